Context: an optimization exercise on an open-source flow, tuned for small area, a short achievable clock period and few clock cycles per item. The choices shown serve that exercise and are no tape-out recipe. Only simulation tests tie the RTL to the original design; equivalence was not proved. Order is by start time. A run may have started before the one above it ended, and the first run may already hold edits. Not every run is shown, and edits may drop behaviour that the tests do not exercise.

--- flow/config.mk ---
export PLATFORM = sky130hd
export DESIGN_NAME = bc4_block_decoder
export DESIGN_NICKNAME = bc4_block_decoder
export VERILOG_FILES = /design/flow/design.v
export SDC_FILE = /design/flow/constraint.sdc
export NUM_CORES = 4
export LEC_CHECK = 0
export CAP_MARGIN = 20
export CORE_MARGIN = 2
export CORE_UTILIZATION = 40
export SLEW_MARGIN = 20
--- flow/constraint.sdc ---
create_clock -name core_clock -period 12.0 [get_ports {clk}]
set_input_delay 2.4000 -clock core_clock [delete_from_list [all_inputs] [get_ports {clk}]]
set_output_delay 2.4000 -clock core_clock [all_outputs]
set_load 0.01 [all_outputs]
--- flow/design.v ---
module bc4_block_decoder (
    input  wire         clk,
    input  wire         rst,
    input  wire         in_valid,
    output wire         in_ready,
    input  wire [63:0]  in_block,
    output wire         out_valid,
    input  wire         out_ready,
    output wire [127:0] out_texels
);
    function [11:0] g_tab;
        input [8:0] x;
        begin
            case (x)
                9'd0: g_tab = 12'd0;
                9'd1: g_tab = 12'd0;
                9'd2: g_tab = 12'd0;
                9'd3: g_tab = 12'd0;
                9'd4: g_tab = 12'd0;
                9'd5: g_tab = 12'd0;
                9'd6: g_tab = 12'd0;
                9'd7: g_tab = 12'd0;
                9'd8: g_tab = 12'd0;
                9'd9: g_tab = 12'd0;
                9'd10: g_tab = 12'd0;
                9'd11: g_tab = 12'd0;
                9'd12: g_tab = 12'd0;
                9'd13: g_tab = 12'd0;
                9'd14: g_tab = 12'd0;
                9'd15: g_tab = 12'd0;
                9'd16: g_tab = 12'd0;
                9'd17: g_tab = 12'd0;
                9'd18: g_tab = 12'd0;
                9'd19: g_tab = 12'd0;
                9'd20: g_tab = 12'd0;
                9'd21: g_tab = 12'd0;
                9'd22: g_tab = 12'd0;
                9'd23: g_tab = 12'd0;
                9'd24: g_tab = 12'd0;
                9'd25: g_tab = 12'd0;
                9'd26: g_tab = 12'd0;
                9'd27: g_tab = 12'd0;
                9'd28: g_tab = 12'd0;
                9'd29: g_tab = 12'd0;
                9'd30: g_tab = 12'd0;
                9'd31: g_tab = 12'd0;
                9'd32: g_tab = 12'd0;
                9'd33: g_tab = 12'd0;
                9'd34: g_tab = 12'd0;
                9'd35: g_tab = 12'd0;
                9'd36: g_tab = 12'd0;
                9'd37: g_tab = 12'd0;
                9'd38: g_tab = 12'd0;
                9'd39: g_tab = 12'd0;
                9'd40: g_tab = 12'd0;
                9'd41: g_tab = 12'd0;
                9'd42: g_tab = 12'd0;
                9'd43: g_tab = 12'd0;
                9'd44: g_tab = 12'd0;
                9'd45: g_tab = 12'd0;
                9'd46: g_tab = 12'd0;
                9'd47: g_tab = 12'd0;
                9'd48: g_tab = 12'd0;
                9'd49: g_tab = 12'd0;
                9'd50: g_tab = 12'd0;
                9'd51: g_tab = 12'd0;
                9'd52: g_tab = 12'd0;
                9'd53: g_tab = 12'd0;
                9'd54: g_tab = 12'd0;
                9'd55: g_tab = 12'd0;
                9'd56: g_tab = 12'd0;
                9'd57: g_tab = 12'd0;
                9'd58: g_tab = 12'd0;
                9'd59: g_tab = 12'd0;
                9'd60: g_tab = 12'd0;
                9'd61: g_tab = 12'd0;
                9'd62: g_tab = 12'd0;
                9'd63: g_tab = 12'd0;
                9'd64: g_tab = 12'd0;
                9'd65: g_tab = 12'd256;
                9'd66: g_tab = 12'd0;
                9'd67: g_tab = 12'd258;
                9'd68: g_tab = 12'd0;
                9'd69: g_tab = 12'd256;
                9'd70: g_tab = 12'd0;
                9'd71: g_tab = 12'd258;
                9'd72: g_tab = 12'd0;
                9'd73: g_tab = 12'd256;
                9'd74: g_tab = 12'd0;
                9'd75: g_tab = 12'd258;
                9'd76: g_tab = 12'd0;
                9'd77: g_tab = 12'd256;
                9'd78: g_tab = 12'd0;
                9'd79: g_tab = 12'd258;
                9'd80: g_tab = 12'd0;
                9'd81: g_tab = 12'd256;
                9'd82: g_tab = 12'd0;
                9'd83: g_tab = 12'd258;
                9'd84: g_tab = 12'd0;
                9'd85: g_tab = 12'd256;
                9'd86: g_tab = 12'd0;
                9'd87: g_tab = 12'd258;
                9'd88: g_tab = 12'd0;
                9'd89: g_tab = 12'd256;
                9'd90: g_tab = 12'd0;
                9'd91: g_tab = 12'd258;
                9'd92: g_tab = 12'd0;
                9'd93: g_tab = 12'd256;
                9'd94: g_tab = 12'd0;
                9'd95: g_tab = 12'd258;
                9'd96: g_tab = 12'd0;
                9'd97: g_tab = 12'd256;
                9'd98: g_tab = 12'd0;
                9'd99: g_tab = 12'd258;
                9'd100: g_tab = 12'd0;
                9'd101: g_tab = 12'd256;
                9'd102: g_tab = 12'd0;
                9'd103: g_tab = 12'd384;
                9'd104: g_tab = 12'd0;
                9'd105: g_tab = 12'd0;
                9'd106: g_tab = 12'd0;
                9'd107: g_tab = 12'd392;
                9'd108: g_tab = 12'd0;
                9'd109: g_tab = 12'd0;
                9'd110: g_tab = 12'd0;
                9'd111: g_tab = 12'd384;
                9'd112: g_tab = 12'd0;
                9'd113: g_tab = 12'd0;
                9'd114: g_tab = 12'd0;
                9'd115: g_tab = 12'd386;
                9'd116: g_tab = 12'd0;
                9'd117: g_tab = 12'd0;
                9'd118: g_tab = 12'd0;
                9'd119: g_tab = 12'd384;
                9'd120: g_tab = 12'd0;
                9'd121: g_tab = 12'd0;
                9'd122: g_tab = 12'd0;
                9'd123: g_tab = 12'd388;
                9'd124: g_tab = 12'd0;
                9'd125: g_tab = 12'd0;
                9'd126: g_tab = 12'd0;
                9'd127: g_tab = 12'd384;
                9'd128: g_tab = 12'd0;
                9'd129: g_tab = 12'd0;
                9'd130: g_tab = 12'd512;
                9'd131: g_tab = 12'd392;
                9'd132: g_tab = 12'd0;
                9'd133: g_tab = 12'd0;
                9'd134: g_tab = 12'd514;
                9'd135: g_tab = 12'd384;
                9'd136: g_tab = 12'd0;
                9'd137: g_tab = 12'd0;
                9'd138: g_tab = 12'd512;
                9'd139: g_tab = 12'd386;
                9'd140: g_tab = 12'd0;
                9'd141: g_tab = 12'd0;
                9'd142: g_tab = 12'd514;
                9'd143: g_tab = 12'd384;
                9'd144: g_tab = 12'd0;
                9'd145: g_tab = 12'd0;
                9'd146: g_tab = 12'd512;
                9'd147: g_tab = 12'd388;
                9'd148: g_tab = 12'd0;
                9'd149: g_tab = 12'd0;
                9'd150: g_tab = 12'd514;
                9'd151: g_tab = 12'd384;
                9'd152: g_tab = 12'd0;
                9'd153: g_tab = 12'd0;
                9'd154: g_tab = 12'd512;
                9'd155: g_tab = 12'd392;
                9'd156: g_tab = 12'd0;
                9'd157: g_tab = 12'd0;
                9'd158: g_tab = 12'd514;
                9'd159: g_tab = 12'd384;
                9'd160: g_tab = 12'd0;
                9'd161: g_tab = 12'd0;
                9'd162: g_tab = 12'd512;
                9'd163: g_tab = 12'd416;
                9'd164: g_tab = 12'd0;
                9'd165: g_tab = 12'd0;
                9'd166: g_tab = 12'd514;
                9'd167: g_tab = 12'd384;
                9'd168: g_tab = 12'd0;
                9'd169: g_tab = 12'd0;
                9'd170: g_tab = 12'd512;
                9'd171: g_tab = 12'd448;
                9'd172: g_tab = 12'd0;
                9'd173: g_tab = 12'd0;
                9'd174: g_tab = 12'd514;
                9'd175: g_tab = 12'd384;
                9'd176: g_tab = 12'd0;
                9'd177: g_tab = 12'd0;
                9'd178: g_tab = 12'd512;
                9'd179: g_tab = 12'd512;
                9'd180: g_tab = 12'd0;
                9'd181: g_tab = 12'd0;
                9'd182: g_tab = 12'd514;
                9'd183: g_tab = 12'd384;
                9'd184: g_tab = 12'd0;
                9'd185: g_tab = 12'd0;
                9'd186: g_tab = 12'd512;
                9'd187: g_tab = 12'd512;
                9'd188: g_tab = 12'd0;
                9'd189: g_tab = 12'd0;
                9'd190: g_tab = 12'd514;
                9'd191: g_tab = 12'd384;
                9'd192: g_tab = 12'd0;
                9'd193: g_tab = 12'd0;
                9'd194: g_tab = 12'd512;
                9'd195: g_tab = 12'd512;
                9'd196: g_tab = 12'd0;
                9'd197: g_tab = 12'd0;
                9'd198: g_tab = 12'd514;
                9'd199: g_tab = 12'd384;
                9'd200: g_tab = 12'd0;
                9'd201: g_tab = 12'd0;
                9'd202: g_tab = 12'd512;
                9'd203: g_tab = 12'd512;
                9'd204: g_tab = 12'd0;
                9'd205: g_tab = 12'd512;
                9'd206: g_tab = 12'd768;
                9'd207: g_tab = 12'd0;
                9'd208: g_tab = 12'd528;
                9'd209: g_tab = 12'd0;
                9'd210: g_tab = 12'd0;
                9'd211: g_tab = 12'd768;
                9'd212: g_tab = 12'd0;
                9'd213: g_tab = 12'd0;
                9'd214: g_tab = 12'd2048;
                9'd215: g_tab = 12'd0;
                9'd216: g_tab = 12'd0;
                9'd217: g_tab = 12'd0;
                9'd218: g_tab = 12'd0;
                9'd219: g_tab = 12'd640;
                9'd220: g_tab = 12'd0;
                9'd221: g_tab = 12'd512;
                9'd222: g_tab = 12'd768;
                9'd223: g_tab = 12'd0;
                9'd224: g_tab = 12'd576;
                9'd225: g_tab = 12'd0;
                9'd226: g_tab = 12'd0;
                9'd227: g_tab = 12'd768;
                9'd228: g_tab = 12'd0;
                9'd229: g_tab = 12'd0;
                9'd230: g_tab = 12'd2048;
                9'd231: g_tab = 12'd0;
                9'd232: g_tab = 12'd0;
                9'd233: g_tab = 12'd0;
                9'd234: g_tab = 12'd0;
                9'd235: g_tab = 12'd512;
                9'd236: g_tab = 12'd0;
                9'd237: g_tab = 12'd512;
                9'd238: g_tab = 12'd768;
                9'd239: g_tab = 12'd0;
                9'd240: g_tab = 12'd640;
                9'd241: g_tab = 12'd0;
                9'd242: g_tab = 12'd0;
                9'd243: g_tab = 12'd768;
                9'd244: g_tab = 12'd0;
                9'd245: g_tab = 12'd0;
                9'd246: g_tab = 12'd2048;
                9'd247: g_tab = 12'd0;
                9'd248: g_tab = 12'd0;
                9'd249: g_tab = 12'd0;
                9'd250: g_tab = 12'd0;
                9'd251: g_tab = 12'd512;
                9'd252: g_tab = 12'd0;
                9'd253: g_tab = 12'd512;
                9'd254: g_tab = 12'd2048;
                9'd255: g_tab = 12'd0;
                9'd256: g_tab = 12'd0;
                9'd257: g_tab = 12'd0;
                9'd258: g_tab = 12'd0;
                9'd259: g_tab = 12'd0;
                9'd260: g_tab = 12'd0;
                9'd261: g_tab = 12'd0;
                9'd262: g_tab = 12'd0;
                9'd263: g_tab = 12'd0;
                9'd264: g_tab = 12'd0;
                9'd265: g_tab = 12'd0;
                9'd266: g_tab = 12'd0;
                9'd267: g_tab = 12'd0;
                9'd268: g_tab = 12'd0;
                9'd269: g_tab = 12'd0;
                9'd270: g_tab = 12'd0;
                9'd271: g_tab = 12'd0;
                9'd272: g_tab = 12'd0;
                9'd273: g_tab = 12'd0;
                9'd274: g_tab = 12'd0;
                9'd275: g_tab = 12'd0;
                9'd276: g_tab = 12'd0;
                9'd277: g_tab = 12'd0;
                9'd278: g_tab = 12'd0;
                9'd279: g_tab = 12'd0;
                9'd280: g_tab = 12'd0;
                9'd281: g_tab = 12'd0;
                9'd282: g_tab = 12'd0;
                9'd283: g_tab = 12'd0;
                9'd284: g_tab = 12'd0;
                9'd285: g_tab = 12'd0;
                9'd286: g_tab = 12'd0;
                9'd287: g_tab = 12'd0;
                9'd288: g_tab = 12'd0;
                9'd289: g_tab = 12'd0;
                9'd290: g_tab = 12'd0;
                9'd291: g_tab = 12'd0;
                9'd292: g_tab = 12'd0;
                9'd293: g_tab = 12'd0;
                9'd294: g_tab = 12'd0;
                9'd295: g_tab = 12'd0;
                9'd296: g_tab = 12'd0;
                9'd297: g_tab = 12'd0;
                9'd298: g_tab = 12'd0;
                9'd299: g_tab = 12'd0;
                9'd300: g_tab = 12'd0;
                9'd301: g_tab = 12'd0;
                9'd302: g_tab = 12'd0;
                9'd303: g_tab = 12'd0;
                9'd304: g_tab = 12'd0;
                9'd305: g_tab = 12'd0;
                9'd306: g_tab = 12'd0;
                9'd307: g_tab = 12'd0;
                9'd308: g_tab = 12'd0;
                9'd309: g_tab = 12'd0;
                9'd310: g_tab = 12'd0;
                9'd311: g_tab = 12'd0;
                9'd312: g_tab = 12'd0;
                9'd313: g_tab = 12'd0;
                9'd314: g_tab = 12'd0;
                9'd315: g_tab = 12'd0;
                9'd316: g_tab = 12'd0;
                9'd317: g_tab = 12'd0;
                9'd318: g_tab = 12'd0;
                9'd319: g_tab = 12'd0;
                9'd320: g_tab = 12'd0;
                9'd321: g_tab = 12'd260;
                9'd322: g_tab = 12'd0;
                9'd323: g_tab = 12'd256;
                9'd324: g_tab = 12'd0;
                9'd325: g_tab = 12'd260;
                9'd326: g_tab = 12'd0;
                9'd327: g_tab = 12'd256;
                9'd328: g_tab = 12'd0;
                9'd329: g_tab = 12'd388;
                9'd330: g_tab = 12'd0;
                9'd331: g_tab = 12'd0;
                9'd332: g_tab = 12'd0;
                9'd333: g_tab = 12'd384;
                9'd334: g_tab = 12'd0;
                9'd335: g_tab = 12'd0;
                9'd336: g_tab = 12'd0;
                9'd337: g_tab = 12'd386;
                9'd338: g_tab = 12'd0;
                9'd339: g_tab = 12'd0;
                9'd340: g_tab = 12'd0;
                9'd341: g_tab = 12'd384;
                9'd342: g_tab = 12'd0;
                9'd343: g_tab = 12'd0;
                9'd344: g_tab = 12'd0;
                9'd345: g_tab = 12'd400;
                9'd346: g_tab = 12'd0;
                9'd347: g_tab = 12'd0;
                9'd348: g_tab = 12'd0;
                9'd349: g_tab = 12'd384;
                9'd350: g_tab = 12'd0;
                9'd351: g_tab = 12'd0;
                9'd352: g_tab = 12'd0;
                9'd353: g_tab = 12'd416;
                9'd354: g_tab = 12'd0;
                9'd355: g_tab = 12'd0;
                9'd356: g_tab = 12'd0;
                9'd357: g_tab = 12'd384;
                9'd358: g_tab = 12'd0;
                9'd359: g_tab = 12'd0;
                9'd360: g_tab = 12'd0;
                9'd361: g_tab = 12'd392;
                9'd362: g_tab = 12'd0;
                9'd363: g_tab = 12'd0;
                9'd364: g_tab = 12'd0;
                9'd365: g_tab = 12'd384;
                9'd366: g_tab = 12'd0;
                9'd367: g_tab = 12'd0;
                9'd368: g_tab = 12'd0;
                9'd369: g_tab = 12'd400;
                9'd370: g_tab = 12'd0;
                9'd371: g_tab = 12'd0;
                9'd372: g_tab = 12'd0;
                9'd373: g_tab = 12'd384;
                9'd374: g_tab = 12'd0;
                9'd375: g_tab = 12'd0;
                9'd376: g_tab = 12'd0;
                9'd377: g_tab = 12'd386;
                9'd378: g_tab = 12'd0;
                9'd379: g_tab = 12'd0;
                9'd380: g_tab = 12'd0;
                9'd381: g_tab = 12'd384;
                9'd382: g_tab = 12'd0;
                9'd383: g_tab = 12'd0;
                9'd384: g_tab = 12'd0;
                9'd385: g_tab = 12'd400;
                9'd386: g_tab = 12'd520;
                9'd387: g_tab = 12'd642;
                9'd388: g_tab = 12'd0;
                9'd389: g_tab = 12'd384;
                9'd390: g_tab = 12'd512;
                9'd391: g_tab = 12'd640;
                9'd392: g_tab = 12'd0;
                9'd393: g_tab = 12'd416;
                9'd394: g_tab = 12'd516;
                9'd395: g_tab = 12'd656;
                9'd396: g_tab = 12'd0;
                9'd397: g_tab = 12'd384;
                9'd398: g_tab = 12'd512;
                9'd399: g_tab = 12'd640;
                9'd400: g_tab = 12'd0;
                9'd401: g_tab = 12'd392;
                9'd402: g_tab = 12'd776;
                9'd403: g_tab = 12'd896;
                9'd404: g_tab = 12'd0;
                9'd405: g_tab = 12'd0;
                9'd406: g_tab = 12'd0;
                9'd407: g_tab = 12'd392;
                9'd408: g_tab = 12'd512;
                9'd409: g_tab = 12'd672;
                9'd410: g_tab = 12'd768;
                9'd411: g_tab = 12'd912;
                9'd412: g_tab = 12'd0;
                9'd413: g_tab = 12'd0;
                9'd414: g_tab = 12'd0;
                9'd415: g_tab = 12'd384;
                9'd416: g_tab = 12'd516;
                9'd417: g_tab = 12'd640;
                9'd418: g_tab = 12'd772;
                9'd419: g_tab = 12'd896;
                9'd420: g_tab = 12'd0;
                9'd421: g_tab = 12'd0;
                9'd422: g_tab = 12'd0;
                9'd423: g_tab = 12'd388;
                9'd424: g_tab = 12'd512;
                9'd425: g_tab = 12'd656;
                9'd426: g_tab = 12'd768;
                9'd427: g_tab = 12'd904;
                9'd428: g_tab = 12'd0;
                9'd429: g_tab = 12'd0;
                9'd430: g_tab = 12'd0;
                9'd431: g_tab = 12'd384;
                9'd432: g_tab = 12'd512;
                9'd433: g_tab = 12'd640;
                9'd434: g_tab = 12'd772;
                9'd435: g_tab = 12'd896;
                9'd436: g_tab = 12'd0;
                9'd437: g_tab = 12'd0;
                9'd438: g_tab = 12'd0;
                9'd439: g_tab = 12'd416;
                9'd440: g_tab = 12'd512;
                9'd441: g_tab = 12'd656;
                9'd442: g_tab = 12'd768;
                9'd443: g_tab = 12'd928;
                9'd444: g_tab = 12'd0;
                9'd445: g_tab = 12'd0;
                9'd446: g_tab = 12'd0;
                9'd447: g_tab = 12'd384;
                9'd448: g_tab = 12'd520;
                9'd449: g_tab = 12'd640;
                9'd450: g_tab = 12'd784;
                9'd451: g_tab = 12'd896;
                9'd452: g_tab = 12'd0;
                9'd453: g_tab = 12'd0;
                9'd454: g_tab = 12'd0;
                9'd455: g_tab = 12'd512;
                9'd456: g_tab = 12'd512;
                9'd457: g_tab = 12'd768;
                9'd458: g_tab = 12'd768;
                9'd459: g_tab = 12'd1024;
                9'd460: g_tab = 12'd0;
                9'd461: g_tab = 12'd0;
                9'd462: g_tab = 12'd0;
                9'd463: g_tab = 12'd384;
                9'd464: g_tab = 12'd516;
                9'd465: g_tab = 12'd640;
                9'd466: g_tab = 12'd776;
                9'd467: g_tab = 12'd896;
                9'd468: g_tab = 12'd0;
                9'd469: g_tab = 12'd0;
                9'd470: g_tab = 12'd0;
                9'd471: g_tab = 12'd512;
                9'd472: g_tab = 12'd512;
                9'd473: g_tab = 12'd768;
                9'd474: g_tab = 12'd768;
                9'd475: g_tab = 12'd1024;
                9'd476: g_tab = 12'd0;
                9'd477: g_tab = 12'd0;
                9'd478: g_tab = 12'd0;
                9'd479: g_tab = 12'd384;
                9'd480: g_tab = 12'd544;
                9'd481: g_tab = 12'd640;
                9'd482: g_tab = 12'd800;
                9'd483: g_tab = 12'd896;
                9'd484: g_tab = 12'd0;
                9'd485: g_tab = 12'd0;
                9'd486: g_tab = 12'd0;
                9'd487: g_tab = 12'd512;
                9'd488: g_tab = 12'd512;
                9'd489: g_tab = 12'd768;
                9'd490: g_tab = 12'd768;
                9'd491: g_tab = 12'd1024;
                9'd492: g_tab = 12'd0;
                9'd493: g_tab = 12'd0;
                9'd494: g_tab = 12'd0;
                9'd495: g_tab = 12'd0;
                9'd496: g_tab = 12'd640;
                9'd497: g_tab = 12'd512;
                9'd498: g_tab = 12'd896;
                9'd499: g_tab = 12'd768;
                9'd500: g_tab = 12'd0;
                9'd501: g_tab = 12'd0;
                9'd502: g_tab = 12'd0;
                9'd503: g_tab = 12'd512;
                9'd504: g_tab = 12'd512;
                9'd505: g_tab = 12'd768;
                9'd506: g_tab = 12'd768;
                9'd507: g_tab = 12'd1024;
                9'd508: g_tab = 12'd0;
                9'd509: g_tab = 12'd0;
                9'd510: g_tab = 12'd0;
                9'd511: g_tab = 12'd0;
                default: g_tab = 12'd0;
            endcase
        end
    endfunction
    function [11:0] t3_tab;
        input [7:0] x;
        begin
            case (x)
                8'd0: t3_tab = 12'd0;
                8'd1: t3_tab = 12'd4;
                8'd2: t3_tab = 12'd8;
                8'd3: t3_tab = 12'd8;
                8'd4: t3_tab = 12'd16;
                8'd5: t3_tab = 12'd16;
                8'd6: t3_tab = 12'd16;
                8'd7: t3_tab = 12'd16;
                8'd8: t3_tab = 12'd32;
                8'd9: t3_tab = 12'd32;
                8'd10: t3_tab = 12'd32;
                8'd11: t3_tab = 12'd32;
                8'd12: t3_tab = 12'd32;
                8'd13: t3_tab = 12'd32;
                8'd14: t3_tab = 12'd32;
                8'd15: t3_tab = 12'd32;
                8'd16: t3_tab = 12'd64;
                8'd17: t3_tab = 12'd64;
                8'd18: t3_tab = 12'd64;
                8'd19: t3_tab = 12'd64;
                8'd20: t3_tab = 12'd64;
                8'd21: t3_tab = 12'd64;
                8'd22: t3_tab = 12'd64;
                8'd23: t3_tab = 12'd64;
                8'd24: t3_tab = 12'd64;
                8'd25: t3_tab = 12'd64;
                8'd26: t3_tab = 12'd64;
                8'd27: t3_tab = 12'd64;
                8'd28: t3_tab = 12'd64;
                8'd29: t3_tab = 12'd64;
                8'd30: t3_tab = 12'd64;
                8'd31: t3_tab = 12'd64;
                8'd32: t3_tab = 12'd128;
                8'd33: t3_tab = 12'd128;
                8'd34: t3_tab = 12'd128;
                8'd35: t3_tab = 12'd128;
                8'd36: t3_tab = 12'd128;
                8'd37: t3_tab = 12'd128;
                8'd38: t3_tab = 12'd128;
                8'd39: t3_tab = 12'd128;
                8'd40: t3_tab = 12'd128;
                8'd41: t3_tab = 12'd128;
                8'd42: t3_tab = 12'd128;
                8'd43: t3_tab = 12'd128;
                8'd44: t3_tab = 12'd128;
                8'd45: t3_tab = 12'd128;
                8'd46: t3_tab = 12'd128;
                8'd47: t3_tab = 12'd128;
                8'd48: t3_tab = 12'd128;
                8'd49: t3_tab = 12'd128;
                8'd50: t3_tab = 12'd128;
                8'd51: t3_tab = 12'd128;
                8'd52: t3_tab = 12'd128;
                8'd53: t3_tab = 12'd128;
                8'd54: t3_tab = 12'd128;
                8'd55: t3_tab = 12'd128;
                8'd56: t3_tab = 12'd128;
                8'd57: t3_tab = 12'd128;
                8'd58: t3_tab = 12'd128;
                8'd59: t3_tab = 12'd128;
                8'd60: t3_tab = 12'd128;
                8'd61: t3_tab = 12'd128;
                8'd62: t3_tab = 12'd128;
                8'd63: t3_tab = 12'd128;
                8'd64: t3_tab = 12'd256;
                8'd65: t3_tab = 12'd128;
                8'd66: t3_tab = 12'd256;
                8'd67: t3_tab = 12'd128;
                8'd68: t3_tab = 12'd256;
                8'd69: t3_tab = 12'd128;
                8'd70: t3_tab = 12'd256;
                8'd71: t3_tab = 12'd128;
                8'd72: t3_tab = 12'd256;
                8'd73: t3_tab = 12'd128;
                8'd74: t3_tab = 12'd256;
                8'd75: t3_tab = 12'd128;
                8'd76: t3_tab = 12'd256;
                8'd77: t3_tab = 12'd128;
                8'd78: t3_tab = 12'd256;
                8'd79: t3_tab = 12'd128;
                8'd80: t3_tab = 12'd256;
                8'd81: t3_tab = 12'd128;
                8'd82: t3_tab = 12'd256;
                8'd83: t3_tab = 12'd128;
                8'd84: t3_tab = 12'd256;
                8'd85: t3_tab = 12'd128;
                8'd86: t3_tab = 12'd256;
                8'd87: t3_tab = 12'd128;
                8'd88: t3_tab = 12'd256;
                8'd89: t3_tab = 12'd128;
                8'd90: t3_tab = 12'd256;
                8'd91: t3_tab = 12'd128;
                8'd92: t3_tab = 12'd256;
                8'd93: t3_tab = 12'd128;
                8'd94: t3_tab = 12'd256;
                8'd95: t3_tab = 12'd128;
                8'd96: t3_tab = 12'd256;
                8'd97: t3_tab = 12'd128;
                8'd98: t3_tab = 12'd256;
                8'd99: t3_tab = 12'd128;
                8'd100: t3_tab = 12'd256;
                8'd101: t3_tab = 12'd128;
                8'd102: t3_tab = 12'd256;
                8'd103: t3_tab = 12'd128;
                8'd104: t3_tab = 12'd256;
                8'd105: t3_tab = 12'd128;
                8'd106: t3_tab = 12'd256;
                8'd107: t3_tab = 12'd128;
                8'd108: t3_tab = 12'd256;
                8'd109: t3_tab = 12'd128;
                8'd110: t3_tab = 12'd256;
                8'd111: t3_tab = 12'd128;
                8'd112: t3_tab = 12'd256;
                8'd113: t3_tab = 12'd128;
                8'd114: t3_tab = 12'd256;
                8'd115: t3_tab = 12'd128;
                8'd116: t3_tab = 12'd256;
                8'd117: t3_tab = 12'd128;
                8'd118: t3_tab = 12'd256;
                8'd119: t3_tab = 12'd128;
                8'd120: t3_tab = 12'd256;
                8'd121: t3_tab = 12'd128;
                8'd122: t3_tab = 12'd256;
                8'd123: t3_tab = 12'd128;
                8'd124: t3_tab = 12'd256;
                8'd125: t3_tab = 12'd128;
                8'd126: t3_tab = 12'd256;
                8'd127: t3_tab = 12'd128;
                8'd128: t3_tab = 12'd512;
                8'd129: t3_tab = 12'd384;
                8'd130: t3_tab = 12'd256;
                8'd131: t3_tab = 12'd384;
                8'd132: t3_tab = 12'd512;
                8'd133: t3_tab = 12'd384;
                8'd134: t3_tab = 12'd256;
                8'd135: t3_tab = 12'd384;
                8'd136: t3_tab = 12'd512;
                8'd137: t3_tab = 12'd384;
                8'd138: t3_tab = 12'd256;
                8'd139: t3_tab = 12'd384;
                8'd140: t3_tab = 12'd512;
                8'd141: t3_tab = 12'd384;
                8'd142: t3_tab = 12'd256;
                8'd143: t3_tab = 12'd384;
                8'd144: t3_tab = 12'd512;
                8'd145: t3_tab = 12'd384;
                8'd146: t3_tab = 12'd256;
                8'd147: t3_tab = 12'd384;
                8'd148: t3_tab = 12'd512;
                8'd149: t3_tab = 12'd384;
                8'd150: t3_tab = 12'd256;
                8'd151: t3_tab = 12'd384;
                8'd152: t3_tab = 12'd512;
                8'd153: t3_tab = 12'd384;
                8'd154: t3_tab = 12'd256;
                8'd155: t3_tab = 12'd384;
                8'd156: t3_tab = 12'd512;
                8'd157: t3_tab = 12'd384;
                8'd158: t3_tab = 12'd256;
                8'd159: t3_tab = 12'd384;
                8'd160: t3_tab = 12'd512;
                8'd161: t3_tab = 12'd384;
                8'd162: t3_tab = 12'd256;
                8'd163: t3_tab = 12'd384;
                8'd164: t3_tab = 12'd512;
                8'd165: t3_tab = 12'd384;
                8'd166: t3_tab = 12'd256;
                8'd167: t3_tab = 12'd384;
                8'd168: t3_tab = 12'd512;
                8'd169: t3_tab = 12'd384;
                8'd170: t3_tab = 12'd256;
                8'd171: t3_tab = 12'd384;
                8'd172: t3_tab = 12'd512;
                8'd173: t3_tab = 12'd128;
                8'd174: t3_tab = 12'd256;
                8'd175: t3_tab = 12'd384;
                8'd176: t3_tab = 12'd512;
                8'd177: t3_tab = 12'd640;
                8'd178: t3_tab = 12'd256;
                8'd179: t3_tab = 12'd384;
                8'd180: t3_tab = 12'd512;
                8'd181: t3_tab = 12'd128;
                8'd182: t3_tab = 12'd256;
                8'd183: t3_tab = 12'd384;
                8'd184: t3_tab = 12'd512;
                8'd185: t3_tab = 12'd640;
                8'd186: t3_tab = 12'd256;
                8'd187: t3_tab = 12'd384;
                8'd188: t3_tab = 12'd512;
                8'd189: t3_tab = 12'd128;
                8'd190: t3_tab = 12'd256;
                8'd191: t3_tab = 12'd384;
                8'd192: t3_tab = 12'd512;
                8'd193: t3_tab = 12'd640;
                8'd194: t3_tab = 12'd256;
                8'd195: t3_tab = 12'd384;
                8'd196: t3_tab = 12'd512;
                8'd197: t3_tab = 12'd128;
                8'd198: t3_tab = 12'd256;
                8'd199: t3_tab = 12'd384;
                8'd200: t3_tab = 12'd512;
                8'd201: t3_tab = 12'd640;
                8'd202: t3_tab = 12'd256;
                8'd203: t3_tab = 12'd384;
                8'd204: t3_tab = 12'd512;
                8'd205: t3_tab = 12'd128;
                8'd206: t3_tab = 12'd256;
                8'd207: t3_tab = 12'd384;
                8'd208: t3_tab = 12'd512;
                8'd209: t3_tab = 12'd640;
                8'd210: t3_tab = 12'd256;
                8'd211: t3_tab = 12'd384;
                8'd212: t3_tab = 12'd512;
                8'd213: t3_tab = 12'd128;
                8'd214: t3_tab = 12'd256;
                8'd215: t3_tab = 12'd384;
                8'd216: t3_tab = 12'd512;
                8'd217: t3_tab = 12'd640;
                8'd218: t3_tab = 12'd256;
                8'd219: t3_tab = 12'd384;
                8'd220: t3_tab = 12'd512;
                8'd221: t3_tab = 12'd128;
                8'd222: t3_tab = 12'd256;
                8'd223: t3_tab = 12'd384;
                8'd224: t3_tab = 12'd512;
                8'd225: t3_tab = 12'd640;
                8'd226: t3_tab = 12'd256;
                8'd227: t3_tab = 12'd384;
                8'd228: t3_tab = 12'd512;
                8'd229: t3_tab = 12'd128;
                8'd230: t3_tab = 12'd256;
                8'd231: t3_tab = 12'd384;
                8'd232: t3_tab = 12'd512;
                8'd233: t3_tab = 12'd640;
                8'd234: t3_tab = 12'd256;
                8'd235: t3_tab = 12'd384;
                8'd236: t3_tab = 12'd512;
                8'd237: t3_tab = 12'd128;
                8'd238: t3_tab = 12'd256;
                8'd239: t3_tab = 12'd384;
                8'd240: t3_tab = 12'd512;
                8'd241: t3_tab = 12'd640;
                8'd242: t3_tab = 12'd256;
                8'd243: t3_tab = 12'd384;
                8'd244: t3_tab = 12'd512;
                8'd245: t3_tab = 12'd128;
                8'd246: t3_tab = 12'd256;
                8'd247: t3_tab = 12'd384;
                8'd248: t3_tab = 12'd512;
                8'd249: t3_tab = 12'd640;
                8'd250: t3_tab = 12'd256;
                8'd251: t3_tab = 12'd384;
                8'd252: t3_tab = 12'd512;
                8'd253: t3_tab = 12'd128;
                8'd254: t3_tab = 12'd256;
                8'd255: t3_tab = 12'd384;
                default: t3_tab = 12'd0;
            endcase
        end
    endfunction
    function [11:0] t5_tab;
        input [7:0] x;
        begin
            case (x)
                8'd0: t5_tab = 12'd0;
                8'd1: t5_tab = 12'd4;
                8'd2: t5_tab = 12'd8;
                8'd3: t5_tab = 12'd8;
                8'd4: t5_tab = 12'd16;
                8'd5: t5_tab = 12'd16;
                8'd6: t5_tab = 12'd16;
                8'd7: t5_tab = 12'd32;
                8'd8: t5_tab = 12'd32;
                8'd9: t5_tab = 12'd32;
                8'd10: t5_tab = 12'd32;
                8'd11: t5_tab = 12'd32;
                8'd12: t5_tab = 12'd32;
                8'd13: t5_tab = 12'd64;
                8'd14: t5_tab = 12'd64;
                8'd15: t5_tab = 12'd64;
                8'd16: t5_tab = 12'd64;
                8'd17: t5_tab = 12'd64;
                8'd18: t5_tab = 12'd64;
                8'd19: t5_tab = 12'd64;
                8'd20: t5_tab = 12'd64;
                8'd21: t5_tab = 12'd64;
                8'd22: t5_tab = 12'd64;
                8'd23: t5_tab = 12'd64;
                8'd24: t5_tab = 12'd64;
                8'd25: t5_tab = 12'd64;
                8'd26: t5_tab = 12'd128;
                8'd27: t5_tab = 12'd128;
                8'd28: t5_tab = 12'd128;
                8'd29: t5_tab = 12'd128;
                8'd30: t5_tab = 12'd128;
                8'd31: t5_tab = 12'd128;
                8'd32: t5_tab = 12'd128;
                8'd33: t5_tab = 12'd128;
                8'd34: t5_tab = 12'd128;
                8'd35: t5_tab = 12'd128;
                8'd36: t5_tab = 12'd128;
                8'd37: t5_tab = 12'd128;
                8'd38: t5_tab = 12'd128;
                8'd39: t5_tab = 12'd128;
                8'd40: t5_tab = 12'd128;
                8'd41: t5_tab = 12'd128;
                8'd42: t5_tab = 12'd128;
                8'd43: t5_tab = 12'd128;
                8'd44: t5_tab = 12'd128;
                8'd45: t5_tab = 12'd128;
                8'd46: t5_tab = 12'd128;
                8'd47: t5_tab = 12'd128;
                8'd48: t5_tab = 12'd128;
                8'd49: t5_tab = 12'd128;
                8'd50: t5_tab = 12'd128;
                8'd51: t5_tab = 12'd128;
                8'd52: t5_tab = 12'd256;
                8'd53: t5_tab = 12'd128;
                8'd54: t5_tab = 12'd256;
                8'd55: t5_tab = 12'd128;
                8'd56: t5_tab = 12'd256;
                8'd57: t5_tab = 12'd128;
                8'd58: t5_tab = 12'd256;
                8'd59: t5_tab = 12'd128;
                8'd60: t5_tab = 12'd256;
                8'd61: t5_tab = 12'd128;
                8'd62: t5_tab = 12'd256;
                8'd63: t5_tab = 12'd128;
                8'd64: t5_tab = 12'd256;
                8'd65: t5_tab = 12'd384;
                8'd66: t5_tab = 12'd256;
                8'd67: t5_tab = 12'd384;
                8'd68: t5_tab = 12'd256;
                8'd69: t5_tab = 12'd384;
                8'd70: t5_tab = 12'd256;
                8'd71: t5_tab = 12'd384;
                8'd72: t5_tab = 12'd256;
                8'd73: t5_tab = 12'd384;
                8'd74: t5_tab = 12'd256;
                8'd75: t5_tab = 12'd384;
                8'd76: t5_tab = 12'd256;
                8'd77: t5_tab = 12'd384;
                8'd78: t5_tab = 12'd256;
                8'd79: t5_tab = 12'd384;
                8'd80: t5_tab = 12'd256;
                8'd81: t5_tab = 12'd384;
                8'd82: t5_tab = 12'd256;
                8'd83: t5_tab = 12'd384;
                8'd84: t5_tab = 12'd256;
                8'd85: t5_tab = 12'd384;
                8'd86: t5_tab = 12'd256;
                8'd87: t5_tab = 12'd384;
                8'd88: t5_tab = 12'd256;
                8'd89: t5_tab = 12'd384;
                8'd90: t5_tab = 12'd256;
                8'd91: t5_tab = 12'd384;
                8'd92: t5_tab = 12'd256;
                8'd93: t5_tab = 12'd384;
                8'd94: t5_tab = 12'd256;
                8'd95: t5_tab = 12'd384;
                8'd96: t5_tab = 12'd256;
                8'd97: t5_tab = 12'd384;
                8'd98: t5_tab = 12'd256;
                8'd99: t5_tab = 12'd384;
                8'd100: t5_tab = 12'd256;
                8'd101: t5_tab = 12'd384;
                8'd102: t5_tab = 12'd256;
                8'd103: t5_tab = 12'd128;
                8'd104: t5_tab = 12'd512;
                8'd105: t5_tab = 12'd384;
                8'd106: t5_tab = 12'd256;
                8'd107: t5_tab = 12'd128;
                8'd108: t5_tab = 12'd512;
                8'd109: t5_tab = 12'd384;
                8'd110: t5_tab = 12'd256;
                8'd111: t5_tab = 12'd128;
                8'd112: t5_tab = 12'd512;
                8'd113: t5_tab = 12'd384;
                8'd114: t5_tab = 12'd256;
                8'd115: t5_tab = 12'd128;
                8'd116: t5_tab = 12'd512;
                8'd117: t5_tab = 12'd384;
                8'd118: t5_tab = 12'd256;
                8'd119: t5_tab = 12'd128;
                8'd120: t5_tab = 12'd512;
                8'd121: t5_tab = 12'd384;
                8'd122: t5_tab = 12'd256;
                8'd123: t5_tab = 12'd128;
                8'd124: t5_tab = 12'd512;
                8'd125: t5_tab = 12'd384;
                8'd126: t5_tab = 12'd256;
                8'd127: t5_tab = 12'd128;
                8'd128: t5_tab = 12'd512;
                8'd129: t5_tab = 12'd384;
                8'd130: t5_tab = 12'd768;
                8'd131: t5_tab = 12'd640;
                8'd132: t5_tab = 12'd512;
                8'd133: t5_tab = 12'd896;
                8'd134: t5_tab = 12'd768;
                8'd135: t5_tab = 12'd640;
                8'd136: t5_tab = 12'd512;
                8'd137: t5_tab = 12'd384;
                8'd138: t5_tab = 12'd768;
                8'd139: t5_tab = 12'd640;
                8'd140: t5_tab = 12'd512;
                8'd141: t5_tab = 12'd896;
                8'd142: t5_tab = 12'd768;
                8'd143: t5_tab = 12'd640;
                8'd144: t5_tab = 12'd512;
                8'd145: t5_tab = 12'd384;
                8'd146: t5_tab = 12'd768;
                8'd147: t5_tab = 12'd640;
                8'd148: t5_tab = 12'd512;
                8'd149: t5_tab = 12'd896;
                8'd150: t5_tab = 12'd768;
                8'd151: t5_tab = 12'd640;
                8'd152: t5_tab = 12'd512;
                8'd153: t5_tab = 12'd384;
                8'd154: t5_tab = 12'd768;
                8'd155: t5_tab = 12'd640;
                8'd156: t5_tab = 12'd512;
                8'd157: t5_tab = 12'd896;
                8'd158: t5_tab = 12'd768;
                8'd159: t5_tab = 12'd640;
                8'd160: t5_tab = 12'd512;
                8'd161: t5_tab = 12'd384;
                8'd162: t5_tab = 12'd768;
                8'd163: t5_tab = 12'd640;
                8'd164: t5_tab = 12'd512;
                8'd165: t5_tab = 12'd896;
                8'd166: t5_tab = 12'd768;
                8'd167: t5_tab = 12'd640;
                8'd168: t5_tab = 12'd512;
                8'd169: t5_tab = 12'd384;
                8'd170: t5_tab = 12'd768;
                8'd171: t5_tab = 12'd640;
                8'd172: t5_tab = 12'd512;
                8'd173: t5_tab = 12'd896;
                8'd174: t5_tab = 12'd768;
                8'd175: t5_tab = 12'd640;
                8'd176: t5_tab = 12'd512;
                8'd177: t5_tab = 12'd384;
                8'd178: t5_tab = 12'd768;
                8'd179: t5_tab = 12'd640;
                8'd180: t5_tab = 12'd512;
                8'd181: t5_tab = 12'd896;
                8'd182: t5_tab = 12'd768;
                8'd183: t5_tab = 12'd640;
                8'd184: t5_tab = 12'd512;
                8'd185: t5_tab = 12'd384;
                8'd186: t5_tab = 12'd768;
                8'd187: t5_tab = 12'd640;
                8'd188: t5_tab = 12'd512;
                8'd189: t5_tab = 12'd896;
                8'd190: t5_tab = 12'd768;
                8'd191: t5_tab = 12'd640;
                8'd192: t5_tab = 12'd512;
                8'd193: t5_tab = 12'd384;
                8'd194: t5_tab = 12'd768;
                8'd195: t5_tab = 12'd640;
                8'd196: t5_tab = 12'd512;
                8'd197: t5_tab = 12'd896;
                8'd198: t5_tab = 12'd768;
                8'd199: t5_tab = 12'd640;
                8'd200: t5_tab = 12'd512;
                8'd201: t5_tab = 12'd384;
                8'd202: t5_tab = 12'd768;
                8'd203: t5_tab = 12'd640;
                8'd204: t5_tab = 12'd512;
                8'd205: t5_tab = 12'd896;
                8'd206: t5_tab = 12'd256;
                8'd207: t5_tab = 12'd640;
                8'd208: t5_tab = 12'd1024;
                8'd209: t5_tab = 12'd384;
                8'd210: t5_tab = 12'd768;
                8'd211: t5_tab = 12'd128;
                8'd212: t5_tab = 12'd512;
                8'd213: t5_tab = 12'd896;
                8'd214: t5_tab = 12'd256;
                8'd215: t5_tab = 12'd640;
                8'd216: t5_tab = 12'd1024;
                8'd217: t5_tab = 12'd384;
                8'd218: t5_tab = 12'd768;
                8'd219: t5_tab = 12'd1152;
                8'd220: t5_tab = 12'd512;
                8'd221: t5_tab = 12'd896;
                8'd222: t5_tab = 12'd256;
                8'd223: t5_tab = 12'd640;
                8'd224: t5_tab = 12'd1024;
                8'd225: t5_tab = 12'd384;
                8'd226: t5_tab = 12'd768;
                8'd227: t5_tab = 12'd128;
                8'd228: t5_tab = 12'd512;
                8'd229: t5_tab = 12'd896;
                8'd230: t5_tab = 12'd256;
                8'd231: t5_tab = 12'd640;
                8'd232: t5_tab = 12'd1024;
                8'd233: t5_tab = 12'd384;
                8'd234: t5_tab = 12'd768;
                8'd235: t5_tab = 12'd1152;
                8'd236: t5_tab = 12'd512;
                8'd237: t5_tab = 12'd896;
                8'd238: t5_tab = 12'd256;
                8'd239: t5_tab = 12'd640;
                8'd240: t5_tab = 12'd1024;
                8'd241: t5_tab = 12'd384;
                8'd242: t5_tab = 12'd768;
                8'd243: t5_tab = 12'd128;
                8'd244: t5_tab = 12'd512;
                8'd245: t5_tab = 12'd896;
                8'd246: t5_tab = 12'd256;
                8'd247: t5_tab = 12'd640;
                8'd248: t5_tab = 12'd1024;
                8'd249: t5_tab = 12'd384;
                8'd250: t5_tab = 12'd768;
                8'd251: t5_tab = 12'd1152;
                8'd252: t5_tab = 12'd512;
                8'd253: t5_tab = 12'd896;
                8'd254: t5_tab = 12'd256;
                8'd255: t5_tab = 12'd640;
                default: t5_tab = 12'd0;
            endcase
        end
    endfunction
    function [7:0] msb1;
        input [7:0] x;
        integer i;
        begin
            msb1 = 8'd0;
            for (i = 0; i < 8; i = i + 1)
                if (x[i]) msb1 = 8'd1 << i;
        end
    endfunction
    reg  [63:0]  ib, sk;
    reg          ib_v, sk_v;
    reg          rdy;
    reg  [127:0] ob;
    reg          ob_v;
    wire         ob_free = !ob_v || out_ready;
    wire         deq     = ib_v && ob_free;
    wire         acc     = in_valid && rdy;
    wire [1:0]   cnt_nx  = {1'b0, ib_v} + {1'b0, sk_v} - {1'b0, deq} + {1'b0, acc};
    wire [127:0] texels;
    always @(posedge clk) begin
        if (rst) begin
            ib_v <= 1'b0;
            sk_v <= 1'b0;
            ob_v <= 1'b0;
            rdy  <= 1'b1;
        end else begin
            ib_v <= (cnt_nx != 2'd0);
            sk_v <= (cnt_nx == 2'd2);
            rdy  <= (cnt_nx != 2'd2);
            if (ob_free) ob_v <= ib_v;
        end
        if (deq || !ib_v) ib <= sk_v ? sk : in_block;
        if (deq || !sk_v) sk <= in_block;
        if (ob_free) ob <= texels;
    end
    assign in_ready   = rdy;
    assign out_valid  = ob_v;
    assign out_texels = ob;
    wire [7:0]  a   = ib[7:0];
    wire [7:0]  b   = ib[15:8];
    wire        six = (a > b);
    wire [7:0]  u   = six ? (a - b) : (b - a);
    wire [5:0]  q   = six ? (u / 8'd7) : (u / 8'd5);
    wire [2:0]  r   = six ? (u % 8'd7) : (u % 8'd5);
    wire        exact = (r == 3'd0);
    wire [7:0]  pa = msb1(a);
    wire [7:0]  pb = msb1(b);
    wire [11:0] ta1 = {4'd0, pa};
    wire [11:0] ta2 = {3'd0, pa, 1'b0};
    wire [11:0] ta4 = {2'd0, pa, 2'b0};
    wire [11:0] ta3 = t3_tab(a);
    wire [11:0] ta5 = t5_tab(a);
    wire [11:0] ta6 = {ta3[10:0], 1'b0};
    wire [11:0] tb1 = {4'd0, pb};
    wire [11:0] tb2 = {3'd0, pb, 1'b0};
    wire [11:0] tb4 = {2'd0, pb, 2'b0};
    wire [11:0] tb3 = t3_tab(b);
    wire [11:0] tb5 = t5_tab(b);
    wire [11:0] tb6 = {tb3[10:0], 1'b0};
    wire [11:0] tsum1 = tb1 + (six ? ta6 : ta4);
    wire [11:0] tsum2 = tb2 + (six ? ta5 : ta3);
    wire [11:0] tsum3 = tb3 + (six ? ta4 : ta2);
    wire [11:0] tsum4 = tb4 + (six ? ta3 : ta1);
    wire [11:0] tsum5 = tb5 + ta2;
    wire [11:0] tsum6 = tb6 + ta1;
    function [7:0] entry;
        input        six_i;
        input [7:0]  a_i;
        input [5:0]  q_i;
        input [2:0]  r_i;
        input [2:0]  s_i;
        reg   [8:0]  sq;
        reg   [5:0]  sr;
        reg   [5:0]  f;
        begin
            sq = q_i * s_i;
            sr = s_i * r_i;
            if (six_i) begin
                f = (sr + 6'd6) / 6'd7;
                entry = a_i - sq[7:0] - {2'd0, f};
            end else begin
                f = sr / 6'd5;
                entry = a_i + sq[7:0] + {2'd0, f};
            end
        end
    endfunction
    wire [7:0] e1 = entry(six, a, q, r, 3'd1);
    wire [7:0] e2 = entry(six, a, q, r, 3'd2);
    wire [7:0] e3 = entry(six, a, q, r, 3'd3);
    wire [7:0] e4 = entry(six, a, q, r, 3'd4);
    wire [7:0] e5 = entry(1'b1, a, q, r, 3'd5);
    wire [7:0] e6 = entry(1'b1, a, q, r, 3'd6);
    wire c1 = exact && (tsum1 < g_tab({six, e1}));
    wire c2 = exact && (tsum2 < g_tab({six, e2}));
    wire c3 = exact && (tsum3 < g_tab({six, e3}));
    wire c4 = exact && (tsum4 < g_tab({six, e4}));
    wire c5 = exact && (tsum5 < g_tab({1'b1, e5}));
    wire c6 = exact && (tsum6 < g_tab({1'b1, e6}));
    wire [7:0] p0 = a;
    wire [7:0] p1 = b;
    wire [7:0] p2 = e1 - {7'd0, c1};
    wire [7:0] p3 = e2 - {7'd0, c2};
    wire [7:0] p4 = e3 - {7'd0, c3};
    wire [7:0] p5 = e4 - {7'd0, c4};
    wire [7:0] p6 = six ? (e5 - {7'd0, c5}) : 8'd0;
    wire [7:0] p7 = six ? (e6 - {7'd0, c6}) : 8'd255;
    genvar t;
    generate
        for (t = 0; t < 16; t = t + 1) begin : g_texel
            wire [2:0] c = ib[16 + 3*t +: 3];
            assign texels[8*t +: 8] =
                (c == 3'd0) ? p0 : (c == 3'd1) ? p1 : (c == 3'd2) ? p2 : (c == 3'd3) ? p3 :
                (c == 3'd4) ? p4 : (c == 3'd5) ? p5 : (c == 3'd6) ? p6 : p7;
        end
    endgenerate
endmodule
--- flow/run.sh ---
#!/bin/bash
# synth_recipe.tcl (not shown) runs the flow's synth.tcl, then flattens the netlist and writes it again
# the make line also repeats each setting of config.mk as NAME=value (left out here)
make -C /OpenROAD-flow-scripts/flow DESIGN_CONFIG=/design/flow/config.mk WORK_HOME=/design/flow/orfs CLKGATE_MAP_FILE= SYNTH_SCRIPT=/design/flow/synth_recipe.tcl finish
==> results of run 1 <==
==> impl_results.md, run 1 <==
* Stage where the run ended: 1_2_yosys
* Outcome: did not finish
* Err: ERROR: TCL interpreter returned an error: Source files actually used in the design:
* Yosys warns at 1
Testbench counts, summed over its fixed seeds: cycles 976, items 960.
==> run 2: too many edits to list; what changed since run 1 <==
flow/design.v: 1174 -> 2613 lines; modules unchanged: 0
  bc4_block_decoder: edited, 1174 -> 2613 lines, shown in part
==> module bc4_block_decoder as of run 2, first 52 of 2613 lines <==
module bc4_block_decoder (
    input  wire         clk,
    input  wire         rst,
    input  wire         in_valid,
    output wire         in_ready,
    input  wire [63:0]  in_block,
    output wire         out_valid,
    input  wire         out_ready,
    output wire [127:0] out_texels
);
    reg  [63:0]  ib, sk;
    reg          ib_v, sk_v;
    reg          rdy;
    reg          pr_v;
    reg  [127:0] ob;
    reg          ob_v;
    wire         ob_free = !ob_v || out_ready;
    wire         pr_free = !pr_v || ob_free;
    wire         deq     = ib_v && pr_free;
    wire         acc     = in_valid && rdy;
    wire [1:0]   cnt_nx  = {1'b0, ib_v} + {1'b0, sk_v} - {1'b0, deq} + {1'b0, acc};
    always @(posedge clk) begin
        if (rst) begin
            ib_v <= 1'b0;
            sk_v <= 1'b0;
            pr_v <= 1'b0;
            ob_v <= 1'b0;
            rdy  <= 1'b1;
        end else begin
            ib_v <= (cnt_nx != 2'd0);
            sk_v <= (cnt_nx == 2'd2);
            rdy  <= (cnt_nx != 2'd2);
            if (pr_free) pr_v <= ib_v;
            if (ob_free) ob_v <= pr_v;
        end
        if (deq || !ib_v) ib <= sk_v ? sk : in_block;
        if (deq || !sk_v) sk <= in_block;
    end
    assign in_ready   = rdy;
    assign out_valid  = ob_v;
    assign out_texels = ob;
    wire [7:0]  a_1 = ib[7:0];
    wire [7:0]  b_1 = ib[15:8];
    wire [8:0]  dab = {1'b0, a_1} - {1'b0, b_1};
    wire        six_1 = !dab[8] && (dab[7:0] != 8'd0);        
    wire [8:0] m1_i = dab;
    wire [7:0] m1_n1 = m1_i[2] ? 8'd0 : 8'd1;
    wire [7:0] m1_n2 = m1_i[0] ? 8'd1 : 8'd2;
    wire [7:0] m1_n3 = m1_i[1] ? m1_n2 : 8'd2;
    wire [7:0] m1_n4 = m1_i[1] ? 8'd2 : 8'd3;
    wire [7:0] m1_n5 = m1_i[2] ? m1_n3 : m1_n4;
    wire [7:0] m1_n6 = m1_i[3] ? m1_n1 : m1_n5;
==> impl_results.md, run 2 <==
* Outcome: no timing/DRC/antenna violations
* Period utilization at between 60% and 70%
* Worst R2R Setup Slack at 4.45 ns
* Setup clock skew after layout at roughly 0.032 ns
* Most common cell after layout, fill and taps aside: nor2_1
* Register area at around 0.011 mm²
* Reg2reg end: e3[7]
* Clock transition at the registers of the reported paths at around 0.06 ns
* # resized after CTS at 0
* Worst-margin pin slew at approximately 1.2 ns
* Avg Cell Area, Syn at just over 8 µm²
* Hold endpoint: idx[6]
* Antenna Nets Post-Route at 0
* Cell with the most instances after synthesis: nor2_1
* CTS sink cnt at 375
* Final hold viol count at 0
* Critical path launch point type: flop
* CP max-delay cell: ha_1
* Max reg flops at approximately 130
* Buffers on Ports at about 200
* CP Max Fanout at 37
* Worst hold start: ib[22]
* Routed length per placed instance at roughly 27 µm
* Cell variety after synth at 109
* CTS H-tree lvls at 2
* Setup bufs post-CTS at 0
* Layout area overhead at 9.98%
* Die height at between 300 and 400 µm
* Slew Viols, Final at 0
* Filler Cells Inserted at 9488
* Root Driver: clkbuf_16
* Largest net degree at the start of global routing at about 120
* DRC violation count after routing at 0
* Total grt overflow at 0
* DR iter-0 viols at 6582
* Worst-path cell chain: inv_1, ha_1, inv_1, fa_1, buf_4, inv_1, ha_1, buf_4, inv_1, ha_1, nor2_1, o311ai_0, o211ai_1, o21ai_0, xor2_1, a221oi_1, ha_1, nor3_1, nor2_1, o211ai_1, nand2_1, a311o_1
* Synthesized Nets at between 4k and 5k
* Top flop regs: ob: 128 flops, ib: 64 flops, sk: 64 flops
* RSZ-0062 raised after global routing: no
* RR Startpoint: ib[0]
* Slowest Stage Delay on Critical Path at ~0.87 ns
* Initial antenna violation count at 8
* Post-synth EDFFs at between 300 and 400
* Min-delay worst type: flop to flop
* # IOs at 198
* Top-area cell type share of the netlist area at between 20% and 30%
* Initial core utilization at ~40%
* Die ar. at 0.0989 mm²
* CP Capture Type: flop
* Inserted Clock Buffers at 41
* Synth Register Bits at between 300 and 400
* Post-synthesis sequential area ratio at around 29%
* Synthesized netlist cell count at between 4k and 5k
* Total negative setup slack at 0 ns
* Hold Path Depth at 0
* Commonest cells post-synth: nor2_1 (483), a21oi_1 (466), nand2_1 (386)
* Routability congestion estimate at around 1.0
* First-pass GRT wire length at 234000 µm
* Syn Std Cell Area at 0.0386 mm²
* Crit-path leading delay family: adder cells
* Primary FF master, synth: edfxtp_1
* Fin nets at between 4k and 5k
* Via density at around 6.7
* Worst endpoint required time at ~12 ns
* Post-Route WL at around 160000 µm
* Vias in the first global route at roughly 36k
* Num rows at 113
* Max-slew headroom at approximately 17%
* Worst Path Class, Setup: flop to flop
* Commonest cells after routing, fill and taps aside: nor2_1 (477), a21oi_1 (466), nand2_1 (383)
* # setup viols final at 0
* FFs w/ async S/R, synth at 0%
* Synth area leaders: edfxtp_1 (29%), a21oi_1 (6.0%), ha_1 (5.4%)
* Total Routing Usage GR at 30.9%
* Final Hold Slack at slightly above 0.4 ns
* Yosys warns at 1
* Fraction of layout cells with a size suffix above 1 at 9.17%
* Area of the multi-input gates at 0.0248 mm²
* Hold_buf cts at 0
* Clk buf depth at 3
* Core area at 0.0953 mm²
* Post-DP HPWL at about 110000 µm
* Fmax at around 130 MHz
* Reg with most FFs: ob
* Area leader, netlist: edfxtp_1
* Max_cap viols at 0
* Die Wd at 314 µm
* CTS tree: done
* TritonRoute pass-1 iters at 9
* Worst-skew pair later-pin latency at 0.60 ns
* Post-route minimum period at ~7.5 ns
* Worst EP arrival at between 7 and 8 ns
* Buf+Inv Stages, Crit Path at 6
* Total number of vias at 39.4k
* Reg2Reg Depth at 22
[run 2: how the worst max path moves through the flow]
stage | start | end | slack, ns | cells after the start
finish | ib[0] | e3[7] | 4.45 | 22
detailed placement | ib[0] | e3[7] | 4.74 | 22
global placement | ib[0] | e3[7] | 4.79 | 22
global route | ib[0] | e1[7] | 4.06 | 24
floorplan | out_ready | sk[0] | 4.87 | 5
CTS | ib[0] | e3[7] | 4.73 | 22
[run 2: worst register-to-register path, cell delays in order, from the launching register on]
cell and delay, ns:
edfxtp_1 0.59, inv_1 0.31, ha_1 0.22, inv_1 0.06, fa_1 0.49, buf_4 0.43, inv_1 0.56, ha_1 0.39
buf_4 0.22, inv_1 0.31, ha_1 0.87, nor2_1 0.24, o311ai_0 0.38, o211ai_1 0.14, o21ai_0 0.13, xor2_1 0.10
a221oi_1 0.71, ha_1 0.37, nor3_1 0.19, nor2_1 0.09, o211ai_1 0.11, nand2_1 0.10, a311o_1 0.32
[run 2: cell type report]
class	count	share of cell area, %
diodes	1	0.00590
clock buffers	47	2.47
clock inverters	27	0.785
inverters	164	1.46
multi-input cells	3662	58.5
flip-flops and latches	375	26.4
well taps	1265	3.73
repair buffers	305	6.60
[run 2: metrics by stage]
| step | util (%) | setup WS, ns | area [µm²] | instances |
|---|---|---|---|---|
| floorplan | - | 4.87 | 38600 | 4693 |
| global placement | 43.0 | 4.79 | 41000 | 5770 |
| detailed placement | 43.0 | 4.74 | 41000 | 5770 |
| CTS | 44.5 | 4.73 | 42400 | 5844 |
| global route | 44.5 | 4.06 | 42400 | 5845 |
| finish | 44.5 | 4.45 | 42400 | 5846 |
[run 2: layer usage]
metal  up-vias  routed length, µm  part of all wire [%]  track usage [%]
met5         -                 29                 0.018                0
met4         4               9000                   5.6             15.1
met3       569              19200                    12             6.98
met2      2732              65500                    41             44.1
met1     18600              65800                    41             43.9
li1      17600                  -                     -                -
[run 2: kinds of logic after synthesis]
family                   count (synthesis)  synth area share, %
AO/OA/AOI/OAI                         1741                 29.8
AND/OR/NAND/NOR                       1340                 15.9
buffers and inverters                  656                 7.12
flip-flops                             375                 29.1
multiplexers                           282                 9.22
adder cells (fa/ha/maj)                179                 6.05
XOR/XNOR                               120                 2.85
Testbench counts for the RTL of run 2, summed over its fixed seeds: cycles 984, items 960.
Power of run 2 is not shown: the default activity estimate is doubtful for this run.
==> inputs of run 3 (changes only) <==
==> flow/design.v (replaced) <==
module bc4_block_decoder (
    input  wire         clk,
    input  wire         rst,
    input  wire         in_valid,
    output wire         in_ready,
    input  wire [63:0]  in_block,
    output wire         out_valid,
    input  wire         out_ready,
    output wire [127:0] out_texels
);
    function [12:0] fadd;
        input [11:0] x;
        input [11:0] y;
        input        cin;
        reg   [11:0] g, p, gg, pp;
        reg   [12:0] c;
        integer i, d;
        begin
            g  = x & y;
            p  = x ^ y;
            gg = g;
            pp = p;
            gg[0] = g[0] | (p[0] & cin);
            for (d = 1; d < 12; d = d * 2)
                for (i = 11; i >= d; i = i - 1) begin
                    gg[i] = gg[i] | (pp[i] & gg[i-d]);
                    pp[i] = pp[i] & pp[i-d];
                end
            c[0] = cin;
            for (i = 1; i <= 12; i = i + 1)
                c[i] = gg[i-1];
            fadd = {c[12], p ^ c[11:0]};
        end
    endfunction
    reg  [73:0]  ib, sk;
    reg          ib_v, sk_v;
    reg          rdy;
    reg          pr_v;
    reg          ob_v;
    wire         ob_free = !ob_v || out_ready;
    wire         pr_free = !pr_v || ob_free;
    wire         deq     = ib_v && pr_free;
    wire         acc     = in_valid && rdy;
    wire [1:0]   cnt_nx  = {1'b0, ib_v} + {1'b0, sk_v} - {1'b0, deq} + {1'b0, acc};
    wire [12:0]  din_f = fadd({4'd0, in_block[7:0]}, {4'hf, ~in_block[15:8]}, 1'b1);
    wire [8:0]   din   = din_f[8:0];                               
    wire         sin   = !din[8] && (din[7:0] != 8'd0);            
    wire [73:0]  qin   = {in_block[63:16], sin, din, in_block[15:0]};
    always @(posedge clk) begin
        if (rst) begin
            ib_v <= 1'b0;
            sk_v <= 1'b0;
            pr_v <= 1'b0;
            ob_v <= 1'b0;
            rdy  <= 1'b1;
        end else begin
            ib_v <= (cnt_nx != 2'd0);
            sk_v <= (cnt_nx == 2'd2);
            rdy  <= (cnt_nx != 2'd2);
            if (pr_free) pr_v <= ib_v;
            if (ob_free) ob_v <= pr_v;
        end
        if (deq || !ib_v) ib <= sk_v ? sk : qin;
        if (deq || !sk_v) sk <= qin;
    end
    assign in_ready  = rdy;
    assign out_valid = ob_v;
    wire [7:0]  a_1   = ib[7:0];
    wire [7:0]  b_1   = ib[15:8];
    wire [8:0]  dab   = ib[24:16];
    wire        six_1 = ib[25];
    wire [8:0] qt_i = dab;
    wire [5:0] qt_n1 = qt_i[2] ? 6'd0 : 6'd1;
    wire [5:0] qt_n2 = qt_i[0] ? 6'd1 : 6'd2;
    wire [5:0] qt_n3 = qt_i[1] ? qt_n2 : 6'd2;
    wire [5:0] qt_n4 = qt_i[1] ? 6'd2 : 6'd3;
    wire [5:0] qt_n5 = qt_i[2] ? qt_n3 : qt_n4;
    wire [5:0] qt_n6 = qt_i[3] ? qt_n1 : qt_n5;
    wire [5:0] qt_n7 = qt_i[0] ? 6'd3 : 6'd4;
    wire [5:0] qt_n8 = qt_i[1] ? 6'd3 : qt_n7;
    wire [5:0] qt_n9 = qt_i[2] ? qt_n8 : 6'd4;
    wire [5:0] qt_n10 = qt_i[0] ? 6'd5 : 6'd6;
    wire [5:0] qt_n11 = qt_i[1] ? qt_n10 : 6'd6;
    wire [5:0] qt_n12 = qt_i[2] ? 6'd5 : qt_n11;
    wire [5:0] qt_n13 = qt_i[3] ? qt_n9 : qt_n12;
    wire [5:0] qt_n14 = qt_i[4] ? qt_n6 : qt_n13;
    wire [5:0] qt_n15 = qt_i[1] ? 6'd6 : 6'd7;
    wire [5:0] qt_n16 = qt_i[0] ? 6'd7 : 6'd8;
    wire [5:0] qt_n17 = qt_i[1] ? 6'd7 : qt_n16;
    wire [5:0] qt_n18 = qt_i[2] ? qt_n15 : qt_n17;
    wire [5:0] qt_n19 = qt_i[2] ? 6'd8 : 6'd9;
    wire [5:0] qt_n20 = qt_i[3] ? qt_n18 : qt_n19;
    wire [5:0] qt_n21 = qt_i[0] ? 6'd9 : 6'd10;
    wire [5:0] qt_n22 = qt_i[1] ? qt_n21 : 6'd10;
    wire [5:0] qt_n23 = qt_i[1] ? 6'd10 : 6'd11;
    wire [5:0] qt_n24 = qt_i[2] ? qt_n22 : qt_n23;
    wire [5:0] qt_n25 = qt_i[0] ? 6'd11 : 6'd12;
    wire [5:0] qt_n26 = qt_i[1] ? 6'd11 : qt_n25;
    wire [5:0] qt_n27 = qt_i[2] ? qt_n26 : 6'd12;
    wire [5:0] qt_n28 = qt_i[3] ? qt_n24 : qt_n27;
    wire [5:0] qt_n29 = qt_i[4] ? qt_n20 : qt_n28;
    wire [5:0] qt_n30 = qt_i[5] ? qt_n14 : qt_n29;
    wire [5:0] qt_n31 = qt_i[0] ? 6'd13 : 6'd14;
    wire [5:0] qt_n32 = qt_i[1] ? qt_n31 : 6'd14;
    wire [5:0] qt_n33 = qt_i[2] ? 6'd13 : qt_n32;
    wire [5:0] qt_n34 = qt_i[1] ? 6'd14 : 6'd15;
    wire [5:0] qt_n35 = qt_i[0] ? 6'd15 : 6'd16;
    wire [5:0] qt_n36 = qt_i[1] ? 6'd15 : qt_n35;
    wire [5:0] qt_n37 = qt_i[2] ? qt_n34 : qt_n36;
    wire [5:0] qt_n38 = qt_i[3] ? qt_n33 : qt_n37;
    wire [5:0] qt_n39 = qt_i[2] ? 6'd16 : 6'd17;
    wire [5:0] qt_n40 = qt_i[0] ? 6'd17 : 6'd18;
    wire [5:0] qt_n41 = qt_i[1] ? qt_n40 : 6'd18;
    wire [5:0] qt_n42 = qt_i[1] ? 6'd18 : 6'd19;
    wire [5:0] qt_n43 = qt_i[2] ? qt_n41 : qt_n42;
    wire [5:0] qt_n44 = qt_i[3] ? qt_n39 : qt_n43;
    wire [5:0] qt_n45 = qt_i[4] ? qt_n38 : qt_n44;
    wire [5:0] qt_n46 = qt_i[0] ? 6'd19 : 6'd20;
    wire [5:0] qt_n47 = qt_i[1] ? 6'd19 : qt_n46;
    wire [5:0] qt_n48 = qt_i[2] ? qt_n47 : 6'd20;
    wire [5:0] qt_n49 = qt_i[0] ? 6'd21 : 6'd22;
    wire [5:0] qt_n50 = qt_i[1] ? qt_n49 : 6'd22;
    wire [5:0] qt_n51 = qt_i[2] ? 6'd21 : qt_n50;
    wire [5:0] qt_n52 = qt_i[3] ? qt_n48 : qt_n51;
    wire [5:0] qt_n53 = qt_i[1] ? 6'd22 : 6'd23;
    wire [5:0] qt_n54 = qt_i[0] ? 6'd23 : 6'd24;
    wire [5:0] qt_n55 = qt_i[1] ? 6'd23 : qt_n54;
    wire [5:0] qt_n56 = qt_i[2] ? qt_n53 : qt_n55;
    wire [5:0] qt_n57 = qt_i[2] ? 6'd24 : 6'd25;
    wire [5:0] qt_n58 = qt_i[3] ? qt_n56 : qt_n57;
    wire [5:0] qt_n59 = qt_i[4] ? qt_n52 : qt_n58;
    wire [5:0] qt_n60 = qt_i[5] ? qt_n45 : qt_n59;
    wire [5:0] qt_n61 = qt_i[6] ? qt_n30 : qt_n60;
    wire [5:0] qt_n62 = qt_i[0] ? 6'd25 : 6'd26;
    wire [5:0] qt_n63 = qt_i[1] ? qt_n62 : 6'd26;
    wire [5:0] qt_n64 = qt_i[1] ? 6'd26 : 6'd27;
    wire [5:0] qt_n65 = qt_i[2] ? qt_n63 : qt_n64;
    wire [5:0] qt_n66 = qt_i[0] ? 6'd27 : 6'd28;
    wire [5:0] qt_n67 = qt_i[1] ? 6'd27 : qt_n66;
    wire [5:0] qt_n68 = qt_i[2] ? qt_n67 : 6'd28;
    wire [5:0] qt_n69 = qt_i[3] ? qt_n65 : qt_n68;
    wire [5:0] qt_n70 = qt_i[0] ? 6'd29 : 6'd30;
    wire [5:0] qt_n71 = qt_i[1] ? qt_n70 : 6'd30;
    wire [5:0] qt_n72 = qt_i[2] ? 6'd29 : qt_n71;
    wire [5:0] qt_n73 = qt_i[1] ? 6'd30 : 6'd31;
    wire [5:0] qt_n74 = qt_i[0] ? 6'd31 : 6'd32;
    wire [5:0] qt_n75 = qt_i[1] ? 6'd31 : qt_n74;
    wire [5:0] qt_n76 = qt_i[2] ? qt_n73 : qt_n75;
    wire [5:0] qt_n77 = qt_i[3] ? qt_n72 : qt_n76;
    wire [5:0] qt_n78 = qt_i[4] ? qt_n69 : qt_n77;
    wire [5:0] qt_n79 = qt_i[2] ? 6'd32 : 6'd33;
    wire [5:0] qt_n80 = qt_i[0] ? 6'd33 : 6'd34;
    wire [5:0] qt_n81 = qt_i[1] ? qt_n80 : 6'd34;
    wire [5:0] qt_n82 = qt_i[1] ? 6'd34 : 6'd35;
    wire [5:0] qt_n83 = qt_i[2] ? qt_n81 : qt_n82;
    wire [5:0] qt_n84 = qt_i[3] ? qt_n79 : qt_n83;
    wire [5:0] qt_n85 = qt_i[0] ? 6'd35 : 6'd36;
    wire [5:0] qt_n86 = qt_i[1] ? 6'd35 : qt_n85;
    wire [5:0] qt_n87 = qt_i[2] ? qt_n86 : 6'd36;
    wire [5:0] qt_n88 = qt_i[0] ? 6'd37 : 6'd38;
    wire [5:0] qt_n89 = qt_i[1] ? qt_n88 : 6'd38;
    wire [5:0] qt_n90 = qt_i[2] ? 6'd37 : qt_n89;
    wire [5:0] qt_n91 = qt_i[3] ? qt_n87 : qt_n90;
    wire [5:0] qt_n92 = qt_i[4] ? qt_n84 : qt_n91;
    wire [5:0] qt_n93 = qt_i[5] ? qt_n78 : qt_n92;
    wire [5:0] qt_n94 = qt_i[1] ? 6'd38 : 6'd39;
    wire [5:0] qt_n95 = qt_i[0] ? 6'd39 : 6'd40;
    wire [5:0] qt_n96 = qt_i[1] ? 6'd39 : qt_n95;
    wire [5:0] qt_n97 = qt_i[2] ? qt_n94 : qt_n96;
    wire [5:0] qt_n98 = qt_i[2] ? 6'd40 : 6'd41;
    wire [5:0] qt_n99 = qt_i[3] ? qt_n97 : qt_n98;
    wire [5:0] qt_n100 = qt_i[0] ? 6'd41 : 6'd42;
    wire [5:0] qt_n101 = qt_i[1] ? qt_n100 : 6'd42;
    wire [5:0] qt_n102 = qt_i[1] ? 6'd42 : 6'd43;
    wire [5:0] qt_n103 = qt_i[2] ? qt_n101 : qt_n102;
    wire [5:0] qt_n104 = qt_i[0] ? 6'd43 : 6'd44;
    wire [5:0] qt_n105 = qt_i[1] ? 6'd43 : qt_n104;
    wire [5:0] qt_n106 = qt_i[2] ? qt_n105 : 6'd44;
    wire [5:0] qt_n107 = qt_i[3] ? qt_n103 : qt_n106;
    wire [5:0] qt_n108 = qt_i[4] ? qt_n99 : qt_n107;
    wire [5:0] qt_n109 = qt_i[0] ? 6'd45 : 6'd46;
    wire [5:0] qt_n110 = qt_i[1] ? qt_n109 : 6'd46;
    wire [5:0] qt_n111 = qt_i[2] ? 6'd45 : qt_n110;
    wire [5:0] qt_n112 = qt_i[1] ? 6'd46 : 6'd47;
    wire [5:0] qt_n113 = qt_i[0] ? 6'd47 : 6'd48;
    wire [5:0] qt_n114 = qt_i[1] ? 6'd47 : qt_n113;
    wire [5:0] qt_n115 = qt_i[2] ? qt_n112 : qt_n114;
    wire [5:0] qt_n116 = qt_i[3] ? qt_n111 : qt_n115;
    wire [5:0] qt_n117 = qt_i[2] ? 6'd48 : 6'd49;
    wire [5:0] qt_n118 = qt_i[0] ? 6'd49 : 6'd50;
    wire [5:0] qt_n119 = qt_i[1] ? qt_n118 : 6'd50;
    wire [5:0] qt_n120 = qt_i[1] ? 6'd50 : 6'd51;
    wire [5:0] qt_n121 = qt_i[2] ? qt_n119 : qt_n120;
    wire [5:0] qt_n122 = qt_i[3] ? qt_n117 : qt_n121;
    wire [5:0] qt_n123 = qt_i[4] ? qt_n116 : qt_n122;
    wire [5:0] qt_n124 = qt_i[5] ? qt_n108 : qt_n123;
    wire [5:0] qt_n125 = qt_i[6] ? qt_n93 : qt_n124;
    wire [5:0] qt_n126 = qt_i[7] ? qt_n61 : qt_n125;
    wire [5:0] qt_n127 = qt_i[2] ? 6'd36 : 6'd35;
    wire [5:0] qt_n128 = qt_i[0] ? 6'd35 : 6'd34;
    wire [5:0] qt_n129 = qt_i[1] ? 6'd35 : qt_n128;
    wire [5:0] qt_n130 = qt_i[2] ? qt_n129 : 6'd34;
    wire [5:0] qt_n131 = qt_i[3] ? qt_n127 : qt_n130;
    wire [5:0] qt_n132 = qt_i[1] ? 6'd34 : 6'd33;
    wire [5:0] qt_n133 = qt_i[2] ? qt_n132 : 6'd33;
    wire [5:0] qt_n134 = qt_i[0] ? 6'd33 : 6'd32;
    wire [5:0] qt_n135 = qt_i[1] ? qt_n134 : 6'd32;
    wire [5:0] qt_n136 = qt_i[2] ? qt_n135 : 6'd32;
    wire [5:0] qt_n137 = qt_i[3] ? qt_n133 : qt_n136;
    wire [5:0] qt_n138 = qt_i[4] ? qt_n131 : qt_n137;
    wire [5:0] qt_n139 = qt_i[0] ? 6'd31 : 6'd30;
    wire [5:0] qt_n140 = qt_i[1] ? 6'd31 : qt_n139;
    wire [5:0] qt_n141 = qt_i[2] ? 6'd31 : qt_n140;
    wire [5:0] qt_n142 = qt_i[1] ? 6'd30 : 6'd29;
    wire [5:0] qt_n143 = qt_i[2] ? 6'd30 : qt_n142;
    wire [5:0] qt_n144 = qt_i[3] ? qt_n141 : qt_n143;
    wire [5:0] qt_n145 = qt_i[0] ? 6'd29 : 6'd28;
    wire [5:0] qt_n146 = qt_i[1] ? qt_n145 : 6'd28;
    wire [5:0] qt_n147 = qt_i[2] ? 6'd29 : qt_n146;
    wire [5:0] qt_n148 = qt_i[2] ? 6'd28 : 6'd27;
    wire [5:0] qt_n149 = qt_i[3] ? qt_n147 : qt_n148;
    wire [5:0] qt_n150 = qt_i[4] ? qt_n144 : qt_n149;
    wire [5:0] qt_n151 = qt_i[5] ? qt_n138 : qt_n150;
    wire [5:0] qt_n152 = qt_i[0] ? 6'd27 : 6'd26;
    wire [5:0] qt_n153 = qt_i[1] ? 6'd27 : qt_n152;
    wire [5:0] qt_n154 = qt_i[2] ? qt_n153 : 6'd26;
    wire [5:0] qt_n155 = qt_i[1] ? 6'd26 : 6'd25;
    wire [5:0] qt_n156 = qt_i[2] ? qt_n155 : 6'd25;
    wire [5:0] qt_n157 = qt_i[3] ? qt_n154 : qt_n156;
    wire [5:0] qt_n158 = qt_i[0] ? 6'd25 : 6'd24;
    wire [5:0] qt_n159 = qt_i[1] ? qt_n158 : 6'd24;
    wire [5:0] qt_n160 = qt_i[2] ? qt_n159 : 6'd24;
    wire [5:0] qt_n161 = qt_i[0] ? 6'd23 : 6'd22;
    wire [5:0] qt_n162 = qt_i[1] ? 6'd23 : qt_n161;
    wire [5:0] qt_n163 = qt_i[2] ? 6'd23 : qt_n162;
    wire [5:0] qt_n164 = qt_i[3] ? qt_n160 : qt_n163;
    wire [5:0] qt_n165 = qt_i[4] ? qt_n157 : qt_n164;
    wire [5:0] qt_n166 = qt_i[1] ? 6'd22 : 6'd21;
    wire [5:0] qt_n167 = qt_i[2] ? 6'd22 : qt_n166;
    wire [5:0] qt_n168 = qt_i[0] ? 6'd21 : 6'd20;
    wire [5:0] qt_n169 = qt_i[1] ? qt_n168 : 6'd20;
    wire [5:0] qt_n170 = qt_i[2] ? 6'd21 : qt_n169;
    wire [5:0] qt_n171 = qt_i[3] ? qt_n167 : qt_n170;
    wire [5:0] qt_n172 = qt_i[2] ? 6'd20 : 6'd19;
    wire [5:0] qt_n173 = qt_i[0] ? 6'd19 : 6'd18;
    wire [5:0] qt_n174 = qt_i[1] ? 6'd19 : qt_n173;
    wire [5:0] qt_n175 = qt_i[2] ? qt_n174 : 6'd18;
    wire [5:0] qt_n176 = qt_i[3] ? qt_n172 : qt_n175;
    wire [5:0] qt_n177 = qt_i[4] ? qt_n171 : qt_n176;
    wire [5:0] qt_n178 = qt_i[5] ? qt_n165 : qt_n177;
    wire [5:0] qt_n179 = qt_i[6] ? qt_n151 : qt_n178;
    wire [5:0] qt_n180 = qt_i[1] ? 6'd18 : 6'd17;
    wire [5:0] qt_n181 = qt_i[2] ? qt_n180 : 6'd17;
    wire [5:0] qt_n182 = qt_i[0] ? 6'd17 : 6'd16;
    wire [5:0] qt_n183 = qt_i[1] ? qt_n182 : 6'd16;
    wire [5:0] qt_n184 = qt_i[2] ? qt_n183 : 6'd16;
    wire [5:0] qt_n185 = qt_i[3] ? qt_n181 : qt_n184;
    wire [5:0] qt_n186 = qt_i[0] ? 6'd15 : 6'd14;
    wire [5:0] qt_n187 = qt_i[1] ? 6'd15 : qt_n186;
    wire [5:0] qt_n188 = qt_i[2] ? 6'd15 : qt_n187;
    wire [5:0] qt_n189 = qt_i[1] ? 6'd14 : 6'd13;
    wire [5:0] qt_n190 = qt_i[2] ? 6'd14 : qt_n189;
    wire [5:0] qt_n191 = qt_i[3] ? qt_n188 : qt_n190;
    wire [5:0] qt_n192 = qt_i[4] ? qt_n185 : qt_n191;
    wire [5:0] qt_n193 = qt_i[0] ? 6'd13 : 6'd12;
    wire [5:0] qt_n194 = qt_i[1] ? qt_n193 : 6'd12;
    wire [5:0] qt_n195 = qt_i[2] ? 6'd13 : qt_n194;
    wire [5:0] qt_n196 = qt_i[2] ? 6'd12 : 6'd11;
    wire [5:0] qt_n197 = qt_i[3] ? qt_n195 : qt_n196;
    wire [5:0] qt_n198 = qt_i[0] ? 6'd11 : 6'd10;
    wire [5:0] qt_n199 = qt_i[1] ? 6'd11 : qt_n198;
    wire [5:0] qt_n200 = qt_i[2] ? qt_n199 : 6'd10;
    wire [5:0] qt_n201 = qt_i[1] ? 6'd10 : 6'd9;
    wire [5:0] qt_n202 = qt_i[2] ? qt_n201 : 6'd9;
    wire [5:0] qt_n203 = qt_i[3] ? qt_n200 : qt_n202;
    wire [5:0] qt_n204 = qt_i[4] ? qt_n197 : qt_n203;
    wire [5:0] qt_n205 = qt_i[5] ? qt_n192 : qt_n204;
    wire [5:0] qt_n206 = qt_i[0] ? 6'd9 : 6'd8;
    wire [5:0] qt_n207 = qt_i[1] ? qt_n206 : 6'd8;
    wire [5:0] qt_n208 = qt_i[2] ? qt_n207 : 6'd8;
    wire [5:0] qt_n209 = qt_i[0] ? 6'd7 : 6'd6;
    wire [5:0] qt_n210 = qt_i[1] ? 6'd7 : qt_n209;
    wire [5:0] qt_n211 = qt_i[2] ? 6'd7 : qt_n210;
    wire [5:0] qt_n212 = qt_i[3] ? qt_n208 : qt_n211;
    wire [5:0] qt_n213 = qt_i[1] ? 6'd6 : 6'd5;
    wire [5:0] qt_n214 = qt_i[2] ? 6'd6 : qt_n213;
    wire [5:0] qt_n215 = qt_i[0] ? 6'd5 : 6'd4;
    wire [5:0] qt_n216 = qt_i[1] ? qt_n215 : 6'd4;
    wire [5:0] qt_n217 = qt_i[2] ? 6'd5 : qt_n216;
    wire [5:0] qt_n218 = qt_i[3] ? qt_n214 : qt_n217;
    wire [5:0] qt_n219 = qt_i[4] ? qt_n212 : qt_n218;
    wire [5:0] qt_n220 = qt_i[2] ? 6'd4 : 6'd3;
    wire [5:0] qt_n221 = qt_i[0] ? 6'd3 : 6'd2;
    wire [5:0] qt_n222 = qt_i[1] ? 6'd3 : qt_n221;
    wire [5:0] qt_n223 = qt_i[2] ? qt_n222 : 6'd2;
    wire [5:0] qt_n224 = qt_i[3] ? qt_n220 : qt_n223;
    wire [5:0] qt_n225 = qt_i[1] ? 6'd2 : 6'd1;
    wire [5:0] qt_n226 = qt_i[2] ? qt_n225 : 6'd1;
    wire [5:0] qt_n227 = qt_i[0] ? 6'd1 : 6'd0;
    wire [5:0] qt_n228 = qt_i[1] ? qt_n227 : 6'd0;
    wire [5:0] qt_n229 = qt_i[2] ? qt_n228 : 6'd0;
    wire [5:0] qt_n230 = qt_i[3] ? qt_n226 : qt_n229;
    wire [5:0] qt_n231 = qt_i[4] ? qt_n224 : qt_n230;
    wire [5:0] qt_n232 = qt_i[5] ? qt_n219 : qt_n231;
    wire [5:0] qt_n233 = qt_i[6] ? qt_n205 : qt_n232;
    wire [5:0] qt_n234 = qt_i[7] ? qt_n179 : qt_n233;
    wire [5:0] qt_n235 = qt_i[8] ? qt_n126 : qt_n234;
    wire [5:0] qt = qt_n235;
    wire [8:0] rt_i = dab;
    wire [2:0] rt_n1 = rt_i[0] ? 3'd1 : 3'd2;
    wire [2:0] rt_n2 = rt_i[0] ? 3'd3 : 3'd4;
    wire [2:0] rt_n3 = rt_i[1] ? rt_n1 : rt_n2;
    wire [2:0] rt_n4 = rt_i[0] ? 3'd0 : 3'd1;
    wire [2:0] rt_n5 = rt_i[0] ? 3'd2 : 3'd3;
    wire [2:0] rt_n6 = rt_i[1] ? rt_n4 : rt_n5;
    wire [2:0] rt_n7 = rt_i[2] ? rt_n3 : rt_n6;
    wire [2:0] rt_n8 = rt_i[0] ? 3'd4 : 3'd0;
    wire [2:0] rt_n9 = rt_i[1] ? rt_n8 : rt_n1;
    wire [2:0] rt_n10 = rt_i[1] ? rt_n2 : rt_n4;
    wire [2:0] rt_n11 = rt_i[2] ? rt_n9 : rt_n10;
    wire [2:0] rt_n12 = rt_i[3] ? rt_n7 : rt_n11;
    wire [2:0] rt_n13 = rt_i[1] ? rt_n5 : rt_n8;
    wire [2:0] rt_n14 = rt_i[2] ? rt_n13 : rt_n3;
    wire [2:0] rt_n15 = rt_i[2] ? rt_n6 : rt_n9;
    wire [2:0] rt_n16 = rt_i[3] ? rt_n14 : rt_n15;
    wire [2:0] rt_n17 = rt_i[4] ? rt_n12 : rt_n16;
    wire [2:0] rt_n18 = rt_i[2] ? rt_n10 : rt_n13;
    wire [2:0] rt_n19 = rt_i[3] ? rt_n18 : rt_n7;
    wire [2:0] rt_n20 = rt_i[3] ? rt_n11 : rt_n14;
    wire [2:0] rt_n21 = rt_i[4] ? rt_n19 : rt_n20;
    wire [2:0] rt_n22 = rt_i[5] ? rt_n17 : rt_n21;
    wire [2:0] rt_n23 = rt_i[3] ? rt_n15 : rt_n18;
    wire [2:0] rt_n24 = rt_i[4] ? rt_n23 : rt_n12;
    wire [2:0] rt_n25 = rt_i[4] ? rt_n16 : rt_n19;
    wire [2:0] rt_n26 = rt_i[5] ? rt_n24 : rt_n25;
    wire [2:0] rt_n27 = rt_i[6] ? rt_n22 : rt_n26;
    wire [2:0] rt_n28 = rt_i[4] ? rt_n20 : rt_n23;
    wire [2:0] rt_n29 = rt_i[5] ? rt_n28 : rt_n17;
    wire [2:0] rt_n30 = rt_i[5] ? rt_n21 : rt_n24;
    wire [2:0] rt_n31 = rt_i[6] ? rt_n29 : rt_n30;
    wire [2:0] rt_n32 = rt_i[7] ? rt_n27 : rt_n31;
    wire [2:0] rt_n33 = rt_i[0] ? 3'd3 : 3'd2;
    wire [2:0] rt_n34 = rt_i[0] ? 3'd1 : 3'd0;
    wire [2:0] rt_n35 = rt_i[1] ? rt_n33 : rt_n34;
    wire [2:0] rt_n36 = rt_i[0] ? 3'd6 : 3'd5;
    wire [2:0] rt_n37 = rt_i[0] ? 3'd4 : 3'd3;
    wire [2:0] rt_n38 = rt_i[1] ? rt_n36 : rt_n37;
    wire [2:0] rt_n39 = rt_i[2] ? rt_n35 : rt_n38;
    wire [2:0] rt_n40 = rt_i[0] ? 3'd2 : 3'd1;
    wire [2:0] rt_n41 = rt_i[0] ? 3'd0 : 3'd6;
    wire [2:0] rt_n42 = rt_i[1] ? rt_n40 : rt_n41;
    wire [2:0] rt_n43 = rt_i[0] ? 3'd5 : 3'd4;
    wire [2:0] rt_n44 = rt_i[1] ? rt_n43 : rt_n33;
    wire [2:0] rt_n45 = rt_i[2] ? rt_n42 : rt_n44;
    wire [2:0] rt_n46 = rt_i[3] ? rt_n39 : rt_n45;
    wire [2:0] rt_n47 = rt_i[1] ? rt_n34 : rt_n36;
    wire [2:0] rt_n48 = rt_i[1] ? rt_n37 : rt_n40;
    wire [2:0] rt_n49 = rt_i[2] ? rt_n47 : rt_n48;
    wire [2:0] rt_n50 = rt_i[1] ? rt_n41 : rt_n43;
    wire [2:0] rt_n51 = rt_i[2] ? rt_n50 : rt_n35;
    wire [2:0] rt_n52 = rt_i[3] ? rt_n49 : rt_n51;
    wire [2:0] rt_n53 = rt_i[4] ? rt_n46 : rt_n52;
    wire [2:0] rt_n54 = rt_i[2] ? rt_n38 : rt_n42;
    wire [2:0] rt_n55 = rt_i[2] ? rt_n44 : rt_n47;
    wire [2:0] rt_n56 = rt_i[3] ? rt_n54 : rt_n55;
    wire [2:0] rt_n57 = rt_i[2] ? rt_n48 : rt_n50;
    wire [2:0] rt_n58 = rt_i[3] ? rt_n57 : rt_n39;
    wire [2:0] rt_n59 = rt_i[4] ? rt_n56 : rt_n58;
    wire [2:0] rt_n60 = rt_i[5] ? rt_n53 : rt_n59;
    wire [2:0] rt_n61 = rt_i[3] ? rt_n45 : rt_n49;
    wire [2:0] rt_n62 = rt_i[3] ? rt_n51 : rt_n54;
    wire [2:0] rt_n63 = rt_i[4] ? rt_n61 : rt_n62;
    wire [2:0] rt_n64 = rt_i[3] ? rt_n55 : rt_n57;
    wire [2:0] rt_n65 = rt_i[4] ? rt_n64 : rt_n46;
    wire [2:0] rt_n66 = rt_i[5] ? rt_n63 : rt_n65;
    wire [2:0] rt_n67 = rt_i[6] ? rt_n60 : rt_n66;
    wire [2:0] rt_n68 = rt_i[4] ? rt_n52 : rt_n56;
    wire [2:0] rt_n69 = rt_i[4] ? rt_n58 : rt_n61;
    wire [2:0] rt_n70 = rt_i[5] ? rt_n68 : rt_n69;
    wire [2:0] rt_n71 = rt_i[4] ? rt_n62 : rt_n64;
    wire [2:0] rt_n72 = rt_i[5] ? rt_n71 : rt_n53;
    wire [2:0] rt_n73 = rt_i[6] ? rt_n70 : rt_n72;
    wire [2:0] rt_n74 = rt_i[7] ? rt_n67 : rt_n73;
    wire [2:0] rt_n75 = rt_i[8] ? rt_n32 : rt_n74;
    wire [2:0] rt = rt_n75;
    wire [5:0]  q = qt;
    wire [2:0]  r = rt;
    wire        exact_1 = (r == 3'd0);
    wire [12:0] q3_f = fadd({6'd0, q}, {5'd0, q, 1'b0}, 1'b0);
    wire [7:0]  q1 = {2'd0, q};
    wire [7:0]  q2 = {1'd0, q, 1'b0};
    wire [7:0]  q3 = q3_f[7:0];
    wire [3:0] sm1_i = {six_1, r};
    wire [2:0] sm1_n1 = sm1_i[0] ? 3'd0 : 3'd1;
    wire [2:0] sm1_n2 = sm1_i[1] ? sm1_n1 : 3'd1;
    wire [2:0] sm1_n3 = sm1_i[0] ? 3'd1 : 3'd0;
    wire [2:0] sm1_n4 = sm1_i[1] ? 3'd1 : sm1_n3;
    wire [2:0] sm1_n5 = sm1_i[2] ? sm1_n2 : sm1_n4;
    wire [2:0] sm1_n6 = sm1_i[3] ? sm1_n5 : 3'd0;
    wire [2:0] sm1 = sm1_n6;
    wire [12:0] mm1_f = fadd({4'd0, q1}, {9'd0, sm1}, 1'b0);
    wire        sub1 = six_1;
    wire [12:0] e1_f = fadd({4'd0, a_1}, {4'd0, {8{sub1}} ^ mm1_f[7:0]}, sub1);
    wire [7:0]  e1_1 = e1_f[7:0];
    wire [3:0] sm2_i = {six_1, r};
    wire [2:0] sm2_n1 = sm2_i[0] ? 3'd0 : 3'd2;
    wire [2:0] sm2_n2 = sm2_i[1] ? sm2_n1 : 3'd2;
    wire [2:0] sm2_n3 = sm2_i[0] ? 3'd1 : 3'd0;
    wire [2:0] sm2_n4 = sm2_i[1] ? 3'd1 : sm2_n3;
    wire [2:0] sm2_n5 = sm2_i[2] ? sm2_n2 : sm2_n4;
    wire [2:0] sm2_n6 = sm2_i[0] ? 3'd0 : 3'd1;
    wire [2:0] sm2_n7 = sm2_i[1] ? 3'd0 : sm2_n6;
    wire [2:0] sm2_n8 = sm2_i[1] ? sm2_n3 : 3'd0;
    wire [2:0] sm2_n9 = sm2_i[2] ? sm2_n7 : sm2_n8;
    wire [2:0] sm2_n10 = sm2_i[3] ? sm2_n5 : sm2_n9;
    wire [2:0] sm2 = sm2_n10;
    wire [12:0] mm2_f = fadd({4'd0, q2}, {9'd0, sm2}, 1'b0);
    wire        sub2 = six_1;
    wire [12:0] e2_f = fadd({4'd0, a_1}, {4'd0, {8{sub2}} ^ mm2_f[7:0]}, sub2);
    wire [7:0]  e2_1 = e2_f[7:0];
    wire [3:0] sm3_i = {six_1, r};
    wire [2:0] sm3_n1 = sm3_i[0] ? 3'd0 : 3'd3;
    wire [2:0] sm3_n2 = sm3_i[0] ? 3'd3 : 3'd2;
    wire [2:0] sm3_n3 = sm3_i[1] ? sm3_n1 : sm3_n2;
    wire [2:0] sm3_n4 = sm3_i[0] ? 3'd2 : 3'd1;
    wire [2:0] sm3_n5 = sm3_i[0] ? 3'd1 : 3'd0;
    wire [2:0] sm3_n6 = sm3_i[1] ? sm3_n4 : sm3_n5;
    wire [2:0] sm3_n7 = sm3_i[2] ? sm3_n3 : sm3_n6;
    wire [2:0] sm3_n8 = sm3_i[0] ? 3'd0 : 3'd2;
    wire [2:0] sm3_n9 = sm3_i[1] ? 3'd0 : sm3_n8;
    wire [2:0] sm3_n10 = sm3_i[2] ? sm3_n9 : sm3_n6;
    wire [2:0] sm3_n11 = sm3_i[3] ? sm3_n7 : sm3_n10;
    wire [2:0] sm3 = sm3_n11;
    wire [12:0] mm3_f = fadd({4'd0, (six_1 ? q3 : q2)}, {9'd0, sm3}, 1'b0);
    wire        sub3 = 1'b1;
    wire [12:0] e3_f = fadd({4'd0, (six_1 ? a_1 : b_1)}, {4'd0, {8{sub3}} ^ mm3_f[7:0]}, sub3);
    wire [7:0]  e3_1 = e3_f[7:0];
    wire [3:0] sm4_i = {six_1, r};
    wire [2:0] sm4_n1 = sm4_i[0] ? 3'd0 : 3'd2;
    wire [2:0] sm4_n2 = sm4_i[0] ? 3'd2 : 3'd1;
    wire [2:0] sm4_n3 = sm4_i[1] ? sm4_n1 : sm4_n2;
    wire [2:0] sm4_n4 = sm4_i[0] ? 3'd1 : 3'd0;
    wire [2:0] sm4_n5 = sm4_i[1] ? sm4_n4 : 3'd0;
    wire [2:0] sm4_n6 = sm4_i[2] ? sm4_n3 : sm4_n5;
    wire [2:0] sm4_n7 = sm4_i[0] ? 3'd0 : 3'd1;
    wire [2:0] sm4_n8 = sm4_i[1] ? 3'd0 : sm4_n7;
    wire [2:0] sm4_n9 = sm4_i[1] ? 3'd1 : sm4_n4;
    wire [2:0] sm4_n10 = sm4_i[2] ? sm4_n8 : sm4_n9;
    wire [2:0] sm4_n11 = sm4_i[3] ? sm4_n6 : sm4_n10;
    wire [2:0] sm4 = sm4_n11;
    wire [12:0] mm4_f = fadd({4'd0, (six_1 ? q3 : q1)}, {9'd0, sm4}, 1'b0);
    wire        sub4 = !six_1;
    wire [12:0] e4_f = fadd({4'd0, b_1}, {4'd0, {8{sub4}} ^ mm4_f[7:0]}, sub4);
    wire [7:0]  e4_1 = e4_f[7:0];
    wire [3:0] sm5_i = {six_1, r};
    wire [2:0] sm5_n1 = sm5_i[0] ? 3'd0 : 3'd1;
    wire [2:0] sm5_n2 = sm5_i[1] ? sm5_n1 : 3'd1;
    wire [2:0] sm5_n3 = sm5_i[2] ? sm5_n2 : 3'd0;
    wire [2:0] sm5_n4 = sm5_i[3] ? sm5_n3 : 3'd0;
    wire [2:0] sm5 = sm5_n4;
    wire [12:0] mm5_f = fadd({4'd0, q2}, {9'd0, sm5}, 1'b0);
    wire        sub5 = 1'b0;
    wire [12:0] e5_f = fadd({4'd0, b_1}, {4'd0, {8{sub5}} ^ mm5_f[7:0]}, sub5);
    wire [7:0]  e5_1 = e5_f[7:0];
    wire [3:0] sm6_i = {six_1, r};
    wire [2:0] sm6 = 3'd0;
    wire [12:0] mm6_f = fadd({4'd0, q1}, {9'd0, sm6}, 1'b0);
    wire        sub6 = 1'b0;
    wire [12:0] e6_f = fadd({4'd0, b_1}, {4'd0, {8{sub6}} ^ mm6_f[7:0]}, sub6);
    wire [7:0]  e6_1 = e6_f[7:0];
    reg  [7:0]  a, b, e1, e2, e3, e4, e5, e6;
    reg         six, exact;
    reg  [47:0] idx;
    always @(posedge clk) begin
        if (pr_free) begin
            a     <= a_1;
            b     <= b_1;
            six   <= six_1;
            exact <= exact_1;
            e1    <= e1_1;
            e2    <= e2_1;
            e3    <= e3_1;
            e4    <= e4_1;
            e5    <= e5_1;
            e6    <= e6_1;
            idx   <= ib[73:26];
        end
    end
    function [7:0] msb1;
        input [7:0] x;
        integer i;
        begin
            msb1 = 8'd0;
            for (i = 0; i < 8; i = i + 1)
                if (x[i]) msb1 = 8'd1 << i;
        end
    endfunction
    wire [7:0]  pa = msb1(a);
    wire [7:0]  pb = msb1(b);
    wire [10:0] ta1 = {3'd0, pa};
    wire [10:0] ta2 = {2'd0, pa, 1'b0};
    wire [10:0] ta4 = {1'd0, pa, 2'b0};
    wire [7:0] t3a_i = a;
    wire [10:0] t3a_n1 = t3a_i[0] ? 11'd384 : 11'd256;
    wire [10:0] t3a_n2 = t3a_i[0] ? 11'd128 : 11'd512;
    wire [10:0] t3a_n3 = t3a_i[1] ? t3a_n1 : t3a_n2;
    wire [10:0] t3a_n4 = t3a_i[0] ? 11'd640 : 11'd512;
    wire [10:0] t3a_n5 = t3a_i[1] ? t3a_n1 : t3a_n4;
    wire [10:0] t3a_n6 = t3a_i[2] ? t3a_n3 : t3a_n5;
    wire [10:0] t3a_n7 = t3a_i[0] ? 11'd384 : 11'd512;
    wire [10:0] t3a_n8 = t3a_i[1] ? t3a_n1 : t3a_n7;
    wire [10:0] t3a_n9 = t3a_i[2] ? t3a_n3 : t3a_n8;
    wire [10:0] t3a_n10 = t3a_i[3] ? t3a_n9 : t3a_n8;
    wire [10:0] t3a_n11 = t3a_i[4] ? t3a_n6 : t3a_n10;
    wire [10:0] t3a_n12 = t3a_i[5] ? t3a_n11 : t3a_n8;
    wire [10:0] t3a_n13 = t3a_i[6] ? t3a_n6 : t3a_n12;
    wire [10:0] t3a_n14 = t3a_i[0] ? 11'd128 : 11'd256;
    wire [10:0] t3a_n15 = t3a_i[0] ? 11'd4 : 11'd0;
    wire [10:0] t3a_n16 = t3a_i[1] ? 11'd8 : t3a_n15;
    wire [10:0] t3a_n17 = t3a_i[2] ? 11'd16 : t3a_n16;
    wire [10:0] t3a_n18 = t3a_i[3] ? 11'd32 : t3a_n17;
    wire [10:0] t3a_n19 = t3a_i[4] ? 11'd64 : t3a_n18;
    wire [10:0] t3a_n20 = t3a_i[5] ? 11'd128 : t3a_n19;
    wire [10:0] t3a_n21 = t3a_i[6] ? t3a_n14 : t3a_n20;
    wire [10:0] t3a_n22 = t3a_i[7] ? t3a_n13 : t3a_n21;
    wire [10:0] t3a = t3a_n22;
    wire [7:0] t5a_i = a;
    wire [10:0] t5a_n1 = t5a_i[0] ? 11'd640 : 11'd256;
    wire [10:0] t5a_n2 = t5a_i[0] ? 11'd896 : 11'd512;
    wire [10:0] t5a_n3 = t5a_i[1] ? t5a_n1 : t5a_n2;
    wire [10:0] t5a_n4 = t5a_i[0] ? 11'd1152 : 11'd768;
    wire [10:0] t5a_n5 = t5a_i[0] ? 11'd384 : 11'd1024;
    wire [10:0] t5a_n6 = t5a_i[1] ? t5a_n4 : t5a_n5;
    wire [10:0] t5a_n7 = t5a_i[2] ? t5a_n3 : t5a_n6;
    wire [10:0] t5a_n8 = t5a_i[0] ? 11'd128 : 11'd768;
    wire [10:0] t5a_n9 = t5a_i[1] ? t5a_n8 : t5a_n5;
    wire [10:0] t5a_n10 = t5a_i[2] ? t5a_n3 : t5a_n9;
    wire [10:0] t5a_n11 = t5a_i[3] ? t5a_n7 : t5a_n10;
    wire [10:0] t5a_n12 = t5a_i[0] ? 11'd640 : 11'd768;
    wire [10:0] t5a_n13 = t5a_i[0] ? 11'd384 : 11'd512;
    wire [10:0] t5a_n14 = t5a_i[1] ? t5a_n12 : t5a_n13;
    wire [10:0] t5a_n15 = t5a_i[2] ? t5a_n3 : t5a_n14;
    wire [10:0] t5a_n16 = t5a_i[1] ? t5a_n12 : t5a_n2;
    wire [10:0] t5a_n17 = t5a_i[2] ? t5a_n16 : t5a_n14;
    wire [10:0] t5a_n18 = t5a_i[3] ? t5a_n15 : t5a_n17;
    wire [10:0] t5a_n19 = t5a_i[4] ? t5a_n11 : t5a_n18;
    wire [10:0] t5a_n20 = t5a_i[5] ? t5a_n11 : t5a_n19;
    wire [10:0] t5a_n21 = t5a_i[6] ? t5a_n20 : t5a_n17;
    wire [10:0] t5a_n22 = t5a_i[0] ? 11'd128 : 11'd256;
    wire [10:0] t5a_n23 = t5a_i[1] ? t5a_n22 : t5a_n13;
    wire [10:0] t5a_n24 = t5a_i[0] ? 11'd384 : 11'd256;
    wire [10:0] t5a_n25 = t5a_i[1] ? t5a_n22 : t5a_n24;
    wire [10:0] t5a_n26 = t5a_i[2] ? t5a_n25 : t5a_n24;
    wire [10:0] t5a_n27 = t5a_i[3] ? t5a_n23 : t5a_n26;
    wire [10:0] t5a_n28 = t5a_i[4] ? t5a_n23 : t5a_n27;
    wire [10:0] t5a_n29 = t5a_i[5] ? t5a_n28 : t5a_n24;
    wire [10:0] t5a_n30 = t5a_i[2] ? t5a_n22 : 11'd128;
    wire [10:0] t5a_n31 = t5a_i[3] ? t5a_n22 : t5a_n30;
    wire [10:0] t5a_n32 = t5a_i[4] ? t5a_n31 : 11'd128;
    wire [10:0] t5a_n33 = t5a_i[1] ? 11'd128 : 11'd64;
    wire [10:0] t5a_n34 = t5a_i[2] ? 11'd128 : t5a_n33;
    wire [10:0] t5a_n35 = t5a_i[3] ? t5a_n34 : 11'd64;
    wire [10:0] t5a_n36 = t5a_i[0] ? 11'd64 : 11'd32;
    wire [10:0] t5a_n37 = t5a_i[1] ? 11'd64 : t5a_n36;
    wire [10:0] t5a_n38 = t5a_i[2] ? t5a_n37 : 11'd32;
    wire [10:0] t5a_n39 = t5a_i[0] ? 11'd32 : 11'd16;
    wire [10:0] t5a_n40 = t5a_i[1] ? t5a_n39 : 11'd16;
    wire [10:0] t5a_n41 = t5a_i[0] ? 11'd4 : 11'd0;
    wire [10:0] t5a_n42 = t5a_i[1] ? 11'd8 : t5a_n41;
    wire [10:0] t5a_n43 = t5a_i[2] ? t5a_n40 : t5a_n42;
    wire [10:0] t5a_n44 = t5a_i[3] ? t5a_n38 : t5a_n43;
    wire [10:0] t5a_n45 = t5a_i[4] ? t5a_n35 : t5a_n44;
    wire [10:0] t5a_n46 = t5a_i[5] ? t5a_n32 : t5a_n45;
    wire [10:0] t5a_n47 = t5a_i[6] ? t5a_n29 : t5a_n46;
    wire [10:0] t5a_n48 = t5a_i[7] ? t5a_n21 : t5a_n47;
    wire [10:0] t5a = t5a_n48;
    wire [7:0] t3b_i = b;
    wire [10:0] t3b_n1 = t3b_i[0] ? 11'd384 : 11'd256;
    wire [10:0] t3b_n2 = t3b_i[0] ? 11'd128 : 11'd512;
    wire [10:0] t3b_n3 = t3b_i[1] ? t3b_n1 : t3b_n2;
    wire [10:0] t3b_n4 = t3b_i[0] ? 11'd640 : 11'd512;
    wire [10:0] t3b_n5 = t3b_i[1] ? t3b_n1 : t3b_n4;
    wire [10:0] t3b_n6 = t3b_i[2] ? t3b_n3 : t3b_n5;
    wire [10:0] t3b_n7 = t3b_i[0] ? 11'd384 : 11'd512;
    wire [10:0] t3b_n8 = t3b_i[1] ? t3b_n1 : t3b_n7;
    wire [10:0] t3b_n9 = t3b_i[2] ? t3b_n3 : t3b_n8;
    wire [10:0] t3b_n10 = t3b_i[3] ? t3b_n9 : t3b_n8;
    wire [10:0] t3b_n11 = t3b_i[4] ? t3b_n6 : t3b_n10;
    wire [10:0] t3b_n12 = t3b_i[5] ? t3b_n11 : t3b_n8;
    wire [10:0] t3b_n13 = t3b_i[6] ? t3b_n6 : t3b_n12;
    wire [10:0] t3b_n14 = t3b_i[0] ? 11'd128 : 11'd256;
    wire [10:0] t3b_n15 = t3b_i[0] ? 11'd4 : 11'd0;
    wire [10:0] t3b_n16 = t3b_i[1] ? 11'd8 : t3b_n15;
    wire [10:0] t3b_n17 = t3b_i[2] ? 11'd16 : t3b_n16;
    wire [10:0] t3b_n18 = t3b_i[3] ? 11'd32 : t3b_n17;
    wire [10:0] t3b_n19 = t3b_i[4] ? 11'd64 : t3b_n18;
    wire [10:0] t3b_n20 = t3b_i[5] ? 11'd128 : t3b_n19;
    wire [10:0] t3b_n21 = t3b_i[6] ? t3b_n14 : t3b_n20;
    wire [10:0] t3b_n22 = t3b_i[7] ? t3b_n13 : t3b_n21;
    wire [10:0] t3b = t3b_n22;
    wire [7:0] t5b_i = b;
    wire [10:0] t5b_n1 = t5b_i[0] ? 11'd640 : 11'd256;
    wire [10:0] t5b_n2 = t5b_i[0] ? 11'd896 : 11'd512;
    wire [10:0] t5b_n3 = t5b_i[1] ? t5b_n1 : t5b_n2;
    wire [10:0] t5b_n4 = t5b_i[0] ? 11'd1152 : 11'd768;
    wire [10:0] t5b_n5 = t5b_i[0] ? 11'd384 : 11'd1024;
    wire [10:0] t5b_n6 = t5b_i[1] ? t5b_n4 : t5b_n5;
    wire [10:0] t5b_n7 = t5b_i[2] ? t5b_n3 : t5b_n6;
    wire [10:0] t5b_n8 = t5b_i[0] ? 11'd128 : 11'd768;
    wire [10:0] t5b_n9 = t5b_i[1] ? t5b_n8 : t5b_n5;
    wire [10:0] t5b_n10 = t5b_i[2] ? t5b_n3 : t5b_n9;
    wire [10:0] t5b_n11 = t5b_i[3] ? t5b_n7 : t5b_n10;
    wire [10:0] t5b_n12 = t5b_i[0] ? 11'd640 : 11'd768;
    wire [10:0] t5b_n13 = t5b_i[0] ? 11'd384 : 11'd512;
    wire [10:0] t5b_n14 = t5b_i[1] ? t5b_n12 : t5b_n13;
    wire [10:0] t5b_n15 = t5b_i[2] ? t5b_n3 : t5b_n14;
    wire [10:0] t5b_n16 = t5b_i[1] ? t5b_n12 : t5b_n2;
    wire [10:0] t5b_n17 = t5b_i[2] ? t5b_n16 : t5b_n14;
    wire [10:0] t5b_n18 = t5b_i[3] ? t5b_n15 : t5b_n17;
    wire [10:0] t5b_n19 = t5b_i[4] ? t5b_n11 : t5b_n18;
    wire [10:0] t5b_n20 = t5b_i[5] ? t5b_n11 : t5b_n19;
    wire [10:0] t5b_n21 = t5b_i[6] ? t5b_n20 : t5b_n17;
    wire [10:0] t5b_n22 = t5b_i[0] ? 11'd128 : 11'd256;
    wire [10:0] t5b_n23 = t5b_i[1] ? t5b_n22 : t5b_n13;
    wire [10:0] t5b_n24 = t5b_i[0] ? 11'd384 : 11'd256;
    wire [10:0] t5b_n25 = t5b_i[1] ? t5b_n22 : t5b_n24;
    wire [10:0] t5b_n26 = t5b_i[2] ? t5b_n25 : t5b_n24;
    wire [10:0] t5b_n27 = t5b_i[3] ? t5b_n23 : t5b_n26;
    wire [10:0] t5b_n28 = t5b_i[4] ? t5b_n23 : t5b_n27;
    wire [10:0] t5b_n29 = t5b_i[5] ? t5b_n28 : t5b_n24;
    wire [10:0] t5b_n30 = t5b_i[2] ? t5b_n22 : 11'd128;
    wire [10:0] t5b_n31 = t5b_i[3] ? t5b_n22 : t5b_n30;
    wire [10:0] t5b_n32 = t5b_i[4] ? t5b_n31 : 11'd128;
    wire [10:0] t5b_n33 = t5b_i[1] ? 11'd128 : 11'd64;
    wire [10:0] t5b_n34 = t5b_i[2] ? 11'd128 : t5b_n33;
    wire [10:0] t5b_n35 = t5b_i[3] ? t5b_n34 : 11'd64;
    wire [10:0] t5b_n36 = t5b_i[0] ? 11'd64 : 11'd32;
    wire [10:0] t5b_n37 = t5b_i[1] ? 11'd64 : t5b_n36;
    wire [10:0] t5b_n38 = t5b_i[2] ? t5b_n37 : 11'd32;
    wire [10:0] t5b_n39 = t5b_i[0] ? 11'd32 : 11'd16;
    wire [10:0] t5b_n40 = t5b_i[1] ? t5b_n39 : 11'd16;
    wire [10:0] t5b_n41 = t5b_i[0] ? 11'd4 : 11'd0;
    wire [10:0] t5b_n42 = t5b_i[1] ? 11'd8 : t5b_n41;
    wire [10:0] t5b_n43 = t5b_i[2] ? t5b_n40 : t5b_n42;
    wire [10:0] t5b_n44 = t5b_i[3] ? t5b_n38 : t5b_n43;
    wire [10:0] t5b_n45 = t5b_i[4] ? t5b_n35 : t5b_n44;
    wire [10:0] t5b_n46 = t5b_i[5] ? t5b_n32 : t5b_n45;
    wire [10:0] t5b_n47 = t5b_i[6] ? t5b_n29 : t5b_n46;
    wire [10:0] t5b_n48 = t5b_i[7] ? t5b_n21 : t5b_n47;
    wire [10:0] t5b = t5b_n48;
    wire [10:0] ta3 = t3a;
    wire [10:0] ta5 = t5a;
    wire [10:0] ta6 = {ta3[9:0], 1'b0};
    wire [10:0] tb1 = {3'd0, pb};
    wire [10:0] tb2 = {2'd0, pb, 1'b0};
    wire [10:0] tb3 = t3b;
    wire [10:0] tb4 = {1'd0, pb, 2'b0};
    wire [10:0] tb5 = t5b;
    wire [10:0] tb6 = {tb3[9:0], 1'b0};
    wire [10:0] tw1 = six ? ta6 : ta4;
    wire [10:0] tw2 = six ? ta5 : ta3;
    wire [10:0] tw3 = six ? ta4 : ta2;
    wire [10:0] tw4 = six ? ta3 : ta1;
    wire [12:0] ts1_f = fadd({1'b0, tw1 >> 6}, {1'b0, tb1 >> 6}, 1'b0);
    wire [11:0] ts1 = ts1_f[11:0];
    wire [12:0] ts2_f = fadd({1'b0, tw2 >> 2}, {1'b0, tb2 >> 2}, 1'b0);
    wire [11:0] ts2 = ts2_f[11:0];
    wire [12:0] ts3_f = fadd({1'b0, tw3 >> 1}, {1'b0, tb3 >> 1}, 1'b0);
    wire [11:0] ts3 = ts3_f[11:0];
    wire [12:0] ts4_f = fadd({1'b0, tw4 >> 2}, {1'b0, tb4 >> 2}, 1'b0);
    wire [11:0] ts4 = ts4_f[11:0];
    wire [12:0] ts5_f = fadd({1'b0, ta2 >> 2}, {1'b0, tb5 >> 2}, 1'b0);
    wire [11:0] ts5 = ts5_f[11:0];
    wire [12:0] ts6_f = fadd({1'b0, ta1 >> 7}, {1'b0, tb6 >> 7}, 1'b0);
    wire [11:0] ts6 = ts6_f[11:0];
    wire [8:0] g1_i = {six, e1};
    wire [3:0] g1_n1 = g1_i[0] ? 4'd15 : 4'd11;
    wire [3:0] g1_n2 = g1_i[0] ? 4'd11 : 4'd7;
    wire [3:0] g1_n3 = g1_i[1] ? g1_n1 : g1_n2;
    wire [3:0] g1_n4 = g1_i[2] ? 4'd0 : g1_n3;
    wire [3:0] g1_n5 = g1_i[0] ? 4'd7 : 4'd0;
    wire [3:0] g1_n6 = g1_i[1] ? g1_n5 : 4'd0;
    wire [3:0] g1_n7 = g1_i[1] ? 4'd11 : 4'd7;
    wire [3:0] g1_n8 = g1_i[2] ? g1_n6 : g1_n7;
    wire [3:0] g1_n9 = g1_i[3] ? g1_n4 : g1_n8;
    wire [3:0] g1_n10 = g1_i[0] ? 4'd14 : 4'd11;
    wire [3:0] g1_n11 = g1_i[0] ? 4'd10 : 4'd7;
    wire [3:0] g1_n12 = g1_i[1] ? g1_n10 : g1_n11;
    wire [3:0] g1_n13 = g1_i[2] ? g1_n6 : g1_n12;
    wire [3:0] g1_n14 = g1_i[3] ? g1_n4 : g1_n13;
    wire [3:0] g1_n15 = g1_i[4] ? g1_n9 : g1_n14;
    wire [3:0] g1_n16 = g1_i[0] ? 4'd6 : 4'd0;
    wire [3:0] g1_n17 = g1_i[1] ? g1_n16 : 4'd0;
    wire [3:0] g1_n18 = g1_i[2] ? g1_n17 : g1_n3;
    wire [3:0] g1_n19 = g1_i[3] ? g1_n18 : g1_n13;
    wire [3:0] g1_n20 = g1_i[5] ? g1_n15 : g1_n19;
    wire [3:0] g1_n21 = g1_i[2] ? g1_n6 : g1_n3;
    wire [3:0] g1_n22 = g1_i[1] ? g1_n10 : 4'd0;
    wire [3:0] g1_n23 = g1_i[2] ? g1_n6 : g1_n22;
    wire [3:0] g1_n24 = g1_i[3] ? g1_n21 : g1_n23;
    wire [3:0] g1_n25 = g1_i[0] ? 4'd11 : 4'd0;
    wire [3:0] g1_n26 = g1_i[1] ? g1_n25 : 4'd0;
    wire [3:0] g1_n27 = g1_i[4] ? g1_n24 : g1_n26;
    wire [3:0] g1_n28 = g1_i[5] ? g1_n19 : g1_n27;
    wire [3:0] g1_n29 = g1_i[6] ? g1_n20 : g1_n28;
    wire [3:0] g1_n30 = g1_i[1] ? 4'd0 : g1_n5;
    wire [3:0] g1_n31 = g1_i[3] ? g1_n30 : 4'd0;
    wire [3:0] g1_n32 = g1_i[4] ? g1_n30 : g1_n31;
    wire [3:0] g1_n33 = g1_i[5] ? g1_n30 : g1_n32;
    wire [3:0] g1_n34 = g1_i[6] ? g1_n33 : 4'd0;
    wire [3:0] g1_n35 = g1_i[7] ? g1_n29 : g1_n34;
    wire [3:0] g1_n36 = g1_i[0] ? 4'd0 : 4'd11;
    wire [3:0] g1_n37 = g1_i[1] ? g1_n36 : 4'd0;
    wire [3:0] g1_n38 = g1_i[2] ? g1_n37 : 4'd0;
    wire [3:0] g1_n39 = g1_i[2] ? g1_n37 : g1_n26;
    wire [3:0] g1_n40 = g1_i[3] ? g1_n38 : g1_n39;
    wire [3:0] g1_n41 = g1_i[3] ? g1_n38 : 4'd0;
    wire [3:0] g1_n42 = g1_i[4] ? g1_n40 : g1_n41;
    wire [3:0] g1_n43 = g1_i[5] ? g1_n40 : g1_n42;
    wire [3:0] g1_n44 = g1_i[0] ? 4'd0 : 4'd7;
    wire [3:0] g1_n45 = g1_i[1] ? g1_n44 : 4'd0;
    wire [3:0] g1_n46 = g1_i[1] ? 4'd7 : 4'd0;
    wire [3:0] g1_n47 = g1_i[2] ? g1_n45 : g1_n46;
    wire [3:0] g1_n48 = g1_i[3] ? 4'd0 : g1_n47;
    wire [3:0] g1_n49 = g1_i[4] ? g1_n48 : g1_n47;
    wire [3:0] g1_n50 = g1_i[5] ? 4'd0 : g1_n49;
    wire [3:0] g1_n51 = g1_i[6] ? g1_n43 : g1_n50;
    wire [3:0] g1_n52 = g1_i[2] ? g1_n17 : g1_n26;
    wire [3:0] g1_n53 = g1_i[0] ? 4'd5 : 4'd0;
    wire [3:0] g1_n54 = g1_i[1] ? g1_n53 : 4'd0;
    wire [3:0] g1_n55 = g1_i[2] ? g1_n17 : g1_n54;
    wire [3:0] g1_n56 = g1_i[3] ? g1_n52 : g1_n55;
    wire [3:0] g1_n57 = g1_i[4] ? g1_n52 : g1_n56;
    wire [3:0] g1_n58 = g1_i[0] ? 4'd4 : 4'd0;
    wire [3:0] g1_n59 = g1_i[1] ? g1_n53 : g1_n58;
    wire [3:0] g1_n60 = g1_i[2] ? g1_n54 : g1_n59;
    wire [3:0] g1_n61 = g1_i[3] ? g1_n60 : g1_n59;
    wire [3:0] g1_n62 = g1_i[4] ? g1_n54 : g1_n61;
    wire [3:0] g1_n63 = g1_i[5] ? g1_n57 : g1_n62;
    wire [3:0] g1_n64 = g1_i[6] ? g1_n63 : 4'd0;
    wire [3:0] g1_n65 = g1_i[7] ? g1_n51 : g1_n64;
    wire [3:0] g1_n66 = g1_i[8] ? g1_n35 : g1_n65;
    wire [3:0] g1 = g1_n66;
    wire [8:0] g2_i = {six, e2};
    wire [7:0] g2_n1 = g2_i[0] ? 8'd225 : 8'd161;
    wire [7:0] g2_n2 = g2_i[1] ? g2_n1 : 8'd0;
    wire [7:0] g2_n3 = g2_i[2] ? 8'd0 : g2_n2;
    wire [7:0] g2_n4 = g2_i[0] ? 8'd161 : 8'd193;
    wire [7:0] g2_n5 = g2_i[0] ? 8'd97 : 8'd161;
    wire [7:0] g2_n6 = g2_i[1] ? g2_n4 : g2_n5;
    wire [7:0] g2_n7 = g2_i[2] ? 8'd0 : g2_n6;
    wire [7:0] g2_n8 = g2_i[3] ? g2_n3 : g2_n7;
    wire [7:0] g2_n9 = g2_i[0] ? 8'd161 : 8'd0;
    wire [7:0] g2_n10 = g2_i[1] ? g2_n1 : g2_n9;
    wire [7:0] g2_n11 = g2_i[2] ? 8'd0 : g2_n10;
    wire [7:0] g2_n12 = g2_i[0] ? 8'd97 : 8'd0;
    wire [7:0] g2_n13 = g2_i[1] ? g2_n12 : 8'd0;
    wire [7:0] g2_n14 = g2_i[2] ? g2_n13 : g2_n6;
    wire [7:0] g2_n15 = g2_i[3] ? g2_n11 : g2_n14;
    wire [7:0] g2_n16 = g2_i[4] ? g2_n8 : g2_n15;
    wire [7:0] g2_n17 = g2_i[0] ? 8'd161 : 8'd97;
    wire [7:0] g2_n18 = g2_i[1] ? g2_n1 : g2_n17;
    wire [7:0] g2_n19 = g2_i[2] ? 8'd0 : g2_n18;
    wire [7:0] g2_n20 = g2_i[1] ? 8'd193 : 8'd129;
    wire [7:0] g2_n21 = g2_i[2] ? g2_n13 : g2_n20;
    wire [7:0] g2_n22 = g2_i[3] ? g2_n19 : g2_n21;
    wire [7:0] g2_n23 = g2_i[0] ? 8'd65 : 8'd0;
    wire [7:0] g2_n24 = g2_i[1] ? g2_n23 : 8'd0;
    wire [7:0] g2_n25 = g2_i[2] ? g2_n24 : g2_n18;
    wire [7:0] g2_n26 = g2_i[3] ? g2_n25 : g2_n21;
    wire [7:0] g2_n27 = g2_i[4] ? g2_n22 : g2_n26;
    wire [7:0] g2_n28 = g2_i[5] ? g2_n16 : g2_n27;
    wire [7:0] g2_n29 = g2_i[0] ? 8'd129 : 8'd97;
    wire [7:0] g2_n30 = g2_i[1] ? 8'd193 : g2_n29;
    wire [7:0] g2_n31 = g2_i[2] ? g2_n13 : g2_n30;
    wire [7:0] g2_n32 = g2_i[3] ? g2_n25 : g2_n31;
    wire [7:0] g2_n33 = g2_i[2] ? g2_n13 : g2_n18;
    wire [7:0] g2_n34 = g2_i[3] ? g2_n33 : g2_n31;
    wire [7:0] g2_n35 = g2_i[4] ? g2_n32 : g2_n34;
    wire [7:0] g2_n36 = g2_i[1] ? 8'd193 : 8'd0;
    wire [7:0] g2_n37 = g2_i[2] ? g2_n13 : g2_n36;
    wire [7:0] g2_n38 = g2_i[3] ? g2_n33 : g2_n37;
    wire [7:0] g2_n39 = g2_i[0] ? 8'd129 : 8'd0;
    wire [7:0] g2_n40 = g2_i[1] ? g2_n39 : 8'd0;
    wire [7:0] g2_n41 = g2_i[1] ? g2_n9 : 8'd0;
    wire [7:0] g2_n42 = g2_i[2] ? g2_n40 : g2_n41;
    wire [7:0] g2_n43 = g2_i[3] ? g2_n42 : g2_n40;
    wire [7:0] g2_n44 = g2_i[4] ? g2_n38 : g2_n43;
    wire [7:0] g2_n45 = g2_i[5] ? g2_n35 : g2_n44;
    wire [7:0] g2_n46 = g2_i[6] ? g2_n28 : g2_n45;
    wire [7:0] g2_n47 = g2_i[1] ? 8'd0 : g2_n12;
    wire [7:0] g2_n48 = g2_i[1] ? 8'd0 : g2_n23;
    wire [7:0] g2_n49 = g2_i[2] ? g2_n47 : g2_n48;
    wire [7:0] g2_n50 = g2_i[3] ? g2_n49 : g2_n47;
    wire [7:0] g2_n51 = g2_i[4] ? g2_n50 : g2_n47;
    wire [7:0] g2_n52 = g2_i[3] ? g2_n47 : g2_n49;
    wire [7:0] g2_n53 = g2_i[2] ? g2_n47 : 8'd0;
    wire [7:0] g2_n54 = g2_i[3] ? g2_n53 : 8'd0;
    wire [7:0] g2_n55 = g2_i[4] ? g2_n52 : g2_n54;
    wire [7:0] g2_n56 = g2_i[5] ? g2_n51 : g2_n55;
    wire [7:0] g2_n57 = g2_i[6] ? g2_n56 : 8'd0;
    wire [7:0] g2_n58 = g2_i[7] ? g2_n46 : g2_n57;
    wire [7:0] g2_n59 = g2_i[0] ? 8'd0 : 8'd129;
    wire [7:0] g2_n60 = g2_i[1] ? g2_n59 : g2_n39;
    wire [7:0] g2_n61 = g2_i[2] ? g2_n60 : 8'd0;
    wire [7:0] g2_n62 = g2_i[0] ? 8'd0 : 8'd193;
    wire [7:0] g2_n63 = g2_i[1] ? g2_n62 : 8'd0;
    wire [7:0] g2_n64 = g2_i[0] ? 8'd193 : 8'd0;
    wire [7:0] g2_n65 = g2_i[1] ? g2_n64 : g2_n59;
    wire [7:0] g2_n66 = g2_i[2] ? g2_n63 : g2_n65;
    wire [7:0] g2_n67 = g2_i[3] ? g2_n61 : g2_n66;
    wire [7:0] g2_n68 = g2_i[2] ? g2_n60 : g2_n40;
    wire [7:0] g2_n69 = g2_i[3] ? g2_n68 : g2_n66;
    wire [7:0] g2_n70 = g2_i[4] ? g2_n67 : g2_n69;
    wire [7:0] g2_n71 = g2_i[1] ? g2_n59 : 8'd0;
    wire [7:0] g2_n72 = g2_i[2] ? g2_n71 : g2_n40;
    wire [7:0] g2_n73 = g2_i[3] ? g2_n68 : g2_n72;
    wire [7:0] g2_n74 = g2_i[4] ? g2_n69 : g2_n73;
    wire [7:0] g2_n75 = g2_i[5] ? g2_n70 : g2_n74;
    wire [7:0] g2_n76 = g2_i[1] ? g2_n29 : 8'd0;
    wire [7:0] g2_n77 = g2_i[2] ? g2_n71 : g2_n76;
    wire [7:0] g2_n78 = g2_i[4] ? g2_n72 : g2_n77;
    wire [7:0] g2_n79 = g2_i[5] ? g2_n72 : g2_n78;
    wire [7:0] g2_n80 = g2_i[6] ? g2_n75 : g2_n79;
    wire [7:0] g2_n81 = g2_i[2] ? g2_n24 : g2_n40;
    wire [7:0] g2_n82 = g2_i[0] ? 8'd81 : 8'd0;
    wire [7:0] g2_n83 = g2_i[1] ? g2_n82 : 8'd0;
    wire [7:0] g2_n84 = g2_i[2] ? g2_n83 : g2_n40;
    wire [7:0] g2_n85 = g2_i[3] ? g2_n81 : g2_n84;
    wire [7:0] g2_n86 = g2_i[2] ? g2_n83 : g2_n24;
    wire [7:0] g2_n87 = g2_i[3] ? g2_n84 : g2_n86;
    wire [7:0] g2_n88 = g2_i[4] ? g2_n85 : g2_n87;
    wire [7:0] g2_n89 = g2_i[0] ? 8'd49 : 8'd0;
    wire [7:0] g2_n90 = g2_i[1] ? g2_n23 : g2_n89;
    wire [7:0] g2_n91 = g2_i[3] ? g2_n24 : g2_n90;
    wire [7:0] g2_n92 = g2_i[4] ? g2_n24 : g2_n91;
    wire [7:0] g2_n93 = g2_i[5] ? g2_n88 : g2_n92;
    wire [7:0] g2_n94 = g2_i[6] ? g2_n93 : 8'd0;
    wire [7:0] g2_n95 = g2_i[7] ? g2_n80 : g2_n94;
    wire [7:0] g2_n96 = g2_i[8] ? g2_n58 : g2_n95;
    wire [7:0] g2 = g2_n96;
    wire [8:0] g3_i = {six, e3};
    wire [8:0] g3_n1 = g3_i[0] ? 9'd449 : 9'd0;
    wire [8:0] g3_n2 = g3_i[0] ? 9'd385 : 9'd0;
    wire [8:0] g3_n3 = g3_i[1] ? g3_n1 : g3_n2;
    wire [8:0] g3_n4 = g3_i[2] ? 9'd0 : g3_n3;
    wire [8:0] g3_n5 = g3_i[0] ? 9'd0 : 9'd385;
    wire [8:0] g3_n6 = g3_i[1] ? g3_n5 : 9'd0;
    wire [8:0] g3_n7 = g3_i[2] ? 9'd0 : g3_n6;
    wire [8:0] g3_n8 = g3_i[3] ? g3_n4 : g3_n7;
    wire [8:0] g3_n9 = g3_i[1] ? 9'd385 : 9'd0;
    wire [8:0] g3_n10 = g3_i[2] ? 9'd0 : g3_n9;
    wire [8:0] g3_n11 = g3_i[3] ? g3_n4 : g3_n10;
    wire [8:0] g3_n12 = g3_i[4] ? g3_n8 : g3_n11;
    wire [8:0] g3_n13 = g3_i[5] ? g3_n8 : g3_n12;
    wire [8:0] g3_n14 = g3_i[0] ? 9'd449 : 9'd321;
    wire [8:0] g3_n15 = g3_i[1] ? g3_n14 : g3_n2;
    wire [8:0] g3_n16 = g3_i[2] ? 9'd0 : g3_n15;
    wire [8:0] g3_n17 = g3_i[3] ? g3_n16 : g3_n10;
    wire [8:0] g3_n18 = g3_i[4] ? g3_n11 : g3_n17;
    wire [8:0] g3_n19 = g3_i[0] ? 9'd289 : 9'd0;
    wire [8:0] g3_n20 = g3_i[1] ? g3_n19 : 9'd0;
    wire [8:0] g3_n21 = g3_i[1] ? g3_n2 : 9'd0;
    wire [8:0] g3_n22 = g3_i[2] ? g3_n20 : g3_n21;
    wire [8:0] g3_n23 = g3_i[4] ? g3_n17 : g3_n22;
    wire [8:0] g3_n24 = g3_i[5] ? g3_n18 : g3_n23;
    wire [8:0] g3_n25 = g3_i[6] ? g3_n13 : g3_n24;
    wire [8:0] g3_n26 = g3_i[0] ? 9'd193 : 9'd0;
    wire [8:0] g3_n27 = g3_i[1] ? 9'd0 : g3_n26;
    wire [8:0] g3_n28 = g3_i[2] ? 9'd0 : g3_n27;
    wire [8:0] g3_n29 = g3_i[0] ? 9'd161 : 9'd0;
    wire [8:0] g3_n30 = g3_i[1] ? 9'd0 : g3_n29;
    wire [8:0] g3_n31 = g3_i[2] ? g3_n30 : g3_n27;
    wire [8:0] g3_n32 = g3_i[3] ? g3_n28 : g3_n31;
    wire [8:0] g3_n33 = g3_i[1] ? 9'd0 : g3_n2;
    wire [8:0] g3_n34 = g3_i[2] ? g3_n30 : g3_n33;
    wire [8:0] g3_n35 = g3_i[3] ? g3_n34 : 9'd0;
    wire [8:0] g3_n36 = g3_i[4] ? g3_n32 : g3_n35;
    wire [8:0] g3_n37 = g3_i[5] ? g3_n28 : g3_n36;
    wire [8:0] g3_n38 = g3_i[6] ? g3_n37 : 9'd0;
    wire [8:0] g3_n39 = g3_i[7] ? g3_n25 : g3_n38;
    wire [8:0] g3_n40 = g3_i[0] ? 9'd0 : 9'd257;
    wire [8:0] g3_n41 = g3_i[1] ? g3_n40 : g3_n26;
    wire [8:0] g3_n42 = g3_i[1] ? g3_n26 : 9'd0;
    wire [8:0] g3_n43 = g3_i[2] ? g3_n41 : g3_n42;
    wire [8:0] g3_n44 = g3_i[1] ? g3_n2 : g3_n40;
    wire [8:0] g3_n45 = g3_i[2] ? g3_n6 : g3_n44;
    wire [8:0] g3_n46 = g3_i[3] ? g3_n43 : g3_n45;
    wire [8:0] g3_n47 = g3_i[1] ? 9'd193 : 9'd0;
    wire [8:0] g3_n48 = g3_i[2] ? g3_n41 : g3_n47;
    wire [8:0] g3_n49 = g3_i[0] ? 9'd129 : 9'd257;
    wire [8:0] g3_n50 = g3_i[1] ? g3_n49 : 9'd0;
    wire [8:0] g3_n51 = g3_i[2] ? g3_n50 : g3_n47;
    wire [8:0] g3_n52 = g3_i[3] ? g3_n48 : g3_n51;
    wire [8:0] g3_n53 = g3_i[4] ? g3_n46 : g3_n52;
    wire [8:0] g3_n54 = g3_i[5] ? g3_n46 : g3_n53;
    wire [8:0] g3_n55 = g3_i[0] ? 9'd193 : 9'd257;
    wire [8:0] g3_n56 = g3_i[1] ? g3_n55 : 9'd0;
    wire [8:0] g3_n57 = g3_i[2] ? g3_n56 : g3_n47;
    wire [8:0] g3_n58 = g3_i[3] ? g3_n51 : g3_n57;
    wire [8:0] g3_n59 = g3_i[4] ? g3_n58 : g3_n57;
    wire [8:0] g3_n60 = g3_i[5] ? g3_n51 : g3_n59;
    wire [8:0] g3_n61 = g3_i[6] ? g3_n54 : g3_n60;
    wire [8:0] g3_n62 = g3_i[0] ? 9'd97 : 9'd0;
    wire [8:0] g3_n63 = g3_i[1] ? g3_n26 : g3_n62;
    wire [8:0] g3_n64 = g3_i[0] ? 9'd129 : 9'd0;
    wire [8:0] g3_n65 = g3_i[1] ? g3_n64 : g3_n62;
    wire [8:0] g3_n66 = g3_i[2] ? g3_n63 : g3_n65;
    wire [8:0] g3_n67 = g3_i[3] ? g3_n42 : g3_n66;
    wire [8:0] g3_n68 = g3_i[4] ? g3_n42 : g3_n67;
    wire [8:0] g3_n69 = g3_i[2] ? g3_n65 : g3_n63;
    wire [8:0] g3_n70 = g3_i[3] ? g3_n63 : g3_n69;
    wire [8:0] g3_n71 = g3_i[4] ? g3_n70 : g3_n63;
    wire [8:0] g3_n72 = g3_i[5] ? g3_n68 : g3_n71;
    wire [8:0] g3_n73 = g3_i[6] ? g3_n72 : 9'd0;
    wire [8:0] g3_n74 = g3_i[7] ? g3_n61 : g3_n73;
    wire [8:0] g3_n75 = g3_i[8] ? g3_n39 : g3_n74;
    wire [8:0] g3 = g3_n75;
    wire [8:0] g4_i = {six, e4};
    wire [7:0] g4_n1 = g4_i[0] ? 8'd225 : 8'd0;
    wire [7:0] g4_n2 = g4_i[0] ? 8'd193 : 8'd0;
    wire [7:0] g4_n3 = g4_i[1] ? g4_n1 : g4_n2;
    wire [7:0] g4_n4 = g4_i[2] ? 8'd0 : g4_n3;
    wire [7:0] g4_n5 = g4_i[0] ? 8'd0 : 8'd193;
    wire [7:0] g4_n6 = g4_i[1] ? g4_n5 : 8'd0;
    wire [7:0] g4_n7 = g4_i[2] ? 8'd0 : g4_n6;
    wire [7:0] g4_n8 = g4_i[3] ? g4_n4 : g4_n7;
    wire [7:0] g4_n9 = g4_i[0] ? 8'd97 : 8'd0;
    wire [7:0] g4_n10 = g4_i[1] ? 8'd193 : g4_n9;
    wire [7:0] g4_n11 = g4_i[2] ? 8'd0 : g4_n10;
    wire [7:0] g4_n12 = g4_i[3] ? g4_n4 : g4_n11;
    wire [7:0] g4_n13 = g4_i[0] ? 8'd225 : 8'd129;
    wire [7:0] g4_n14 = g4_i[1] ? g4_n13 : g4_n2;
    wire [7:0] g4_n15 = g4_i[2] ? 8'd0 : g4_n14;
    wire [7:0] g4_n16 = g4_i[3] ? g4_n15 : g4_n11;
    wire [7:0] g4_n17 = g4_i[4] ? g4_n12 : g4_n16;
    wire [7:0] g4_n18 = g4_i[0] ? 8'd129 : 8'd97;
    wire [7:0] g4_n19 = g4_i[0] ? 8'd65 : 8'd0;
    wire [7:0] g4_n20 = g4_i[1] ? g4_n18 : g4_n19;
    wire [7:0] g4_n21 = g4_i[0] ? 8'd193 : 8'd129;
    wire [7:0] g4_n22 = g4_i[1] ? g4_n21 : g4_n9;
    wire [7:0] g4_n23 = g4_i[2] ? g4_n20 : g4_n22;
    wire [7:0] g4_n24 = g4_i[2] ? g4_n20 : g4_n10;
    wire [7:0] g4_n25 = g4_i[3] ? g4_n23 : g4_n24;
    wire [7:0] g4_n26 = g4_i[4] ? g4_n16 : g4_n25;
    wire [7:0] g4_n27 = g4_i[5] ? g4_n17 : g4_n26;
    wire [7:0] g4_n28 = g4_i[6] ? g4_n8 : g4_n27;
    wire [7:0] g4_n29 = g4_i[1] ? 8'd0 : g4_n19;
    wire [7:0] g4_n30 = g4_i[1] ? 8'd0 : g4_n9;
    wire [7:0] g4_n31 = g4_i[2] ? g4_n29 : g4_n30;
    wire [7:0] g4_n32 = g4_i[0] ? 8'd49 : 8'd0;
    wire [7:0] g4_n33 = g4_i[1] ? g4_n32 : g4_n19;
    wire [7:0] g4_n34 = g4_i[1] ? g4_n32 : g4_n9;
    wire [7:0] g4_n35 = g4_i[2] ? g4_n33 : g4_n34;
    wire [7:0] g4_n36 = g4_i[3] ? g4_n31 : g4_n35;
    wire [7:0] g4_n37 = g4_i[4] ? g4_n31 : g4_n36;
    wire [7:0] g4_n38 = g4_i[5] ? g4_n31 : g4_n37;
    wire [7:0] g4_n39 = g4_i[6] ? g4_n38 : 8'd0;
    wire [7:0] g4_n40 = g4_i[7] ? g4_n28 : g4_n39;
    wire [7:0] g4_n41 = g4_i[0] ? 8'd0 : 8'd161;
    wire [7:0] g4_n42 = g4_i[1] ? g4_n41 : 8'd0;
    wire [7:0] g4_n43 = g4_i[2] ? g4_n42 : 8'd0;
    wire [7:0] g4_n44 = g4_i[0] ? 8'd161 : 8'd0;
    wire [7:0] g4_n45 = g4_i[1] ? g4_n44 : 8'd0;
    wire [7:0] g4_n46 = g4_i[2] ? g4_n42 : g4_n45;
    wire [7:0] g4_n47 = g4_i[3] ? g4_n43 : g4_n46;
    wire [7:0] g4_n48 = g4_i[0] ? 8'd145 : 8'd0;
    wire [7:0] g4_n49 = g4_i[1] ? g4_n48 : 8'd0;
    wire [7:0] g4_n50 = g4_i[2] ? g4_n42 : g4_n49;
    wire [7:0] g4_n51 = g4_i[3] ? g4_n50 : g4_n46;
    wire [7:0] g4_n52 = g4_i[3] ? g4_n43 : 8'd0;
    wire [7:0] g4_n53 = g4_i[4] ? g4_n51 : g4_n52;
    wire [7:0] g4_n54 = g4_i[5] ? g4_n47 : g4_n53;
    wire [7:0] g4_n55 = g4_i[6] ? g4_n54 : 8'd0;
    wire [7:0] g4_n56 = g4_i[0] ? 8'd81 : 8'd0;
    wire [7:0] g4_n57 = g4_i[1] ? g4_n56 : 8'd0;
    wire [7:0] g4_n58 = g4_i[2] ? g4_n57 : 8'd0;
    wire [7:0] g4_n59 = g4_i[3] ? g4_n57 : g4_n58;
    wire [7:0] g4_n60 = g4_i[4] ? g4_n57 : g4_n59;
    wire [7:0] g4_n61 = g4_i[5] ? g4_n60 : 8'd0;
    wire [7:0] g4_n62 = g4_i[6] ? g4_n61 : 8'd0;
    wire [7:0] g4_n63 = g4_i[7] ? g4_n55 : g4_n62;
    wire [7:0] g4_n64 = g4_i[8] ? g4_n40 : g4_n63;
    wire [7:0] g4 = g4_n64;
    wire [7:0] g5_i = e5;
    wire [7:0] g5_n1 = g5_i[0] ? 8'd0 : 8'd161;
    wire [7:0] g5_n2 = g5_i[1] ? 8'd161 : g5_n1;
    wire [7:0] g5_n3 = g5_i[2] ? 8'd0 : g5_n2;
    wire [7:0] g5_n4 = g5_i[3] ? 8'd0 : g5_n3;
    wire [7:0] g5_n5 = g5_i[0] ? 8'd225 : 8'd161;
    wire [7:0] g5_n6 = g5_i[0] ? 8'd161 : 8'd0;
    wire [7:0] g5_n7 = g5_i[1] ? g5_n5 : g5_n6;
    wire [7:0] g5_n8 = g5_i[2] ? 8'd0 : g5_n7;
    wire [7:0] g5_n9 = g5_i[0] ? 8'd97 : 8'd0;
    wire [7:0] g5_n10 = g5_i[1] ? g5_n9 : 8'd0;
    wire [7:0] g5_n11 = g5_i[0] ? 8'd161 : 8'd225;
    wire [7:0] g5_n12 = g5_i[1] ? g5_n11 : g5_n1;
    wire [7:0] g5_n13 = g5_i[2] ? g5_n10 : g5_n12;
    wire [7:0] g5_n14 = g5_i[3] ? g5_n8 : g5_n13;
    wire [7:0] g5_n15 = g5_i[4] ? g5_n4 : g5_n14;
    wire [7:0] g5_n16 = g5_i[0] ? 8'd225 : 8'd0;
    wire [7:0] g5_n17 = g5_i[1] ? g5_n16 : g5_n6;
    wire [7:0] g5_n18 = g5_i[2] ? 8'd0 : g5_n17;
    wire [7:0] g5_n19 = g5_i[1] ? g5_n11 : 8'd0;
    wire [7:0] g5_n20 = g5_i[2] ? 8'd0 : g5_n19;
    wire [7:0] g5_n21 = g5_i[3] ? g5_n18 : g5_n20;
    wire [7:0] g5_n22 = g5_i[4] ? g5_n14 : g5_n21;
    wire [7:0] g5_n23 = g5_i[5] ? g5_n15 : g5_n22;
    wire [7:0] g5_n24 = g5_i[0] ? 8'd97 : 8'd161;
    wire [7:0] g5_n25 = g5_i[1] ? g5_n11 : g5_n24;
    wire [7:0] g5_n26 = g5_i[2] ? 8'd0 : g5_n25;
    wire [7:0] g5_n27 = g5_i[3] ? g5_n18 : g5_n26;
    wire [7:0] g5_n28 = g5_i[4] ? g5_n21 : g5_n27;
    wire [7:0] g5_n29 = g5_i[1] ? g5_n11 : g5_n9;
    wire [7:0] g5_n30 = g5_i[2] ? g5_n10 : g5_n29;
    wire [7:0] g5_n31 = g5_i[3] ? g5_n8 : g5_n30;
    wire [7:0] g5_n32 = g5_i[1] ? 8'd161 : g5_n9;
    wire [7:0] g5_n33 = g5_i[2] ? g5_n10 : g5_n32;
    wire [7:0] g5_n34 = g5_i[4] ? g5_n31 : g5_n33;
    wire [7:0] g5_n35 = g5_i[5] ? g5_n28 : g5_n34;
    wire [7:0] g5_n36 = g5_i[6] ? g5_n23 : g5_n35;
    wire [7:0] g5_n37 = g5_i[1] ? 8'd0 : g5_n9;
    wire [7:0] g5_n38 = g5_i[2] ? 8'd0 : g5_n37;
    wire [7:0] g5_n39 = g5_i[0] ? 8'd65 : 8'd0;
    wire [7:0] g5_n40 = g5_i[1] ? 8'd0 : g5_n39;
    wire [7:0] g5_n41 = g5_i[2] ? g5_n40 : g5_n37;
    wire [7:0] g5_n42 = g5_i[3] ? g5_n38 : g5_n41;
    wire [7:0] g5_n43 = g5_i[3] ? g5_n41 : g5_n38;
    wire [7:0] g5_n44 = g5_i[4] ? g5_n42 : g5_n43;
    wire [7:0] g5_n45 = g5_i[0] ? 8'd81 : 8'd0;
    wire [7:0] g5_n46 = g5_i[1] ? 8'd0 : g5_n45;
    wire [7:0] g5_n47 = g5_i[2] ? g5_n46 : g5_n37;
    wire [7:0] g5_n48 = g5_i[3] ? g5_n38 : g5_n47;
    wire [7:0] g5_n49 = g5_i[3] ? g5_n47 : g5_n40;
    wire [7:0] g5_n50 = g5_i[4] ? g5_n48 : g5_n49;
    wire [7:0] g5_n51 = g5_i[5] ? g5_n44 : g5_n50;
    wire [7:0] g5_n52 = g5_i[6] ? g5_n51 : 8'd0;
    wire [7:0] g5_n53 = g5_i[7] ? g5_n36 : g5_n52;
    wire [7:0] g5 = g5_n53;
    wire [7:0] g6_i = e6;
    wire [3:0] g6_n1 = g6_i[0] ? 4'd6 : 4'd0;
    wire [3:0] g6_n2 = g6_i[1] ? g6_n1 : 4'd0;
    wire [3:0] g6_n3 = g6_i[2] ? 4'd0 : g6_n2;
    wire [3:0] g6_n4 = g6_i[3] ? 4'd0 : g6_n3;
    wire [3:0] g6_n5 = g6_i[0] ? 4'd6 : 4'd4;
    wire [3:0] g6_n6 = g6_i[1] ? g6_n1 : g6_n5;
    wire [3:0] g6_n7 = g6_i[2] ? 4'd0 : g6_n6;
    wire [3:0] g6_n8 = g6_i[0] ? 4'd4 : 4'd0;
    wire [3:0] g6_n9 = g6_i[1] ? g6_n8 : 4'd0;
    wire [3:0] g6_n10 = g6_i[1] ? 4'd6 : 4'd4;
    wire [3:0] g6_n11 = g6_i[2] ? g6_n9 : g6_n10;
    wire [3:0] g6_n12 = g6_i[3] ? g6_n7 : g6_n11;
    wire [3:0] g6_n13 = g6_i[4] ? g6_n4 : g6_n12;
    wire [3:0] g6_n14 = g6_i[0] ? 4'd8 : 4'd6;
    wire [3:0] g6_n15 = g6_i[1] ? g6_n14 : g6_n5;
    wire [3:0] g6_n16 = g6_i[2] ? 4'd0 : g6_n15;
    wire [3:0] g6_n17 = g6_i[3] ? g6_n16 : g6_n11;
    wire [3:0] g6_n18 = g6_i[5] ? g6_n13 : g6_n17;
    wire [3:0] g6_n19 = g6_i[1] ? g6_n14 : g6_n1;
    wire [3:0] g6_n20 = g6_i[2] ? 4'd0 : g6_n19;
    wire [3:0] g6_n21 = g6_i[1] ? 4'd6 : 4'd0;
    wire [3:0] g6_n22 = g6_i[2] ? 4'd0 : g6_n21;
    wire [3:0] g6_n23 = g6_i[3] ? g6_n20 : g6_n22;
    wire [3:0] g6_n24 = g6_i[4] ? g6_n17 : g6_n23;
    wire [3:0] g6_n25 = g6_i[1] ? 4'd6 : g6_n8;
    wire [3:0] g6_n26 = g6_i[2] ? 4'd0 : g6_n25;
    wire [3:0] g6_n27 = g6_i[3] ? g6_n20 : g6_n26;
    wire [3:0] g6_n28 = g6_i[1] ? 4'd4 : 4'd0;
    wire [3:0] g6_n29 = g6_i[1] ? g6_n5 : g6_n8;
    wire [3:0] g6_n30 = g6_i[2] ? g6_n28 : g6_n29;
    wire [3:0] g6_n31 = g6_i[4] ? g6_n27 : g6_n30;
    wire [3:0] g6_n32 = g6_i[5] ? g6_n24 : g6_n31;
    wire [3:0] g6_n33 = g6_i[6] ? g6_n18 : g6_n32;
    wire [3:0] g6_n34 = g6_i[1] ? 4'd0 : g6_n8;
    wire [3:0] g6_n35 = g6_i[2] ? 4'd0 : g6_n34;
    wire [3:0] g6_n36 = g6_i[0] ? 4'd3 : 4'd0;
    wire [3:0] g6_n37 = g6_i[1] ? 4'd0 : g6_n36;
    wire [3:0] g6_n38 = g6_i[2] ? g6_n37 : g6_n34;
    wire [3:0] g6_n39 = g6_i[4] ? g6_n35 : g6_n38;
    wire [3:0] g6_n40 = g6_i[3] ? g6_n38 : 4'd0;
    wire [3:0] g6_n41 = g6_i[4] ? g6_n38 : g6_n40;
    wire [3:0] g6_n42 = g6_i[5] ? g6_n39 : g6_n41;
    wire [3:0] g6_n43 = g6_i[6] ? g6_n42 : 4'd0;
    wire [3:0] g6_n44 = g6_i[7] ? g6_n33 : g6_n43;
    wire [3:0] g6 = g6_n44;
    wire [12:0] lt1_f = fadd(ts1, ~{{(12-4){1'b0}}, g1}, 1'b1);
    wire c1 = exact && !lt1_f[12];    
    wire [12:0] lt2_f = fadd(ts2, ~{{(12-8){1'b0}}, g2}, 1'b1);
    wire c2 = exact && !lt2_f[12];    
    wire [12:0] lt3_f = fadd(ts3, ~{{(12-9){1'b0}}, g3}, 1'b1);
    wire c3 = exact && !lt3_f[12];    
    wire [12:0] lt4_f = fadd(ts4, ~{{(12-8){1'b0}}, g4}, 1'b1);
    wire c4 = exact && !lt4_f[12];    
    wire [12:0] lt5_f = fadd(ts5, ~{{(12-8){1'b0}}, g5}, 1'b1);
    wire c5 = exact && !lt5_f[12];    
    wire [12:0] lt6_f = fadd(ts6, ~{{(12-4){1'b0}}, g6}, 1'b1);
    wire c6 = exact && !lt6_f[12];    
    wire [7:0] p0 = a;
    wire [7:0] p1 = b;
    wire [12:0] d1_f = fadd({4'd0, e1}, 12'hfff, 1'b0);
    wire [7:0] d1 = d1_f[7:0];
    wire [12:0] d2_f = fadd({4'd0, e2}, 12'hfff, 1'b0);
    wire [7:0] d2 = d2_f[7:0];
    wire [12:0] d3_f = fadd({4'd0, e3}, 12'hfff, 1'b0);
    wire [7:0] d3 = d3_f[7:0];
    wire [12:0] d4_f = fadd({4'd0, e4}, 12'hfff, 1'b0);
    wire [7:0] d4 = d4_f[7:0];
    wire [12:0] d5_f = fadd({4'd0, e5}, 12'hfff, 1'b0);
    wire [7:0] d5 = d5_f[7:0];
    wire [12:0] d6_f = fadd({4'd0, e6}, 12'hfff, 1'b0);
    wire [7:0] d6 = d6_f[7:0];
    wire [7:0] p2 = c1 ? d1 : e1;
    wire [7:0] p3 = c2 ? d2 : e2;
    wire [7:0] p4 = c3 ? d3 : e3;
    wire [7:0] p5 = c4 ? d4 : e4;
    wire [7:0] p6 = !six ? 8'd0   : c5 ? d5 : e5;
    wire [7:0] p7 = !six ? 8'd255 : c6 ? d6 : e6;
    reg  [63:0] pal;
    reg  [47:0] oidx;
    always @(posedge clk) begin
        if (ob_free) begin
            pal  <= {p7, p6, p5, p4, p3, p2, p1, p0};
            oidx <= idx;
        end
    end
    genvar t, j;
    generate
        for (t = 0; t < 16; t = t + 1) begin : g_texel
            wire [2:0] c  = oidx[3*t +: 3];
            wire [7:0] oh = 8'd1 << c;
            for (j = 0; j < 8; j = j + 1) begin : g_bit
                assign out_texels[8*t + j] = |(oh & {pal[56+j], pal[48+j], pal[40+j], pal[32+j],
                                                     pal[24+j], pal[16+j], pal[8+j], pal[j]});
            end
        end
    endgenerate
endmodule
--- a/flow/config.mk
+++ b/flow/config.mk
@@ -7,5 +7,8 @@
 export LEC_CHECK = 0
+export ABC_AREA = 1
 export CAP_MARGIN = 20
 export CORE_MARGIN = 2
-export CORE_UTILIZATION = 40
+export CORE_UTILIZATION = 60
+export PLACE_DENSITY = 0.7
+export SETUP_SLACK_MARGIN = 5
 export SLEW_MARGIN = 20
==> impl_results.md, run 3 <==
* Outcome: no timing/DRC/antenna violations
* Synthesized Nets at 4244
* Worst R2R Setup Slack at just under 6 ns
* Area leader, netlist: edfxtp_1
* Max_cap viols at 0
* Buffers on Ports at 197
* Post-DP HPWL at 84500 µm
* Reg2Reg Depth at 29
* CTS sink cnt at around 380
* DR iter-0 viols at about 6.3k
* Worst hold start: idx[15]
* Hold endpoint: oidx[15]
* Synth Register Bits at between 300 and 400
* Post-route minimum period at ~6.3 ns
* Post-synth EDFFs at 374
* DRC violation count after routing at 0
* Cell with the most instances after synthesis: nand2_1
* Top flop regs: ib: 74 flops, sk: 74 flops, pal: 64 flops
* Setup bufs post-CTS at 0
* Synthesized netlist cell count at about 4.0k
* Setup WS post-layout at 5.68 ns
* Synth area leaders: edfxtp_1 (36%), nand2_1 (10%), ha_1 (7.3%)
* Die ar. at 0.0538 mm²
* Max-slew headroom at 20.1%
* Total negative setup slack at 0 ns
* Hold_buf cts at 0
* Inserted Clock Buffers at 39
* TritonRoute pass-1 iters at 17
* Total number of vias at around 33k
* Antenna Nets Post-Route at 0
* Largest net degree at the start of global routing at ~120
* Routability congestion estimate at around 1.1
* Primary FF master, synth: edfxtp_1
* First-pass GRT wire length at about 180000 µm
* Setup clock skew after layout at approximately 0.065 ns
* Commonest cells after routing, fill and taps aside: nand2_1 (864), inv_1 (479), edfxtp_1 (374)
* Syn Std Cell Area at slightly above 0.03 mm²
* Num rows at 83
* CTS H-tree lvls at 2
* Worst endpoint required time at 9.60 ns
* Fin nets at 4341
* Fmax at around 160 MHz
* Initial antenna violation count at 4
* # setup viols final at 0
* Worst-skew pair later-pin latency at about 0.61 ns
* CP Capture Type: primary output
* Die height at roughly 230 µm
* # resized after CTS at 0
* Most common cell after layout, fill and taps aside: nand2_1
* Root Driver: clkbuf_16
* Cells after DPL at ~4.7k
* Total grt overflow at 0
* Worst Path Class, Setup: flop to primary output
* Final hold viol count at 0
* CP Max Fanout at 10
* # IOs at about 200
* Initial core utilization at 60.8%
* Vias in the first global route at roughly 30k
* Reg2reg end: e4[7]
* Worst-margin pin slew at 1.20 ns
* Post-Route WL at roughly 120000 µm
* Cell variety after synth at 66
* RR Startpoint: ib[18]
* Min-delay worst type: flop to flop
* Fraction of layout cells with a size suffix above 1 at ~3.5%
* Commonest cells post-synth: nand2_1 (866), inv_1 (481), edfxtp_1 (374)
* Pre-CTS WS at between 5 and 6 ns
* Critical path launch point type: flop
* Hold Path Depth at 0
* Period utilization at approximately 53%
* FFs w/ async S/R, synth at 0%
* Core area at between 0.05 and 0.06 mm²
* Slew Viols, Final at 0
* Clk buf depth at 3
* Total Routing Usage GR at 44.9%
* Finished Layout Cells at 4791
* Top-area cell type share of the netlist area at between 30% and 40%
* Die Wd at between 200 and 250 µm
* Post-synthesis sequential area ratio at 36.3%
* RSZ-0062 raised after global routing: no
* CTS tree: done
* Yosys warns at 1
* Layout area overhead at 11.1%
* Worst EP arrival at ~3.9 ns
* Via density at approximately 6.9
* Routed length per placed instance at 25.8 µm
* Avg Cell Area, Syn at ~7.8 µm²
* Clock transition at the registers of the reported paths at approximately 0.060 ns
-- run 3: critical path, cell delays in order (launching register included) --
cell and delay (ns):
edfxtp_1 0.94, clkinv_1 0.94, nor2_1 0.29, a21oi_1 0.06, o2111ai_1 0.37, clkdlybuf4s50_1 0.69
-- run 3: cells by family after synthesis --
kind of cell | share of synthesized area, %
AO/OA/AOI/OAI | 22.1
buffers and inverters | 8.66
AND/OR/NAND/NOR | 21.0
XOR/XNOR | 3.57
adder cells (fa/ha/maj) | 8.33
flip-flops | 36.3
-- run 3: how the worst max path moves through the flow --
stage	to	start	slack (ns)
6_report	out_texels[78]	pal[62]	5.68
5_1_grt	e4[7]	ib[17]	5.19
4_1_cts	sk[2]	out_ready	5.67
3_5_place_dp	sk[2]	out_ready	5.13
3_3_place_gp	sk[18]	out_ready	5.24
2_1_floorplan	sk[0]	out_ready	5.23
-- run 3: layer usage --
metal	wire length (µm)	share of wire (%)	track usage (%)	vias up
met4	9380	7.6	24.2	8
met1	45100	37	58.5	15100
met5	139	0.11	1.19	-
met3	19100	15	18.5	752
met2	49900	40	63.1	2824
li1	-	-	-	14500
-- run 3: final cells by class --
class                           instances  area (µm²)
Multi-Input combinational cell       2922       17200
Tap cell                              680         851
Fill cell                            4317       16700
Timing Repair Buffer                  209        2060
Clock inverter                         25         230
Antenna cell                            6        15.0
Inverter                              524        1980
Sequential cell                       379       11300
Clock buffer                           46        1000
-- run 3: per-stage QoR --
step	instance area, µm²	hold WS, ns	utilization (%)
2_1_floorplan	31200	0.400	-
5_1_grt	34600	0.408	67.5
4_1_cts	34600	0.399	67.5
6_report	34600	0.392	67.5
3_5_place_dp	33400	0.405	65.1
3_3_place_gp	33400	0.401	65.1
Testbench counts for the RTL of run 3, summed over its fixed seeds: cycles 984, items 960.
Power of run 3 is not shown: the default activity estimate is doubtful for this run.
==> inputs of run 4 (changes only) <==
==> flow/flow/run.sh (new file) <==
#!/bin/bash
set -euo pipefail
bash standard.sh SETUP_SLACK_MARGIN=8 finish > standard_flow.log 2>&1
==> flow/standard.sh (new file) <==
#!/bin/bash
# synth_recipe.tcl (not shown) runs the flow's synth.tcl, then flattens the netlist and writes it again
# the make line also repeats each setting of config.mk as NAME=value (left out here)
make -C /OpenROAD-flow-scripts/flow DESIGN_CONFIG=/design/flow/config.mk WORK_HOME=/design/flow/orfs CLKGATE_MAP_FILE= SYNTH_SCRIPT=/design/flow/synth_recipe.tcl "${@:-finish}"
removed: flow/run.sh
==> impl_results.md, run 4 <==
* Outcome: did not finish
* Stage where the run ended: 5_1_grt
* Err: [ERROR GRT-0116] Global routing finished with congestion. Check the congestion regions in the DRC Viewer.
* Largest family of logic cells by synthesized area: compound AO/OA/AOI/OAI gates
* FFs w/ async S/R, synth at 0%
* Largest net degree at the start of global routing at 75
* CTS sink cnt at ~380
* Synth area leaders: edfxtp_1 (36%), nand2_1 (10%), ha_1 (7.3%)
* Buffers on Ports at approximately 200
* Post-synthesis sequential area ratio at between 30% and 40%
* Cell with the most instances after synthesis: nand2_1
* Synthesized Nets at roughly 4.2k
* Area leader, netlist: edfxtp_1
* Clk buf depth at 3
* Cell variety after synth at 66
* Total grt overflow at 1
* # IOs at a little under 200
* Root Driver: clkbuf_16
* Synthesized netlist cell count at just under 4k
* Vias in the first global route at 40.7k
* Area after DPL at 0.0337 mm²
* Initial core utilization at approximately 60%
* Die Wd at between 200 and 250 µm
* Adder-Cell Fraction of Synth Area at around 8.3%
* Compound-Gate Fraction of Synth Area at about 22%
* Syn Std Cell Area at around 0.031 mm²
* Inserted Clock Buffers at 40
* Num rows at 83
* Synth Register Bits at ~380
* Primary FF master, synth: edfxtp_1
* Post-synth EDFFs at 374
* Routability congestion estimate at roughly 1.1
* Simple-gate area share of the yosys netlist at roughly a fifth
* CTS H-tree lvls at 2
* Post-DP HPWL at between 80000 and 90000 µm
* Top-area cell type share of the netlist area at a little over a third
* Mux share of post-synthesis cell area at 0%
* Hold_buf cts at 0
* XOR/XNOR Fraction of Synth Area at about 3.6%
* Yosys warns at 1
* Commonest cells post-synth: nand2_1 (866), inv_1 (481), edfxtp_1 (374)
* Die height at approximately 230 µm
* Avg Cell Area, Syn at between 7 and 8 µm²
* Total Routing Usage GR at 64.7%
* First-pass GRT wire length at around 260000 µm
[run 4: worst max path at each step]
| stage | to | slack (ns) | cells past startpoint |
|---|---|---|---|
| floorplan | sk[0] | 5.38 | 7 |
| global placement | e4[7] | 6.19 | 32 |
| detailed placement | e4[7] | 6.09 | 32 |
| CTS | e4[7] | 6.83 | 36 |
[run 4: metrics by stage]
| stage | hold WS [ns] | instances | worst slack [ns] |
|---|---|---|---|
| after floorplan | 0.400 | 3978 | 5.38 |
| after global placement | 0.401 | 4714 | 6.19 |
| after CTS | 0.415 | 5434 | 6.83 |
| after detailed placement | 0.405 | 4714 | 6.09 |
[run 4: cells by family after synthesis]
logic type,after synthesis
flops,379
simple gates,1513
buf+inv,677
fa+ha+maj,198
compound gates,1084
xor+xnor,127
[run 4: repair_timing]
item                       4_1_cts
gates cloned                     7
setup buffers                  640
resized for setup             1401
setup endpoints to repair      482
pin swaps                      281
hold endpoints to repair         0
[run 4: metal layers]
layer / global-route usage, % / GRT overflow
met5: 33.9 / 0
met4: 52.2 / 1
met3: 46.1 / 0
met2: 83.9 / 0
met1: 68.0 / 0
==> inputs of run 5 (changes only) <==
--- a/flow/design.v
+++ b/flow/design.v
@@ -34,3 +34,4 @@
     endfunction
-    reg  [73:0]  ib, sk;
+    reg  [73:0]  ib;
+    reg  [63:0]  sk;
     reg          ib_v, sk_v;
@@ -44,6 +45,6 @@
     wire [1:0]   cnt_nx  = {1'b0, ib_v} + {1'b0, sk_v} - {1'b0, deq} + {1'b0, acc};
-    wire [12:0]  din_f = fadd({4'd0, in_block[7:0]}, {4'hf, ~in_block[15:8]}, 1'b1);
+    wire [63:0]  nxt   = sk_v ? sk : in_block;
+    wire [12:0]  din_f = fadd({4'd0, nxt[7:0]}, {4'hf, ~nxt[15:8]}, 1'b1);
     wire [8:0]   din   = din_f[8:0];                               
     wire         sin   = !din[8] && (din[7:0] != 8'd0);            
-    wire [73:0]  qin   = {in_block[63:16], sin, din, in_block[15:0]};
     always @(posedge clk) begin
@@ -62,4 +63,4 @@
         end
-        if (deq || !ib_v) ib <= sk_v ? sk : qin;
-        if (deq || !sk_v) sk <= qin;
+        if (deq || !ib_v) ib <= {nxt[63:16], sin, din, nxt[15:0]};
+        if (deq || !sk_v) sk <= in_block;
     end
@@ -388,6 +389,4 @@
     wire        exact_1 = (r == 3'd0);
-    wire [12:0] q3_f = fadd({6'd0, q}, {5'd0, q, 1'b0}, 1'b0);
     wire [7:0]  q1 = {2'd0, q};
     wire [7:0]  q2 = {1'd0, q, 1'b0};
-    wire [7:0]  q3 = q3_f[7:0];
     wire [3:0] sm1_i = {six_1, r};
@@ -400,6 +399,2 @@
     wire [2:0] sm1 = sm1_n6;
-    wire [12:0] mm1_f = fadd({4'd0, q1}, {9'd0, sm1}, 1'b0);
-    wire        sub1 = six_1;
-    wire [12:0] e1_f = fadd({4'd0, a_1}, {4'd0, {8{sub1}} ^ mm1_f[7:0]}, sub1);
-    wire [7:0]  e1_1 = e1_f[7:0];
     wire [3:0] sm2_i = {six_1, r};
@@ -416,6 +411,2 @@
     wire [2:0] sm2 = sm2_n10;
-    wire [12:0] mm2_f = fadd({4'd0, q2}, {9'd0, sm2}, 1'b0);
-    wire        sub2 = six_1;
-    wire [12:0] e2_f = fadd({4'd0, a_1}, {4'd0, {8{sub2}} ^ mm2_f[7:0]}, sub2);
-    wire [7:0]  e2_1 = e2_f[7:0];
     wire [3:0] sm3_i = {six_1, r};
@@ -433,6 +424,2 @@
     wire [2:0] sm3 = sm3_n11;
-    wire [12:0] mm3_f = fadd({4'd0, (six_1 ? q3 : q2)}, {9'd0, sm3}, 1'b0);
-    wire        sub3 = 1'b1;
-    wire [12:0] e3_f = fadd({4'd0, (six_1 ? a_1 : b_1)}, {4'd0, {8{sub3}} ^ mm3_f[7:0]}, sub3);
-    wire [7:0]  e3_1 = e3_f[7:0];
     wire [3:0] sm4_i = {six_1, r};
@@ -450,6 +437,2 @@
     wire [2:0] sm4 = sm4_n11;
-    wire [12:0] mm4_f = fadd({4'd0, (six_1 ? q3 : q1)}, {9'd0, sm4}, 1'b0);
-    wire        sub4 = !six_1;
-    wire [12:0] e4_f = fadd({4'd0, b_1}, {4'd0, {8{sub4}} ^ mm4_f[7:0]}, sub4);
-    wire [7:0]  e4_1 = e4_f[7:0];
     wire [3:0] sm5_i = {six_1, r};
@@ -460,12 +443,16 @@
     wire [2:0] sm5 = sm5_n4;
-    wire [12:0] mm5_f = fadd({4'd0, q2}, {9'd0, sm5}, 1'b0);
-    wire        sub5 = 1'b0;
-    wire [12:0] e5_f = fadd({4'd0, b_1}, {4'd0, {8{sub5}} ^ mm5_f[7:0]}, sub5);
-    wire [7:0]  e5_1 = e5_f[7:0];
     wire [3:0] sm6_i = {six_1, r};
     wire [2:0] sm6 = 3'd0;
-    wire [12:0] mm6_f = fadd({4'd0, q1}, {9'd0, sm6}, 1'b0);
+    wire        sub1 = six_1;
+    wire [7:0]  e1_1 = a_1 + (q1 ^ {8{sub1}}) + ({5'd0, sm1} ^ {8{sub1}}) + (sub1 ? 8'd2 : 8'd0);
+    wire        sub2 = six_1;
+    wire [7:0]  e2_1 = a_1 + (q2 ^ {8{sub2}}) + ({5'd0, sm2} ^ {8{sub2}}) + (sub2 ? 8'd2 : 8'd0);
+    wire        sub3 = 1'b1;
+    wire [7:0]  e3_1 = (six_1 ? a_1 : b_1) + ((six_1 ? q1 : 8'd0) ^ {8{sub3}}) + (q2 ^ {8{sub3}}) + ({5'd0, sm3} ^ {8{sub3}}) + (sub3 ? 8'd3 : 8'd0);
+    wire        sub4 = !six_1;
+    wire [7:0]  e4_1 = b_1 + (q1 ^ {8{sub4}}) + ((six_1 ? q2 : 8'd0) ^ {8{sub4}}) + ({5'd0, sm4} ^ {8{sub4}}) + (sub4 ? 8'd3 : 8'd0);
+    wire        sub5 = 1'b0;
+    wire [7:0]  e5_1 = b_1 + (q2 ^ {8{sub5}}) + ({5'd0, sm5} ^ {8{sub5}}) + (sub5 ? 8'd2 : 8'd0);
     wire        sub6 = 1'b0;
-    wire [12:0] e6_f = fadd({4'd0, b_1}, {4'd0, {8{sub6}} ^ mm6_f[7:0]}, sub6);
-    wire [7:0]  e6_1 = e6_f[7:0];
+    wire [7:0]  e6_1 = b_1 + (q1 ^ {8{sub6}}) + ({5'd0, sm6} ^ {8{sub6}}) + (sub6 ? 8'd2 : 8'd0);
     reg  [7:0]  a, b, e1, e2, e3, e4, e5, e6;
@@ -663,14 +650,2 @@
     wire [10:0] tw4 = six ? ta3 : ta1;
-    wire [12:0] ts1_f = fadd({1'b0, tw1 >> 6}, {1'b0, tb1 >> 6}, 1'b0);
-    wire [11:0] ts1 = ts1_f[11:0];
-    wire [12:0] ts2_f = fadd({1'b0, tw2 >> 2}, {1'b0, tb2 >> 2}, 1'b0);
-    wire [11:0] ts2 = ts2_f[11:0];
-    wire [12:0] ts3_f = fadd({1'b0, tw3 >> 1}, {1'b0, tb3 >> 1}, 1'b0);
-    wire [11:0] ts3 = ts3_f[11:0];
-    wire [12:0] ts4_f = fadd({1'b0, tw4 >> 2}, {1'b0, tb4 >> 2}, 1'b0);
-    wire [11:0] ts4 = ts4_f[11:0];
-    wire [12:0] ts5_f = fadd({1'b0, ta2 >> 2}, {1'b0, tb5 >> 2}, 1'b0);
-    wire [11:0] ts5 = ts5_f[11:0];
-    wire [12:0] ts6_f = fadd({1'b0, ta1 >> 7}, {1'b0, tb6 >> 7}, 1'b0);
-    wire [11:0] ts6 = ts6_f[11:0];
     wire [8:0] g1_i = {six, e1};
@@ -1085,28 +1060,22 @@
     wire [3:0] g6 = g6_n44;
-    wire [12:0] lt1_f = fadd(ts1, ~{{(12-4){1'b0}}, g1}, 1'b1);
-    wire c1 = exact && !lt1_f[12];    
-    wire [12:0] lt2_f = fadd(ts2, ~{{(12-8){1'b0}}, g2}, 1'b1);
-    wire c2 = exact && !lt2_f[12];    
-    wire [12:0] lt3_f = fadd(ts3, ~{{(12-9){1'b0}}, g3}, 1'b1);
-    wire c3 = exact && !lt3_f[12];    
-    wire [12:0] lt4_f = fadd(ts4, ~{{(12-8){1'b0}}, g4}, 1'b1);
-    wire c4 = exact && !lt4_f[12];    
-    wire [12:0] lt5_f = fadd(ts5, ~{{(12-8){1'b0}}, g5}, 1'b1);
-    wire c5 = exact && !lt5_f[12];    
-    wire [12:0] lt6_f = fadd(ts6, ~{{(12-4){1'b0}}, g6}, 1'b1);
-    wire c6 = exact && !lt6_f[12];    
+    wire [12:0] lt1 = {2'b0, tw1 >> 6} + {2'b0, tb1 >> 6} + {1'b0, ~{{(12-4){1'b0}}, g1}} + 13'd1;
+    wire c1 = exact && !lt1[12];
+    wire [12:0] lt2 = {2'b0, tw2 >> 2} + {2'b0, tb2 >> 2} + {1'b0, ~{{(12-8){1'b0}}, g2}} + 13'd1;
+    wire c2 = exact && !lt2[12];
+    wire [12:0] lt3 = {2'b0, tw3 >> 1} + {2'b0, tb3 >> 1} + {1'b0, ~{{(12-9){1'b0}}, g3}} + 13'd1;
+    wire c3 = exact && !lt3[12];
+    wire [12:0] lt4 = {2'b0, tw4 >> 2} + {2'b0, tb4 >> 2} + {1'b0, ~{{(12-8){1'b0}}, g4}} + 13'd1;
+    wire c4 = exact && !lt4[12];
+    wire [12:0] lt5 = {2'b0, ta2 >> 2} + {2'b0, tb5 >> 2} + {1'b0, ~{{(12-8){1'b0}}, g5}} + 13'd1;
+    wire c5 = exact && !lt5[12];
+    wire [12:0] lt6 = {2'b0, ta1 >> 7} + {2'b0, tb6 >> 7} + {1'b0, ~{{(12-4){1'b0}}, g6}} + 13'd1;
+    wire c6 = exact && !lt6[12];
     wire [7:0] p0 = a;
     wire [7:0] p1 = b;
-    wire [12:0] d1_f = fadd({4'd0, e1}, 12'hfff, 1'b0);
-    wire [7:0] d1 = d1_f[7:0];
-    wire [12:0] d2_f = fadd({4'd0, e2}, 12'hfff, 1'b0);
-    wire [7:0] d2 = d2_f[7:0];
-    wire [12:0] d3_f = fadd({4'd0, e3}, 12'hfff, 1'b0);
-    wire [7:0] d3 = d3_f[7:0];
-    wire [12:0] d4_f = fadd({4'd0, e4}, 12'hfff, 1'b0);
-    wire [7:0] d4 = d4_f[7:0];
-    wire [12:0] d5_f = fadd({4'd0, e5}, 12'hfff, 1'b0);
-    wire [7:0] d5 = d5_f[7:0];
-    wire [12:0] d6_f = fadd({4'd0, e6}, 12'hfff, 1'b0);
-    wire [7:0] d6 = d6_f[7:0];
+    wire [7:0] d1 = e1 - 8'd1;
+    wire [7:0] d2 = e2 - 8'd1;
+    wire [7:0] d3 = e3 - 8'd1;
+    wire [7:0] d4 = e4 - 8'd1;
+    wire [7:0] d5 = e5 - 8'd1;
+    wire [7:0] d6 = e6 - 8'd1;
     wire [7:0] p2 = c1 ? d1 : e1;
--- a/flow/config.mk
+++ b/flow/config.mk
@@ -10,5 +10,5 @@
 export CORE_MARGIN = 2
-export CORE_UTILIZATION = 60
-export PLACE_DENSITY = 0.7
+export CORE_UTILIZATION = 45
 export SETUP_SLACK_MARGIN = 5
 export SLEW_MARGIN = 20
+export TNS_END_PERCENT = 5
==> impl_results.md, run 5 <==
* CP Max Fanout at 4
* Commonest cells after routing, fill and taps aside: nand2_1 (716), edfxtp_1 (364), buf_4 (352)
* Antenna Nets Post-Route at 0
* Reg with most FFs: ib
* Inserted Clock Buffers at between 40 and 50
* Largest net degree at the start of global routing at 75
* Worst hold start: ib[56]
* Fmax at 198 MHz
* RR Startpoint: ib[17]
* Core Util, Final at ~60%
* Synth area leaders: edfxtp_1 (36%), nand2_1 (9.6%), ha_1 (7.9%)
* Post-synth EDFFs at between 300 and 400
* Fin nets at approximately 4.6k
* Setup clock skew after layout at between 0.05 and 0.06 ns
* TritonRoute pass-1 iters at 22
* Cell with the most instances after synthesis: nand2_1
* CP dominant cell by count: buf_4
* Worst-skew pair later-pin latency at 0.62 ns
* DR iter-0 viols at approximately 5.4k
* Layout area overhead at 31.9%
* Cells after DPL at 4732
* Area leader, netlist: edfxtp_1
* Post-synthesis sequential area ratio at approximately 37%
* RSZ-0062 raised after global routing: yes
* Finished Layout Cells at 5209
* Total grt overflow at 0
* # IOs at just under 200
* Die ar. at 0.0692 mm²
* Synthesized Nets at roughly 4.1k
* Final hold viol count at 0
* First-pass GRT wire length at about 200000 µm
* Die height at between 200 and 300 µm
* Synth Register Bits at about 370
* Period utilization at between 40% and 50%
* Fraction of layout cells with a size suffix above 1 at about a quarter
* Outcome: no timing/DRC/antenna violations
* Total Routing Usage GR at about two fifths
* Worst-margin pin slew at 0.994 ns
* Top flop regs: ib: 74 flops, pal: 64 flops, sk: 64 flops
* Critical path launch point type: flop
* Vias in the first global route at roughly 30k
* Slowest Stage Delay on Critical Path at slightly above 0.6 ns
* Clock transition at the registers of the reported paths at around 0.06 ns
* # setup viols final at 0
* Core area at roughly 0.066 mm²
* Post-Route WL at around 140000 µm
* Via density at between 6 and 7
* Root Driver: clkbuf_16
* Max-slew headroom at between 30% and 40%
* Pre-CTS WS at 5.20 ns
* CP max-delay cell: edfxtp_1
* Die Wd at 263 µm
* Most common cell after layout, fill and taps aside: nand2_1
* Num rows at 94
* Max_cap viols at 0
* Total negative setup slack at 0 ns
* Primary FF master, synth: edfxtp_1
* Worst EP arrival at about 2.7 ns
* Syn Std Cell Area at between 0.03 and 0.04 mm²
* Avg Cell Area, Syn at around 7.9 µm²
* DRC violation count after routing at 0
* Commonest cells post-synth: nand2_1 (771), inv_1 (511), edfxtp_1 (364)
* Post-DP HPWL at around 88000 µm
* Buffers on Ports at 197
* FFs w/ async S/R, synth at 0%
* CTS tree: done
* Min-delay worst type: flop to flop
* Initial core utilization at between 40% and 50%
* Worst Path Class, Setup: flop to primary output
* CTS H-tree lvls at 2
* Clk buf depth at 3
* Post-route minimum period at around 5.1 ns
* Crit-path leading delay family: buffers and inverters
* Synthesized netlist cell count at between 3k and 4k
* CP Capture Type: primary output
* Top-area cell type share of the netlist area at a little over a third
* CTS sink cnt at approximately 370
* Cell variety after synth at between 60 and 70
* Buf+Inv Stages, Crit Path at 4
* Worst-path cell chain: clkinvlp_4, buf_4, buf_4, o22ai_1, a221oi_1, o2111ai_1, clkdlybuf4s15_1
* Critical Path Source: pal[5]
* Routability congestion estimate at roughly 1.1
* Slew Viols, Final at 0
* Initial antenna violation count at 1
* Routed length per placed instance at approximately 27 µm
* Yosys warns at 1
* Setup WS post-layout at between 6 and 7 ns
* Total number of vias at about 34k
* Max reg flops at 74
* Worst endpoint required time at about 9.6 ns
==> run 5: routing by layer <==
| metal | part of all wire (%) | up-vias | wire length (µm) | track usage [%] |
|---|---|---|---|---|
| li1 | - | 14700 | - | - |
| met1 | 38 | 15700 | 53200 | 49.1 |
| met2 | 40 | 2504 | 55700 | 53.9 |
| met3 | 14 | 798 | 19800 | 17.2 |
| met4 | 7.3 | 15 | 10200 | 19.2 |
| met5 | 0.35 | - | 489 | 3.81 |
==> run 5: worst paths after layout <==
kind / endpoint / slack, ns / cells after the start
worst max-delay path: out_texels[13] / 6.95 / 7
worst min register to register: idx[30] / 0.38 / 0
worst min-delay path: idx[30] / 0.38 / 0
worst max register to register: e4[6] / 7.13 / 31
==> run 5: stage by stage <==
step           hold WS, ns  area (µm²)
2_1_floorplan        0.400       30200
3_3_place_gp         0.401       32800
3_5_place_dp         0.405       32800
4_1_cts              0.395       38500
5_1_grt              0.403       39800
6_report             0.384       39800
==> run 5: final cells by class <==
type	instances	area (µm²)
Timing Repair inverter	4	27.5
Inverter	537	2310
Sequential cell	369	11000
Antenna cell	2	5.00
Timing Repair Buffer	619	5430
Clock buffer	46	1070
Multi-Input combinational cell	2741	18500
Tap cell	864	1080
Fill cell	5854	26200
Clock inverter	27	367
==> run 5: cell families after synthesis <==
group                    Yosys count  synth area share (%)
adder cells (fa/ha/maj)          233                  10.7
XOR/XNOR                          79                  2.29
AND/OR/NAND/NOR                 1357                  18.9
multiplexers                       1                0.0331
buffers and inverters            695                  8.87
AO/OA/AOI/OAI                   1068                  22.7
flip-flops                       369                  36.5
==> run 5: what timing repair did <==
item | in CTS | in global routing
pin swaps | 84 | 90
resized for setup | 781 | 204
hold buffers | 0 | 0
setup endpoints to repair | 465 | 404
gates cloned | 7 | 2
setup buffers | 319 | 74
Testbench counts for the RTL of run 5, summed over its fixed seeds: cycles 984, items 960.
Power of run 5 is not shown: the default activity estimate is doubtful for this run.
==> inputs of run 6 (changes only) <==
--- a/flow/design.v
+++ b/flow/design.v
@@ -651,167 +651,165 @@
     wire [8:0] g1_i = {six, e1};
-    wire [3:0] g1_n1 = g1_i[0] ? 4'd15 : 4'd11;
-    wire [3:0] g1_n2 = g1_i[0] ? 4'd11 : 4'd7;
-    wire [3:0] g1_n3 = g1_i[1] ? g1_n1 : g1_n2;
-    wire [3:0] g1_n4 = g1_i[2] ? 4'd0 : g1_n3;
-    wire [3:0] g1_n5 = g1_i[0] ? 4'd7 : 4'd0;
-    wire [3:0] g1_n6 = g1_i[1] ? g1_n5 : 4'd0;
-    wire [3:0] g1_n7 = g1_i[1] ? 4'd11 : 4'd7;
-    wire [3:0] g1_n8 = g1_i[2] ? g1_n6 : g1_n7;
-    wire [3:0] g1_n9 = g1_i[3] ? g1_n4 : g1_n8;
-    wire [3:0] g1_n10 = g1_i[0] ? 4'd14 : 4'd11;
+    wire [3:0] g1_n1 = g1_i[0] ? 4'd4 : 4'd0;
+    wire [3:0] g1_n2 = g1_i[1] ? g1_n1 : 4'd0;
+    wire [3:0] g1_n3 = g1_i[0] ? 4'd15 : 4'd11;
+    wire [3:0] g1_n4 = g1_i[0] ? 4'd11 : 4'd7;
+    wire [3:0] g1_n5 = g1_i[1] ? g1_n3 : g1_n4;
+    wire [3:0] g1_n6 = g1_i[2] ? g1_n2 : g1_n5;
+    wire [3:0] g1_n7 = g1_i[0] ? 4'd7 : 4'd0;
+    wire [3:0] g1_n8 = g1_i[0] ? 4'd0 : 4'd5;
+    wire [3:0] g1_n9 = g1_i[1] ? g1_n7 : g1_n8;
+    wire [3:0] g1_n10 = g1_i[0] ? 4'd11 : 4'd14;
     wire [3:0] g1_n11 = g1_i[0] ? 4'd10 : 4'd7;
     wire [3:0] g1_n12 = g1_i[1] ? g1_n10 : g1_n11;
-    wire [3:0] g1_n13 = g1_i[2] ? g1_n6 : g1_n12;
-    wire [3:0] g1_n14 = g1_i[3] ? g1_n4 : g1_n13;
-    wire [3:0] g1_n15 = g1_i[4] ? g1_n9 : g1_n14;
-    wire [3:0] g1_n16 = g1_i[0] ? 4'd6 : 4'd0;
-    wire [3:0] g1_n17 = g1_i[1] ? g1_n16 : 4'd0;
-    wire [3:0] g1_n18 = g1_i[2] ? g1_n17 : g1_n3;
-    wire [3:0] g1_n19 = g1_i[3] ? g1_n18 : g1_n13;
-    wire [3:0] g1_n20 = g1_i[5] ? g1_n15 : g1_n19;
-    wire [3:0] g1_n21 = g1_i[2] ? g1_n6 : g1_n3;
-    wire [3:0] g1_n22 = g1_i[1] ? g1_n10 : 4'd0;
-    wire [3:0] g1_n23 = g1_i[2] ? g1_n6 : g1_n22;
-    wire [3:0] g1_n24 = g1_i[3] ? g1_n21 : g1_n23;
-    wire [3:0] g1_n25 = g1_i[0] ? 4'd11 : 4'd0;
-    wire [3:0] g1_n26 = g1_i[1] ? g1_n25 : 4'd0;
-    wire [3:0] g1_n27 = g1_i[4] ? g1_n24 : g1_n26;
-    wire [3:0] g1_n28 = g1_i[5] ? g1_n19 : g1_n27;
-    wire [3:0] g1_n29 = g1_i[6] ? g1_n20 : g1_n28;
-    wire [3:0] g1_n30 = g1_i[1] ? 4'd0 : g1_n5;
-    wire [3:0] g1_n31 = g1_i[3] ? g1_n30 : 4'd0;
-    wire [3:0] g1_n32 = g1_i[4] ? g1_n30 : g1_n31;
-    wire [3:0] g1_n33 = g1_i[5] ? g1_n30 : g1_n32;
-    wire [3:0] g1_n34 = g1_i[6] ? g1_n33 : 4'd0;
-    wire [3:0] g1_n35 = g1_i[7] ? g1_n29 : g1_n34;
-    wire [3:0] g1_n36 = g1_i[0] ? 4'd0 : 4'd11;
-    wire [3:0] g1_n37 = g1_i[1] ? g1_n36 : 4'd0;
-    wire [3:0] g1_n38 = g1_i[2] ? g1_n37 : 4'd0;
-    wire [3:0] g1_n39 = g1_i[2] ? g1_n37 : g1_n26;
-    wire [3:0] g1_n40 = g1_i[3] ? g1_n38 : g1_n39;
-    wire [3:0] g1_n41 = g1_i[3] ? g1_n38 : 4'd0;
-    wire [3:0] g1_n42 = g1_i[4] ? g1_n40 : g1_n41;
-    wire [3:0] g1_n43 = g1_i[5] ? g1_n40 : g1_n42;
-    wire [3:0] g1_n44 = g1_i[0] ? 4'd0 : 4'd7;
-    wire [3:0] g1_n45 = g1_i[1] ? g1_n44 : 4'd0;
-    wire [3:0] g1_n46 = g1_i[1] ? 4'd7 : 4'd0;
-    wire [3:0] g1_n47 = g1_i[2] ? g1_n45 : g1_n46;
-    wire [3:0] g1_n48 = g1_i[3] ? 4'd0 : g1_n47;
-    wire [3:0] g1_n49 = g1_i[4] ? g1_n48 : g1_n47;
-    wire [3:0] g1_n50 = g1_i[5] ? 4'd0 : g1_n49;
-    wire [3:0] g1_n51 = g1_i[6] ? g1_n43 : g1_n50;
-    wire [3:0] g1_n52 = g1_i[2] ? g1_n17 : g1_n26;
-    wire [3:0] g1_n53 = g1_i[0] ? 4'd5 : 4'd0;
+    wire [3:0] g1_n13 = g1_i[2] ? g1_n9 : g1_n12;
+    wire [3:0] g1_n14 = g1_i[3] ? g1_n6 : g1_n13;
+    wire [3:0] g1_n15 = g1_i[1] ? g1_n7 : 4'd0;
+    wire [3:0] g1_n16 = g1_i[0] ? 4'd14 : 4'd11;
+    wire [3:0] g1_n17 = g1_i[1] ? g1_n16 : g1_n11;
+    wire [3:0] g1_n18 = g1_i[2] ? g1_n15 : g1_n17;
+    wire [3:0] g1_n19 = g1_i[3] ? g1_n6 : g1_n18;
+    wire [3:0] g1_n20 = g1_i[4] ? g1_n14 : g1_n19;
+    wire [3:0] g1_n21 = g1_i[0] ? 4'd6 : 4'd0;
+    wire [3:0] g1_n22 = g1_i[1] ? g1_n21 : 4'd0;
+    wire [3:0] g1_n23 = g1_i[2] ? g1_n22 : g1_n5;
+    wire [3:0] g1_n24 = g1_i[3] ? g1_n23 : g1_n18;
+    wire [3:0] g1_n25 = g1_i[5] ? g1_n20 : g1_n24;
+    wire [3:0] g1_n26 = g1_i[1] ? g1_n16 : g1_n8;
+    wire [3:0] g1_n27 = g1_i[2] ? g1_n15 : g1_n26;
+    wire [3:0] g1_n28 = g1_i[3] ? g1_n23 : g1_n27;
+    wire [3:0] g1_n29 = g1_i[0] ? 4'd11 : 4'd0;
+    wire [3:0] g1_n30 = g1_i[1] ? g1_n29 : 4'd0;
+    wire [3:0] g1_n31 = g1_i[4] ? g1_n28 : g1_n30;
+    wire [3:0] g1_n32 = g1_i[5] ? g1_n24 : g1_n31;
+    wire [3:0] g1_n33 = g1_i[6] ? g1_n25 : g1_n32;
+    wire [3:0] g1_n34 = g1_i[1] ? 4'd0 : g1_n7;
+    wire [3:0] g1_n35 = g1_i[3] ? g1_n34 : 4'd0;
+    wire [3:0] g1_n36 = g1_i[4] ? g1_n34 : g1_n35;
+    wire [3:0] g1_n37 = g1_i[5] ? g1_n34 : g1_n36;
+    wire [3:0] g1_n38 = g1_i[6] ? g1_n37 : 4'd0;
+    wire [3:0] g1_n39 = g1_i[7] ? g1_n33 : g1_n38;
+    wire [3:0] g1_n40 = g1_i[0] ? 4'd0 : 4'd11;
+    wire [3:0] g1_n41 = g1_i[1] ? g1_n40 : 4'd0;
+    wire [3:0] g1_n42 = g1_i[2] ? g1_n41 : 4'd0;
+    wire [3:0] g1_n43 = g1_i[2] ? g1_n41 : g1_n30;
+    wire [3:0] g1_n44 = g1_i[3] ? g1_n42 : g1_n43;
+    wire [3:0] g1_n45 = g1_i[0] ? 4'd0 : 4'd10;
+    wire [3:0] g1_n46 = g1_i[1] ? g1_n45 : 4'd0;
+    wire [3:0] g1_n47 = g1_i[0] ? 4'd10 : 4'd0;
+    wire [3:0] g1_n48 = g1_i[1] ? g1_n47 : 4'd0;
+    wire [3:0] g1_n49 = g1_i[2] ? g1_n46 : g1_n48;
+    wire [3:0] g1_n50 = g1_i[3] ? g1_n42 : g1_n49;
+    wire [3:0] g1_n51 = g1_i[4] ? g1_n44 : g1_n50;
+    wire [3:0] g1_n52 = g1_i[5] ? g1_n44 : g1_n51;
+    wire [3:0] g1_n53 = g1_i[0] ? 4'd0 : 4'd7;
     wire [3:0] g1_n54 = g1_i[1] ? g1_n53 : 4'd0;
-    wire [3:0] g1_n55 = g1_i[2] ? g1_n17 : g1_n54;
-    wire [3:0] g1_n56 = g1_i[3] ? g1_n52 : g1_n55;
-    wire [3:0] g1_n57 = g1_i[4] ? g1_n52 : g1_n56;
-    wire [3:0] g1_n58 = g1_i[0] ? 4'd4 : 4'd0;
-    wire [3:0] g1_n59 = g1_i[1] ? g1_n53 : g1_n58;
-    wire [3:0] g1_n60 = g1_i[2] ? g1_n54 : g1_n59;
-    wire [3:0] g1_n61 = g1_i[3] ? g1_n60 : g1_n59;
-    wire [3:0] g1_n62 = g1_i[4] ? g1_n54 : g1_n61;
-    wire [3:0] g1_n63 = g1_i[5] ? g1_n57 : g1_n62;
-    wire [3:0] g1_n64 = g1_i[6] ? g1_n63 : 4'd0;
-    wire [3:0] g1_n65 = g1_i[7] ? g1_n51 : g1_n64;
-    wire [3:0] g1_n66 = g1_i[8] ? g1_n35 : g1_n65;
-    wire [3:0] g1 = g1_n66;
+    wire [3:0] g1_n55 = g1_i[1] ? 4'd7 : 4'd0;
+    wire [3:0] g1_n56 = g1_i[2] ? g1_n54 : g1_n55;
+    wire [3:0] g1_n57 = g1_i[3] ? 4'd0 : g1_n56;
+    wire [3:0] g1_n58 = g1_i[4] ? g1_n57 : g1_n56;
+    wire [3:0] g1_n59 = g1_i[5] ? 4'd0 : g1_n58;
+    wire [3:0] g1_n60 = g1_i[6] ? g1_n52 : g1_n59;
+    wire [3:0] g1_n61 = g1_i[2] ? g1_n22 : g1_n30;
+    wire [3:0] g1_n62 = g1_i[2] ? g1_n22 : g1_n15;
+    wire [3:0] g1_n63 = g1_i[0] ? 4'd5 : 4'd0;
+    wire [3:0] g1_n64 = g1_i[1] ? g1_n63 : 4'd0;
+    wire [3:0] g1_n65 = g1_i[2] ? g1_n22 : g1_n64;
+    wire [3:0] g1_n66 = g1_i[3] ? g1_n62 : g1_n65;
+    wire [3:0] g1_n67 = g1_i[4] ? g1_n61 : g1_n66;
+    wire [3:0] g1_n68 = g1_i[1] ? g1_n63 : g1_n1;
+    wire [3:0] g1_n69 = g1_i[4] ? g1_n64 : g1_n68;
+    wire [3:0] g1_n70 = g1_i[5] ? g1_n67 : g1_n69;
+    wire [3:0] g1_n71 = g1_i[6] ? g1_n70 : 4'd0;
+    wire [3:0] g1_n72 = g1_i[7] ? g1_n60 : g1_n71;
+    wire [3:0] g1_n73 = g1_i[8] ? g1_n39 : g1_n72;
+    wire [3:0] g1 = g1_n73;
     wire [8:0] g2_i = {six, e2};
-    wire [7:0] g2_n1 = g2_i[0] ? 8'd225 : 8'd161;
+    wire [7:0] g2_n1 = g2_i[0] ? 8'd0 : 8'd65;
     wire [7:0] g2_n2 = g2_i[1] ? g2_n1 : 8'd0;
-    wire [7:0] g2_n3 = g2_i[2] ? 8'd0 : g2_n2;
-    wire [7:0] g2_n4 = g2_i[0] ? 8'd161 : 8'd193;
-    wire [7:0] g2_n5 = g2_i[0] ? 8'd97 : 8'd161;
-    wire [7:0] g2_n6 = g2_i[1] ? g2_n4 : g2_n5;
-    wire [7:0] g2_n7 = g2_i[2] ? 8'd0 : g2_n6;
-    wire [7:0] g2_n8 = g2_i[3] ? g2_n3 : g2_n7;
-    wire [7:0] g2_n9 = g2_i[0] ? 8'd161 : 8'd0;
-    wire [7:0] g2_n10 = g2_i[1] ? g2_n1 : g2_n9;
-    wire [7:0] g2_n11 = g2_i[2] ? 8'd0 : g2_n10;
-    wire [7:0] g2_n12 = g2_i[0] ? 8'd97 : 8'd0;
-    wire [7:0] g2_n13 = g2_i[1] ? g2_n12 : 8'd0;
-    wire [7:0] g2_n14 = g2_i[2] ? g2_n13 : g2_n6;
-    wire [7:0] g2_n15 = g2_i[3] ? g2_n11 : g2_n14;
-    wire [7:0] g2_n16 = g2_i[4] ? g2_n8 : g2_n15;
-    wire [7:0] g2_n17 = g2_i[0] ? 8'd161 : 8'd97;
-    wire [7:0] g2_n18 = g2_i[1] ? g2_n1 : g2_n17;
-    wire [7:0] g2_n19 = g2_i[2] ? 8'd0 : g2_n18;
-    wire [7:0] g2_n20 = g2_i[1] ? 8'd193 : 8'd129;
-    wire [7:0] g2_n21 = g2_i[2] ? g2_n13 : g2_n20;
-    wire [7:0] g2_n22 = g2_i[3] ? g2_n19 : g2_n21;
-    wire [7:0] g2_n23 = g2_i[0] ? 8'd65 : 8'd0;
+    wire [7:0] g2_n3 = g2_i[0] ? 8'd225 : 8'd129;
+    wire [7:0] g2_n4 = g2_i[0] ? 8'd129 : 8'd0;
+    wire [7:0] g2_n5 = g2_i[1] ? g2_n3 : g2_n4;
+    wire [7:0] g2_n6 = g2_i[2] ? g2_n2 : g2_n5;
+    wire [7:0] g2_n7 = g2_i[1] ? g2_n4 : 8'd0;
+    wire [7:0] g2_n8 = g2_i[0] ? 8'd161 : 8'd193;
+    wire [7:0] g2_n9 = g2_i[0] ? 8'd97 : 8'd161;
+    wire [7:0] g2_n10 = g2_i[1] ? g2_n8 : g2_n9;
+    wire [7:0] g2_n11 = g2_i[2] ? g2_n7 : g2_n10;
+    wire [7:0] g2_n12 = g2_i[3] ? g2_n6 : g2_n11;
+    wire [7:0] g2_n13 = g2_i[0] ? 8'd65 : 8'd0;
+    wire [7:0] g2_n14 = g2_i[1] ? g2_n13 : 8'd0;
+    wire [7:0] g2_n15 = g2_i[0] ? 8'd161 : 8'd97;
+    wire [7:0] g2_n16 = g2_i[1] ? g2_n3 : g2_n15;
+    wire [7:0] g2_n17 = g2_i[2] ? g2_n14 : g2_n16;
+    wire [7:0] g2_n18 = g2_i[3] ? g2_n17 : g2_n11;
+    wire [7:0] g2_n19 = g2_i[4] ? g2_n12 : g2_n18;
+    wire [7:0] g2_n20 = g2_i[0] ? 8'd225 : 8'd161;
+    wire [7:0] g2_n21 = g2_i[1] ? g2_n20 : g2_n15;
+    wire [7:0] g2_n22 = g2_i[2] ? g2_n14 : g2_n21;
+    wire [7:0] g2_n23 = g2_i[0] ? 8'd97 : 8'd0;
     wire [7:0] g2_n24 = g2_i[1] ? g2_n23 : 8'd0;
-    wire [7:0] g2_n25 = g2_i[2] ? g2_n24 : g2_n18;
-    wire [7:0] g2_n26 = g2_i[3] ? g2_n25 : g2_n21;
-    wire [7:0] g2_n27 = g2_i[4] ? g2_n22 : g2_n26;
-    wire [7:0] g2_n28 = g2_i[5] ? g2_n16 : g2_n27;
+    wire [7:0] g2_n25 = g2_i[1] ? 8'd193 : 8'd129;
+    wire [7:0] g2_n26 = g2_i[2] ? g2_n24 : g2_n25;
+    wire [7:0] g2_n27 = g2_i[3] ? g2_n22 : g2_n26;
+    wire [7:0] g2_n28 = g2_i[5] ? g2_n19 : g2_n27;
     wire [7:0] g2_n29 = g2_i[0] ? 8'd129 : 8'd97;
     wire [7:0] g2_n30 = g2_i[1] ? 8'd193 : g2_n29;
-    wire [7:0] g2_n31 = g2_i[2] ? g2_n13 : g2_n30;
-    wire [7:0] g2_n32 = g2_i[3] ? g2_n25 : g2_n31;
-    wire [7:0] g2_n33 = g2_i[2] ? g2_n13 : g2_n18;
-    wire [7:0] g2_n34 = g2_i[3] ? g2_n33 : g2_n31;
-    wire [7:0] g2_n35 = g2_i[4] ? g2_n32 : g2_n34;
-    wire [7:0] g2_n36 = g2_i[1] ? 8'd193 : 8'd0;
-    wire [7:0] g2_n37 = g2_i[2] ? g2_n13 : g2_n36;
-    wire [7:0] g2_n38 = g2_i[3] ? g2_n33 : g2_n37;
-    wire [7:0] g2_n39 = g2_i[0] ? 8'd129 : 8'd0;
-    wire [7:0] g2_n40 = g2_i[1] ? g2_n39 : 8'd0;
-    wire [7:0] g2_n41 = g2_i[1] ? g2_n9 : 8'd0;
-    wire [7:0] g2_n42 = g2_i[2] ? g2_n40 : g2_n41;
-    wire [7:0] g2_n43 = g2_i[3] ? g2_n42 : g2_n40;
-    wire [7:0] g2_n44 = g2_i[4] ? g2_n38 : g2_n43;
-    wire [7:0] g2_n45 = g2_i[5] ? g2_n35 : g2_n44;
-    wire [7:0] g2_n46 = g2_i[6] ? g2_n28 : g2_n45;
-    wire [7:0] g2_n47 = g2_i[1] ? 8'd0 : g2_n12;
-    wire [7:0] g2_n48 = g2_i[1] ? 8'd0 : g2_n23;
-    wire [7:0] g2_n49 = g2_i[2] ? g2_n47 : g2_n48;
-    wire [7:0] g2_n50 = g2_i[3] ? g2_n49 : g2_n47;
-    wire [7:0] g2_n51 = g2_i[4] ? g2_n50 : g2_n47;
-    wire [7:0] g2_n52 = g2_i[3] ? g2_n47 : g2_n49;
-    wire [7:0] g2_n53 = g2_i[2] ? g2_n47 : 8'd0;
-    wire [7:0] g2_n54 = g2_i[3] ? g2_n53 : 8'd0;
-    wire [7:0] g2_n55 = g2_i[4] ? g2_n52 : g2_n54;
-    wire [7:0] g2_n56 = g2_i[5] ? g2_n51 : g2_n55;
-    wire [7:0] g2_n57 = g2_i[6] ? g2_n56 : 8'd0;
-    wire [7:0] g2_n58 = g2_i[7] ? g2_n46 : g2_n57;
-    wire [7:0] g2_n59 = g2_i[0] ? 8'd0 : 8'd129;
-    wire [7:0] g2_n60 = g2_i[1] ? g2_n59 : g2_n39;
-    wire [7:0] g2_n61 = g2_i[2] ? g2_n60 : 8'd0;
-    wire [7:0] g2_n62 = g2_i[0] ? 8'd0 : 8'd193;
-    wire [7:0] g2_n63 = g2_i[1] ? g2_n62 : 8'd0;
-    wire [7:0] g2_n64 = g2_i[0] ? 8'd193 : 8'd0;
-    wire [7:0] g2_n65 = g2_i[1] ? g2_n64 : g2_n59;
-    wire [7:0] g2_n66 = g2_i[2] ? g2_n63 : g2_n65;
-    wire [7:0] g2_n67 = g2_i[3] ? g2_n61 : g2_n66;
-    wire [7:0] g2_n68 = g2_i[2] ? g2_n60 : g2_n40;
-    wire [7:0] g2_n69 = g2_i[3] ? g2_n68 : g2_n66;
-    wire [7:0] g2_n70 = g2_i[4] ? g2_n67 : g2_n69;
-    wire [7:0] g2_n71 = g2_i[1] ? g2_n59 : 8'd0;
-    wire [7:0] g2_n72 = g2_i[2] ? g2_n71 : g2_n40;
-    wire [7:0] g2_n73 = g2_i[3] ? g2_n68 : g2_n72;
-    wire [7:0] g2_n74 = g2_i[4] ? g2_n69 : g2_n73;
-    wire [7:0] g2_n75 = g2_i[5] ? g2_n70 : g2_n74;
-    wire [7:0] g2_n76 = g2_i[1] ? g2_n29 : 8'd0;
-    wire [7:0] g2_n77 = g2_i[2] ? g2_n71 : g2_n76;
-    wire [7:0] g2_n78 = g2_i[4] ? g2_n72 : g2_n77;
-    wire [7:0] g2_n79 = g2_i[5] ? g2_n72 : g2_n78;
-    wire [7:0] g2_n80 = g2_i[6] ? g2_n75 : g2_n79;
-    wire [7:0] g2_n81 = g2_i[2] ? g2_n24 : g2_n40;
-    wire [7:0] g2_n82 = g2_i[0] ? 8'd81 : 8'd0;
-    wire [7:0] g2_n83 = g2_i[1] ? g2_n82 : 8'd0;
-    wire [7:0] g2_n84 = g2_i[2] ? g2_n83 : g2_n40;
-    wire [7:0] g2_n85 = g2_i[3] ? g2_n81 : g2_n84;
-    wire [7:0] g2_n86 = g2_i[2] ? g2_n83 : g2_n24;
-    wire [7:0] g2_n87 = g2_i[3] ? g2_n84 : g2_n86;
-    wire [7:0] g2_n88 = g2_i[4] ? g2_n85 : g2_n87;
-    wire [7:0] g2_n89 = g2_i[0] ? 8'd49 : 8'd0;
-    wire [7:0] g2_n90 = g2_i[1] ? g2_n23 : g2_n89;
-    wire [7:0] g2_n91 = g2_i[3] ? g2_n24 : g2_n90;
-    wire [7:0] g2_n92 = g2_i[4] ? g2_n24 : g2_n91;
-    wire [7:0] g2_n93 = g2_i[5] ? g2_n88 : g2_n92;
-    wire [7:0] g2_n94 = g2_i[6] ? g2_n93 : 8'd0;
-    wire [7:0] g2_n95 = g2_i[7] ? g2_n80 : g2_n94;
-    wire [7:0] g2_n96 = g2_i[8] ? g2_n58 : g2_n95;
-    wire [7:0] g2 = g2_n96;
+    wire [7:0] g2_n31 = g2_i[2] ? g2_n24 : g2_n30;
+    wire [7:0] g2_n32 = g2_i[3] ? g2_n22 : g2_n31;
+    wire [7:0] g2_n33 = g2_i[1] ? 8'd193 : 8'd0;
+    wire [7:0] g2_n34 = g2_i[2] ? g2_n24 : g2_n33;
+    wire [7:0] g2_n35 = g2_i[3] ? g2_n22 : g2_n34;
+    wire [7:0] g2_n36 = g2_i[0] ? 8'd161 : 8'd0;
+    wire [7:0] g2_n37 = g2_i[1] ? g2_n36 : 8'd0;
+    wire [7:0] g2_n38 = g2_i[2] ? g2_n7 : g2_n37;
+    wire [7:0] g2_n39 = g2_i[3] ? g2_n38 : g2_n7;
+    wire [7:0] g2_n40 = g2_i[4] ? g2_n35 : g2_n39;
+    wire [7:0] g2_n41 = g2_i[5] ? g2_n32 : g2_n40;
+    wire [7:0] g2_n42 = g2_i[6] ? g2_n28 : g2_n41;
+    wire [7:0] g2_n43 = g2_i[1] ? 8'd0 : g2_n23;
+    wire [7:0] g2_n44 = g2_i[1] ? 8'd0 : g2_n13;
+    wire [7:0] g2_n45 = g2_i[2] ? g2_n43 : g2_n44;
+    wire [7:0] g2_n46 = g2_i[3] ? g2_n45 : g2_n43;
+    wire [7:0] g2_n47 = g2_i[2] ? g2_n43 : 8'd0;
+    wire [7:0] g2_n48 = g2_i[4] ? g2_n45 : g2_n47;
+    wire [7:0] g2_n49 = g2_i[5] ? g2_n46 : g2_n48;
+    wire [7:0] g2_n50 = g2_i[6] ? g2_n49 : 8'd0;
+    wire [7:0] g2_n51 = g2_i[7] ? g2_n42 : g2_n50;
+    wire [7:0] g2_n52 = g2_i[0] ? 8'd0 : 8'd129;
+    wire [7:0] g2_n53 = g2_i[1] ? g2_n52 : g2_n4;
+    wire [7:0] g2_n54 = g2_i[2] ? g2_n53 : g2_n7;
+    wire [7:0] g2_n55 = g2_i[0] ? 8'd0 : 8'd193;
+    wire [7:0] g2_n56 = g2_i[1] ? g2_n55 : 8'd0;
+    wire [7:0] g2_n57 = g2_i[0] ? 8'd193 : 8'd0;
+    wire [7:0] g2_n58 = g2_i[1] ? g2_n57 : g2_n52;
+    wire [7:0] g2_n59 = g2_i[2] ? g2_n56 : g2_n58;
+    wire [7:0] g2_n60 = g2_i[3] ? g2_n54 : g2_n59;
+    wire [7:0] g2_n61 = g2_i[1] ? g2_n52 : 8'd0;
+    wire [7:0] g2_n62 = g2_i[2] ? g2_n61 : g2_n7;
+    wire [7:0] g2_n63 = g2_i[3] ? g2_n54 : g2_n62;
+    wire [7:0] g2_n64 = g2_i[4] ? g2_n60 : g2_n63;
+    wire [7:0] g2_n65 = g2_i[5] ? g2_n60 : g2_n64;
+    wire [7:0] g2_n66 = g2_i[1] ? g2_n29 : 8'd0;
+    wire [7:0] g2_n67 = g2_i[2] ? g2_n61 : g2_n66;
+    wire [7:0] g2_n68 = g2_i[4] ? g2_n62 : g2_n67;
+    wire [7:0] g2_n69 = g2_i[5] ? g2_n62 : g2_n68;
+    wire [7:0] g2_n70 = g2_i[6] ? g2_n65 : g2_n69;
+    wire [7:0] g2_n71 = g2_i[0] ? 8'd81 : 8'd0;
+    wire [7:0] g2_n72 = g2_i[1] ? g2_n71 : 8'd0;
+    wire [7:0] g2_n73 = g2_i[2] ? g2_n72 : g2_n37;
+    wire [7:0] g2_n74 = g2_i[2] ? g2_n72 : g2_n7;
+    wire [7:0] g2_n75 = g2_i[3] ? g2_n73 : g2_n74;
+    wire [7:0] g2_n76 = g2_i[2] ? g2_n72 : g2_n24;
+    wire [7:0] g2_n77 = g2_i[2] ? g2_n72 : g2_n14;
+    wire [7:0] g2_n78 = g2_i[3] ? g2_n76 : g2_n77;
+    wire [7:0] g2_n79 = g2_i[4] ? g2_n75 : g2_n78;
+    wire [7:0] g2_n80 = g2_i[0] ? 8'd49 : 8'd0;
+    wire [7:0] g2_n81 = g2_i[1] ? g2_n13 : g2_n80;
+    wire [7:0] g2_n82 = g2_i[3] ? g2_n14 : g2_n81;
+    wire [7:0] g2_n83 = g2_i[4] ? g2_n14 : g2_n82;
+    wire [7:0] g2_n84 = g2_i[5] ? g2_n79 : g2_n83;
+    wire [7:0] g2_n85 = g2_i[6] ? g2_n84 : 8'd0;
+    wire [7:0] g2_n86 = g2_i[7] ? g2_n70 : g2_n85;
+    wire [7:0] g2_n87 = g2_i[8] ? g2_n51 : g2_n86;
+    wire [7:0] g2 = g2_n87;
     wire [8:0] g3_i = {six, e3};
@@ -825,70 +823,67 @@
     wire [8:0] g3_n8 = g3_i[3] ? g3_n4 : g3_n7;
-    wire [8:0] g3_n9 = g3_i[1] ? 9'd385 : 9'd0;
-    wire [8:0] g3_n10 = g3_i[2] ? 9'd0 : g3_n9;
-    wire [8:0] g3_n11 = g3_i[3] ? g3_n4 : g3_n10;
-    wire [8:0] g3_n12 = g3_i[4] ? g3_n8 : g3_n11;
-    wire [8:0] g3_n13 = g3_i[5] ? g3_n8 : g3_n12;
-    wire [8:0] g3_n14 = g3_i[0] ? 9'd449 : 9'd321;
-    wire [8:0] g3_n15 = g3_i[1] ? g3_n14 : g3_n2;
-    wire [8:0] g3_n16 = g3_i[2] ? 9'd0 : g3_n15;
-    wire [8:0] g3_n17 = g3_i[3] ? g3_n16 : g3_n10;
-    wire [8:0] g3_n18 = g3_i[4] ? g3_n11 : g3_n17;
-    wire [8:0] g3_n19 = g3_i[0] ? 9'd289 : 9'd0;
-    wire [8:0] g3_n20 = g3_i[1] ? g3_n19 : 9'd0;
-    wire [8:0] g3_n21 = g3_i[1] ? g3_n2 : 9'd0;
-    wire [8:0] g3_n22 = g3_i[2] ? g3_n20 : g3_n21;
-    wire [8:0] g3_n23 = g3_i[4] ? g3_n17 : g3_n22;
-    wire [8:0] g3_n24 = g3_i[5] ? g3_n18 : g3_n23;
-    wire [8:0] g3_n25 = g3_i[6] ? g3_n13 : g3_n24;
-    wire [8:0] g3_n26 = g3_i[0] ? 9'd193 : 9'd0;
-    wire [8:0] g3_n27 = g3_i[1] ? 9'd0 : g3_n26;
-    wire [8:0] g3_n28 = g3_i[2] ? 9'd0 : g3_n27;
-    wire [8:0] g3_n29 = g3_i[0] ? 9'd161 : 9'd0;
-    wire [8:0] g3_n30 = g3_i[1] ? 9'd0 : g3_n29;
-    wire [8:0] g3_n31 = g3_i[2] ? g3_n30 : g3_n27;
-    wire [8:0] g3_n32 = g3_i[3] ? g3_n28 : g3_n31;
-    wire [8:0] g3_n33 = g3_i[1] ? 9'd0 : g3_n2;
-    wire [8:0] g3_n34 = g3_i[2] ? g3_n30 : g3_n33;
-    wire [8:0] g3_n35 = g3_i[3] ? g3_n34 : 9'd0;
-    wire [8:0] g3_n36 = g3_i[4] ? g3_n32 : g3_n35;
-    wire [8:0] g3_n37 = g3_i[5] ? g3_n28 : g3_n36;
-    wire [8:0] g3_n38 = g3_i[6] ? g3_n37 : 9'd0;
-    wire [8:0] g3_n39 = g3_i[7] ? g3_n25 : g3_n38;
-    wire [8:0] g3_n40 = g3_i[0] ? 9'd0 : 9'd257;
-    wire [8:0] g3_n41 = g3_i[1] ? g3_n40 : g3_n26;
-    wire [8:0] g3_n42 = g3_i[1] ? g3_n26 : 9'd0;
-    wire [8:0] g3_n43 = g3_i[2] ? g3_n41 : g3_n42;
-    wire [8:0] g3_n44 = g3_i[1] ? g3_n2 : g3_n40;
-    wire [8:0] g3_n45 = g3_i[2] ? g3_n6 : g3_n44;
-    wire [8:0] g3_n46 = g3_i[3] ? g3_n43 : g3_n45;
-    wire [8:0] g3_n47 = g3_i[1] ? 9'd193 : 9'd0;
-    wire [8:0] g3_n48 = g3_i[2] ? g3_n41 : g3_n47;
-    wire [8:0] g3_n49 = g3_i[0] ? 9'd129 : 9'd257;
-    wire [8:0] g3_n50 = g3_i[1] ? g3_n49 : 9'd0;
-    wire [8:0] g3_n51 = g3_i[2] ? g3_n50 : g3_n47;
-    wire [8:0] g3_n52 = g3_i[3] ? g3_n48 : g3_n51;
-    wire [8:0] g3_n53 = g3_i[4] ? g3_n46 : g3_n52;
-    wire [8:0] g3_n54 = g3_i[5] ? g3_n46 : g3_n53;
-    wire [8:0] g3_n55 = g3_i[0] ? 9'd193 : 9'd257;
-    wire [8:0] g3_n56 = g3_i[1] ? g3_n55 : 9'd0;
-    wire [8:0] g3_n57 = g3_i[2] ? g3_n56 : g3_n47;
-    wire [8:0] g3_n58 = g3_i[3] ? g3_n51 : g3_n57;
-    wire [8:0] g3_n59 = g3_i[4] ? g3_n58 : g3_n57;
-    wire [8:0] g3_n60 = g3_i[5] ? g3_n51 : g3_n59;
-    wire [8:0] g3_n61 = g3_i[6] ? g3_n54 : g3_n60;
+    wire [8:0] g3_n9 = g3_i[0] ? 9'd449 : 9'd257;
+    wire [8:0] g3_n10 = g3_i[1] ? g3_n9 : g3_n2;
+    wire [8:0] g3_n11 = g3_i[2] ? 9'd0 : g3_n10;
+    wire [8:0] g3_n12 = g3_i[1] ? 9'd385 : 9'd0;
+    wire [8:0] g3_n13 = g3_i[2] ? 9'd0 : g3_n12;
+    wire [8:0] g3_n14 = g3_i[3] ? g3_n11 : g3_n13;
+    wire [8:0] g3_n15 = g3_i[4] ? g3_n8 : g3_n14;
+    wire [8:0] g3_n16 = g3_i[5] ? g3_n8 : g3_n15;
+    wire [8:0] g3_n17 = g3_i[0] ? 9'd449 : 9'd321;
+    wire [8:0] g3_n18 = g3_i[1] ? g3_n17 : g3_n2;
+    wire [8:0] g3_n19 = g3_i[2] ? 9'd0 : g3_n18;
+    wire [8:0] g3_n20 = g3_i[3] ? g3_n19 : g3_n13;
+    wire [8:0] g3_n21 = g3_i[0] ? 9'd289 : 9'd0;
+    wire [8:0] g3_n22 = g3_i[1] ? g3_n21 : 9'd0;
+    wire [8:0] g3_n23 = g3_i[1] ? g3_n2 : 9'd0;
+    wire [8:0] g3_n24 = g3_i[2] ? g3_n22 : g3_n23;
+    wire [8:0] g3_n25 = g3_i[4] ? g3_n20 : g3_n24;
+    wire [8:0] g3_n26 = g3_i[5] ? g3_n20 : g3_n25;
+    wire [8:0] g3_n27 = g3_i[6] ? g3_n16 : g3_n26;
+    wire [8:0] g3_n28 = g3_i[0] ? 9'd193 : 9'd0;
+    wire [8:0] g3_n29 = g3_i[1] ? 9'd0 : g3_n28;
+    wire [8:0] g3_n30 = g3_i[2] ? 9'd0 : g3_n29;
+    wire [8:0] g3_n31 = g3_i[0] ? 9'd161 : 9'd0;
+    wire [8:0] g3_n32 = g3_i[1] ? 9'd0 : g3_n31;
+    wire [8:0] g3_n33 = g3_i[2] ? g3_n32 : g3_n29;
+    wire [8:0] g3_n34 = g3_i[0] ? 9'd129 : 9'd0;
+    wire [8:0] g3_n35 = g3_i[1] ? 9'd0 : g3_n34;
+    wire [8:0] g3_n36 = g3_i[3] ? g3_n33 : g3_n35;
+    wire [8:0] g3_n37 = g3_i[4] ? g3_n33 : g3_n36;
+    wire [8:0] g3_n38 = g3_i[5] ? g3_n30 : g3_n37;
+    wire [8:0] g3_n39 = g3_i[6] ? g3_n38 : 9'd0;
+    wire [8:0] g3_n40 = g3_i[7] ? g3_n27 : g3_n39;
+    wire [8:0] g3_n41 = g3_i[0] ? 9'd0 : 9'd257;
+    wire [8:0] g3_n42 = g3_i[1] ? g3_n41 : g3_n28;
+    wire [8:0] g3_n43 = g3_i[1] ? g3_n28 : 9'd0;
+    wire [8:0] g3_n44 = g3_i[2] ? g3_n42 : g3_n43;
+    wire [8:0] g3_n45 = g3_i[1] ? g3_n2 : g3_n41;
+    wire [8:0] g3_n46 = g3_i[2] ? g3_n6 : g3_n45;
+    wire [8:0] g3_n47 = g3_i[3] ? g3_n44 : g3_n46;
+    wire [8:0] g3_n48 = g3_i[1] ? 9'd193 : 9'd0;
+    wire [8:0] g3_n49 = g3_i[2] ? g3_n42 : g3_n48;
+    wire [8:0] g3_n50 = g3_i[0] ? 9'd129 : 9'd257;
+    wire [8:0] g3_n51 = g3_i[1] ? g3_n50 : 9'd0;
+    wire [8:0] g3_n52 = g3_i[2] ? g3_n51 : g3_n48;
+    wire [8:0] g3_n53 = g3_i[3] ? g3_n49 : g3_n52;
+    wire [8:0] g3_n54 = g3_i[4] ? g3_n47 : g3_n53;
+    wire [8:0] g3_n55 = g3_i[5] ? g3_n47 : g3_n54;
+    wire [8:0] g3_n56 = g3_i[0] ? 9'd193 : 9'd257;
+    wire [8:0] g3_n57 = g3_i[1] ? g3_n56 : 9'd0;
+    wire [8:0] g3_n58 = g3_i[2] ? g3_n57 : g3_n48;
+    wire [8:0] g3_n59 = g3_i[3] ? g3_n52 : g3_n58;
+    wire [8:0] g3_n60 = g3_i[5] ? g3_n52 : g3_n59;
+    wire [8:0] g3_n61 = g3_i[6] ? g3_n55 : g3_n60;
     wire [8:0] g3_n62 = g3_i[0] ? 9'd97 : 9'd0;
-    wire [8:0] g3_n63 = g3_i[1] ? g3_n26 : g3_n62;
-    wire [8:0] g3_n64 = g3_i[0] ? 9'd129 : 9'd0;
-    wire [8:0] g3_n65 = g3_i[1] ? g3_n64 : g3_n62;
-    wire [8:0] g3_n66 = g3_i[2] ? g3_n63 : g3_n65;
-    wire [8:0] g3_n67 = g3_i[3] ? g3_n42 : g3_n66;
-    wire [8:0] g3_n68 = g3_i[4] ? g3_n42 : g3_n67;
-    wire [8:0] g3_n69 = g3_i[2] ? g3_n65 : g3_n63;
-    wire [8:0] g3_n70 = g3_i[3] ? g3_n63 : g3_n69;
-    wire [8:0] g3_n71 = g3_i[4] ? g3_n70 : g3_n63;
-    wire [8:0] g3_n72 = g3_i[5] ? g3_n68 : g3_n71;
-    wire [8:0] g3_n73 = g3_i[6] ? g3_n72 : 9'd0;
-    wire [8:0] g3_n74 = g3_i[7] ? g3_n61 : g3_n73;
-    wire [8:0] g3_n75 = g3_i[8] ? g3_n39 : g3_n74;
-    wire [8:0] g3 = g3_n75;
+    wire [8:0] g3_n63 = g3_i[1] ? g3_n34 : g3_n62;
+    wire [8:0] g3_n64 = g3_i[3] ? g3_n43 : g3_n63;
+    wire [8:0] g3_n65 = g3_i[4] ? g3_n43 : g3_n64;
+    wire [8:0] g3_n66 = g3_i[1] ? g3_n28 : g3_n62;
+    wire [8:0] g3_n67 = g3_i[2] ? g3_n63 : g3_n66;
+    wire [8:0] g3_n68 = g3_i[3] ? g3_n66 : g3_n67;
+    wire [8:0] g3_n69 = g3_i[5] ? g3_n65 : g3_n68;
+    wire [8:0] g3_n70 = g3_i[6] ? g3_n69 : 9'd0;
+    wire [8:0] g3_n71 = g3_i[7] ? g3_n61 : g3_n70;
+    wire [8:0] g3_n72 = g3_i[8] ? g3_n40 : g3_n71;
+    wire [8:0] g3 = g3_n72;
     wire [8:0] g4_i = {six, e4};
@@ -902,59 +897,55 @@
     wire [7:0] g4_n8 = g4_i[3] ? g4_n4 : g4_n7;
-    wire [7:0] g4_n9 = g4_i[0] ? 8'd97 : 8'd0;
-    wire [7:0] g4_n10 = g4_i[1] ? 8'd193 : g4_n9;
+    wire [7:0] g4_n9 = g4_i[0] ? 8'd225 : 8'd129;
+    wire [7:0] g4_n10 = g4_i[1] ? g4_n9 : g4_n2;
     wire [7:0] g4_n11 = g4_i[2] ? 8'd0 : g4_n10;
-    wire [7:0] g4_n12 = g4_i[3] ? g4_n4 : g4_n11;
-    wire [7:0] g4_n13 = g4_i[0] ? 8'd225 : 8'd129;
-    wire [7:0] g4_n14 = g4_i[1] ? g4_n13 : g4_n2;
-    wire [7:0] g4_n15 = g4_i[2] ? 8'd0 : g4_n14;
-    wire [7:0] g4_n16 = g4_i[3] ? g4_n15 : g4_n11;
-    wire [7:0] g4_n17 = g4_i[4] ? g4_n12 : g4_n16;
-    wire [7:0] g4_n18 = g4_i[0] ? 8'd129 : 8'd97;
-    wire [7:0] g4_n19 = g4_i[0] ? 8'd65 : 8'd0;
-    wire [7:0] g4_n20 = g4_i[1] ? g4_n18 : g4_n19;
-    wire [7:0] g4_n21 = g4_i[0] ? 8'd193 : 8'd129;
-    wire [7:0] g4_n22 = g4_i[1] ? g4_n21 : g4_n9;
-    wire [7:0] g4_n23 = g4_i[2] ? g4_n20 : g4_n22;
-    wire [7:0] g4_n24 = g4_i[2] ? g4_n20 : g4_n10;
-    wire [7:0] g4_n25 = g4_i[3] ? g4_n23 : g4_n24;
-    wire [7:0] g4_n26 = g4_i[4] ? g4_n16 : g4_n25;
-    wire [7:0] g4_n27 = g4_i[5] ? g4_n17 : g4_n26;
-    wire [7:0] g4_n28 = g4_i[6] ? g4_n8 : g4_n27;
-    wire [7:0] g4_n29 = g4_i[1] ? 8'd0 : g4_n19;
-    wire [7:0] g4_n30 = g4_i[1] ? 8'd0 : g4_n9;
-    wire [7:0] g4_n31 = g4_i[2] ? g4_n29 : g4_n30;
-    wire [7:0] g4_n32 = g4_i[0] ? 8'd49 : 8'd0;
-    wire [7:0] g4_n33 = g4_i[1] ? g4_n32 : g4_n19;
-    wire [7:0] g4_n34 = g4_i[1] ? g4_n32 : g4_n9;
-    wire [7:0] g4_n35 = g4_i[2] ? g4_n33 : g4_n34;
-    wire [7:0] g4_n36 = g4_i[3] ? g4_n31 : g4_n35;
-    wire [7:0] g4_n37 = g4_i[4] ? g4_n31 : g4_n36;
-    wire [7:0] g4_n38 = g4_i[5] ? g4_n31 : g4_n37;
-    wire [7:0] g4_n39 = g4_i[6] ? g4_n38 : 8'd0;
-    wire [7:0] g4_n40 = g4_i[7] ? g4_n28 : g4_n39;
-    wire [7:0] g4_n41 = g4_i[0] ? 8'd0 : 8'd161;
-    wire [7:0] g4_n42 = g4_i[1] ? g4_n41 : 8'd0;
-    wire [7:0] g4_n43 = g4_i[2] ? g4_n42 : 8'd0;
-    wire [7:0] g4_n44 = g4_i[0] ? 8'd161 : 8'd0;
-    wire [7:0] g4_n45 = g4_i[1] ? g4_n44 : 8'd0;
-    wire [7:0] g4_n46 = g4_i[2] ? g4_n42 : g4_n45;
-    wire [7:0] g4_n47 = g4_i[3] ? g4_n43 : g4_n46;
-    wire [7:0] g4_n48 = g4_i[0] ? 8'd145 : 8'd0;
-    wire [7:0] g4_n49 = g4_i[1] ? g4_n48 : 8'd0;
-    wire [7:0] g4_n50 = g4_i[2] ? g4_n42 : g4_n49;
-    wire [7:0] g4_n51 = g4_i[3] ? g4_n50 : g4_n46;
-    wire [7:0] g4_n52 = g4_i[3] ? g4_n43 : 8'd0;
-    wire [7:0] g4_n53 = g4_i[4] ? g4_n51 : g4_n52;
-    wire [7:0] g4_n54 = g4_i[5] ? g4_n47 : g4_n53;
-    wire [7:0] g4_n55 = g4_i[6] ? g4_n54 : 8'd0;
-    wire [7:0] g4_n56 = g4_i[0] ? 8'd81 : 8'd0;
-    wire [7:0] g4_n57 = g4_i[1] ? g4_n56 : 8'd0;
-    wire [7:0] g4_n58 = g4_i[2] ? g4_n57 : 8'd0;
-    wire [7:0] g4_n59 = g4_i[3] ? g4_n57 : g4_n58;
-    wire [7:0] g4_n60 = g4_i[4] ? g4_n57 : g4_n59;
-    wire [7:0] g4_n61 = g4_i[5] ? g4_n60 : 8'd0;
-    wire [7:0] g4_n62 = g4_i[6] ? g4_n61 : 8'd0;
-    wire [7:0] g4_n63 = g4_i[7] ? g4_n55 : g4_n62;
-    wire [7:0] g4_n64 = g4_i[8] ? g4_n40 : g4_n63;
-    wire [7:0] g4 = g4_n64;
+    wire [7:0] g4_n12 = g4_i[0] ? 8'd97 : 8'd0;
+    wire [7:0] g4_n13 = g4_i[1] ? 8'd193 : g4_n12;
+    wire [7:0] g4_n14 = g4_i[2] ? 8'd0 : g4_n13;
+    wire [7:0] g4_n15 = g4_i[3] ? g4_n11 : g4_n14;
+    wire [7:0] g4_n16 = g4_i[0] ? 8'd129 : 8'd97;
+    wire [7:0] g4_n17 = g4_i[0] ? 8'd65 : 8'd0;
+    wire [7:0] g4_n18 = g4_i[1] ? g4_n16 : g4_n17;
+    wire [7:0] g4_n19 = g4_i[0] ? 8'd193 : 8'd129;
+    wire [7:0] g4_n20 = g4_i[1] ? g4_n19 : g4_n12;
+    wire [7:0] g4_n21 = g4_i[2] ? g4_n18 : g4_n20;
+    wire [7:0] g4_n22 = g4_i[4] ? g4_n15 : g4_n21;
+    wire [7:0] g4_n23 = g4_i[5] ? g4_n15 : g4_n22;
+    wire [7:0] g4_n24 = g4_i[6] ? g4_n8 : g4_n23;
+    wire [7:0] g4_n25 = g4_i[1] ? 8'd0 : g4_n17;
+    wire [7:0] g4_n26 = g4_i[1] ? 8'd0 : g4_n12;
+    wire [7:0] g4_n27 = g4_i[2] ? g4_n25 : g4_n26;
+    wire [7:0] g4_n28 = g4_i[0] ? 8'd49 : 8'd0;
+    wire [7:0] g4_n29 = g4_i[1] ? g4_n28 : g4_n17;
+    wire [7:0] g4_n30 = g4_i[3] ? g4_n27 : g4_n29;
+    wire [7:0] g4_n31 = g4_i[4] ? g4_n27 : g4_n30;
+    wire [7:0] g4_n32 = g4_i[5] ? g4_n27 : g4_n31;
+    wire [7:0] g4_n33 = g4_i[6] ? g4_n32 : 8'd0;
+    wire [7:0] g4_n34 = g4_i[7] ? g4_n24 : g4_n33;
+    wire [7:0] g4_n35 = g4_i[0] ? 8'd0 : 8'd161;
+    wire [7:0] g4_n36 = g4_i[1] ? g4_n35 : 8'd0;
+    wire [7:0] g4_n37 = g4_i[2] ? g4_n36 : 8'd0;
+    wire [7:0] g4_n38 = g4_i[0] ? 8'd161 : 8'd0;
+    wire [7:0] g4_n39 = g4_i[1] ? g4_n38 : 8'd0;
+    wire [7:0] g4_n40 = g4_i[2] ? g4_n36 : g4_n39;
+    wire [7:0] g4_n41 = g4_i[3] ? g4_n37 : g4_n40;
+    wire [7:0] g4_n42 = g4_i[0] ? 8'd145 : 8'd0;
+    wire [7:0] g4_n43 = g4_i[1] ? g4_n42 : 8'd0;
+    wire [7:0] g4_n44 = g4_i[2] ? g4_n36 : g4_n43;
+    wire [7:0] g4_n45 = g4_i[3] ? g4_n44 : g4_n40;
+    wire [7:0] g4_n46 = g4_i[1] ? g4_n28 : 8'd0;
+    wire [7:0] g4_n47 = g4_i[2] ? g4_n36 : g4_n46;
+    wire [7:0] g4_n48 = g4_i[3] ? g4_n47 : 8'd0;
+    wire [7:0] g4_n49 = g4_i[4] ? g4_n45 : g4_n48;
+    wire [7:0] g4_n50 = g4_i[5] ? g4_n41 : g4_n49;
+    wire [7:0] g4_n51 = g4_i[6] ? g4_n50 : 8'd0;
+    wire [7:0] g4_n52 = g4_i[0] ? 8'd81 : 8'd0;
+    wire [7:0] g4_n53 = g4_i[1] ? g4_n52 : 8'd0;
+    wire [7:0] g4_n54 = g4_i[2] ? g4_n53 : g4_n46;
+    wire [7:0] g4_n55 = g4_i[3] ? g4_n53 : g4_n54;
+    wire [7:0] g4_n56 = g4_i[4] ? g4_n53 : g4_n55;
+    wire [7:0] g4_n57 = g4_i[5] ? g4_n56 : 8'd0;
+    wire [7:0] g4_n58 = g4_i[6] ? g4_n57 : 8'd0;
+    wire [7:0] g4_n59 = g4_i[7] ? g4_n51 : g4_n58;
+    wire [7:0] g4_n60 = g4_i[8] ? g4_n34 : g4_n59;
+    wire [7:0] g4 = g4_n60;
     wire [7:0] g5_i = e5;
@@ -983,40 +974,41 @@
     wire [7:0] g5_n23 = g5_i[5] ? g5_n15 : g5_n22;
-    wire [7:0] g5_n24 = g5_i[0] ? 8'd97 : 8'd161;
-    wire [7:0] g5_n25 = g5_i[1] ? g5_n11 : g5_n24;
-    wire [7:0] g5_n26 = g5_i[2] ? 8'd0 : g5_n25;
-    wire [7:0] g5_n27 = g5_i[3] ? g5_n18 : g5_n26;
-    wire [7:0] g5_n28 = g5_i[4] ? g5_n21 : g5_n27;
-    wire [7:0] g5_n29 = g5_i[1] ? g5_n11 : g5_n9;
-    wire [7:0] g5_n30 = g5_i[2] ? g5_n10 : g5_n29;
-    wire [7:0] g5_n31 = g5_i[3] ? g5_n8 : g5_n30;
-    wire [7:0] g5_n32 = g5_i[1] ? 8'd161 : g5_n9;
+    wire [7:0] g5_n24 = g5_i[0] ? 8'd65 : 8'd0;
+    wire [7:0] g5_n25 = g5_i[1] ? g5_n24 : 8'd0;
+    wire [7:0] g5_n26 = g5_i[2] ? g5_n25 : g5_n7;
+    wire [7:0] g5_n27 = g5_i[0] ? 8'd97 : 8'd161;
+    wire [7:0] g5_n28 = g5_i[1] ? g5_n11 : g5_n27;
+    wire [7:0] g5_n29 = g5_i[2] ? g5_n25 : g5_n28;
+    wire [7:0] g5_n30 = g5_i[3] ? g5_n26 : g5_n29;
+    wire [7:0] g5_n31 = g5_i[4] ? g5_n21 : g5_n30;
+    wire [7:0] g5_n32 = g5_i[1] ? g5_n11 : g5_n9;
     wire [7:0] g5_n33 = g5_i[2] ? g5_n10 : g5_n32;
-    wire [7:0] g5_n34 = g5_i[4] ? g5_n31 : g5_n33;
-    wire [7:0] g5_n35 = g5_i[5] ? g5_n28 : g5_n34;
-    wire [7:0] g5_n36 = g5_i[6] ? g5_n23 : g5_n35;
-    wire [7:0] g5_n37 = g5_i[1] ? 8'd0 : g5_n9;
-    wire [7:0] g5_n38 = g5_i[2] ? 8'd0 : g5_n37;
-    wire [7:0] g5_n39 = g5_i[0] ? 8'd65 : 8'd0;
-    wire [7:0] g5_n40 = g5_i[1] ? 8'd0 : g5_n39;
-    wire [7:0] g5_n41 = g5_i[2] ? g5_n40 : g5_n37;
-    wire [7:0] g5_n42 = g5_i[3] ? g5_n38 : g5_n41;
-    wire [7:0] g5_n43 = g5_i[3] ? g5_n41 : g5_n38;
-    wire [7:0] g5_n44 = g5_i[4] ? g5_n42 : g5_n43;
-    wire [7:0] g5_n45 = g5_i[0] ? 8'd81 : 8'd0;
-    wire [7:0] g5_n46 = g5_i[1] ? 8'd0 : g5_n45;
-    wire [7:0] g5_n47 = g5_i[2] ? g5_n46 : g5_n37;
-    wire [7:0] g5_n48 = g5_i[3] ? g5_n38 : g5_n47;
-    wire [7:0] g5_n49 = g5_i[3] ? g5_n47 : g5_n40;
-    wire [7:0] g5_n50 = g5_i[4] ? g5_n48 : g5_n49;
-    wire [7:0] g5_n51 = g5_i[5] ? g5_n44 : g5_n50;
-    wire [7:0] g5_n52 = g5_i[6] ? g5_n51 : 8'd0;
-    wire [7:0] g5_n53 = g5_i[7] ? g5_n36 : g5_n52;
-    wire [7:0] g5 = g5_n53;
+    wire [7:0] g5_n34 = g5_i[3] ? g5_n26 : g5_n33;
+    wire [7:0] g5_n35 = g5_i[1] ? 8'd161 : g5_n9;
+    wire [7:0] g5_n36 = g5_i[2] ? g5_n10 : g5_n35;
+    wire [7:0] g5_n37 = g5_i[4] ? g5_n34 : g5_n36;
+    wire [7:0] g5_n38 = g5_i[5] ? g5_n31 : g5_n37;
+    wire [7:0] g5_n39 = g5_i[6] ? g5_n23 : g5_n38;
+    wire [7:0] g5_n40 = g5_i[1] ? g5_n24 : g5_n9;
+    wire [7:0] g5_n41 = g5_i[2] ? 8'd0 : g5_n40;
+    wire [7:0] g5_n42 = g5_i[1] ? 8'd0 : g5_n24;
+    wire [7:0] g5_n43 = g5_i[1] ? 8'd0 : g5_n9;
+    wire [7:0] g5_n44 = g5_i[2] ? g5_n42 : g5_n43;
+    wire [7:0] g5_n45 = g5_i[3] ? g5_n41 : g5_n44;
+    wire [7:0] g5_n46 = g5_i[4] ? g5_n45 : g5_n44;
+    wire [7:0] g5_n47 = g5_i[0] ? 8'd81 : 8'd0;
+    wire [7:0] g5_n48 = g5_i[1] ? 8'd0 : g5_n47;
+    wire [7:0] g5_n49 = g5_i[2] ? g5_n48 : g5_n43;
+    wire [7:0] g5_n50 = g5_i[3] ? g5_n49 : g5_n42;
+    wire [7:0] g5_n51 = g5_i[4] ? g5_n49 : g5_n50;
+    wire [7:0] g5_n52 = g5_i[5] ? g5_n46 : g5_n51;
+    wire [7:0] g5_n53 = g5_i[6] ? g5_n52 : 8'd0;
+    wire [7:0] g5_n54 = g5_i[7] ? g5_n39 : g5_n53;
+    wire [7:0] g5 = g5_n54;
     wire [7:0] g6_i = e6;
-    wire [3:0] g6_n1 = g6_i[0] ? 4'd6 : 4'd0;
+    wire [3:0] g6_n1 = g6_i[0] ? 4'd8 : 4'd0;
     wire [3:0] g6_n2 = g6_i[1] ? g6_n1 : 4'd0;
     wire [3:0] g6_n3 = g6_i[2] ? 4'd0 : g6_n2;
-    wire [3:0] g6_n4 = g6_i[3] ? 4'd0 : g6_n3;
+    wire [3:0] g6_n4 = g6_i[0] ? 4'd8 : 4'd6;
     wire [3:0] g6_n5 = g6_i[0] ? 4'd6 : 4'd4;
-    wire [3:0] g6_n6 = g6_i[1] ? g6_n1 : g6_n5;
+    wire [3:0] g6_n6 = g6_i[1] ? g6_n4 : g6_n5;
     wire [3:0] g6_n7 = g6_i[2] ? 4'd0 : g6_n6;
@@ -1027,35 +1019,29 @@
     wire [3:0] g6_n12 = g6_i[3] ? g6_n7 : g6_n11;
-    wire [3:0] g6_n13 = g6_i[4] ? g6_n4 : g6_n12;
-    wire [3:0] g6_n14 = g6_i[0] ? 4'd8 : 4'd6;
-    wire [3:0] g6_n15 = g6_i[1] ? g6_n14 : g6_n5;
-    wire [3:0] g6_n16 = g6_i[2] ? 4'd0 : g6_n15;
-    wire [3:0] g6_n17 = g6_i[3] ? g6_n16 : g6_n11;
-    wire [3:0] g6_n18 = g6_i[5] ? g6_n13 : g6_n17;
-    wire [3:0] g6_n19 = g6_i[1] ? g6_n14 : g6_n1;
-    wire [3:0] g6_n20 = g6_i[2] ? 4'd0 : g6_n19;
-    wire [3:0] g6_n21 = g6_i[1] ? 4'd6 : 4'd0;
-    wire [3:0] g6_n22 = g6_i[2] ? 4'd0 : g6_n21;
-    wire [3:0] g6_n23 = g6_i[3] ? g6_n20 : g6_n22;
-    wire [3:0] g6_n24 = g6_i[4] ? g6_n17 : g6_n23;
-    wire [3:0] g6_n25 = g6_i[1] ? 4'd6 : g6_n8;
-    wire [3:0] g6_n26 = g6_i[2] ? 4'd0 : g6_n25;
-    wire [3:0] g6_n27 = g6_i[3] ? g6_n20 : g6_n26;
-    wire [3:0] g6_n28 = g6_i[1] ? 4'd4 : 4'd0;
-    wire [3:0] g6_n29 = g6_i[1] ? g6_n5 : g6_n8;
-    wire [3:0] g6_n30 = g6_i[2] ? g6_n28 : g6_n29;
-    wire [3:0] g6_n31 = g6_i[4] ? g6_n27 : g6_n30;
-    wire [3:0] g6_n32 = g6_i[5] ? g6_n24 : g6_n31;
-    wire [3:0] g6_n33 = g6_i[6] ? g6_n18 : g6_n32;
-    wire [3:0] g6_n34 = g6_i[1] ? 4'd0 : g6_n8;
-    wire [3:0] g6_n35 = g6_i[2] ? 4'd0 : g6_n34;
-    wire [3:0] g6_n36 = g6_i[0] ? 4'd3 : 4'd0;
-    wire [3:0] g6_n37 = g6_i[1] ? 4'd0 : g6_n36;
-    wire [3:0] g6_n38 = g6_i[2] ? g6_n37 : g6_n34;
-    wire [3:0] g6_n39 = g6_i[4] ? g6_n35 : g6_n38;
-    wire [3:0] g6_n40 = g6_i[3] ? g6_n38 : 4'd0;
-    wire [3:0] g6_n41 = g6_i[4] ? g6_n38 : g6_n40;
-    wire [3:0] g6_n42 = g6_i[5] ? g6_n39 : g6_n41;
-    wire [3:0] g6_n43 = g6_i[6] ? g6_n42 : 4'd0;
-    wire [3:0] g6_n44 = g6_i[7] ? g6_n33 : g6_n43;
-    wire [3:0] g6 = g6_n44;
+    wire [3:0] g6_n13 = g6_i[4] ? g6_n3 : g6_n12;
+    wire [3:0] g6_n14 = g6_i[5] ? g6_n13 : g6_n12;
+    wire [3:0] g6_n15 = g6_i[0] ? 4'd6 : 4'd0;
+    wire [3:0] g6_n16 = g6_i[1] ? g6_n4 : g6_n15;
+    wire [3:0] g6_n17 = g6_i[2] ? 4'd0 : g6_n16;
+    wire [3:0] g6_n18 = g6_i[1] ? 4'd6 : g6_n8;
+    wire [3:0] g6_n19 = g6_i[2] ? 4'd0 : g6_n18;
+    wire [3:0] g6_n20 = g6_i[3] ? g6_n17 : g6_n19;
+    wire [3:0] g6_n21 = g6_i[4] ? g6_n12 : g6_n20;
+    wire [3:0] g6_n22 = g6_i[1] ? 4'd4 : 4'd0;
+    wire [3:0] g6_n23 = g6_i[1] ? g6_n5 : g6_n8;
+    wire [3:0] g6_n24 = g6_i[2] ? g6_n22 : g6_n23;
+    wire [3:0] g6_n25 = g6_i[4] ? g6_n20 : g6_n24;
+    wire [3:0] g6_n26 = g6_i[5] ? g6_n21 : g6_n25;
+    wire [3:0] g6_n27 = g6_i[6] ? g6_n14 : g6_n26;
+    wire [3:0] g6_n28 = g6_i[1] ? 4'd0 : g6_n8;
+    wire [3:0] g6_n29 = g6_i[2] ? 4'd0 : g6_n28;
+    wire [3:0] g6_n30 = g6_i[0] ? 4'd3 : 4'd0;
+    wire [3:0] g6_n31 = g6_i[1] ? 4'd0 : g6_n30;
+    wire [3:0] g6_n32 = g6_i[2] ? g6_n31 : g6_n28;
+    wire [3:0] g6_n33 = g6_i[4] ? g6_n29 : g6_n32;
+    wire [3:0] g6_n34 = g6_i[3] ? g6_n32 : 4'd0;
+    wire [3:0] g6_n35 = g6_i[4] ? g6_n32 : g6_n34;
+    wire [3:0] g6_n36 = g6_i[5] ? g6_n33 : g6_n35;
+    wire [3:0] g6_n37 = g6_i[6] ? g6_n36 : 4'd0;
+    wire [3:0] g6_n38 = g6_i[7] ? g6_n27 : g6_n37;
+    wire [3:0] g6 = g6_n38;
     wire [12:0] lt1 = {2'b0, tw1 >> 6} + {2'b0, tb1 >> 6} + {1'b0, ~{{(12-4){1'b0}}, g1}} + 13'd1;
@@ -1074,14 +1060,21 @@
     wire [7:0] p1 = b;
-    wire [7:0] d1 = e1 - 8'd1;
-    wire [7:0] d2 = e2 - 8'd1;
-    wire [7:0] d3 = e3 - 8'd1;
-    wire [7:0] d4 = e4 - 8'd1;
-    wire [7:0] d5 = e5 - 8'd1;
-    wire [7:0] d6 = e6 - 8'd1;
-    wire [7:0] p2 = c1 ? d1 : e1;
-    wire [7:0] p3 = c2 ? d2 : e2;
-    wire [7:0] p4 = c3 ? d3 : e3;
-    wire [7:0] p5 = c4 ? d4 : e4;
-    wire [7:0] p6 = !six ? 8'd0   : c5 ? d5 : e5;
-    wire [7:0] p7 = !six ? 8'd255 : c6 ? d6 : e6;
+    function [7:0] dec_if;
+        input [7:0] e;
+        input       c;
+        integer i;
+        reg z;
+        begin
+            z = 1'b1;
+            for (i = 0; i < 8; i = i + 1) begin
+                dec_if[i] = e[i] ^ (c & z);
+                z = z & !e[i];
+            end
+        end
+    endfunction
+    wire [7:0] p2 = dec_if(e1, c1);
+    wire [7:0] p3 = dec_if(e2, c2);
+    wire [7:0] p4 = dec_if(e3, c3);
+    wire [7:0] p5 = dec_if(e4, c4);
+    wire [7:0] p6 = !six ? 8'd0   : dec_if(e5, c5);
+    wire [7:0] p7 = !six ? 8'd255 : dec_if(e6, c6);
     reg  [63:0] pal;
--- a/flow/config.mk
+++ b/flow/config.mk
@@ -10,3 +10,3 @@
 export CORE_MARGIN = 2
-export CORE_UTILIZATION = 45
+export CORE_UTILIZATION = 40
 export SETUP_SLACK_MARGIN = 5
==> impl_results.md, run 6 <==
* Outcome: no timing/DRC/antenna violations
* DR iter-0 viols at between 5k and 6k
* Antenna Nets Post-Route at 0
* Period utilization at 41.3%
* CTS tree: done
* Layout area overhead at 32.3%
* RR Startpoint: ib[17]
* Worst-skew pair later-pin latency at around 0.6 ns
* Commonest cells post-synth: nand2_1 (759), inv_1 (517), edfxtp_1 (364)
* Min-delay worst type: flop to flop
* DRC violation count after routing at 0
* TritonRoute pass-1 iters at 10
* Total Routing Usage GR at 35.3%
* Die height at 277 µm
* Reg2reg end: e4[6]
* Most common cell after layout, fill and taps aside: nand2_1
* CP Capture Type: primary output
* Post-synth EDFFs at approximately 360
* Reg2Reg Depth at 30
* Root Driver: clkbuf_16
* Worst Path Class, Setup: flop to primary output
* Post-DP HPWL at approximately 91000 µm
* Initial core utilization at around two fifths
* Setup clock skew after layout at 0.0343 ns
* Syn Std Cell Area at ~0.03 mm²
* Synthesized Nets at 4024
* Vias in the first global route at 30.3k
* Post-synthesis sequential area ratio at between 30 and 40%
* Fmax at 202 MHz
* Max reg flops at 74
* Cell with the most instances after synthesis: nand2_1
* Area leader, netlist: edfxtp_1
* FFs w/ async S/R, synth at 0%
* Commonest cells after routing, fill and taps aside: nand2_1 (705), inv_1 (377), edfxtp_1 (364)
* Finished Cell Area at 0.0393 mm²
* Synth Register Bits at 369
* Inserted Clock Buffers at 42
* Worst R2R Setup Slack at 7.18 ns
* Core area at ~0.073 mm²
* Avg Cell Area, Syn at 7.98 µm²
* Yosys warns at 1
* Final hold viol count at 0
* Reg with most FFs: ib
* Top flop regs: ib: 74 flops, pal: 64 flops, sk: 64 flops
* # IOs at ~200
* Synthesized netlist cell count at approximately 3.7k
* Max-slew headroom at 30.6%
* Critical path launch point type: flop
* Cell variety after synth at 63
* Post-route minimum period at roughly 5.0 ns
* # setup viols final at 0
* Total negative setup slack at 0 ns
* Via density at roughly 6.4
* Total grt overflow at 0
* Worst-margin pin slew at between 1 and 1.5 ns
* Die ar. at 0.0765 mm²
* Hold endpoint: oidx[33]
* Top-area cell type share of the netlist area at 36.8%
* Hold Path Depth at 0
* Clock transition at the registers of the reported paths at roughly 0.06 ns
* Initial antenna violation count at 9
* CP Max Fanout at 8
* Routed length per placed instance at ~27 µm
* Largest net degree at the start of global routing at between 70 and 80
* Clk buf depth at 3
* CTS H-tree lvls at 2
* Num rows at 99
* Post-Route WL at between 100000 and 150000 µm
* Fin nets at about 4.5k
* Area after DPL at 0.0325 mm²
* Total number of vias at 33.0k
* Die Wd at about 280 µm
* CTS sink cnt at 369
* Filler Cells Inserted at around 6.6k
* Worst EP arrival at around 2.6 ns
* Slew Viols, Final at 0
* Buffers on Ports at 197
* Hold_buf cts at 0
* Routability congestion estimate at roughly 1.0
* Primary FF master, synth: edfxtp_1
* Worst hold start: idx[33]
* Synth area leaders: edfxtp_1 (37%), nand2_1 (9.6%), ha_1 (8.0%)
* Max_cap viols at 0
* RSZ-0062 raised after global routing: yes
* Worst endpoint required time at 9.60 ns
* First-pass GRT wire length at 201000 µm
* Fraction of layout cells with a size suffix above 1 at 22.6%
-- run 6: kinds of logic (layout without fill, tap and decap cells) --
kind of cell	Yosys count	count (layout)	share of synthesized area, %
adders and majority gates	233	233	10.9
DFF	369	369	37.1
and+or+nand+nor	1338	1341	19.1
AOI/OAI and AO/OA	1027	1027	21.9
other	0	3	0
buffers and inverters	690	1204	8.97
muxes	2	2	0.0674
xor gates and xnor gates	64	64	1.89
-- run 6: routing by layer --
| metal | global-route usage [%] | routed length, µm | vias up |
|---|---|---|---|
| met3 | 14.0 | 19900 | 763 |
| met2 | 50.9 | 57500 | 2549 |
| met4 | 17.3 | 9680 | 12 |
| li1 | - | - | 14300 |
| met5 | 2.63 | 370 | - |
| met1 | 45.7 | 54500 | 15400 |
-- run 6: critical path: stages (launching register included) --
cell and delay, ns:
edfxtp_1 0.57, buf_6 0.22, nor3_4 0.47, a221oi_1 0.16
o211ai_1 0.25, clkdlybuf4s15_2 0.29
-- run 6: worst max path at each step --
stage | start | slack [ns] | cells past startpoint | end
final | oidx[25] | 7.04 | 5 | out_texels[70]
after global routing | ib[17] | 6.91 | 30 | e4[7]
after CTS | ib[17] | 7.17 | 32 | e4[7]
after detailed placement | out_ready | 5.39 | 9 | sk[48]
after global placement | out_ready | 5.41 | 9 | sk[48]
after floorplan | out_ready | 5.53 | 7 | sk[0]
-- run 6: final cells by class --
type                    count  area, µm²  share of cell area [%]
diodes                      3       7.51                  0.0191
well taps                 959       1200                    3.05
repair inverters            4       27.5                  0.0700
clock buffers              54       1100                    2.79
clock inverters            22        253                   0.643
repair buffers            572       5310                    13.5
inverters                 552       2360                    6.02
multi-input cells        2667      18000                    45.8
flip-flops and latches    369      11000                    28.1
-- run 6: what timing repair did --
action,CTS,global route
cloned,7,2
endpoints found under the setup margin,466,407
setup buffers,284,67
resized for setup,615,234
pin swaps,79,79
-- run 6: stage by stage --
| stage | std cells | util, % | worst slack [ns] | hold WS, ns |
|---|---|---|---|---|
| after floorplan | 3723 | - | 5.53 | 0.400 |
| after global placement | 4763 | 44.4 | 5.41 | 0.400 |
| after detailed placement | 4763 | 44.4 | 5.39 | 0.405 |
| after CTS | 5130 | 51.8 | 7.17 | 0.415 |
| after global routing | 5200 | 53.7 | 6.91 | 0.420 |
| final | 5202 | 53.7 | 7.04 | 0.413 |
Testbench counts for the RTL of run 6, summed over its fixed seeds: cycles 984, items 960.
Power of run 6 is not shown: the default activity estimate is doubtful for this run.
==> inputs of run 7 (changes only) <==
--- a/flow/config.mk
+++ b/flow/config.mk
@@ -10,5 +10,5 @@
 export CORE_MARGIN = 2
-export CORE_UTILIZATION = 40
+export CORE_UTILIZATION = 50
 export SETUP_SLACK_MARGIN = 5
 export SLEW_MARGIN = 20
-export TNS_END_PERCENT = 5
+export TNS_END_PERCENT = 0
==> impl_results.md, run 7 <==
* Outcome: no timing/DRC/antenna violations
* Fmax at 197 MHz
* Max-slew headroom at a little under a quarter
* CTS H-tree lvls at 2
* Worst endpoint required time at ~9.6 ns
* Cell with the most instances after synthesis: nand2_1
* Yosys warns at 1
* Pre-CTS WS at between 5 and 6 ns
* Fraction of layout cells with a size suffix above 1 at approximately 23%
* Primary FF master, synth: edfxtp_1
* Commonest cells after routing, fill and taps aside: nand2_1 (703), inv_1 (385), edfxtp_1 (364)
* Area leader, netlist: edfxtp_1
* Hold endpoint: oidx[35]
* Met2 Use GR at 67.6%
* Area of the multi-input gates at 0.0179 mm²
* Reg2reg end: e4[7]
* Total number of vias at roughly 35k
* GR peak layer: met2
* RSZ-0062 raised after global routing: yes
* Worst EP arrival at approximately 2.7 ns
* Initial antenna violation count at 9
* Register area at ~0.011 mm²
* Antenna Nets Post-Route at 0
* Hold Path Depth at 0
* Top-area cell type share of the netlist area at between 30% and 40%
* # IOs at a little under 200
* Period utilization at 42.3%
* Vias in the first global route at roughly 33k
* Fin nets at about 4.5k
* Max_cap viols at 0
* Worst hold start: idx[35]
* Core area at roughly 0.059 mm²
* Buffers on Ports at 197
* Worst Path Class, Setup: flop to primary output
* Cell variety after synth at 63
* Met3 Use GR at 24.3%
* Synthesized Nets at 4024
* GR Util met1 at 57.5%
* CTS sink cnt at ~370
* Total Routing Usage GR at a little under half
* Hold_buf cts at 0
* Post-Route WL at 151000 µm
* Slew Viols, Final at 0
* Max reg flops at 74
* Syn Std Cell Area at about 0.030 mm²
* Die height at approximately 250 µm
* CP Capture Type: primary output
* Synthesized netlist cell count at roughly 3.7k
* Reg with most FFs: ib
* DR iter-0 viols at just under 6k
* Setup WS post-layout at 6.93 ns
* Post-synth EDFFs at roughly 360
* Synth Register Bits at 369
* Root Driver: clkbuf_16
* Inserted Clock Buffers at 40
* Reg2Reg Depth at 25
* DRC violation count after routing at 0
* Initial core utilization at roughly 50%
* Total negative setup slack at 0 ns
* Most common cell after layout, fill and taps aside: nand2_1
* Clk buf depth at 3
* Avg Cell Area, Syn at ~8 µm²
* Critical path launch point type: flop
* RR Startpoint: ib[22]
* CP Max Fanout at 6
* Clock transition at the registers of the reported paths at around 0.06 ns
* Routability congestion estimate at between 1 and 1.5
* Filler Cells Inserted at between 4k and 5k
* Total grt overflow at 0
* # setup viols final at 0
* Post-DP HPWL at about 94000 µm
* Setup clock skew after layout at around 0.053 ns
* Die ar. at between 0.06 and 0.07 mm²
* Routed length per placed instance at between 30 and 40 µm
* Via density at around 7.0
* Worst-margin pin slew at about 1.1 ns
* Final hold viol count at 0
* TritonRoute pass-1 iters at 13
* First-pass GRT wire length at roughly 210000 µm
* Synth area leaders: edfxtp_1 (37%), nand2_1 (9.6%), ha_1 (8.0%)
* Die Wd at around 250 µm
* Top flop regs: ib: 74 flops, pal: 64 flops, sk: 64 flops
* Worst-skew pair later-pin latency at approximately 0.6 ns
* Post-route minimum period at 5.07 ns
* Num rows at just under 90
* Post-synthesis sequential area ratio at a little under two fifths
* CTS tree: done
* Largest net degree at the start of global routing at between 70 and 80
* Worst R2R Setup Slack at 6.98 ns
* Min-delay worst type: flop to flop
* Commonest cells post-synth: nand2_1 (759), inv_1 (517), edfxtp_1 (364)
* Layout area overhead at 30.6%
* FFs w/ async S/R, synth at 0%
## run 7: how the worst max path moves through the flow
| stage | start | end | depth (start not counted) |
|---|---|---|---|
| global route | ib[17] | e4[7] | 31 |
| CTS | ib[17] | e4[7] | 29 |
| floorplan | out_ready | sk[0] | 7 |
| finish | oidx[46] | out_texels[120] | 6 |
| global placement | out_ready | sk[12] | 9 |
| detailed placement | out_ready | sk[12] | 9 |
## run 7: cell type report
| cell class | count | share of cell area [%] |
|---|---|---|
| diodes | 8 | 0.0516 |
| clock buffers | 50 | 2.68 |
| clock inverters | 23 | 0.800 |
| inverters | 552 | 6.14 |
| multi-input cells | 2666 | 46.2 |
| flip-flops and latches | 369 | 28.4 |
| well taps | 773 | 2.49 |
| repair buffers | 573 | 13.1 |
| repair inverters | 4 | 0.0580 |
## run 7: timing repair
item                                    in CTS  in global routing
cloned                                       7                  2
endpoints found under the setup margin     472                450
pin swaps                                  117                 32
setup buffers                              336                 12
endpoints found under the hold margin        0                  0
gates resized for setup                    809                 83
## run 7: cells by family after synthesis
group                      after synthesis  share of synthesized area, %
xor gates and xnor gates                64                          1.89
adders and majority gates              233                          10.9
and+or+nand+nor                       1338                          19.1
buffers and inverters                  690                          8.97
AOI/OAI and AO/OA                     1027                          21.9
DFF                                    369                          37.1
muxes                                    2                        0.0674
## run 7: stage by stage
stage | hold slack, ns | instances | utilization, % | cell area (µm²)
5_1_grt | 0.401 | 5010 | 65.8 | 38800
2_1_floorplan | 0.400 | 3723 | - | 29800
3_3_place_gp | 0.402 | 4580 | 54.8 | 32300
3_5_place_dp | 0.405 | 4580 | 54.8 | 32300
6_report | 0.403 | 5018 | 65.9 | 38800
4_1_cts | 0.402 | 4996 | 65.1 | 38400
## run 7: metal layers
metal	share of wire, %	wire length, µm	vias up
li1	-	-	14300
met1	34	52100	16500
met2	41	61400	3245
met3	16	24500	1036
met4	8.4	12700	16
met5	0.28	423	-
## run 7: worst max-delay path: stages (launching register included)
cell       delay, ns
edfxtp_1        0.60
nor2_1          0.15
nand2_1         0.17
inv_2           0.12
a221oi_4        0.37
o2111ai_4       0.40
buf_6           0.26
Power of run 7 is not shown: the default activity estimate is doubtful for this run.

separate check: timing with driven ports:
Ports are ideal in the flow. The routed layouts listed here were re-timed in OpenROAD. Step 1 (the two cells are an assumption about what drives the block):
set clk [get_ports {clk}]
set_driving_cell -lib_cell sky130_fd_sc_hd__clkbuf_16 $clk
set_driving_cell -lib_cell sky130_fd_sc_hd__buf_2 [delete_from_list [all_inputs] $clk]
Step 2 also shifts input and output timing later by t, the mid clock arrival at the registers, as if the neighbouring blocks saw the same clock. Slacks: ideal ports / drivers / drivers and shift; pairs: ideal ports / drivers.
run | t, ns | setup slack, ns | slew at the worst register clock pin (ns) | worst slew at a driven data input, ns
run 2 | 0.653 | 4.451 / 4.451 / 4.451 | 0.07 / 0.07 | 0.09
run 3 | 0.641 | 5.679 / 5.619 / 5.135 | 0.07 / 0.07 | 0.09
run 5 | 0.656 | 6.946 / 6.881 / 6.861 | 0.07 / 0.07 | 0.10
run 6 | 0.640 | 7.045 / 6.974 / 6.914 | 0.06 / 0.06 | 0.09
run 7 | 0.645 | 6.927 / 6.859 / 6.620 | 0.08 / 0.08 | 0.07
After both steps setup and hold are still met in every run listed. For run 3, which loses most, drivers alone change the setup slack by -0.060 ns; drivers and shift together by -0.544 ns.
